Background: an optimization exercise with open tools, aiming at small area. Do not read the settings as production practice. Where RTL was checked, it was by simulation tests only, not by an equivalence proof against the original. The runs stand in the order in which they began. Some may have run side by side, so a run need not build on the results above it, and the first need not be the original design. Not every run is shown, and edits may drop behaviour that the tests do not exercise. The RTL of runs 3 to 5 and 14 to 16 was laid out without a check of its function. Power and IR drop assume default switching activity.

File: config.mk
export PLATFORM = sky130hd
export DESIGN_NAME = kb_core
export DESIGN_NICKNAME = kb_core
export VERILOG_FILES = /design/flow/design.v
export SDC_FILE = /design/flow/constraint.sdc
export NUM_CORES = 4
export LEC_CHECK = 0
export CAP_MARGIN = 20
export CORE_MARGIN = 2
export CORE_UTILIZATION = 40
export SLEW_MARGIN = 20
File: constraint.sdc
create_clock -name core_clock -period 10.0 [get_ports {clk}]
set_input_delay 2.0000 -clock core_clock [delete_from_list [all_inputs] [get_ports {clk}]]
set_output_delay 2.0000 -clock core_clock [all_outputs]
set_load 0.01 [all_outputs]
File: design.v
module kb_keymap (
    input  wire       layer,
    input  wire [6:0] idx,
    output reg  [7:0] code
);
    always @(*) begin
        case ({layer, idx})
            {1'b0, 7'd0}: code = 8'h29;
            {1'b0, 7'd1}: code = 8'h35;
            {1'b0, 7'd2}: code = 8'h2B;
            {1'b0, 7'd3}: code = 8'h39;
            {1'b0, 7'd4}: code = 8'hE1;
            {1'b0, 7'd5}: code = 8'hE0;
            {1'b0, 7'd6}: code = 8'h3A;
            {1'b0, 7'd7}: code = 8'h1E;
            {1'b0, 7'd8}: code = 8'h14;
            {1'b0, 7'd9}: code = 8'h04;
            {1'b0, 7'd10}: code = 8'h1D;
            {1'b0, 7'd11}: code = 8'hE3;
            {1'b0, 7'd12}: code = 8'h3B;
            {1'b0, 7'd13}: code = 8'h1F;
            {1'b0, 7'd14}: code = 8'h1A;
            {1'b0, 7'd15}: code = 8'h16;
            {1'b0, 7'd16}: code = 8'h1B;
            {1'b0, 7'd17}: code = 8'hE2;
            {1'b0, 7'd18}: code = 8'h3C;
            {1'b0, 7'd19}: code = 8'h20;
            {1'b0, 7'd20}: code = 8'h08;
            {1'b0, 7'd21}: code = 8'h07;
            {1'b0, 7'd22}: code = 8'h06;
            {1'b0, 7'd24}: code = 8'h3D;
            {1'b0, 7'd25}: code = 8'h21;
            {1'b0, 7'd26}: code = 8'h15;
            {1'b0, 7'd27}: code = 8'h09;
            {1'b0, 7'd28}: code = 8'h19;
            {1'b0, 7'd30}: code = 8'h3E;
            {1'b0, 7'd31}: code = 8'h22;
            {1'b0, 7'd32}: code = 8'h17;
            {1'b0, 7'd33}: code = 8'h0A;
            {1'b0, 7'd34}: code = 8'h05;
            {1'b0, 7'd35}: code = 8'h2C;
            {1'b0, 7'd36}: code = 8'h3F;
            {1'b0, 7'd37}: code = 8'h23;
            {1'b0, 7'd38}: code = 8'h1C;
            {1'b0, 7'd39}: code = 8'h0B;
            {1'b0, 7'd40}: code = 8'h11;
            {1'b0, 7'd42}: code = 8'h40;
            {1'b0, 7'd43}: code = 8'h24;
            {1'b0, 7'd44}: code = 8'h18;
            {1'b0, 7'd45}: code = 8'h0D;
            {1'b0, 7'd46}: code = 8'h10;
            {1'b0, 7'd48}: code = 8'h41;
            {1'b0, 7'd49}: code = 8'h25;
            {1'b0, 7'd50}: code = 8'h0C;
            {1'b0, 7'd51}: code = 8'h0E;
            {1'b0, 7'd52}: code = 8'h36;
            {1'b0, 7'd54}: code = 8'h42;
            {1'b0, 7'd55}: code = 8'h26;
            {1'b0, 7'd56}: code = 8'h12;
            {1'b0, 7'd57}: code = 8'h0F;
            {1'b0, 7'd58}: code = 8'h37;
            {1'b0, 7'd59}: code = 8'hE6;
            {1'b0, 7'd60}: code = 8'h43;
            {1'b0, 7'd61}: code = 8'h27;
            {1'b0, 7'd62}: code = 8'h13;
            {1'b0, 7'd63}: code = 8'h33;
            {1'b0, 7'd64}: code = 8'h38;
            {1'b0, 7'd65}: code = 8'hE7;
            {1'b0, 7'd66}: code = 8'h44;
            {1'b0, 7'd67}: code = 8'h2D;
            {1'b0, 7'd68}: code = 8'h2F;
            {1'b0, 7'd69}: code = 8'h34;
            {1'b0, 7'd71}: code = 8'hE4;
            {1'b0, 7'd72}: code = 8'h45;
            {1'b0, 7'd73}: code = 8'h2E;
            {1'b0, 7'd74}: code = 8'h30;
            {1'b0, 7'd77}: code = 8'h50;
            {1'b0, 7'd78}: code = 8'h46;
            {1'b0, 7'd79}: code = 8'h2A;
            {1'b0, 7'd80}: code = 8'h31;
            {1'b0, 7'd81}: code = 8'h28;
            {1'b0, 7'd82}: code = 8'hE5;
            {1'b0, 7'd83}: code = 8'h51;
            {1'b0, 7'd84}: code = 8'h4C;
            {1'b0, 7'd85}: code = 8'h49;
            {1'b0, 7'd88}: code = 8'h52;
            {1'b0, 7'd89}: code = 8'h4F;
            {1'b0, 7'd90}: code = 8'h4A;
            {1'b0, 7'd91}: code = 8'h4B;
            {1'b0, 7'd92}: code = 8'h4E;
            {1'b0, 7'd93}: code = 8'h4D;
            {1'b1, 7'd0}: code = 8'h01;
            {1'b1, 7'd1}: code = 8'h35;
            {1'b1, 7'd2}: code = 8'h2B;
            {1'b1, 7'd3}: code = 8'h39;
            {1'b1, 7'd4}: code = 8'hE5;
            {1'b1, 7'd5}: code = 8'hE0;
            {1'b1, 7'd6}: code = 8'h7F;
            {1'b1, 7'd7}: code = 8'h1E;
            {1'b1, 7'd8}: code = 8'h14;
            {1'b1, 7'd9}: code = 8'h03;
            {1'b1, 7'd10}: code = 8'h1D;
            {1'b1, 7'd11}: code = 8'hE3;
            {1'b1, 7'd12}: code = 8'h80;
            {1'b1, 7'd13}: code = 8'h1F;
            {1'b1, 7'd14}: code = 8'h1A;
            {1'b1, 7'd15}: code = 8'h16;
            {1'b1, 7'd16}: code = 8'h1B;
            {1'b1, 7'd17}: code = 8'hE2;
            {1'b1, 7'd18}: code = 8'h81;
            {1'b1, 7'd19}: code = 8'h20;
            {1'b1, 7'd20}: code = 8'h08;
            {1'b1, 7'd21}: code = 8'h07;
            {1'b1, 7'd24}: code = 8'h74;
            {1'b1, 7'd25}: code = 8'h21;
            {1'b1, 7'd26}: code = 8'h15;
            {1'b1, 7'd27}: code = 8'h09;
            {1'b1, 7'd28}: code = 8'h19;
            {1'b1, 7'd30}: code = 8'h75;
            {1'b1, 7'd31}: code = 8'h22;
            {1'b1, 7'd32}: code = 8'h17;
            {1'b1, 7'd33}: code = 8'h0A;
            {1'b1, 7'd34}: code = 8'h05;
            {1'b1, 7'd36}: code = 8'h76;
            {1'b1, 7'd37}: code = 8'h23;
            {1'b1, 7'd38}: code = 8'h1C;
            {1'b1, 7'd39}: code = 8'h0B;
            {1'b1, 7'd40}: code = 8'h11;
            {1'b1, 7'd42}: code = 8'h77;
            {1'b1, 7'd43}: code = 8'h24;
            {1'b1, 7'd44}: code = 8'h18;
            {1'b1, 7'd45}: code = 8'h0D;
            {1'b1, 7'd46}: code = 8'h10;
            {1'b1, 7'd48}: code = 8'h78;
            {1'b1, 7'd49}: code = 8'h25;
            {1'b1, 7'd50}: code = 8'h0C;
            {1'b1, 7'd51}: code = 8'h0E;
            {1'b1, 7'd52}: code = 8'h36;
            {1'b1, 7'd54}: code = 8'h79;
            {1'b1, 7'd55}: code = 8'h26;
            {1'b1, 7'd56}: code = 8'h12;
            {1'b1, 7'd57}: code = 8'h0F;
            {1'b1, 7'd58}: code = 8'h37;
            {1'b1, 7'd59}: code = 8'hE6;
            {1'b1, 7'd60}: code = 8'h7A;
            {1'b1, 7'd61}: code = 8'h27;
            {1'b1, 7'd62}: code = 8'h13;
            {1'b1, 7'd63}: code = 8'h33;
            {1'b1, 7'd64}: code = 8'h38;
            {1'b1, 7'd65}: code = 8'hE7;
            {1'b1, 7'd66}: code = 8'h7B;
            {1'b1, 7'd67}: code = 8'h2D;
            {1'b1, 7'd68}: code = 8'h2F;
            {1'b1, 7'd69}: code = 8'h34;
            {1'b1, 7'd71}: code = 8'hE4;
            {1'b1, 7'd72}: code = 8'h7C;
            {1'b1, 7'd73}: code = 8'h2E;
            {1'b1, 7'd74}: code = 8'h30;
            {1'b1, 7'd77}: code = 8'h4A;
            {1'b1, 7'd78}: code = 8'h48;
            {1'b1, 7'd79}: code = 8'h2A;
            {1'b1, 7'd80}: code = 8'h31;
            {1'b1, 7'd81}: code = 8'h28;
            {1'b1, 7'd82}: code = 8'hE5;
            {1'b1, 7'd83}: code = 8'h4E;
            {1'b1, 7'd84}: code = 8'h47;
            {1'b1, 7'd85}: code = 8'h49;
            {1'b1, 7'd88}: code = 8'h4B;
            {1'b1, 7'd89}: code = 8'h4D;
            {1'b1, 7'd90}: code = 8'h02;
            {1'b1, 7'd91}: code = 8'h4B;
            {1'b1, 7'd92}: code = 8'h4E;
            {1'b1, 7'd93}: code = 8'h4D;
            default: code = 8'h00;
        endcase
    end
endmodule
module kb_core (
    input  wire        clk,
    input  wire        rst,             
    output reg  [15:0] col,             
    input  wire [5:0]  row,             
    output reg         tx_push,         
    output reg  [63:0] tx_report,       
    input  wire        tx_ok,           
    input  wire        hreq_valid,      
    input  wire        hreq_set,        
    input  wire [1:0]  hreq_type,       
    input  wire [7:0]  hreq_id,         
    input  wire [3:0]  hreq_len,        
    input  wire [7:0]  hreq_data,       
    output reg         hresp_valid,     
    output reg         hresp_err,       
    output reg  [63:0] hresp_report,    
    output reg  [4:0]  leds,            
    output reg         boot
);
    localparam NCOLS       = 16;
    localparam NCELLS      = 96;
    localparam FN_CELL     = 95;
    localparam BOOT_CELL   = 0;
    localparam KC_ROLLOVER = 8'h01;
    localparam T_SETTLE    = 4;       
    localparam T_FIRST     = 200;     
    localparam T_PERIOD    = 700;     
    localparam DB_N        = 4;       
    localparam S_ASSERT   = 4'd0,  S_SETTLE1 = 4'd1, S_SAMPLE = 4'd2,
               S_DEASSERT = 4'd3,  S_SETTLE2 = 4'd4, S_NEXT   = 4'd5,
               S_PUMP     = 4'd6,  S_BOOTCHK = 4'd7, S_WAIT   = 4'd8,
               S_LAYER    = 4'd9,  S_ENC     = 4'd10, S_DONE  = 4'd11,
               S_COMMIT   = 4'd12, S_PUSH    = 4'd13, S_BOOTED = 4'd14;
    reg  [3:0]  state;
    reg         first_scan;
    reg  [3:0]  c;
    reg  [2:0]  settle;
    reg  [9:0]  tmr;
    reg  [95:0] raw;
    reg  [95:0] deb;
    reg  [1:0]  dbc [0:95];
    reg  [6:0]  k;
    reg         layer;
    reg  [7:0]  mods;
    reg  [7:0]  slot [0:5];
    reg  [63:0] rep;
    reg  [63:0] br_report;
    reg  [63:0] last_sent;
    wire [7:0] code;
    kb_keymap u_map (.layer(layer), .idx(k), .code(code));
    wire cls_empty = (code == 8'h00);
    wire cls_sent  = (code == 8'h01) || (code == 8'h02) || (code == 8'h03);
    wire cls_mod   = (code[7:3] == 5'b11100);
    wire cls_norm  = !cls_empty && !cls_sent && !cls_mod;
    reg [2:0] first_empty;
    integer i;
    always @(*) begin
        first_empty = 3'd6;
        for (i = 5; i >= 0; i = i - 1)
            if (slot[i] == 8'h00)
                first_empty = i[2:0];
    end
    always @(posedge clk) begin
        if (rst) begin
            state      <= S_ASSERT;
            first_scan <= 1'b1;
            c          <= 4'd0;
            settle     <= 3'd0;
            tmr        <= 10'd0;
            col        <= 16'd0;
            raw        <= 96'd0;
            deb        <= 96'd0;
            for (i = 0; i < NCELLS; i = i + 1)
                dbc[i] <= 2'd0;
            k          <= 7'd0;
            layer      <= 1'b0;
            mods       <= 8'h00;
            for (i = 0; i < 6; i = i + 1)
                slot[i] <= 8'h00;
            rep        <= 64'd0;
            br_report  <= 64'd0;
            last_sent  <= 64'd0;
            tx_push    <= 1'b0;
            tx_report  <= 64'd0;
            boot       <= 1'b0;
        end else begin
            tx_push <= 1'b0;
            if (tmr != 10'd0)
                tmr <= tmr - 10'd1;
            case (state)
                S_ASSERT: begin
                    col    <= 16'd1 << c;
                    settle <= 3'd0;
                    state  <= S_SETTLE1;
                end
                S_SETTLE1: begin
                    if (settle == T_SETTLE - 1) state <= S_SAMPLE;
                    else settle <= settle + 3'd1;
                end
                S_SAMPLE: begin
                    raw[c*6 +: 6] <= row;
                    state <= S_DEASSERT;
                end
                S_DEASSERT: begin
                    col    <= 16'd0;
                    settle <= 3'd0;
                    state  <= S_SETTLE2;
                end
                S_SETTLE2: begin
                    if (settle == T_SETTLE - 1) state <= S_NEXT;
                    else settle <= settle + 3'd1;
                end
                S_NEXT: begin
                    if (c == NCOLS - 1) begin
                        c     <= 4'd0;
                        state <= S_PUMP;
                    end else begin
                        c     <= c + 4'd1;
                        state <= S_ASSERT;
                    end
                end
                S_PUMP: begin
                    for (i = 0; i < NCELLS; i = i + 1) begin
                        if (first_scan) begin
                            deb[i] <= raw[i];
                            dbc[i] <= 2'd0;
                        end else if (raw[i] == deb[i]) begin
                            dbc[i] <= 2'd0;
                        end else if (dbc[i] == DB_N - 1) begin
                            deb[i] <= raw[i];
                            dbc[i] <= 2'd0;
                        end else begin
                            dbc[i] <= dbc[i] + 2'd1;
                        end
                    end
                    state <= first_scan ? S_BOOTCHK : S_LAYER;
                end
                S_BOOTCHK: begin
                    first_scan <= 1'b0;
                    if (deb[BOOT_CELL]) begin
                        boot  <= 1'b1;
                        state <= S_BOOTED;
                    end else begin
                        tmr   <= T_FIRST;
                        state <= S_WAIT;
                    end
                end
                S_WAIT: begin
                    if (tmr == 10'd0) state <= S_ASSERT;
                end
                S_LAYER: begin
                    layer <= deb[FN_CELL];
                    mods  <= 8'h00;
                    for (i = 0; i < 6; i = i + 1)
                        slot[i] <= 8'h00;
                    k     <= 7'd0;
                    state <= S_ENC;
                end
                S_ENC: begin
                    if (deb[k]) begin
                        if (cls_mod)
                            mods <= mods | (8'h01 << code[2:0]);
                        else if (cls_sent)
                            for (i = 0; i < 6; i = i + 1)
                                slot[i] <= code;
                        else if (cls_norm) begin
                            if (first_empty == 3'd6)
                                for (i = 0; i < 6; i = i + 1)
                                    slot[i] <= KC_ROLLOVER;
                            else
                                slot[first_empty] <= code;
                        end
                    end
                    if (k == NCELLS - 1) state <= S_DONE;
                    else k <= k + 7'd1;
                end
                S_DONE: begin
                    rep   <= {slot[5], slot[4], slot[3], slot[2],
                              slot[1], slot[0], 8'h00, mods};
                    state <= S_COMMIT;
                end
                S_COMMIT: begin
                    br_report <= rep;
                    state     <= S_PUSH;
                end
                S_PUSH: begin
                    if (rep != last_sent) begin
                        tx_push   <= 1'b1;
                        tx_report <= rep;
                    end
                    tmr   <= T_PERIOD;
                    state <= S_WAIT;
                end
                default: begin   
                    col  <= 16'd0;
                    boot <= 1'b1;
                end
            endcase
            if (tx_push && tx_ok)
                last_sent <= tx_report;
        end
    end
    always @(posedge clk) begin
        if (rst) begin
            hresp_valid  <= 1'b0;
            hresp_err    <= 1'b0;
            hresp_report <= 64'd0;
            leds         <= 5'd0;
        end else begin
            hresp_valid <= hreq_valid;
            if (hreq_valid) begin
                if (!hreq_set) begin
                    hresp_err    <= (hreq_type != 2'd1);
                    hresp_report <= br_report;
                end else begin
                    if (hreq_type == 2'd2 && hreq_id == 8'd0 && hreq_len == 4'd1) begin
                        hresp_err <= 1'b0;
                        leds      <= hreq_data[4:0];
                    end else
                        hresp_err <= 1'b1;
                    hresp_report <= 64'd0;
                end
            end
        end
    end
endmodule
File: run.sh
#!/bin/bash
# synth_recipe.tcl (not shown) runs the flow's synth.tcl, then flattens the netlist and writes it again
# the make line also repeats each setting of config.mk as NAME=value (left out here)
make -C /OpenROAD-flow-scripts/flow DESIGN_CONFIG=/design/flow/config.mk WORK_HOME=/design/flow/orfs CLKGATE_MAP_FILE= SYNTH_SCRIPT=/design/flow/synth_recipe.tcl finish
==> results of run 1 <==
-- per-layer routing --
| metal | GRT usage | vias up | routed length (um) |
|---|---|---|---|
| met5 | 0 | - | 0 |
| met2 | 0.326 | 857 | 44600 |
| li1 | - | 14800 | - |
| met4 | 0.0655 | 0 | 2500 |
| met3 | 0.0317 | 146 | 5690 |
| met1 | 0.308 | 14600 | 49400 |
-- worst paths after layout --
path                        startpoint                    to  slack (ns)
setup / recovery     k[0]$_SDFFE_PP0P_  slot[3][3]$_DFFE_PP_        4.25
hold / removal    mods[6]$_SDFFE_PP0P_   rep[6]$_SDFFE_PP0P_        0.45
setup reg to reg     k[0]$_SDFFE_PP0P_  slot[3][3]$_DFFE_PP_        4.25
hold reg to reg   mods[6]$_SDFFE_PP0P_   rep[6]$_SDFFE_PP0P_        0.45
-- cells in the mapped netlist (73+ instances only) --
cell type	instances
a21oi_1	311
a22oi_1	138
a32oi_1	101
clkbuf_1	244
dfxtp_1	727
ha_1	130
mux2i_1	186
nand2_1	484
nand2b_1	79
nand3b_1	73
nor2_1	632
nor3_1	135
o21ai_0	195
xnor2_1	126
-- layout make-up --
cell class                      instances  area share
Multi-Input combinational cell       3078       0.455
Sequential cell                       775       0.384
Clock buffer                          136      0.0649
Timing Repair Buffer                  214      0.0492
Tap cell                             1176      0.0353
Clock inverter                         19     0.00789
Inverter                               46     0.00417
-- worst register-to-register path: stages, from the launching register on --
cell and delay [ns]:
dfxtp_2 0.66, buf_4 0.55, inv_1 0.36, ha_1 0.51, ha_1 0.41, nor2_1 0.36
nor2_1 0.07, a211oi_1 0.24, nor3_1 0.12, nor4_4 0.71, and2_1 0.39, nor3_1 0.08
nor2_1 0.40, o21ai_0 0.50
-- kinds of logic (layout without fill, tap and decap cells) --
group,after synthesis,in the layout
compound gates,948,948
mux,212,212
buf+inv,367,415
simple gates,1596,1596
fa+ha+maj,131,131
xor+xnor,175,175
flops,775,775
other cells,1,16
-- sequential cells by signal, summed over array words and instances (netlist names), 8 cells and up --
name / count
hresp_report: 56
rep: 56
tmr: 10
raw: 96
dbc: 192
mods: 8
deb: 96
tx_report: 56
slot: 48
col: 16
last_sent: 56
br_report: 56
-- where the power goes --
part / internal (mW) / total, mW / switching (mW)
registers: 3.17 / 3.23 / 0.0535
clock network: 2.02 / 3.32 / 1.31
logic: 0.182 / 0.531 / 0.349
-- cells in the final DEF, fill, tap and decap left out, types with 23 or more instances in the layout --
cell	netlist	final
dfxtp_1	727	721
nor2_1	632	631
nand2_1	484	482
a21oi_1	311	310
o21ai_0	195	192
mux2i_1	186	186
clkdlybuf4s50_1	0	164
a22oi_1	138	138
nor3_1	135	133
ha_1	130	130
xnor2_1	126	126
a32oi_1	101	101
clkbuf_16	0	89
nand2b_1	79	79
nand3b_1	73	73
nand3_1	57	55
xor2_1	48	48
edfxtp_1	48	48
buf_4	31	45
inv_1	42	42
clkbuf_8	0	30
nor4_1	24	24
nor2b_1	23	23
-- metrics by stage --
step	power, mW	instances	hold WS [ns]
2_1_floorplan	3.67	4220	0.431
3_3_place_gp	3.82	5289	0.441
3_5_place_dp	3.82	5289	0.444
4_1_cts	7.15	5444	0.454
5_1_grt	7.35	5444	0.469
6_report	7.08	5444	0.449
==> out/metrics.yaml, run 1 <==
status:
  outcome: "no timing/DRC/antenna violations"
worst_setup_path:
  critPathKind: "reg2reg"
  cpMostUsedCell: "nor2_1"
  worstSetupPathDepth: 13
  worstPathArrival_ns: 5.99
  r2r_cells: 13
  end_kind: "flop"
  cp_max_fo: 35
  cp.required_ns: 10.24
  critPathLaunchType: "flop"
  path_cells: "buf_4 -> inv_1 -> ha_1 -> ha_1 -> nor2_1 -> nor2_1 -> a211oi_1 -> nor3_1 -> nor4_4 -> and2_1 -> nor3_1 -> nor2_1 -> o21ai_0"
  path_buf_inv: 2
  slowest_delay_ns: 0.71
  cp_slowest_cell: "nor4_4"
  critical_path.top_delay_family: "simple AND/OR/NAND/NOR gates"
global_routing:
  grtUsageTotal: 0.213
  antenna_found_initial: 0
  grt_pass1_wl_um: 161000
  grt_max_degree: 204
  grt-ovfl-total: 0
  grt_pass1_vias: 28200
yosys:
  synth_comb_area_leader: "simple AND/OR/NAND/NOR gates"
  synth-compound-area-share: 0.169
  synth_area_mm2: 0.0364
  synth_cell_types: 91
  synth_seq_cells: 775
  ys_seq_area_frac: 0.440
  synth_edf_count: 48
  synthXorXnorAreaFrac: 0.0425
  syn_inst: 4205
  synth_area_leader_cell: "dfxtp_1"
  synthAdderAreaFrac: 0.0453
  synth_flop_cell: "dfxtp_1"
  syn_area_per_cell_um2: 8.65
  synth_area_leaders: "dfxtp_1 (40%), nor2_1 (6.5%), mux2i_1 (5.1%), nand2_1 (5.0%), ha_1 (4.5%)"
  ys_warn_count: 3
  synthMuxAreaShare: 0.0648
  synth-simple-area-share: 0.197
  synth.top_cell.area_share: 0.400
  ys_async_sr_fraction: 0
cts:
  ctsHoldBuffers: 0
  cts_inserted_buffers: 87
  clk_latency_ns: 0.66
  numClockSinks: 775
  root_buffer: "clkbuf_16"
  cts_max_level: 3
  cts_tree: "done"
  cts.reportedPaths.clkPinSlew_ns: 0.06
  cts_resized: 0
  post_cts_buffers: 0
  clk_path_buf_depth: 3
placed_design:
  dpl_cell_area_mm2: 0.0386
  pre_cts_slack_ns: 4.27
  port_buffers: 166
  place.gp.congestion: 0.904
  hpwlAfterDp_um: 66700
drt:
  antenna_left: 0
  drt_pass1_iterations: 6
  vias_per_cell: 5.58
  drc: 0
  vias: 30400
  routedWlPerCell_um: 18.8
  routed_wl_um: 102000
  drt-initial-drc-count: 2641
min_path:
  min_path_cells: 2
  hold_path.class: "reg2reg"
sta:
  worst_slew_pin_slew_ns: 1.08
  max_freq_mhz: 174
  report.final.hold_viol_count: 0
  final-setup-viol-count: 0
  rsz0062_at_grt: "false"
  finalSetupTns_ns: 0
  setup_slack_ns: 4.25
  finClkSkew_ns: 0.0525
  min_period_over_period: 0.575
  fin_crit_ns: 5.75
  slew_violations: 0
  worst_slew_margin_rel: 0.281
power_and_ir_drop:
  p_per_area_mw_per_mm2: 170
  power.leakage_nw: 15.0
  ir_worst_vdd_mv: 0.119
cells_and_area:
  seq_area_mm2: 0.0160
  drive_above_1_share: 0.0621
  final_core_util: 0.463
  finalNetCount: 4366
  n_antenna_cell: 0
  fin_area_mm2: 0.0417
  multiInputGateArea_mm2: 0.0189
  syn_to_final_growth_pct: 14.6
  fillCellCount: 8772
floorplanning:
  start_util: 0.404
  die_area_mm2: 0.0933
  die_y_um: 306
  rows: 110
  num_io_pins: 186
  coreArea_mm2: 0.0900
  die_w_um: 306
flow_run:
  cap_viol_max_count: 0
==> inputs of run 2 (changes only) <==
==> design.v (replaced) <==
module kb_keymap (
    input  wire       layer,
    input  wire [3:0] c,
    input  wire [2:0] r,
    output reg  [7:0] code
);
    always @(*) begin
        case ({layer, c, r})
            {1'b0, 4'd0, 3'd0}: code = 8'h29;   
            {1'b0, 4'd0, 3'd1}: code = 8'h35;   
            {1'b0, 4'd0, 3'd2}: code = 8'h2B;   
            {1'b0, 4'd0, 3'd3}: code = 8'h39;   
            {1'b0, 4'd0, 3'd4}: code = 8'hE1;   
            {1'b0, 4'd0, 3'd5}: code = 8'hE0;   
            {1'b0, 4'd1, 3'd0}: code = 8'h3A;   
            {1'b0, 4'd1, 3'd1}: code = 8'h1E;   
            {1'b0, 4'd1, 3'd2}: code = 8'h14;   
            {1'b0, 4'd1, 3'd3}: code = 8'h04;   
            {1'b0, 4'd1, 3'd4}: code = 8'h1D;   
            {1'b0, 4'd1, 3'd5}: code = 8'hE3;   
            {1'b0, 4'd2, 3'd0}: code = 8'h3B;   
            {1'b0, 4'd2, 3'd1}: code = 8'h1F;   
            {1'b0, 4'd2, 3'd2}: code = 8'h1A;   
            {1'b0, 4'd2, 3'd3}: code = 8'h16;   
            {1'b0, 4'd2, 3'd4}: code = 8'h1B;   
            {1'b0, 4'd2, 3'd5}: code = 8'hE2;   
            {1'b0, 4'd3, 3'd0}: code = 8'h3C;   
            {1'b0, 4'd3, 3'd1}: code = 8'h20;   
            {1'b0, 4'd3, 3'd2}: code = 8'h08;   
            {1'b0, 4'd3, 3'd3}: code = 8'h07;   
            {1'b0, 4'd3, 3'd4}: code = 8'h06;   
            {1'b0, 4'd4, 3'd0}: code = 8'h3D;   
            {1'b0, 4'd4, 3'd1}: code = 8'h21;   
            {1'b0, 4'd4, 3'd2}: code = 8'h15;   
            {1'b0, 4'd4, 3'd3}: code = 8'h09;   
            {1'b0, 4'd4, 3'd4}: code = 8'h19;   
            {1'b0, 4'd5, 3'd0}: code = 8'h3E;   
            {1'b0, 4'd5, 3'd1}: code = 8'h22;   
            {1'b0, 4'd5, 3'd2}: code = 8'h17;   
            {1'b0, 4'd5, 3'd3}: code = 8'h0A;   
            {1'b0, 4'd5, 3'd4}: code = 8'h05;   
            {1'b0, 4'd5, 3'd5}: code = 8'h2C;   
            {1'b0, 4'd6, 3'd0}: code = 8'h3F;   
            {1'b0, 4'd6, 3'd1}: code = 8'h23;   
            {1'b0, 4'd6, 3'd2}: code = 8'h1C;   
            {1'b0, 4'd6, 3'd3}: code = 8'h0B;   
            {1'b0, 4'd6, 3'd4}: code = 8'h11;   
            {1'b0, 4'd7, 3'd0}: code = 8'h40;   
            {1'b0, 4'd7, 3'd1}: code = 8'h24;   
            {1'b0, 4'd7, 3'd2}: code = 8'h18;   
            {1'b0, 4'd7, 3'd3}: code = 8'h0D;   
            {1'b0, 4'd7, 3'd4}: code = 8'h10;   
            {1'b0, 4'd8, 3'd0}: code = 8'h41;   
            {1'b0, 4'd8, 3'd1}: code = 8'h25;   
            {1'b0, 4'd8, 3'd2}: code = 8'h0C;   
            {1'b0, 4'd8, 3'd3}: code = 8'h0E;   
            {1'b0, 4'd8, 3'd4}: code = 8'h36;   
            {1'b0, 4'd9, 3'd0}: code = 8'h42;   
            {1'b0, 4'd9, 3'd1}: code = 8'h26;   
            {1'b0, 4'd9, 3'd2}: code = 8'h12;   
            {1'b0, 4'd9, 3'd3}: code = 8'h0F;   
            {1'b0, 4'd9, 3'd4}: code = 8'h37;   
            {1'b0, 4'd9, 3'd5}: code = 8'hE6;   
            {1'b0, 4'd10, 3'd0}: code = 8'h43;   
            {1'b0, 4'd10, 3'd1}: code = 8'h27;   
            {1'b0, 4'd10, 3'd2}: code = 8'h13;   
            {1'b0, 4'd10, 3'd3}: code = 8'h33;   
            {1'b0, 4'd10, 3'd4}: code = 8'h38;   
            {1'b0, 4'd10, 3'd5}: code = 8'hE7;   
            {1'b0, 4'd11, 3'd0}: code = 8'h44;   
            {1'b0, 4'd11, 3'd1}: code = 8'h2D;   
            {1'b0, 4'd11, 3'd2}: code = 8'h2F;   
            {1'b0, 4'd11, 3'd3}: code = 8'h34;   
            {1'b0, 4'd11, 3'd5}: code = 8'hE4;   
            {1'b0, 4'd12, 3'd0}: code = 8'h45;   
            {1'b0, 4'd12, 3'd1}: code = 8'h2E;   
            {1'b0, 4'd12, 3'd2}: code = 8'h30;   
            {1'b0, 4'd12, 3'd5}: code = 8'h50;   
            {1'b0, 4'd13, 3'd0}: code = 8'h46;   
            {1'b0, 4'd13, 3'd1}: code = 8'h2A;   
            {1'b0, 4'd13, 3'd2}: code = 8'h31;   
            {1'b0, 4'd13, 3'd3}: code = 8'h28;   
            {1'b0, 4'd13, 3'd4}: code = 8'hE5;   
            {1'b0, 4'd13, 3'd5}: code = 8'h51;   
            {1'b0, 4'd14, 3'd0}: code = 8'h4C;   
            {1'b0, 4'd14, 3'd1}: code = 8'h49;   
            {1'b0, 4'd14, 3'd4}: code = 8'h52;   
            {1'b0, 4'd14, 3'd5}: code = 8'h4F;   
            {1'b0, 4'd15, 3'd0}: code = 8'h4A;   
            {1'b0, 4'd15, 3'd1}: code = 8'h4B;   
            {1'b0, 4'd15, 3'd2}: code = 8'h4E;   
            {1'b0, 4'd15, 3'd3}: code = 8'h4D;   
            {1'b1, 4'd0, 3'd0}: code = 8'h01;   
            {1'b1, 4'd0, 3'd1}: code = 8'h35;   
            {1'b1, 4'd0, 3'd2}: code = 8'h2B;   
            {1'b1, 4'd0, 3'd3}: code = 8'h39;   
            {1'b1, 4'd0, 3'd4}: code = 8'hE5;   
            {1'b1, 4'd0, 3'd5}: code = 8'hE0;   
            {1'b1, 4'd1, 3'd0}: code = 8'h7F;   
            {1'b1, 4'd1, 3'd1}: code = 8'h1E;   
            {1'b1, 4'd1, 3'd2}: code = 8'h14;   
            {1'b1, 4'd1, 3'd3}: code = 8'h03;   
            {1'b1, 4'd1, 3'd4}: code = 8'h1D;   
            {1'b1, 4'd1, 3'd5}: code = 8'hE3;   
            {1'b1, 4'd2, 3'd0}: code = 8'h80;   
            {1'b1, 4'd2, 3'd1}: code = 8'h1F;   
            {1'b1, 4'd2, 3'd2}: code = 8'h1A;   
            {1'b1, 4'd2, 3'd3}: code = 8'h16;   
            {1'b1, 4'd2, 3'd4}: code = 8'h1B;   
            {1'b1, 4'd2, 3'd5}: code = 8'hE2;   
            {1'b1, 4'd3, 3'd0}: code = 8'h81;   
            {1'b1, 4'd3, 3'd1}: code = 8'h20;   
            {1'b1, 4'd3, 3'd2}: code = 8'h08;   
            {1'b1, 4'd3, 3'd3}: code = 8'h07;   
            {1'b1, 4'd4, 3'd0}: code = 8'h74;   
            {1'b1, 4'd4, 3'd1}: code = 8'h21;   
            {1'b1, 4'd4, 3'd2}: code = 8'h15;   
            {1'b1, 4'd4, 3'd3}: code = 8'h09;   
            {1'b1, 4'd4, 3'd4}: code = 8'h19;   
            {1'b1, 4'd5, 3'd0}: code = 8'h75;   
            {1'b1, 4'd5, 3'd1}: code = 8'h22;   
            {1'b1, 4'd5, 3'd2}: code = 8'h17;   
            {1'b1, 4'd5, 3'd3}: code = 8'h0A;   
            {1'b1, 4'd5, 3'd4}: code = 8'h05;   
            {1'b1, 4'd6, 3'd0}: code = 8'h76;   
            {1'b1, 4'd6, 3'd1}: code = 8'h23;   
            {1'b1, 4'd6, 3'd2}: code = 8'h1C;   
            {1'b1, 4'd6, 3'd3}: code = 8'h0B;   
            {1'b1, 4'd6, 3'd4}: code = 8'h11;   
            {1'b1, 4'd7, 3'd0}: code = 8'h77;   
            {1'b1, 4'd7, 3'd1}: code = 8'h24;   
            {1'b1, 4'd7, 3'd2}: code = 8'h18;   
            {1'b1, 4'd7, 3'd3}: code = 8'h0D;   
            {1'b1, 4'd7, 3'd4}: code = 8'h10;   
            {1'b1, 4'd8, 3'd0}: code = 8'h78;   
            {1'b1, 4'd8, 3'd1}: code = 8'h25;   
            {1'b1, 4'd8, 3'd2}: code = 8'h0C;   
            {1'b1, 4'd8, 3'd3}: code = 8'h0E;   
            {1'b1, 4'd8, 3'd4}: code = 8'h36;   
            {1'b1, 4'd9, 3'd0}: code = 8'h79;   
            {1'b1, 4'd9, 3'd1}: code = 8'h26;   
            {1'b1, 4'd9, 3'd2}: code = 8'h12;   
            {1'b1, 4'd9, 3'd3}: code = 8'h0F;   
            {1'b1, 4'd9, 3'd4}: code = 8'h37;   
            {1'b1, 4'd9, 3'd5}: code = 8'hE6;   
            {1'b1, 4'd10, 3'd0}: code = 8'h7A;   
            {1'b1, 4'd10, 3'd1}: code = 8'h27;   
            {1'b1, 4'd10, 3'd2}: code = 8'h13;   
            {1'b1, 4'd10, 3'd3}: code = 8'h33;   
            {1'b1, 4'd10, 3'd4}: code = 8'h38;   
            {1'b1, 4'd10, 3'd5}: code = 8'hE7;   
            {1'b1, 4'd11, 3'd0}: code = 8'h7B;   
            {1'b1, 4'd11, 3'd1}: code = 8'h2D;   
            {1'b1, 4'd11, 3'd2}: code = 8'h2F;   
            {1'b1, 4'd11, 3'd3}: code = 8'h34;   
            {1'b1, 4'd11, 3'd5}: code = 8'hE4;   
            {1'b1, 4'd12, 3'd0}: code = 8'h7C;   
            {1'b1, 4'd12, 3'd1}: code = 8'h2E;   
            {1'b1, 4'd12, 3'd2}: code = 8'h30;   
            {1'b1, 4'd12, 3'd5}: code = 8'h4A;   
            {1'b1, 4'd13, 3'd0}: code = 8'h48;   
            {1'b1, 4'd13, 3'd1}: code = 8'h2A;   
            {1'b1, 4'd13, 3'd2}: code = 8'h31;   
            {1'b1, 4'd13, 3'd3}: code = 8'h28;   
            {1'b1, 4'd13, 3'd4}: code = 8'hE5;   
            {1'b1, 4'd13, 3'd5}: code = 8'h4E;   
            {1'b1, 4'd14, 3'd0}: code = 8'h47;   
            {1'b1, 4'd14, 3'd1}: code = 8'h49;   
            {1'b1, 4'd14, 3'd4}: code = 8'h4B;   
            {1'b1, 4'd14, 3'd5}: code = 8'h4D;   
            {1'b1, 4'd15, 3'd0}: code = 8'h02;   
            {1'b1, 4'd15, 3'd1}: code = 8'h4B;   
            {1'b1, 4'd15, 3'd2}: code = 8'h4E;   
            {1'b1, 4'd15, 3'd3}: code = 8'h4D;   
            default: code = 8'h00;
        endcase
    end
endmodule
module kb_core (
    input  wire        clk,
    input  wire        rst,             
    output wire [15:0] col,
    input  wire [5:0]  row,
    output wire        tx_push,
    output wire [63:0] tx_report,
    input  wire        tx_ok,
    input  wire        hreq_valid,
    input  wire        hreq_set,
    input  wire [1:0]  hreq_type,
    input  wire [7:0]  hreq_id,
    input  wire [3:0]  hreq_len,
    input  wire [7:0]  hreq_data,
    output reg         hresp_valid,
    output reg         hresp_err,
    output wire [63:0] hresp_report,
    output reg  [4:0]  leds,
    output wire        boot
);
    reg  [9:0] q;
    reg        scan;
    reg        first;
    reg        booted;
    wire [3:0] c   = q[7:4];
    wire [3:0] sub = q[3:0];
    assign col = (scan && sub >= 4'd3 && sub <= 4'd8) ? (16'd1 << c) : 16'd0;
    wire smp      = scan && sub == 4'd7;
    wire post_end = !scan && (first ? q == 10'd488 : q == 10'd63);
    wire enc_reg  = q[9:7] == 3'b010;
    wire [9:0] inc = scan ? ((sub == 4'd13 && c != 4'd15) ? 10'd5 : 10'd1)
                          : ((enc_reg && q[2:0] == 3'd5) ? 10'd3 : 10'd1);
    always @(posedge clk) begin
        if (rst) begin
            q     <= 10'd2;
            scan  <= 1'b1;
            first <= 1'b1;
        end else if (post_end && !booted) begin
            q     <= 10'd2;
            scan  <= 1'b1;
            first <= 1'b0;
        end else begin
            q <= q + inc;
            if (q == 10'd253) scan <= 1'b0;
        end
    end
    reg  [3:0]  ph;
    reg  [17:0] ring [0:15];
    reg  [5:0]  sb [0:1];           
    reg  [1:0]  pend;
    wire        tap_col_hit = scan ? (ph == c || ph == c - 4'd1) : (ph == 4'd15);
    wire        upd = pend[ph[0]] && tap_col_hit;
    wire [5:0]  x   = sb[ph[0]];
    function [2:0] deb_next(input [2:0] s, input xi, input fi);
        reg diff;
        begin
            diff = xi ^ s[2];
            if (fi) deb_next = {xi, 2'b00};
            else deb_next = {(s[1] && !s[0]) ? xi : s[2], diff && s[0], diff && !s[1]};
        end
    endfunction
    integer i;
    reg [17:0] tap_new;
    always @(*) begin
        for (i = 0; i < 6; i = i + 1)
            tap_new[i*3 +: 3] = upd ? deb_next(ring[15][i*3 +: 3], x[i], first)
                                    : ring[15][i*3 +: 3];
    end
    always @(posedge clk) begin
        ph <= ph + 4'd1;
        ring[0] <= tap_new;
        for (i = 1; i < 16; i = i + 1)
            ring[i] <= ring[i - 1];
        if (smp) sb[c[0]] <= row;
        if (rst) pend <= 2'b00;
        else begin
            if (upd) pend[ph[0]] <= 1'b0;
            if (smp) pend[c[0]] <= 1'b1;
        end
    end
    reg  [2:0] fn;
    always @(posedge clk)
        if (smp && c == 4'd15) fn <= deb_next(fn, row[5], first);
    wire layer = fn[2];
    wire [3:0] ec = q[6:3];
    wire [2:0] er = q[2:0];
    wire [3:0] rs = ph + ~ec;       
    wire [17:0] rcol = ring[rs];
    wire pressed = (er == 3'd0) ? rcol[2]  : (er == 3'd1) ? rcol[5]  :
                   (er == 3'd2) ? rcol[8]  : (er == 3'd3) ? rcol[11] :
                   (er == 3'd4) ? rcol[14] : rcol[17];
    wire run = !scan && !first;
    wire clr = run && q == 10'd255;
    wire enc = run && enc_reg;
    wire [7:0] code;
    kb_keymap u_map (.layer(layer), .c(ec), .r(er), .code(code));
    wire cls_empty = (code == 8'h00);
    wire cls_sent  = (code[7:2] == 6'd0) && !cls_empty;
    wire cls_mod   = (code[7:3] == 5'b11100);
    wire cls_norm  = !cls_empty && !cls_sent && !cls_mod;
    reg  [7:0] slot [0:5];
    reg  [7:0] mods;
    wire [5:0] z;
    genvar g;
    generate for (g = 0; g < 6; g = g + 1) begin : gz
        assign z[g] = (slot[g] == 8'h00);
    end endgenerate
    wire act  = enc && pressed;
    wire roll = act && cls_norm && !z[5];
    wire fill = clr || roll || (act && cls_sent);
    wire [7:0] data = clr ? 8'h00 : roll ? 8'h01 : code;
    always @(posedge clk) begin
        for (i = 0; i < 6; i = i + 1)
            if (fill || (act && cls_norm && z[i] && (i == 0 || !z[i - 1 + (i == 0)])))
                slot[i] <= data;
        if (clr) mods <= 8'h00;
        else if (act && cls_mod) mods <= mods | (8'h01 << code[2:0]);
    end
    wire bootnow = !scan && first && q == 10'd256 && pressed;
    assign boot = booted || bootnow;
    always @(posedge clk) begin
        if (rst) booted <= 1'b0;
        else if (bootnow) booted <= 1'b1;
    end
    reg  [55:0] br;         
    reg  [55:0] last;       
    wire commit = run && q == 10'd386;
    always @(posedge clk) begin
        if (rst) br <= 56'd0;
        else if (commit) br <= {slot[5], slot[4], slot[3], slot[2], slot[1], slot[0], mods};
    end
    assign tx_push   = run && q == 10'd387 && (br != last);
    assign tx_report = {br[55:8], 8'h00, br[7:0]};
    always @(posedge clk) begin
        if (rst) last <= 56'd0;
        else if (tx_push && tx_ok) last <= br;
    end
    reg rset;
    assign hresp_report = rset ? 64'd0 : tx_report;
    always @(posedge clk) begin
        rset        <= hreq_set;
        hresp_valid <= hreq_valid && !rst;
        hresp_err   <= hreq_set ? !(hreq_type == 2'd2 && hreq_id == 8'd0 && hreq_len == 4'd1)
                                : (hreq_type != 2'd1);
        if (rst) leds <= 5'd0;
        else if (hreq_valid && hreq_set && hreq_type == 2'd2 && hreq_id == 8'd0 && hreq_len == 4'd1)
            leds <= hreq_data[4:0];
    end
endmodule
==> run 2 against run 1 <==
Register-to-register slack better by 0.22 ns. Power down 41%. Largest cell class is now registers. Synthesized cell count down 58%. Still clean. Global-route usage down 1.9 points. Die area down 48%. Clock power down 44%. Via count down 56%. Clock skew down 0.031 ns. Routed wire length down 54%.
==> out/metrics.yaml, run 2 <==
min_path:
  hold_path.class: "reg2reg"
  hp-start: "ring[0][1]$_DFF_P_"
drt:
  antenna_left: 0
  drc: 0
  routedWlPerCell_um: 18.6
  vias_per_cell: 5.28
  vias: 13400
  drt-initial-drc-count: 1125
  drt_pass1_iterations: 5
  routed_wl_um: 47300
global_routing:
  grtUsageTotal: 0.194
  grt_max_degree: 82
  grt_pass1_wl_um: 72700
  antenna_found_initial: 0
  grt-ovfl-total: 0
  grt_pass1_vias: 12800
sta:
  report.final.hold_viol_count: 0
  slew_violations: 0
  hold_ws_ns: 0.315
  worst_slew_margin_rel: 0.306
  finClkSkew_ns: 0.0215
  worst_slew_pin_slew_ns: 1.04
  finalSetupTns_ns: 0
  rsz0062_at_grt: "false"
  min_period_over_period: 0.718
  max_freq_mhz: 139
  final-setup-viol-count: 0
  fin_crit_ns: 7.18
floorplanning:
  die_w_um: 219
  die_area_mm2: 0.0482
  start_util: 0.408
  num_io_pins: 186
  rows: 78
  coreArea_mm2: 0.0456
  die_y_um: 219
power_and_ir_drop:
  power.leakage_nw: 8.54
  p_per_area_mw_per_mm2: 187
  clkPwrFrac: 0.449
  intPower_mw: 3.22
  total_power_mw: 4.15
  p_comb_frac: 0.053
  p_seq_frac: 0.497
  p_switching_uw: 934
  swShare: 0.225
  ir_worst_vdd_mv: 0.127
cts:
  root_buffer: "clkbuf_16"
  numClockSinks: 498
  ctsHoldBuffers: 0
  clk_latency_ns: 0.59
  cts_inserted_buffers: 51
  cts_max_level: 2
  cts.reportedPaths.clkPinSlew_ns: 0.06
  clk_path_buf_depth: 3
  post_cts_buffers: 0
  cts_resized: 0
  cts_tree: "done"
yosys:
  synth_flop_cell: "dfxtp_1"
  ys_top_cells_by_count: "dfxtp_1 (435), nand2_1 (194), nor2_1 (132)"
  synth_edf_count: 63
  synth_area_leader_cell: "dfxtp_1"
  syn_area_per_cell_um2: 10.4
  ys_async_sr_fraction: 0
  synth_cell_types: 85
  syn_inst: 1787
  synth_seq_cells: 498
  synth_area_leaders: "dfxtp_1 (47%), edfxtp_1 (10%), mux2i_1 (4.5%), nand2_1 (3.9%), a21oi_1 (2.9%)"
  synth.top_cell.area_share: 0.469
  synth_area_mm2: 0.0186
  ys_warn_count: 4
  ys_seq_area_frac: 0.571
  synth.most_common_cell: "dfxtp_1"
worst_setup_path:
  reg2reg_from: "ph[0]$_DFF_P_"
  worstPathArrival_ns: 5.18
  end_kind: "output pin"
  slowest_delay_ns: 0.77
  cp_slowest_cell: "dfxtp_1"
  cp.required_ns: 8.00
  critPathLaunchType: "flop"
  cp_max_fo: 17
  path_cells: "ha_1 -> inv_1 -> fa_1 -> xor2_2 -> buf_4 -> nand2_1 -> a32o_1 -> o211ai_2 -> a21oi_1 -> o31ai_1 -> a21o_1 -> clkdlybuf4s50_1"
  crit_start: "ph[0]$_DFF_P_"
  critPathKind: "reg2out"
cells_and_area:
  top_register: "ring"
  top_regs: "ring x288, br x56, last x56"
  layout_commonest_cell: "dfxtp_1"
  layout_common_cells: "dfxtp_1 (431), nand2_1 (192), clkdlybuf4s50_1 (165)"
  largest_reg_flops: 288
  n_antenna_cell: 0
  finalNetCount: 1960
  syn_to_final_growth_pct: 19.6
  drive_above_1_share: 0.0772
  fillCellCount: 4203
status:
  outcome: "no timing/DRC/antenna violations"
flow_run:
  cap_viol_max_count: 0
placed_design:
  place.gp.congestion: 0.923
  hpwlAfterDp_um: 31600
  port_buffers: 166
==> run 2: cell types whose count changed in the layout (fill, tap and decap cells not counted), moves of 55 or more <==
cell and delta:
a22oi_1 -129, nand2_1 -290, ha_1 -111, nor3_1 -114
nor2b_1 +55, dfxtp_1 -290, xnor2_1 -73, a32oi_1 -96
o21ai_0 -145, nand3b_1 -67, nand2b_1 -59, a21oi_1 -203
nor2_1 -499, mux2i_1 -102
==> run 2: cell type report <==
class / count / area (um^2) / share of cell area
clock buffers: 72 / 1490 / 0.0669
clock inverters: 19 / 188 / 0.00845
inverters: 31 / 116 / 0.00524
multi-input cells: 1139 / 7260 / 0.327
flip-flops and latches: 498 / 10600 / 0.477
well taps: 600 / 751 / 0.0338
repair buffers: 185 / 1810 / 0.0817
==> run 2: per-layer routing <==
metal | global-route usage | wire length [um]
met1 | 0.277 | 22300
met2 | 0.295 | 20900
met3 | 0.0335 | 2990
met4 | 0.0653 | 1150
met5 | 0 | 0
==> run 2: power groups by stage <==
stage | Clock [mW] | Sequential [mW] | Combinational (mW)
floorplan | 0 | 2.10 | 0.156
global placement | 0 | 2.11 | 0.220
detailed placement | 0 | 2.11 | 0.218
CTS | 1.92 | 2.06 | 0.219
global route | 1.99 | 2.07 | 0.240
finish | 1.87 | 2.06 | 0.222
==> run 2: worst paths after layout <==
path | endpoint | cells after the start | slack (ns)
worst min-delay path | ring[1][1]$_DFF_P_ | 0 | 0.32
worst max register to register | slot[3][6]$_DFFE_PP_ | 12 | 4.47
worst max-delay path | boot | 12 | 2.82
worst min register to register | ring[1][1]$_DFF_P_ | 0 | 0.32
==> run 2: stage by stage <==
step	utilization	std cells	instance area [um^2]	worst slack, ns
2_1_floorplan	-	1802	18600	4.89
3_3_place_gp	0.450	2452	20500	3.48
3_5_place_dp	0.451	2453	20500	3.46
4_1_cts	0.487	2544	22200	2.78
5_1_grt	0.487	2544	22200	2.49
6_report	0.487	2544	22200	2.82
==> run 2: cells by family after synthesis <==
family / Yosys count / share of synthesized area
xor gates and xnor gates: 82 / 0.0391
other: 1 / 0.000202
adders and majority gates: 21 / 0.0150
buffers and inverters: 165 / 0.0426
and+or+nand+nor: 577 / 0.150
muxes: 98 / 0.0562
AOI/OAI and AO/OA: 345 / 0.126
DFF: 498 / 0.571
==> run 2: critical path, delay by kind of cell (launching register included) <==
family | cells | cell delay [ns]
XOR/XNOR | 1 | 0.63
adder cells (fa/ha/maj) | 2 | 0.72
AND/OR/NAND/NOR | 1 | 0.08
buffers and inverters | 3 | 0.99
AO/OA/AOI/OAI | 5 | 1.39
flip-flops | 1 | 0.77
==> inputs of run 3 (changes only) <==
==> design.v (replaced) <==
module kb_keymap (input wire layer, input wire [3:0] c, input wire [2:0] r, output reg [7:0] code);
  wire [15:0] cs = 16'd1 << c; wire [5:0] rs = 6'd1 << r;
  always @(*) begin code = 0;
    code[0] = (cs[0]&((rs[0]|rs[1]|rs[2]|rs[3]|rs[4])))|(cs[1]&((rs[4]|rs[5])|(layer&(rs[0]|rs[3]))))|(cs[2]&((rs[1]|rs[4])|(~layer&(rs[0]))))|(cs[3]&((rs[3])|(layer&(rs[0]))))|(cs[4]&((rs[1]|rs[2]|rs[3]|rs[4])|(~layer&(rs[0]))))|(cs[5]&((rs[2]|rs[4])|(layer&(rs[0]))))|(cs[6]&((rs[1]|rs[3]|rs[4])|(~layer&(rs[0]))))|(cs[7]&((rs[3])|(layer&(rs[0]))))|(cs[8]&((rs[1])|(~layer&(rs[0]))))|(cs[9]&((rs[3]|rs[4])|(layer&(rs[0]))))|(cs[10]&((rs[1]|rs[2]|rs[3]|rs[5])|(~layer&(rs[0]))))|(cs[11]&((rs[1]|rs[2])|(layer&(rs[0]))))|(cs[12]&((~layer&(rs[0]))))|(cs[13]&((rs[2]|rs[4])|(~layer&(rs[5]))))|(cs[14]&((rs[1]|rs[5])|(layer&(rs[0]|rs[4]))))|(cs[15]&((rs[1]|rs[3])));
    code[1] = (cs[0]&((rs[2])))|(cs[1]&((rs[0]|rs[1]|rs[5])|(layer&(rs[3]))))|(cs[2]&((rs[1]|rs[2]|rs[3]|rs[4]|rs[5])|(~layer&(rs[0]))))|(cs[3]&((rs[3])|(~layer&(rs[4]))))|(cs[5]&((rs[1]|rs[2]|rs[3])|(~layer&(rs[0]))))|(cs[6]&((rs[0]|rs[1]|rs[3])))|(cs[7]&((layer&(rs[0]))))|(cs[8]&((rs[3]|rs[4])))|(cs[9]&((rs[1]|rs[2]|rs[3]|rs[4]|rs[5])|(~layer&(rs[0]))))|(cs[10]&((rs[0]|rs[1]|rs[2]|rs[3]|rs[5])))|(cs[11]&((rs[2])|(layer&(rs[0]))))|(cs[12]&((rs[1])|(layer&(rs[5]))))|(cs[13]&((rs[1])|(~layer&(rs[0]))|(layer&(rs[5]))))|(cs[14]&((rs[4])|(~layer&(rs[5]))|(layer&(rs[0]))))|(cs[15]&((rs[0]|rs[1]|rs[2])));
    code[2] = (cs[0]&((rs[1])|(layer&(rs[4]))))|(cs[1]&((rs[1]|rs[2]|rs[4])|(~layer&(rs[3]))|(layer&(rs[0]))))|(cs[2]&((rs[1]|rs[3])))|(cs[3]&((rs[3])|(~layer&(rs[0]|rs[4]))))|(cs[4]&((rs[0]|rs[2])))|(cs[5]&((rs[0]|rs[2]|rs[4])|(~layer&(rs[5]))))|(cs[6]&((rs[0]|rs[2])))|(cs[7]&((rs[1]|rs[3])|(layer&(rs[0]))))|(cs[8]&((rs[1]|rs[2]|rs[3]|rs[4])))|(cs[9]&((rs[1]|rs[3]|rs[4]|rs[5])))|(cs[10]&((rs[1]|rs[5])))|(cs[11]&((rs[1]|rs[2]|rs[3]|rs[5])|(~layer&(rs[0]))))|(cs[12]&((rs[0]|rs[1])))|(cs[13]&((rs[4])|(~layer&(rs[0]))|(layer&(rs[5]))))|(cs[14]&((rs[0]|rs[5])))|(cs[15]&((rs[2]|rs[3])));
    code[3] = (cs[0]&((rs[2]|rs[3])|(~layer&(rs[0]))))|(cs[1]&((rs[0]|rs[1]|rs[4])))|(cs[2]&((rs[1]|rs[2]|rs[4])|(~layer&(rs[0]))))|(cs[3]&((rs[2])|(~layer&(rs[0]))))|(cs[4]&((rs[3]|rs[4])|(~layer&(rs[0]))))|(cs[5]&((rs[3])|(~layer&(rs[0]|rs[5]))))|(cs[6]&((rs[2]|rs[3])|(~layer&(rs[0]))))|(cs[7]&((rs[2]|rs[3])))|(cs[8]&((rs[2]|rs[3])|(layer&(rs[0]))))|(cs[9]&((rs[3])|(layer&(rs[0]))))|(cs[10]&((rs[4])|(layer&(rs[0]))))|(cs[11]&((rs[1]|rs[2])|(layer&(rs[0]))))|(cs[12]&((rs[1])|(layer&(rs[0]|rs[5]))))|(cs[13]&((rs[1]|rs[3])|(layer&(rs[0]|rs[5]))))|(cs[14]&((rs[1]|rs[5])|(~layer&(rs[0]))|(layer&(rs[4]))))|(cs[15]&((rs[1]|rs[2]|rs[3])|(~layer&(rs[0]))));
    code[4] = (cs[0]&((rs[1]|rs[3])))|(cs[1]&((rs[0]|rs[1]|rs[2]|rs[4])))|(cs[2]&((rs[1]|rs[2]|rs[3]|rs[4])|(~layer&(rs[0]))))|(cs[3]&((~layer&(rs[0]))))|(cs[4]&((rs[0]|rs[2]|rs[4])))|(cs[5]&((rs[0]|rs[2])))|(cs[6]&((rs[0]|rs[2]|rs[4])))|(cs[7]&((rs[2]|rs[4])|(layer&(rs[0]))))|(cs[8]&((rs[4])|(layer&(rs[0]))))|(cs[9]&((rs[2]|rs[4])|(layer&(rs[0]))))|(cs[10]&((rs[2]|rs[3]|rs[4])|(layer&(rs[0]))))|(cs[11]&((rs[3])|(layer&(rs[0]))))|(cs[12]&((rs[2])|(~layer&(rs[5]))|(layer&(rs[0]))))|(cs[13]&((rs[2])|(~layer&(rs[5]))))|(cs[14]&((~layer&(rs[4]))));
    code[5] = (cs[0]&((rs[1]|rs[2]|rs[3]|rs[4]|rs[5])|(~layer&(rs[0]))))|(cs[1]&((rs[0]|rs[5])))|(cs[2]&((rs[5])|(~layer&(rs[0]))))|(cs[3]&((rs[1])|(~layer&(rs[0]))))|(cs[4]&((rs[0]|rs[1])))|(cs[5]&((rs[0]|rs[1])|(~layer&(rs[5]))))|(cs[6]&((rs[0]|rs[1])))|(cs[7]&((rs[1])|(layer&(rs[0]))))|(cs[8]&((rs[1]|rs[4])|(layer&(rs[0]))))|(cs[9]&((rs[1]|rs[4]|rs[5])|(layer&(rs[0]))))|(cs[10]&((rs[1]|rs[3]|rs[4]|rs[5])|(layer&(rs[0]))))|(cs[11]&((rs[1]|rs[2]|rs[3]|rs[5])|(layer&(rs[0]))))|(cs[12]&((rs[1]|rs[2])|(layer&(rs[0]))))|(cs[13]&((rs[1]|rs[2]|rs[3]|rs[4])));
    code[6] = (cs[0]&((rs[4]|rs[5])))|(cs[1]&((rs[5])|(layer&(rs[0]))))|(cs[2]&((rs[5])))|(cs[4]&((layer&(rs[0]))))|(cs[5]&((layer&(rs[0]))))|(cs[6]&((layer&(rs[0]))))|(cs[7]&((rs[0])))|(cs[8]&((rs[0])))|(cs[9]&((rs[0]|rs[5])))|(cs[10]&((rs[0]|rs[5])))|(cs[11]&((rs[0]|rs[5])))|(cs[12]&((rs[0]|rs[5])))|(cs[13]&((rs[0]|rs[4]|rs[5])))|(cs[14]&((rs[0]|rs[1]|rs[4]|rs[5])))|(cs[15]&((rs[1]|rs[2]|rs[3])|(~layer&(rs[0]))));
    code[7] = (cs[0]&((rs[4]|rs[5])))|(cs[1]&((rs[5])))|(cs[2]&((rs[5])|(layer&(rs[0]))))|(cs[3]&((layer&(rs[0]))))|(cs[9]&((rs[5])))|(cs[10]&((rs[5])))|(cs[11]&((rs[5])))|(cs[13]&((rs[4])));
  end
endmodule
module kb_core (
    input  wire        clk,
    input  wire        rst,             
    output wire [15:0] col,
    input  wire [5:0]  row,
    output wire        tx_push,
    output wire [63:0] tx_report,
    input  wire        tx_ok,
    input  wire        hreq_valid,
    input  wire        hreq_set,
    input  wire [1:0]  hreq_type,
    input  wire [7:0]  hreq_id,
    input  wire [3:0]  hreq_len,
    input  wire [7:0]  hreq_data,
    output reg         hresp_valid,
    output reg         hresp_err,
    output wire [63:0] hresp_report,
    output reg  [4:0]  leds,
    output wire        boot
);
    reg  [9:0] q;
    reg        scan;
    reg        first;
    reg        booted;
    wire [3:0] c   = q[7:4];
    wire [3:0] sub = q[3:0];
    assign col = (scan && sub >= 4'd3 && sub <= 4'd8) ? (16'd1 << c) : 16'd0;
    wire smp      = scan && sub == 4'd7;
    wire post_end = !scan && (first ? q == 10'd488 : q == 10'd63);
    wire enc_reg  = q[9:7] == 3'b010;
    wire [9:0] inc = scan ? ((sub == 4'd13 && c != 4'd15) ? 10'd5 : 10'd1)
                          : ((enc_reg && q[2:0] == 3'd5) ? 10'd3 : 10'd1);
    always @(posedge clk) begin
        if (rst) begin
            q     <= 10'd2;
            scan  <= 1'b1;
            first <= 1'b1;
        end else if (post_end && !booted) begin
            q     <= 10'd2;
            scan  <= 1'b1;
            first <= 1'b0;
        end else begin
            q <= q + inc;
            if (q == 10'd253) scan <= 1'b0;
        end
    end
    reg  [3:0]  ph;
    reg  [17:0] ring [0:15];
    reg  [5:0]  sb [0:1];           
    reg  [1:0]  pend;
    wire        tap_col_hit = scan ? (ph == c || ph == c - 4'd1) : (ph == 4'd15);
    wire        upd = pend[ph[0]] && tap_col_hit;
    wire [5:0]  x   = sb[ph[0]];
    function [2:0] deb_next(input [2:0] s, input xi, input fi);
        reg diff;
        begin
            diff = xi ^ s[2];
            if (fi) deb_next = {xi, 2'b00};
            else deb_next = {(s[1] && !s[0]) ? xi : s[2], diff && s[0], diff && !s[1]};
        end
    endfunction
    integer i;
    reg [17:0] tap_new;
    always @(*) begin
        for (i = 0; i < 6; i = i + 1)
            tap_new[i*3 +: 3] = upd ? deb_next(ring[15][i*3 +: 3], x[i], first)
                                    : ring[15][i*3 +: 3];
    end
    always @(posedge clk) begin
        ph <= ph + 4'd1;
        ring[0] <= tap_new;
        for (i = 1; i < 16; i = i + 1)
            ring[i] <= ring[i - 1];
        if (smp) sb[c[0]] <= row;
        if (rst) pend <= 2'b00;
        else begin
            if (upd) pend[ph[0]] <= 1'b0;
            if (smp) pend[c[0]] <= 1'b1;
        end
    end
    reg  [2:0] fn;
    always @(posedge clk)
        if (smp && c == 4'd15) fn <= deb_next(fn, row[5], first);
    wire layer = fn[2];
    wire [3:0] ec = q[6:3];
    wire [2:0] er = q[2:0];
    wire [3:0] rs = ph + ~ec;       
    wire [17:0] rcol = ring[rs];
    wire pressed = (er == 3'd0) ? rcol[2]  : (er == 3'd1) ? rcol[5]  :
                   (er == 3'd2) ? rcol[8]  : (er == 3'd3) ? rcol[11] :
                   (er == 3'd4) ? rcol[14] : rcol[17];
    wire run = !scan && !first;
    wire clr = run && q == 10'd255;
    wire enc = run && enc_reg;
    wire [7:0] code;
    kb_keymap u_map (.layer(layer), .c(ec), .r(er), .code(code));
    wire cls_empty = (code == 8'h00);
    wire cls_sent  = (code[7:2] == 6'd0) && !cls_empty;
    wire cls_mod   = (code[7:3] == 5'b11100);
    wire cls_norm  = !cls_empty && !cls_sent && !cls_mod;
    reg  [7:0] slot [0:5];
    reg  [7:0] mods;
    wire [5:0] z;
    genvar g;
    generate for (g = 0; g < 6; g = g + 1) begin : gz
        assign z[g] = (slot[g] == 8'h00);
    end endgenerate
    wire act  = enc && pressed;
    wire roll = act && cls_norm && !z[5];
    wire fill = clr || roll || (act && cls_sent);
    wire [7:0] data = clr ? 8'h00 : roll ? 8'h01 : code;
    always @(posedge clk) begin
        for (i = 0; i < 6; i = i + 1)
            if (fill || (act && cls_norm && z[i] && (i == 0 || !z[i - 1 + (i == 0)])))
                slot[i] <= data;
        if (clr) mods <= 8'h00;
        else if (act && cls_mod) mods <= mods | (8'h01 << code[2:0]);
    end
    wire bootnow = !scan && first && q == 10'd256 && pressed;
    assign boot = booted || bootnow;
    always @(posedge clk) begin
        if (rst) booted <= 1'b0;
        else if (bootnow) booted <= 1'b1;
    end
    reg  [55:0] br;
    reg  [55:0] last;
    reg         bv, lv, nz;
    wire commit = run && q == 10'd386;
    always @(posedge clk) begin
        if (commit) br <= {slot[5], slot[4], slot[3], slot[2], slot[1], slot[0], mods};
        if (tx_push && tx_ok) last <= br;
        if (clr) nz <= 1'b0;
        else if (act && !cls_empty) nz <= 1'b1;
        if (rst) begin
            bv <= 1'b0;
            lv <= 1'b0;
        end else begin
            if (commit) bv <= 1'b1;
            if (tx_push && tx_ok) lv <= 1'b1;
        end
    end
    assign tx_push   = run && q == 10'd387 && (lv ? (br != last) : nz);
    assign tx_report = {br[55:8], 8'h00, br[7:0]};
    reg rset;
    assign hresp_report = (rset || !bv) ? 64'd0 : tx_report;
    always @(posedge clk) begin
        rset        <= hreq_set;
        hresp_valid <= hreq_valid && !rst;
        hresp_err   <= hreq_set ? !(hreq_type == 2'd2 && hreq_id == 8'd0 && hreq_len == 4'd1)
                                : (hreq_type != 2'd1);
        if (rst) leds <= 5'd0;
        else if (hreq_valid && hreq_set && hreq_type == 2'd2 && hreq_id == 8'd0 && hreq_len == 4'd1)
            leds <= hreq_data[4:0];
    end
endmodule
--- a/config.mk
+++ b/config.mk
@@ -5,7 +5,9 @@
 export SDC_FILE = /design/flow/constraint.sdc
 export NUM_CORES = 4
 export LEC_CHECK = 0
+export ABC_AREA = 1
 export CAP_MARGIN = 20
 export CORE_MARGIN = 2
 export CORE_UTILIZATION = 40
+export CTS_BUF_LIST = sky130_fd_sc_hd__clkbuf_4
 export SLEW_MARGIN = 20
==> run 3 against run 2 <==
Combinational power shrank about 40%. Power shrank 9.4%. Fmax shrank 5.5%. Utilization grew 0.26 points. Sequential share of layout area grew 8.1 points. Clock skew grew 0.053 ns. Clock power shrank 19%. Synthesized area shrank 6.0%. Cell count shrank 0.20%. Clock-buffer cell count grew 92. Register-to-register slack gained 0.45 ns. Routed wire length shrank 7.7%.
==> out/metrics.yaml, run 3 <==
yosys:
  ys_top_cells_by_count: "dfxtp_1 (326), nand2_1 (259), nor2_1 (221)"
  synth.top_cell.area_share: 0.374
  synth_cell_types: 68
  ys_warn_count: 4
  synth_area_leader_cell: "dfxtp_1"
  synth_area_mm2: 0.0175
  ys_seq_area_frac: 0.675
  synth_edf_count: 175
  synth.most_common_cell: "dfxtp_1"
  syn_inst: 1614
  synth_seq_cells: 501
  ys_async_sr_fraction: 0
  synth_area_leaders: "dfxtp_1 (37%), edfxtp_1 (30%), nand2_1 (5.6%), nor2_1 (4.8%), inv_1 (3.1%)"
  syn_area_per_cell_um2: 10.8
  synth_flop_cell: "dfxtp_1"
sta:
  fin_crit_ns: 7.60
  report.final.hold_viol_count: 0
  min_period_over_period: 0.760
  setup_slack_ns: 2.40
  slew_violations: 0
  worst_slew_margin_rel: 0.299
  worst_slew_pin_slew_ns: 1.04
  finClkSkew_ns: 0.0748
  final-setup-viol-count: 0
  rsz0062_at_grt: "false"
  max_freq_mhz: 132
  finalSetupTns_ns: 0
drt:
  topRoutingLayerUsed: "met4"
  routed_wl_um: 43600
  dr_wl_met2_um: 20300
  antenna_left: 0
  drc: 0
  drt-initial-drc-count: 953
  vias: 12100
  routedWlPerCell_um: 17.2
  vias_per_cell: 4.78
  drt_pass1_iterations: 5
  drt-met1-wl_um: 19800
  dr_wl_met3_um: 2650
placed_design:
  hpwlAfterDp_um: 31600
  port_buffers: 166
  place.gp.congestion: 0.888
  pre_cts_slack_ns: 3.29
floorplanning:
  die_y_um: 213
  start_util: 0.405
  die_w_um: 213
  rows: 76
  num_io_pins: 186
  die_area_mm2: 0.0453
  coreArea_mm2: 0.0431
power_and_ir_drop:
  total_power_mw: 3.76
  power.leakage_nw: 8.54
  p_per_area_mw_per_mm2: 178
  ir_worst_vdd_mv: 0.0987
cells_and_area:
  layout_commonest_cell: "dfxtp_1"
  seq_area_mm2: 0.0118
  finalNetCount: 1923
  drive_above_1_share: 0.134
  top_register: "ring"
  layout_common_cells: "dfxtp_1 (326), nand2_1 (258), nor2_1 (220)"
  syn_to_final_growth_pct: 20.9
  multiInputGateArea_mm2: 0.00484
  largest_reg_flops: 288
  fillCellCount: 4017
  top_regs: "ring x288, br x56, last x56"
cts:
  cts_inserted_buffers: 118
  post_cts_buffers: 0
  numClockSinks: 501
  cts_tree: "done"
  clk_latency_ns: 0.84
  cts.reportedPaths.clkPinSlew_ns: 0.07
  clk_path_buf_depth: 3
  root_buffer: "clkbuf_4"
  cts_max_level: 3
  ctsHoldBuffers: 0
  cts_resized: 0
global_routing:
  antenna_found_initial: 1
  grt_pass1_vias: 11800
  grt_pass1_wl_um: 66400
  grt-ovfl-total: 0
  grtUsageTotal: 0.193
  grt_max_degree: 58
worst_setup_path:
  critPathKind: "reg2out"
  cp.required_ns: 8.00
  r2r_cells: 19
  cp_max_fo: 16
  end_kind: "output pin"
  worstPathArrival_ns: 5.60
  critPathLaunchType: "flop"
flow_run:
  cap_viol_max_count: 0
min_path:
  hold_path.class: "reg2reg"
  min_path_cells: 0
status:
  outcome: "no timing/DRC/antenna violations"
## run 3: cell types whose count changed in the layout (fill, tap and decap cells not counted), sizes merged, moves of 22 or more
cell / before / now
nand3: 32 / 62
edfxtp: 63 / 175
nor2: 132 / 245
a21oi: 108 / 33
xnor2: 53 / 11
dfxtp: 435 / 326
mux2i: 84 / 12
clkbuf: 72 / 164
inv: 36 / 162
nand2: 196 / 269
nor2b: 78 / 0
clkinv: 9 / 31
## run 3: worst paths after layout
kind / start / endpoint / slack, ns
worst max-delay path: q[3]$_SDFF_PP0_ / boot / 2.40
worst min-delay path: ring[4][3]$_DFF_P_ / ring[5][3]$_DFF_P_ / 0.30
worst max register to register: q[3]$_SDFF_PP0_ / slot[5][0]$_DFFE_PP_ / 4.92
worst min register to register: ring[4][3]$_DFF_P_ / ring[5][3]$_DFF_P_ / 0.30
## run 3: stage by stage
step / instances / hold slack [ns] / instance area, um^2 / util
5_1_grt: 2539 / 0.315 / 21100 / 0.490
2_1_floorplan: 1629 / 0.310 / 17500 / -
3_5_place_dp: 2341 / 0.312 / 19700 / 0.457
3_3_place_gp: 2341 / 0.310 / 19700 / 0.457
6_report: 2539 / 0.303 / 21100 / 0.490
4_1_cts: 2537 / 0.311 / 21100 / 0.490
## run 3: metal layers
metal / up-vias / global-route usage
li1: 5967 / -
met5: - / 0
met2: 409 / 0.311
met1: 5708 / 0.257
met3: 64 / 0.0441
met4: 0 / 0.0692
## run 3: logic make-up (layout without fill, tap and decap cells)
logic type,Yosys count,in the layout,synth area share
AOI/OAI and AO/OA,147,147,0.0530
xor gates and xnor gates,40,40,0.0205
adders and majority gates,13,13,0.0102
buffers and inverters,208,532,0.0514
DFF,501,501,0.675
muxes,12,12,0.00688
other,1,17,0.000215
and+or+nand+nor,692,692,0.183
## run 3: final cells by class
type                            count  area share
Tap cell                          585      0.0347
Sequential cell                   501       0.558
Multi-Input combinational cell    920       0.229
Inverter                          163      0.0293
Clock buffer                      164      0.0583
Timing Repair Buffer              173      0.0818
Antenna cell                        1    0.000119
Clock inverter                     32     0.00824
## run 3: report_power, final
part           switching, mW  internal, mW
clock network          0.742         0.778
logic                 0.0943        0.0384
registers            0.00669          2.10
## run 3: critical path: stages, from the launching register on
cell and delay [ns]:
dfxtp_1 0.71, inv_2 0.23, ha_1 0.26, inv_1 0.07, fa_1 0.46, nor2_1 0.58, inv_1 0.30, nor2_1 0.34
nand2_1 0.08, nand2_1 0.08, nor2_1 0.04, nand2_1 0.11, o21bai_1 0.08, nand2_1 0.06, nand2_1 0.05, nand2_1 0.08
nand2_2 0.06, nand2_4 0.12, and2_2 0.22, nand4_1 0.12, nand2_1 0.09, clkdlybuf4s50_1 0.62
==> inputs of run 4 (changes only) <==
--- a/config.mk
+++ b/config.mk
@@ -9,5 +9,4 @@
 export CAP_MARGIN = 20
 export CORE_MARGIN = 2
 export CORE_UTILIZATION = 40
-export CTS_BUF_LIST = sky130_fd_sc_hd__clkbuf_4
 export SLEW_MARGIN = 20
==> run 4 against run 3 <==
Worst hold slack better by 0.019 ns. First-iteration DRC count is 5.0% lower. Non-clock buffer count unchanged. Clock power up 16%. Largest power group unchanged. Highest routed layer unchanged.
==> out/metrics.yaml, run 4 <==
floorplanning:
  die_w_um: 213
  start_util: 0.405
  die_area_mm2: 0.0453
  coreArea_mm2: 0.0431
  num_io_pins: 186
  rows: 76
  die_y_um: 213
placed_design:
  port_buffers: 166
  place.gp.congestion: 0.888
  hpwlAfterDp_um: 31600
  dp.cells: 2341
cells_and_area:
  top_regs: "ring x288, br x56, last x56"
  n_antenna_cell: 0
  layout_commonest_cell: "dfxtp_1"
  top_register: "ring"
  final_core_util: 0.494
  layout_common_cells: "dfxtp_1 (326), nand2_1 (258), nor2_1 (220)"
  finalNetCount: 1853
  syn_to_final_growth_pct: 22.0
  drive_above_1_share: 0.0873
  largest_reg_flops: 288
  final_cells: 2430
  fillCellCount: 3922
yosys:
  synth_area_leaders: "dfxtp_1 (37%), edfxtp_1 (30%), nand2_1 (5.6%), nor2_1 (4.8%), inv_1 (3.1%)"
  synth.most_common_cell: "dfxtp_1"
  ys_seq_area_frac: 0.675
  ys_top_cells_by_count: "dfxtp_1 (326), nand2_1 (259), nor2_1 (221)"
  synth_seq_cells: 501
  synth_area_leader_cell: "dfxtp_1"
  syn_inst: 1614
  ys_warn_count: 4
  syn_area_per_cell_um2: 10.8
  synth_area_mm2: 0.0175
  synth_edf_count: 175
  ys_async_sr_fraction: 0
  synth.top_cell.area_share: 0.374
  synth_flop_cell: "dfxtp_1"
  synth_cell_types: 68
sta:
  worst_slew_pin_slew_ns: 1.07
  rsz0062_at_grt: "false"
  report.final.hold_viol_count: 0
  final-setup-viol-count: 0
  hold_ws_ns: 0.322
  finalSetupTns_ns: 0
  slew_violations: 0
  finClkSkew_ns: 0.0318
  worst_slew_margin_rel: 0.281
  max_freq_mhz: 136
  fin_crit_ns: 7.35
  min_period_over_period: 0.735
global_routing:
  grt_max_degree: 58
  grtUsageTotal: 0.190
  grt_pass1_wl_um: 65300
  antenna_found_initial: 0
  grt-ovfl-total: 0
  grt_pass1_vias: 11300
cts:
  clk_path_buf_depth: 3
  clk_latency_ns: 0.59
  root_buffer: "clkbuf_16"
  ctsHoldBuffers: 0
  cts_tree: "done"
  cts_inserted_buffers: 48
  cts_max_level: 2
  post_cts_buffers: 0
  cts.reportedPaths.clkPinSlew_ns: 0.06
  numClockSinks: 501
  cts_resized: 0
flow_run:
  cap_viol_max_count: 0
worst_setup_path:
  critPathLaunchType: "flop"
  cp_max_fo: 16
  cp.required_ns: 8.00
  end_kind: "output pin"
  critPathKind: "reg2out"
  worstPathArrival_ns: 5.35
drt:
  drt_pass1_iterations: 5
  routedWlPerCell_um: 17.7
  vias_per_cell: 4.87
  antenna_left: 0
  vias: 11800
  routed_wl_um: 43100
  drt-initial-drc-count: 905
  drc: 0
power_and_ir_drop:
  p_per_area_mw_per_mm2: 188
  ir_worst_vdd_mv: 0.144
  total_power_mw: 4.01
  power.leakage_nw: 8.49
min_path:
  hold_path.class: "reg2reg"
status:
  outcome: "no timing/DRC/antenna violations"
run 4: cell counts after synthesis:
Identical to the previous run, type by type.
run 4: final cells by class:
class                      instances  area (um^2)  area share
clock inverter                    20          188     0.00881
clock buffer                      68         1400      0.0658
tap                              585          732      0.0344
sequential                       501        11800       0.553
timing repair buffer             173         1730      0.0811
multi-input combinational        920         4840       0.228
inverter                         163          619      0.0291
run 4: kinds of logic (layout without fill, tap and decap cells):
group | Yosys count | after routing | share of synthesized area
buffers and inverters | 208 | 424 | 0.0514
other | 1 | 16 | 0.000215
xor gates and xnor gates | 40 | 40 | 0.0205
DFF | 501 | 501 | 0.675
and+or+nand+nor | 692 | 692 | 0.183
AOI/OAI and AO/OA | 147 | 147 | 0.0530
adders and majority gates | 13 | 13 | 0.0102
muxes | 12 | 12 | 0.00688
run 4: stage by stage:
step | setup slack, ns | cell area (um^2)
final | 2.65 | 21300
after global routing | 2.30 | 21300
after CTS | 2.59 | 21300
after detailed placement | 3.29 | 19700
after global placement | 3.34 | 19700
after floorplan | 5.11 | 17500
run 4: worst paths after layout:
path         cells after the start               start  slack, ns                   end
max                             21     q[3]$_SDFF_PP0_       2.65                  boot
min                              0  ring[3][7]$_DFF_P_       0.32    ring[4][7]$_DFF_P_
max reg2reg                     19     q[3]$_SDFF_PP0_       4.93  slot[3][0]$_DFFE_PP_
min reg2reg                      0  ring[3][7]$_DFF_P_       0.32    ring[4][7]$_DFF_P_
run 4: power breakdown:
group	total, mW	internal, mW	switching, mW
sequential	2.11	2.11	0.00668
combinational	0.133	0.0384	0.0942
clock	1.77	1.01	0.752
total	4.01	3.16	0.853
run 4: layer usage:
metal,vias to the layer above,wire [um],global-route usage
met5,-,0,0
met3,58,2690,0.0381
met4,0,774,0.0526
li1,5755,-,-
met2,386,20200,0.308
met1,5628,19400,0.258
run 4: worst max-delay path, cell delays in order (launching register included):
cell and delay, ns:
dfxtp_1 0.71, inv_2 0.23, ha_1 0.26, inv_1 0.07, fa_1 0.46, nor2_1 0.58
inv_1 0.30, nor2_1 0.35, nand2_1 0.08, nand2_1 0.08, nor2_1 0.04, nand2_1 0.10
o21bai_1 0.08, nand2_1 0.06, nand2_1 0.05, nand2_1 0.08, nand2_2 0.06, nand2_4 0.12
and2_2 0.21, nand4_1 0.12, nand2_1 0.09, clkdlybuf4s50_1 0.62
==> inputs of run 5 (changes only) <==
==> flow/run.sh (new file) <==
#!/bin/bash
set -euo pipefail
export BUFFER_PORTS_ARGS="-buffer_cell sky130_fd_sc_hd__buf_1"
bash standard.sh > standard.log 2>&1
==> standard.sh (new file) <==
#!/bin/bash
# synth_recipe.tcl (not shown) runs the flow's synth.tcl, then flattens the netlist and writes it again
# the make line also repeats each setting of config.mk as NAME=value (left out here)
make -C /OpenROAD-flow-scripts/flow DESIGN_CONFIG=/design/flow/config.mk WORK_HOME=/design/flow/orfs CLKGATE_MAP_FILE= SYNTH_SCRIPT=/design/flow/synth_recipe.tcl "${@:-finish}"
removed: run.sh
==> run 5 against run 4 <==
Flip-flop and latch count unchanged. Cell area down 4.7%. Sequential share of layout area up 2.8 points. Critical endpoint unchanged. Synthesized cell count unchanged. Power up 0.89%. Critical path depth down 3. Global-route usage down 0.69 points. Non-clock buffer count down 1. Still clean. Clock-buffer cell count down 4. First-iteration DRC count up 6.4%.
==> out/metrics.yaml, run 5 <==
status:
  outcome: "no timing/DRC/antenna violations"
yosys:
  synth.top_cell.area_share: 0.374
  synth_seq_cells: 501
  syn_area_per_cell_um2: 10.8
  synth.most_common_cell: "dfxtp_1"
  ys_seq_area_frac: 0.675
  syn_inst: 1614
  ys_top_cells_by_count: "dfxtp_1 (326), nand2_1 (259), nor2_1 (221)"
  ys_warn_count: 4
  synth_area_leaders: "dfxtp_1 (37%), edfxtp_1 (30%), nand2_1 (5.6%), nor2_1 (4.8%), inv_1 (3.1%)"
  ys_async_sr_fraction: 0
  synth_area_leader_cell: "dfxtp_1"
  synth_flop_cell: "dfxtp_1"
  synth_cell_types: 68
  synth_edf_count: 175
  synth_area_mm2: 0.0175
worst_setup_path:
  cp_max_fo: 16
  critical_path.top_delay_family: "simple AND/OR/NAND/NOR gates"
  cpMostUsedCell: "nand2_1"
  crit_start: "ph[0]$_DFF_P_"
  path_buf_inv: 3
  critPathLaunchType: "flop"
  worstPathArrival_ns: 4.91
  cp.required_ns: 8.00
  path_cells: "ha_1 -> inv_1 -> fa_1 -> xor2_2 -> inv_2 -> nor2_2 -> nand2_2 -> o21ai_0 -> o21bai_1 -> nand3_1 -> nand2_1 -> nand2_1 -> nand2_2 -> nand2_4 -> and2_2 -> nand4_1 -> nand2_1 -> buf_1"
  reg2reg_from: "ph[0]$_DFF_P_"
  cp_slowest_cell: "dfxtp_1"
  critPathKind: "reg2out"
  slowest_delay_ns: 0.75
  end_kind: "output pin"
sta:
  max_freq_mhz: 145
  slew_violations: 0
  finClkSkew_ns: 0.0272
  fin_crit_ns: 6.91
  rsz0062_at_grt: "false"
  report.final.hold_viol_count: 0
  min_period_over_period: 0.691
  final-setup-viol-count: 0
  worst_slew_pin_slew_ns: 1.00
  worst_slew_margin_rel: 0.331
  finalSetupTns_ns: 0
placed_design:
  port_buffers: 166
  place.gp.congestion: 0.881
  hpwlAfterDp_um: 30000
global_routing:
  grt-ovfl-total: 0
  grt_max_degree: 58
  grtUsageTotal: 0.183
  grt_pass1_vias: 11000
  grt_pass1_wl_um: 63100
  antenna_found_initial: 0
drt:
  drt_pass1_iterations: 5
  antenna_left: 0
  routedWlPerCell_um: 16.9
  vias: 11800
  drc: 0
  routed_wl_um: 41100
  drt-initial-drc-count: 963
  vias_per_cell: 4.86
cells_and_area:
  largest_reg_flops: 288
  fillCellCount: 3918
  finalNetCount: 1853
  top_register: "ring"
  n_antenna_cell: 0
  drive_above_1_share: 0.0867
  layout_common_cells: "dfxtp_1 (326), nand2_1 (258), nor2_1 (220)"
  syn_to_final_growth_pct: 16.2
  layout_commonest_cell: "dfxtp_1"
  top_regs: "ring x288, br x56, last x56"
cts:
  cts.reportedPaths.clkPinSlew_ns: 0.06
  numClockSinks: 501
  clk_path_buf_depth: 3
  ctsHoldBuffers: 0
  post_cts_buffers: 0
  cts_inserted_buffers: 49
  cts_tree: "done"
  cts_resized: 0
  root_buffer: "clkbuf_16"
  cts_max_level: 2
  clk_latency_ns: 0.59
floorplanning:
  coreArea_mm2: 0.0431
  rows: 76
  start_util: 0.405
  die_y_um: 213
  num_io_pins: 186
  die_area_mm2: 0.0453
  die_w_um: 213
min_path:
  hp-start: "ring[11][10]$_DFF_P_"
  hold_path.class: "reg2reg"
power_and_ir_drop:
  total_power_mw: 4.05
  p_per_area_mw_per_mm2: 199
  ir_worst_vdd_mv: 0.147
  power.leakage_nw: 8.09
flow_run:
  cap_viol_max_count: 0
==> run 5: cell counts after synthesis <==
Identical to the previous run, type by type.
==> run 5: final cells by class <==
cell class	instances	area, um^2	share of cell area
clock inverter	25	230	0.0114
multi-input combinational	920	4840	0.239
sequential	501	11800	0.581
tap	585	732	0.0361
timing repair buffer	172	668	0.0329
inverter	163	619	0.0305
clock buffer	64	1410	0.0694
==> run 5: logic make-up (layout without fill, tap and decap cells) <==
kind of cell | after synthesis | after routing | share of synthesized area
DFF | 501 | 501 | 0.675
adders and majority gates | 13 | 13 | 0.0102
muxes | 12 | 12 | 0.00688
buffers and inverters | 208 | 424 | 0.0514
other | 1 | 16 | 0.000215
xor gates and xnor gates | 40 | 40 | 0.0205
AOI/OAI and AO/OA | 147 | 147 | 0.0530
and+or+nand+nor | 692 | 692 | 0.183
==> run 5: power by group <==
part	switching (mW)	leakage [nW]	total (mW)	internal, mW
clock	0.758	0.804	1.81	1.05
sequential	0.00585	4.26	2.11	2.11
combinational	0.0937	3.02	0.124	0.0299
==> run 5: worst paths after layout <==
kind | end | slack, ns | cells after the start
hold / removal | ring[12][10]$_DFF_P_ | 0.32 | 0
setup / recovery | boot | 3.09 | 18
hold reg to reg | ring[12][10]$_DFF_P_ | 0.32 | 0
setup reg to reg | slot[5][0]$_DFFE_PP_ | 5.09 | 18
==> run 5: metal layers <==
layer / global-route usage / routed length [um] / share of wire / vias up
met4: 0.0557 / 855 / 0.021 / 0
met1: 0.252 / 18700 / 0.46 / 5605
met5: 0 / 0 / 0 / -
met2: 0.295 / 19100 / 0.46 / 385
li1: - / - / - / 5752
met3: 0.0321 / 2430 / 0.059 / 68
==> run 5: metrics by stage <==
stage	hold WS, ns	cell area [um^2]	std cells	setup slack, ns	util
after floorplan	0.310	17500	1629	5.11	-
after global placement	0.310	18600	2341	3.74	0.433
after detailed placement	0.312	18600	2341	3.73	0.433
after CTS	0.323	20300	2430	3.08	0.471
after global routing	0.325	20300	2430	2.65	0.471
final	0.321	20300	2430	3.09	0.471
==> inputs of run 6 (changes only) <==
==> design.v (replaced) <==
module kb_keymap (
    input  wire       layer,
    input  wire [3:0] u,
    input  wire [2:0] r,
    output reg  [7:0] code
);
    wire [15:0] us = 16'd1 << u;
    wire [7:0]  rs = 8'd1 << r;
    always @(*) begin
        code[0] = (us[0]&((rs[0]|rs[1]|rs[2]|rs[3]|rs[4])))
            | (us[6]&((rs[4]|rs[5])|(layer&(rs[0]|rs[3]))))
            | (us[12]&((rs[1]|rs[4])|(~layer&(rs[0]))))
            | (us[2]&((rs[3])|(layer&(rs[0]))))
            | (us[8]&((rs[1]|rs[2]|rs[3]|rs[4])|(~layer&(rs[0]))))
            | (us[14]&((rs[2]|rs[4])|(layer&(rs[0]))))
            | (us[4]&((rs[1]|rs[3]|rs[4])|(~layer&(rs[0]))))
            | (us[10]&((rs[3])|(layer&(rs[0]))))
            | (us[1]&((rs[1])|(~layer&(rs[0]))))
            | (us[7]&((rs[3]|rs[4])|(layer&(rs[0]))))
            | (us[13]&((rs[1]|rs[2]|rs[3]|rs[5])|(~layer&(rs[0]))))
            | (us[3]&((rs[1]|rs[2])|(layer&(rs[0]))))
            | (us[9]&((~layer&(rs[0]))))
            | (us[15]&((rs[2]|rs[4])|(~layer&(rs[5]))))
            | (us[5]&((rs[1]|rs[5])|(layer&(rs[0]|rs[4]))))
            | (us[11]&((rs[1]|rs[3])));
        code[1] = (us[0]&((rs[2])))
            | (us[6]&((rs[0]|rs[1]|rs[5])|(layer&(rs[3]))))
            | (us[12]&((rs[1]|rs[2]|rs[3]|rs[4]|rs[5])|(~layer&(rs[0]))))
            | (us[2]&((rs[3])|(~layer&(rs[4]))))
            | (us[14]&((rs[1]|rs[2]|rs[3])|(~layer&(rs[0]))))
            | (us[4]&((rs[0]|rs[1]|rs[3])))
            | (us[10]&((layer&(rs[0]))))
            | (us[1]&((rs[3]|rs[4])))
            | (us[7]&((rs[1]|rs[2]|rs[3]|rs[4]|rs[5])|(~layer&(rs[0]))))
            | (us[13]&((rs[0]|rs[1]|rs[2]|rs[3]|rs[5])))
            | (us[3]&((rs[2])|(layer&(rs[0]))))
            | (us[9]&((rs[1])|(layer&(rs[5]))))
            | (us[15]&((rs[1])|(~layer&(rs[0]))|(layer&(rs[5]))))
            | (us[5]&((rs[4])|(~layer&(rs[5]))|(layer&(rs[0]))))
            | (us[11]&((rs[0]|rs[1]|rs[2])));
        code[2] = (us[0]&((rs[1])|(layer&(rs[4]))))
            | (us[6]&((rs[1]|rs[2]|rs[4])|(~layer&(rs[3]))|(layer&(rs[0]))))
            | (us[12]&((rs[1]|rs[3])))
            | (us[2]&((rs[3])|(~layer&(rs[0]|rs[4]))))
            | (us[8]&((rs[0]|rs[2])))
            | (us[14]&((rs[0]|rs[2]|rs[4])|(~layer&(rs[5]))))
            | (us[4]&((rs[0]|rs[2])))
            | (us[10]&((rs[1]|rs[3])|(layer&(rs[0]))))
            | (us[1]&((rs[1]|rs[2]|rs[3]|rs[4])))
            | (us[7]&((rs[1]|rs[3]|rs[4]|rs[5])))
            | (us[13]&((rs[1]|rs[5])))
            | (us[3]&((rs[1]|rs[2]|rs[3]|rs[5])|(~layer&(rs[0]))))
            | (us[9]&((rs[0]|rs[1])))
            | (us[15]&((rs[4])|(~layer&(rs[0]))|(layer&(rs[5]))))
            | (us[5]&((rs[0]|rs[5])))
            | (us[11]&((rs[2]|rs[3])));
        code[3] = (us[0]&((rs[2]|rs[3])|(~layer&(rs[0]))))
            | (us[6]&((rs[0]|rs[1]|rs[4])))
            | (us[12]&((rs[1]|rs[2]|rs[4])|(~layer&(rs[0]))))
            | (us[2]&((rs[2])|(~layer&(rs[0]))))
            | (us[8]&((rs[3]|rs[4])|(~layer&(rs[0]))))
            | (us[14]&((rs[3])|(~layer&(rs[0]|rs[5]))))
            | (us[4]&((rs[2]|rs[3])|(~layer&(rs[0]))))
            | (us[10]&((rs[2]|rs[3])))
            | (us[1]&((rs[2]|rs[3])|(layer&(rs[0]))))
            | (us[7]&((rs[3])|(layer&(rs[0]))))
            | (us[13]&((rs[4])|(layer&(rs[0]))))
            | (us[3]&((rs[1]|rs[2])|(layer&(rs[0]))))
            | (us[9]&((rs[1])|(layer&(rs[0]|rs[5]))))
            | (us[15]&((rs[1]|rs[3])|(layer&(rs[0]|rs[5]))))
            | (us[5]&((rs[1]|rs[5])|(~layer&(rs[0]))|(layer&(rs[4]))))
            | (us[11]&((rs[1]|rs[2]|rs[3])|(~layer&(rs[0]))));
        code[4] = (us[0]&((rs[1]|rs[3])))
            | (us[6]&((rs[0]|rs[1]|rs[2]|rs[4])))
            | (us[12]&((rs[1]|rs[2]|rs[3]|rs[4])|(~layer&(rs[0]))))
            | (us[2]&((~layer&(rs[0]))))
            | (us[8]&((rs[0]|rs[2]|rs[4])))
            | (us[14]&((rs[0]|rs[2])))
            | (us[4]&((rs[0]|rs[2]|rs[4])))
            | (us[10]&((rs[2]|rs[4])|(layer&(rs[0]))))
            | (us[1]&((rs[4])|(layer&(rs[0]))))
            | (us[7]&((rs[2]|rs[4])|(layer&(rs[0]))))
            | (us[13]&((rs[2]|rs[3]|rs[4])|(layer&(rs[0]))))
            | (us[3]&((rs[3])|(layer&(rs[0]))))
            | (us[9]&((rs[2])|(~layer&(rs[5]))|(layer&(rs[0]))))
            | (us[15]&((rs[2])|(~layer&(rs[5]))))
            | (us[5]&((~layer&(rs[4]))));
        code[5] = (us[0]&((rs[1]|rs[2]|rs[3]|rs[4]|rs[5])|(~layer&(rs[0]))))
            | (us[6]&((rs[0]|rs[5])))
            | (us[12]&((rs[5])|(~layer&(rs[0]))))
            | (us[2]&((rs[1])|(~layer&(rs[0]))))
            | (us[8]&((rs[0]|rs[1])))
            | (us[14]&((rs[0]|rs[1])|(~layer&(rs[5]))))
            | (us[4]&((rs[0]|rs[1])))
            | (us[10]&((rs[1])|(layer&(rs[0]))))
            | (us[1]&((rs[1]|rs[4])|(layer&(rs[0]))))
            | (us[7]&((rs[1]|rs[4]|rs[5])|(layer&(rs[0]))))
            | (us[13]&((rs[1]|rs[3]|rs[4]|rs[5])|(layer&(rs[0]))))
            | (us[3]&((rs[1]|rs[2]|rs[3]|rs[5])|(layer&(rs[0]))))
            | (us[9]&((rs[1]|rs[2])|(layer&(rs[0]))))
            | (us[15]&((rs[1]|rs[2]|rs[3]|rs[4])));
        code[6] = (us[0]&((rs[4]|rs[5])))
            | (us[6]&((rs[5])|(layer&(rs[0]))))
            | (us[12]&((rs[5])))
            | (us[8]&((layer&(rs[0]))))
            | (us[14]&((layer&(rs[0]))))
            | (us[4]&((layer&(rs[0]))))
            | (us[10]&((rs[0])))
            | (us[1]&((rs[0])))
            | (us[7]&((rs[0]|rs[5])))
            | (us[13]&((rs[0]|rs[5])))
            | (us[3]&((rs[0]|rs[5])))
            | (us[9]&((rs[0]|rs[5])))
            | (us[15]&((rs[0]|rs[4]|rs[5])))
            | (us[5]&((rs[0]|rs[1]|rs[4]|rs[5])))
            | (us[11]&((rs[1]|rs[2]|rs[3])|(~layer&(rs[0]))));
        code[7] = (us[0]&((rs[4]|rs[5])))
            | (us[6]&((rs[5])))
            | (us[12]&((rs[5])|(layer&(rs[0]))))
            | (us[2]&((layer&(rs[0]))))
            | (us[7]&((rs[5])))
            | (us[13]&((rs[5])))
            | (us[3]&((rs[5])))
            | (us[15]&((rs[4])));
    end
endmodule
module kb_core (
    input  wire        clk,
    input  wire        rst,             
    output wire [15:0] col,
    input  wire [5:0]  row,
    output wire        tx_push,
    output wire [63:0] tx_report,
    input  wire        tx_ok,
    input  wire        hreq_valid,
    input  wire        hreq_set,
    input  wire [1:0]  hreq_type,
    input  wire [7:0]  hreq_id,
    input  wire [3:0]  hreq_len,
    input  wire [7:0]  hreq_data,
    output reg         hresp_valid,
    output reg         hresp_err,
    output wire [63:0] hresp_report,
    output reg  [4:0]  leds,
    output reg         boot
);
    reg  [9:0] q;
    reg        scan;
    reg        first;
    wire [3:0] c   = q[7:4];
    wire [3:0] sub = q[3:0];
    assign col = (scan && sub >= 4'd3 && sub <= 4'd8) ? (16'd1 << c) : 16'd0;
    wire smp      = scan && sub == 4'd7;
    wire post_end = !scan && (first ? q == 10'd456 : q == 10'd31);
    always @(posedge clk) begin
        if (rst) begin
            q     <= 10'd2;
            scan  <= 1'b1;
            first <= 1'b1;
        end else if (post_end && !boot) begin
            q     <= 10'd2;
            scan  <= 1'b1;
            first <= 1'b0;
        end else begin
            q <= q + ((scan && sub == 4'd13 && c != 4'd15) ? 10'd5 : 10'd1);
            if (q == 10'd253) scan <= 1'b0;
        end
    end
    function [2:0] deb_next(input [2:0] s, input xi, input fi);
        begin
            if (fi) deb_next = {xi, 2'b00};
            else deb_next = {(s[1] && !s[0]) ? xi : s[2],
                             (xi ^ s[2]) && s[0], (xi ^ s[2]) && !s[1]};
        end
    endfunction
    function [3:0] lpos(input [3:0] cc);    
        lpos = {cc[2:0], 1'b0} + {cc[1:0], 2'b00} + {3'b000, cc[3]};
    endfunction
    reg  [3:0]  ph;
    reg  [17:0] ring [0:15];
    reg  [5:0]  sb [0:1];           
    reg  [1:0]  pend;
    wire [3:0]  cm1  = c - 4'd1;
    wire        hitA = scan && ph == lpos(c);
    wire        hitB = scan && ph == lpos(cm1);
    wire        hitZ = !scan && ph == lpos(4'd15);
    wire        bsel = hitZ || (hitA ? c[0] : cm1[0]);
    wire        upd  = pend[bsel] && (hitA || hitB || hitZ);
    wire [5:0]  x    = sb[bsel];
    integer i;
    reg [17:0] tap_new;
    always @(*) begin
        for (i = 0; i < 6; i = i + 1)
            tap_new[i*3 +: 3] = upd ? deb_next(ring[15][i*3 +: 3], x[i], first)
                                    : ring[15][i*3 +: 3];
    end
    always @(posedge clk) begin
        ph <= ph + 4'd1;
        ring[0] <= tap_new;
        for (i = 1; i < 16; i = i + 1)
            ring[i] <= ring[i - 1];
        if (smp) sb[c[0]] <= row;
        if (rst) pend <= 2'b00;
        else begin
            if (upd) pend[bsel] <= 1'b0;
            if (smp) pend[c[0]] <= 1'b1;
        end
    end
    reg  [2:0] fn;
    reg        bc;
    always @(posedge clk) begin
        if (smp && c == 4'd15) fn <= deb_next(fn, row[5], first);
        if (smp && c == 4'd0) bc <= row[0];
    end
    wire layer = fn[2];
    always @(posedge clk) begin
        if (rst) boot <= 1'b0;
        else if (!scan && first && q == 10'd255 && bc) boot <= 1'b1;
    end
    reg        on, set;
    reg  [2:0] er;
    wire [3:0] u     = ph - {1'b0, er} - 4'd1 - {set, 3'b000};
    wire       inwin = q >= 10'd247 && q <= 10'd256;
    wire       start = !first && !on && inwin && ph[2:0] == 3'd0;
    wire       last_cell = er == 3'd5 && u == lpos(4'd15);
    wire       wrap  = (er == 3'd5 && u != lpos(4'd7)) || er == 3'd6;
    always @(posedge clk) begin
        if (rst) on <= 1'b0;
        else if (start) on <= 1'b1;
        else if (on && last_cell) on <= 1'b0;
        if (start) set <= ph[3];
        er <= (!on || wrap) ? 3'd0 : er + 3'd1;
    end
    wire [5:0] lane;
    genvar g;
    generate for (g = 0; g < 6; g = g + 1) begin : gl
        assign lane[g] = set ? ring[g + 8][g*3 + 2] : ring[g][g*3 + 2];
    end endgenerate
    wire pressed = (er == 3'd0) ? lane[0] : (er == 3'd1) ? lane[1] :
                   (er == 3'd2) ? lane[2] : (er == 3'd3) ? lane[3] :
                   (er == 3'd4) ? lane[4] : (er == 3'd5) ? lane[5] : 1'b0;
    wire clr = start;
    wire [7:0] code;
    kb_keymap u_map (.layer(layer), .u(u), .r(er), .code(code));
    wire cls_empty = (code == 8'h00);
    wire cls_sent  = (code[7:2] == 6'd0) && !cls_empty;
    wire cls_mod   = (code[7:3] == 5'b11100);
    wire cls_norm  = !cls_empty && !cls_sent && !cls_mod;
    reg  [7:0] slot [0:5];
    reg  [7:0] mods;
    wire [5:0] z;
    generate for (g = 0; g < 6; g = g + 1) begin : gz
        assign z[g] = (slot[g] == 8'h00);
    end endgenerate
    wire act  = on && pressed;
    wire roll = act && cls_norm && !z[5];
    wire fill = clr || roll || (act && cls_sent);
    wire [7:0] data = clr ? 8'h00 : roll ? 8'h01 : code;
    always @(posedge clk) begin
        for (i = 0; i < 6; i = i + 1)
            if (fill || (act && cls_norm && z[i] && (i == 0 || !z[i - 1 + (i == 0)])))
                slot[i] <= data;
        if (clr) mods <= 8'h00;
        else if (act && cls_mod) mods <= mods | (8'h01 << code[2:0]);
    end
    reg  [55:0] br;
    reg  [55:0] last;
    reg         bv, lv, nz;
    wire run    = !scan && !first;
    wire commit = run && q == 10'd354;
    always @(posedge clk) begin
        if (commit) br <= {slot[5], slot[4], slot[3], slot[2], slot[1], slot[0], mods};
        if (tx_push && tx_ok) last <= br;
        if (clr) nz <= 1'b0;
        else if (act && !cls_empty) nz <= 1'b1;
        if (rst) begin
            bv <= 1'b0;
            lv <= 1'b0;
        end else begin
            if (commit) bv <= 1'b1;
            if (tx_push && tx_ok) lv <= 1'b1;
        end
    end
    assign tx_push   = run && q == 10'd355 && (lv ? (br != last) : nz);
    assign tx_report = {br[55:8], 8'h00, br[7:0]};
    reg rset;
    assign hresp_report = (rset || !bv) ? 64'd0 : tx_report;
    always @(posedge clk) begin
        rset        <= hreq_set;
        hresp_valid <= hreq_valid && !rst;
        hresp_err   <= hreq_set ? !(hreq_type == 2'd2 && hreq_id == 8'd0 && hreq_len == 4'd1)
                                : (hreq_type != 2'd1);
        if (rst) leds <= 5'd0;
        else if (hreq_valid && hreq_set && hreq_type == 2'd2 && hreq_id == 8'd0 && hreq_len == 4'd1)
            leds <= hreq_data[4:0];
    end
endmodule
==> flow/run.sh (replaced) <==
#!/bin/bash
set -euo pipefail
export BUFFER_PORTS_ARGS="-buffer_cell sky130_fd_sc_hd__buf_1"
export CTS_ARGS="-sink_clustering_enable -repair_clock_nets -dont_use_dummy_load -buf_list sky130_fd_sc_hd__clkbuf_8 -sink_clustering_size 24 -sink_clustering_max_diameter 40"
bash standard.sh > standard.log 2>&1
==> run 6 against run 5 <==
Synthesized cell count is 3.0% lower. First-iteration DRC count down 8.3%. Die area shrank 1.7%. Flip-flop and latch count is 6 higher. Cell count fell by 5.5%. Highest routed layer unchanged. Cell area is 6.3% lower. Clock-buffer cell count decreased by 12. Sequential share of layout area is 4.6 points higher.
==> out/metrics.yaml, run 6 <==
cells_and_area:
  top_regs: "ring x288, br x56, last x56"
  layout_commonest_cell: "dfxtp_1"
  drive_above_1_share: 0.0620
  fillCellCount: 3982
  finalNetCount: 1816
  layout_common_cells: "dfxtp_1 (330), nand2_1 (256), nor2_1 (180)"
  top_register: "ring"
  largest_reg_flops: 288
  syn_to_final_growth_pct: 10.8
  n_antenna_cell: 0
global_routing:
  antenna_found_initial: 0
  grt-ovfl-total: 0
  grt_pass1_vias: 10600
  grtUsageTotal: 0.162
  grt_pass1_wl_um: 56200
  grt_max_degree: 58
sta:
  report.final.hold_viol_count: 0
  worst_slew_margin_rel: 0.302
  min_period_over_period: 0.460
  finClkSkew_ns: 0.0918
  final-setup-viol-count: 0
  fin_crit_ns: 4.60
  rsz0062_at_grt: "false"
  max_freq_mhz: 217
  worst_slew_pin_slew_ns: 1.04
  slew_violations: 0
  setup_slack_ns: 5.40
  finalSetupTns_ns: 0
power_and_ir_drop:
  clkPwrFrac: 0.316
  p_switching_uw: 658
  intPower_mw: 2.70
  total_power_mw: 3.35
  p_per_area_mw_per_mm2: 177
  p_comb_frac: 0.013
  swShare: 0.196
  power.leakage_nw: 7.66
  ir_worst_vdd_mv: 0.145
  p_seq_frac: 0.671
yosys:
  synth_flop_cell: "dfxtp_1"
  synth.top_cell.area_share: 0.385
  synth_area_leader_cell: "dfxtp_1"
  ys_async_sr_fraction: 0
  synth_cell_types: 51
  synth_edf_count: 177
  ys_seq_area_frac: 0.695
  synth_seq_cells: 507
  syn_inst: 1565
  ys_top_cells_by_count: "dfxtp_1 (330), nand2_1 (257), nor2_1 (181)"
  synth.most_common_cell: "dfxtp_1"
  synth_area_mm2: 0.0172
  synth_area_leaders: "dfxtp_1 (38%), edfxtp_1 (31%), nand2_1 (5.6%), nor2_1 (4.0%), inv_1 (3.4%)"
  ys_warn_count: 4
  syn_area_per_cell_um2: 11.0
min_path:
  min_path_cells: 0
  hold_path.class: "reg2reg"
cts:
  cts.reportedPaths.clkPinSlew_ns: 0.10
  root_buffer: "clkbuf_8"
  cts_max_level: 2
  cts_inserted_buffers: 52
  numClockSinks: 507
  post_cts_buffers: 0
  cts_resized: 0
  clk_path_buf_depth: 3
  ctsHoldBuffers: 0
  cts_tree: "done"
  clk_latency_ns: 0.64
drt:
  drt-initial-drc-count: 883
  drc: 0
  antenna_left: 0
  routedWlPerCell_um: 15.8
  vias_per_cell: 4.84
  vias: 11100
  routed_wl_um: 36300
  drt_pass1_iterations: 5
floorplanning:
  die_area_mm2: 0.0446
  start_util: 0.407
  num_io_pins: 186
  die_y_um: 211
  die_w_um: 211
  rows: 75
  coreArea_mm2: 0.0421
placed_design:
  pre_cts_slack_ns: 5.75
  port_buffers: 166
  hpwlAfterDp_um: 25900
  place.gp.congestion: 0.870
status:
  outcome: "no timing/DRC/antenna violations"
worst_setup_path:
  worstPathArrival_ns: 2.60
  critPathKind: "reg2out"
  r2r_cells: 18
  cp_max_fo: 21
  end_kind: "output pin"
  critPathLaunchType: "flop"
  cp.required_ns: 8.00
flow_run:
  cap_viol_max_count: 0
-- run 6: changes by cell type after synthesis, moves of 5 or more --
cell      before  now
buf_1          0    5
ha_1          11   23
inv_1        143  155
inv_2         14    6
mux2i_1       12    6
nand3_1       61   96
nand4_1       37   23
nor2_1       221  181
o211ai_1       7    2
o31ai_1       15    0
xnor2_1       11   16
xor2_1        28   23
-- run 6: worst max-delay path, stage by stage (launching register included) --
cell and delay (ns):
dfxtp_1 0.61, nor3_1 0.30, nand4_1 0.23, or3_1 0.42
a21oi_1 0.19, buf_1 0.20
-- run 6: metrics by stage --
step,cell area (um^2),hold slack (ns),util,instances
finish,19000,0.254,0.451,2297
global route,19000,0.248,0.451,2297
CTS,19000,0.231,0.451,2297
detailed placement,18300,0.312,0.434,2245
global placement,18300,0.311,0.434,2245
floorplan,17200,0.310,-,1580
-- run 6: layout make-up --
class | count | area (um^2) | share of cell area
clock buffer | 52 | 716 | 0.0377
inverter | 166 | 623 | 0.0328
multi-input combinational | 862 | 4410 | 0.232
sequential | 507 | 11900 | 0.627
tap | 539 | 674 | 0.0355
timing repair buffer | 171 | 661 | 0.0348
-- run 6: path summary, 6_finish.rpt --
path / end / from / slack [ns]
setup / recovery: tx_push / first$_SDFFE_PP1P_ / 5.40
hold / removal: ring[5][11]$_DFF_P_ / ring[4][11]$_DFF_P_ / 0.25
setup reg to reg: slot[0][0]$_DFFE_PP_ / er[1]$_SDFF_PP0_ / 5.64
hold reg to reg: ring[5][11]$_DFF_P_ / ring[4][11]$_DFF_P_ / 0.25
-- run 6: logic make-up after synthesis --
kind of cell | Yosys count | synth area share
multiplexers | 6 | 0.00350
AO/OA/AOI/OAI | 117 | 0.0382
XOR/XNOR | 39 | 0.0199
buffers and inverters | 211 | 0.0521
AND/OR/NAND/NOR | 661 | 0.175
flip-flops | 507 | 0.695
adder cells (fa/ha/maj) | 23 | 0.0168
other | 1 | 0.000219
-- run 6: power by group through the flow --
| stage | logic, mW | registers (mW) | clock network (mW) |
|---|---|---|---|
| 6_report | 0.0442 | 2.25 | 1.06 |
| 5_1_grt | 0.0500 | 2.26 | 1.18 |
| 4_1_cts | 0.0442 | 2.25 | 1.10 |
| 3_5_place_dp | 0.0437 | 2.30 | 0 |
| 3_3_place_gp | 0.0429 | 2.30 | 0 |
| 2_1_floorplan | 0.0337 | 2.28 | 0 |
-- run 6: per-layer routing --
layer	part of all wire	GRT usage
met5	0	0
met4	0.030	0.0695
met3	0.054	0.0278
met2	0.46	0.265
met1	0.45	0.212
==> inputs of run 7 (changes only) <==
==> flow/run.sh (replaced) <==
#!/bin/bash
set -euo pipefail
export BUFFER_PORTS_ARGS="-buffer_cell sky130_fd_sc_hd__buf_1"
export CTS_ARGS="-sink_clustering_enable -repair_clock_nets -dont_use_dummy_load -buf_list sky130_fd_sc_hd__clkbuf_8 -sink_clustering_size 18 -sink_clustering_max_diameter 60"
bash standard.sh > standard.log 2>&1
==> run 7 against run 6 <==
Worst hold slack improved by 0.027 ns. Power fell by 5.2%. Worst setup slack better by 0.054 ns. Clock power is 16% lower. Synthesized area is the same. Die area stayed put.
==> out/metrics.yaml, run 7 <==
status:
  outcome: "no timing/DRC/antenna violations"
cts:
  cts.reportedPaths.clkPinSlew_ns: 0.10
  root_buffer: "clkbuf_8"
  cts_inserted_buffers: 36
  clk_path_buf_depth: 3
  ctsHoldBuffers: 0
  numClockSinks: 507
  cts_max_level: 2
  cts_resized: 0
  post_cts_buffers: 0
  cts_tree: "done"
  clk_latency_ns: 0.58
drt:
  vias_per_cell: 4.87
  drt-initial-drc-count: 884
  routedWlPerCell_um: 15.8
  vias: 11100
  antenna_left: 0
  drt_pass1_iterations: 5
  drc: 0
  routed_wl_um: 36000
yosys:
  synth_edf_count: 177
  ys_async_sr_fraction: 0
  synth_cell_types: 51
  ys_seq_area_frac: 0.695
  ys_top_cells_by_count: "dfxtp_1 (330), nand2_1 (257), nor2_1 (181)"
  synth_flop_cell: "dfxtp_1"
  syn_area_per_cell_um2: 11.0
  synth_area_leader_cell: "dfxtp_1"
  synth.most_common_cell: "dfxtp_1"
  ys_warn_count: 4
  synth_area_leaders: "dfxtp_1 (38%), edfxtp_1 (31%), nand2_1 (5.6%), nor2_1 (4.0%), inv_1 (3.4%)"
  synth_seq_cells: 507
  syn_inst: 1565
  synth_area_mm2: 0.0172
  synth.top_cell.area_share: 0.385
cells_and_area:
  final_cells: 2281
  syn_to_final_growth_pct: 9.48
  fin_area_mm2: 0.0188
  largest_reg_flops: 288
  top_regs: "ring x288, br x56, last x56"
  finalNetCount: 1800
  top_register: "ring"
  layout_common_cells: "dfxtp_1 (330), nand2_1 (256), nor2_1 (180)"
  drive_above_1_share: 0.0534
  layout_commonest_cell: "dfxtp_1"
  n_antenna_cell: 0
placed_design:
  hpwlAfterDp_um: 25900
  port_buffers: 166
  dp.cells: 2245
  dpl_cell_area_mm2: 0.0183
  place.gp.congestion: 0.870
power_and_ir_drop:
  total_power_mw: 3.18
  power.leakage_nw: 7.54
  p_per_area_mw_per_mm2: 169
  ir_worst_vdd_mv: 0.134
floorplanning:
  start_util: 0.407
  die_w_um: 211
  coreArea_mm2: 0.0421
  num_io_pins: 186
  die_area_mm2: 0.0446
  rows: 75
  die_y_um: 211
sta:
  max_freq_mhz: 220
  fin_crit_ns: 4.54
  worst_slew_margin_rel: 0.272
  worst_slew_pin_slew_ns: 1.09
  slew_violations: 0
  min_period_over_period: 0.454
  hold_ws_ns: 0.281
  report.final.hold_viol_count: 0
  finalSetupTns_ns: 0
  rsz0062_at_grt: "false"
  final-setup-viol-count: 0
  finClkSkew_ns: 0.0544
worst_setup_path:
  path_buf_inv: 1
  end_kind: "output pin"
  path_cells: "nor3_1 -> nand4_1 -> or3_1 -> a21oi_1 -> buf_1"
  cp_slowest_cell: "dfxtp_1"
  critPathLaunchType: "flop"
  worstPathArrival_ns: 2.54
  slowest_delay_ns: 0.63
  cp.required_ns: 8.00
  critical_path.top_delay_family: "simple AND/OR/NAND/NOR gates"
  cp_max_fo: 21
  critPathKind: "reg2out"
flow_run:
  cap_viol_max_count: 0
global_routing:
  grt_pass1_wl_um: 55700
  antenna_found_initial: 0
  grt-ovfl-total: 0
  grtUsageTotal: 0.160
  grt_pass1_vias: 10500
  grt_max_degree: 58
min_path:
  hold_path.class: "reg2reg"
run 7: cell counts after synthesis:
No cell type changed its count.
run 7: kinds of logic after synthesis:
family          after synthesis  synth area share
mux                           6           0.00350
other cells                   1          0.000219
fa+ha+maj                    23            0.0168
simple gates                661             0.175
compound gates              117            0.0382
buf+inv                     211            0.0521
flops                       507             0.695
xor+xnor                     39            0.0199
run 7: worst register-to-register path, delay by kind of cell, from the launching register on:
family          cells  cell delay (ns)
simple gates       14             2.40
fa+ha+maj           2             0.58
flops               1             0.56
compound gates      1             0.53
buf+inv             1             0.06
run 7: cell type report:
| class | count | area, um^2 |
|---|---|---|
| timing repair buffer | 171 | 661 |
| inverter | 166 | 623 |
| fill | 3991 | 23300 |
| sequential | 507 | 11900 |
| tap | 539 | 674 |
| multi-input combinational | 862 | 4410 |
| clock buffer | 36 | 495 |
run 7: stage by stage:
| step | worst slack, ns | utilization |
|---|---|---|
| floorplan | 6.24 | - |
| global placement | 5.74 | 0.434 |
| detailed placement | 5.75 | 0.434 |
| CTS | 5.36 | 0.446 |
| global route | 5.25 | 0.446 |
| finish | 5.46 | 0.446 |
run 7: path summary, 6_finish.rpt:
path	start	endpoint	slack (ns)	depth (start not counted)
setup / recovery	first$_SDFFE_PP1P_	tx_push	5.46	5
hold / removal	ring[13][16]$_DFF_P_	ring[14][16]$_DFF_P_	0.28	0
setup reg to reg	er[1]$_SDFF_PP0_	slot[0][0]$_DFFE_PP_	5.62	18
hold reg to reg	ring[13][16]$_DFF_P_	ring[14][16]$_DFF_P_	0.28	0
run 7: metal layers:
| metal | global-route usage | wire [um] | up-vias |
|---|---|---|---|
| li1 | - | - | 5447 |
| met1 | 0.212 | 16400 | 5258 |
| met2 | 0.265 | 16800 | 339 |
| met3 | 0.0238 | 1840 | 67 |
| met4 | 0.0629 | 1010 | 0 |
| met5 | 0 | 0 | - |
run 7: power by group:
part | internal (mW) | total (mW) | switching (mW)
Clock | 0.325 | 0.888 | 0.562
Sequential | 2.22 | 2.25 | 0.0285
Combinational | 0.0146 | 0.0440 | 0.0293
==> inputs of run 8 (changes only) <==
==> flow/run.sh (replaced) <==
#!/bin/bash
# The standard layout (standard.sh) with three changes:
# - synthesis maps logic with an area-oriented ABC script (same synthesis
#   script otherwise, so the registers are the standard synthesis's);
# - port buffers use the smallest buffer cell;
# - a leaner clock tree (clkbuf_8, clusters of at most 18 sinks within 60 um,
#   no dummy loads).
# standard.sh's output goes to standard.log; ORFS keeps one log per step
# under orfs/logs.
set -euo pipefail
here=$(pwd)
rm -rf "$here/scripts"
cp -r "$FLOW_HOME/scripts" "$here/scripts"
cat > "$here/scripts/abc_area.script" <<'A'
strash
dch -f
amap
topo
dnsize -c
A
export SCRIPTS_DIR="$here/scripts"
export BUFFER_PORTS_ARGS="-buffer_cell sky130_fd_sc_hd__buf_1"
export CTS_ARGS="-sink_clustering_enable -repair_clock_nets -dont_use_dummy_load -buf_list sky130_fd_sc_hd__clkbuf_8 -sink_clustering_size 18 -sink_clustering_max_diameter 60"
bash standard.sh > standard.log 2>&1
==> run 8 against run 7 <==
Critical path type is now reg2reg. First-iteration DRC count shrank 30%. Highest routed layer unchanged. Routed wire length decreased by 3.8%. Clock skew grew 0.052 ns. Still clean. Register-to-register slack got worse by 2.7 ns.
==> out/metrics.yaml, run 8 <==
sta:
  setup_slack_ns: 2.88
  rsz0062_at_grt: "false"
  min_period_over_period: 0.712
  fin_crit_ns: 7.12
  worst_slew_margin_rel: 0.200
  slew_violations: 0
  max_freq_mhz: 140
  finClkSkew_ns: 0.107
  final-setup-viol-count: 0
  report.final.hold_viol_count: 0
  worst_slew_pin_slew_ns: 1.17
  finalSetupTns_ns: 0
yosys:
  synth_area_leaders: "dfxtp_1 (41%), edfxtp_1 (33%), nor2_1 (5.9%), clkinv_1 (2.7%), a21oi_1 (2.1%)"
  synth_area_leader_cell: "dfxtp_1"
  synth.top_cell.area_share: 0.407
  synth_cell_types: 48
  synth_seq_cells: 507
  syn_inst: 1341
  syn_area_per_cell_um2: 12.1
  synth.most_common_cell: "dfxtp_1"
  synth_edf_count: 177
  synth_flop_cell: "dfxtp_1"
  ys_warn_count: 4
  ys_async_sr_fraction: 0
  synth_area_mm2: 0.0162
  ys_seq_area_frac: 0.734
  ys_top_cells_by_count: "dfxtp_1 (330), nor2_1 (255), edfxtp_1 (177)"
worst_setup_path:
  critPathLaunchType: "flop"
  critPathKind: "reg2reg"
  slowest_delay_ns: 0.52
  cp_max_fo: 8
  r2r_cells: 33
  end_kind: "flop"
  cpMostUsedCell: "nor2_1"
  cp_slowest_cell: "a2111oi_0"
  cp.required_ns: 10.31
  reg2reg_slack_ns: 2.88
  worstPathArrival_ns: 7.43
drt:
  drc: 0
  drt_pass1_iterations: 5
  antenna_left: 0
  routed_wl_um: 34700
  routedWlPerCell_um: 16.7
  drt-initial-drc-count: 619
  vias: 10300
  vias_per_cell: 4.96
cells_and_area:
  multiInputGateArea_mm2: 0.00383
  seq_area_mm2: 0.0119
  finalNetCount: 1610
  top_register: "ring"
  fillCellCount: 3703
  top_regs: "ring x288, br x56, last x56"
  syn_to_final_growth_pct: 11.1
  drive_above_1_share: 0.0322
  final_core_util: 0.452
  n_antenna_cell: 0
  largest_reg_flops: 288
  layout_common_cells: "dfxtp_1 (330), nor2_1 (255), edfxtp_1 (177)"
  layout_commonest_cell: "dfxtp_1"
cts:
  cts.reportedPaths.clkPinSlew_ns: 0.10
  cts_inserted_buffers: 37
  post_cts_buffers: 0
  ctsHoldBuffers: 0
  cts_resized: 0
  numClockSinks: 507
  clk_latency_ns: 0.63
  cts_tree: "done"
  root_buffer: "clkbuf_8"
  cts_max_level: 2
  clk_path_buf_depth: 3
min_path:
  hold_path.class: "reg2reg"
  min_path_cells: 0
placed_design:
  pre_cts_slack_ns: 2.99
  hpwlAfterDp_um: 24600
  place.gp.congestion: 0.864
  port_buffers: 166
floorplanning:
  die_area_mm2: 0.0422
  coreArea_mm2: 0.0399
  die_y_um: 206
  rows: 73
  start_util: 0.407
  num_io_pins: 186
  die_w_um: 206
global_routing:
  grt_max_degree: 58
  grt-ovfl-total: 0
  grtUsageTotal: 0.165
  grtUsageMet1: 0.227
  gr-usage-met3: 0.0288
  grt_pass1_wl_um: 53400
  antenna_found_initial: 0
  met2_usage: 0.263
  grt_pass1_vias: 9677
  top_usage_layer: "met2"
flow_run:
  cap_viol_max_count: 0
status:
  outcome: "no timing/DRC/antenna violations"
run 8: stage by stage:
| step | cell area, um^2 | hold slack [ns] | std cells |
|---|---|---|---|
| after global placement | 17500 | 0.311 | 2040 |
| after detailed placement | 17500 | 0.312 | 2040 |
| after floorplan | 16300 | 0.310 | 1356 |
| after global routing | 18100 | 0.253 | 2077 |
| after CTS | 18100 | 0.254 | 2077 |
| final | 18100 | 0.258 | 2077 |
run 8: metal layers:
metal	wire, um	share of wire	up-vias
li1	-	-	5080
met1	16100	0.46	4859
met2	15900	0.46	318
met3	1990	0.057	52
met4	756	0.022	0
met5	0	0	-
run 8: final timing paths:
check / start / end
worst max-delay path: ph[1]$_DFF_P_ / slot[2][2]$_DFFE_PP_
worst min-delay path: ring[9][16]$_DFF_P_ / ring[10][16]$_DFF_P_
worst max register to register: ph[1]$_DFF_P_ / slot[2][2]$_DFFE_PP_
worst min register to register: ring[9][16]$_DFF_P_ / ring[10][16]$_DFF_P_
run 8: cell families after synthesis:
kind of cell | synth area share
and+or+nand+nor | 0.122
buffers and inverters | 0.0344
DFF | 0.734
other | 0.000231
AOI/OAI and AO/OA | 0.0923
adders and majority gates | 0.0177
run 8: cell type report:
cell class                      count  area share
Clock buffer                       37      0.0282
Timing Repair Buffer              175      0.0383
Multi-Input combinational cell    716       0.212
Tap cell                          525      0.0364
Sequential cell                   507       0.660
Inverter                          117      0.0243
run 8: critical path, delay by kind of cell, from the launching register on:
kind | cells | cell delay, ns
buffers and inverters | 8 | 1.36
DFF | 1 | 0.37
adders and majority gates | 2 | 0.71
AOI/OAI and AO/OA | 9 | 1.97
and+or+nand+nor | 14 | 2.46
Power of run 8 is not shown: the default activity estimate is doubtful for this run.
==> inputs of run 9 (changes only) <==
==> flow/run.sh (replaced) <==
#!/bin/bash
# The standard layout (standard.sh) with three changes:
# - synthesis maps logic with an area-oriented ABC script (the same synthesis
#   script otherwise, so the registers are the standard synthesis's);
# - port buffers use the smallest buffer cell;
# - a leaner clock tree (sky130_fd_sc_hd__clkbuf_2 sky130_fd_sc_hd__clkbuf_4 sky130_fd_sc_hd__clkbuf_8, clusters of at most 18 sinks within 60 um,
#   no dummy loads).
# standard.sh's output goes to standard.log; ORFS keeps one log per step
# under orfs/logs.
set -euo pipefail
here=$(pwd)
rm -rf "$here/scripts"
cp -r "$FLOW_HOME/scripts" "$here/scripts"
cat > "$here/scripts/abc_area.script" <<'A'
strash
dch -f
amap
topo
dnsize -c
A
export SCRIPTS_DIR="$here/scripts"
export BUFFER_PORTS_ARGS="-buffer_cell sky130_fd_sc_hd__buf_1"
export CTS_ARGS="-sink_clustering_enable -repair_clock_nets -dont_use_dummy_load -buf_list {sky130_fd_sc_hd__clkbuf_2 sky130_fd_sc_hd__clkbuf_4 sky130_fd_sc_hd__clkbuf_8} -sink_clustering_size 18 -sink_clustering_max_diameter 60"
bash standard.sh > standard.log 2>&1
==> run 9 against run 8 <==
Highest routed layer unchanged. Critical path depth is the same. Routed wire length is the same. Worst hold slack is the same.
==> out/metrics.yaml, run 9 <==
worst_setup_path:
  cp_slowest_cell: "a2111oi_0"
  critPathLaunchType: "flop"
  cpMostUsedCell: "nor2_1"
  end_kind: "flop"
  cp.required_ns: 10.31
  slowest_delay_ns: 0.52
  cp_max_fo: 8
  critPathKind: "reg2reg"
  worstPathArrival_ns: 7.43
sta:
  finalSetupTns_ns: 0
  finClkSkew_ns: 0.107
  worst_slew_margin_rel: 0.200
  final-setup-viol-count: 0
  fin_crit_ns: 7.12
  worst_slew_pin_slew_ns: 1.17
  report.final.hold_viol_count: 0
  hold_ws_ns: 0.258
  rsz0062_at_grt: "false"
  min_period_over_period: 0.712
  slew_violations: 0
  max_freq_mhz: 140
drt:
  routedWlPerCell_um: 16.7
  antenna_left: 0
  drc: 0
  vias: 10300
  vias_per_cell: 4.96
  routed_wl_um: 34700
  drt-initial-drc-count: 619
  drt_pass1_iterations: 5
cts:
  clk_latency_ns: 0.63
  ctsHoldBuffers: 0
  cts_inserted_buffers: 37
  cts.reportedPaths.clkPinSlew_ns: 0.10
  clk_path_buf_depth: 3
  cts_max_level: 2
  post_cts_buffers: 0
  cts_tree: "done"
  root_buffer: "clkbuf_8"
  numClockSinks: 507
  cts_resized: 0
min_path:
  hold_path.class: "reg2reg"
yosys:
  synth_cell_types: 48
  ys_top_cells_by_count: "dfxtp_1 (330), nor2_1 (255), edfxtp_1 (177)"
  synth_edf_count: 177
  synth.most_common_cell: "dfxtp_1"
  synth_seq_cells: 507
  synth_area_mm2: 0.0162
  ys_async_sr_fraction: 0
  synth_area_leaders: "dfxtp_1 (41%), edfxtp_1 (33%), nor2_1 (5.9%), clkinv_1 (2.7%), a21oi_1 (2.1%)"
  syn_area_per_cell_um2: 12.1
  ys_warn_count: 4
  syn_inst: 1341
  synth_area_leader_cell: "dfxtp_1"
  ys_seq_area_frac: 0.734
  synth.top_cell.area_share: 0.407
  synth_flop_cell: "dfxtp_1"
cells_and_area:
  n_antenna_cell: 0
  fin_area_mm2: 0.0181
  drive_above_1_share: 0.0322
  final_core_util: 0.452
  syn_to_final_growth_pct: 11.1
  layout_commonest_cell: "dfxtp_1"
  top_regs: "ring x288, br x56, last x56"
  fillCellCount: 3703
  top_register: "ring"
  layout_common_cells: "dfxtp_1 (330), nor2_1 (255), edfxtp_1 (177)"
  largest_reg_flops: 288
  finalNetCount: 1610
floorplanning:
  die_area_mm2: 0.0422
  die_y_um: 206
  coreArea_mm2: 0.0399
  start_util: 0.407
  rows: 73
  num_io_pins: 186
  die_w_um: 206
placed_design:
  port_buffers: 166
  dpl_cell_area_mm2: 0.0175
  hpwlAfterDp_um: 24600
  place.gp.congestion: 0.864
status:
  outcome: "no timing/DRC/antenna violations"
global_routing:
  grtUsageTotal: 0.165
  grt_max_degree: 58
  grt_pass1_wl_um: 53400
  grt-ovfl-total: 0
  grt_pass1_vias: 9677
  antenna_found_initial: 0
flow_run:
  cap_viol_max_count: 0
## run 9: cell counts after synthesis
No cell type changed its count.
## run 9: path summary, 6_finish.rpt
kind              slack [ns]  depth (start not counted)                   end                start
setup / recovery        2.88                         33  slot[2][2]$_DFFE_PP_        ph[1]$_DFF_P_
hold reg to reg         0.26                          0  ring[10][16]$_DFF_P_  ring[9][16]$_DFF_P_
hold / removal          0.26                          0  ring[10][16]$_DFF_P_  ring[9][16]$_DFF_P_
setup reg to reg        2.88                         33  slot[2][2]$_DFFE_PP_        ph[1]$_DFF_P_
## run 9: cell families after synthesis
| family | after synthesis | synth area share |
|---|---|---|
| simple gates | 450 | 0.122 |
| fa+ha+maj | 23 | 0.0177 |
| other cells | 1 | 0.000231 |
| buf+inv | 133 | 0.0344 |
| compound gates | 227 | 0.0923 |
| flops | 507 | 0.734 |
## run 9: layout make-up
cell class              count  area [um^2]  area share
multi-input cells         716         3830       0.212
repair buffers            175          691      0.0383
clock buffers              37          509      0.0282
flip-flops and latches    507        11900       0.660
well taps                 525          657      0.0364
inverters                 117          439      0.0243
## run 9: metal layers
layer | share of wire | global-route usage
met5 | 0 | 0
met4 | 0.022 | 0.0581
met3 | 0.057 | 0.0288
met2 | 0.46 | 0.263
met1 | 0.46 | 0.227
## run 9: per-stage QoR
stage               worst slack, ns  instances
floorplan                      3.82       1356
global placement               3.00       2040
detailed placement             2.99       2040
CTS                            3.02       2077
global route                   2.34       2077
finish                         2.88       2077
## run 9: critical path, delay by kind of cell (launching register included)
family	cells	cell delay (ns)
buffers and inverters	8	1.36
DFF	1	0.37
and+or+nand+nor	14	2.46
adders and majority gates	2	0.71
AOI/OAI and AO/OA	9	1.97
Power of run 9 is not shown: the default activity estimate is doubtful for this run.
==> inputs of run 10 (changes only) <==
==> flow/run.sh (replaced) <==
#!/bin/bash
# The standard layout (standard.sh) with three changes:
# - synthesis maps logic with an area-oriented ABC script (the same synthesis
#   script otherwise, so the registers are the standard synthesis's);
# - port buffers use the smallest buffer cell;
# - a leaner clock tree (sky130_fd_sc_hd__clkbuf_4, clusters of at most 12 sinks within 50 um,
#   no dummy loads).
# standard.sh's output goes to standard.log; ORFS keeps one log per step
# under orfs/logs.
set -euo pipefail
here=$(pwd)
rm -rf "$here/scripts"
cp -r "$FLOW_HOME/scripts" "$here/scripts"
cat > "$here/scripts/abc_area.script" <<'A'
strash
dch -f
amap
topo
dnsize -c
A
export SCRIPTS_DIR="$here/scripts"
export BUFFER_PORTS_ARGS="-buffer_cell sky130_fd_sc_hd__buf_1"
export CTS_ARGS="-sink_clustering_enable -repair_clock_nets -dont_use_dummy_load -buf_list {sky130_fd_sc_hd__clkbuf_4} -sink_clustering_size 12 -sink_clustering_max_diameter 50"
bash standard.sh > standard.log 2>&1
==> run 10 against run 9 <==
Register-to-register slack lost 0.098 ns. Non-clock buffer count is the same. First-iteration DRC count decreased by 1.3%. Utilization decreased by 0.32 points. Still clean on timing, DRC and antenna. Synthesized cell count unchanged. Global-route usage is essentially flat. Clock skew grew 0.024 ns. Routed wire length rose by 0.17%. Largest cell class unchanged. Worst hold slack got worse by 0.014 ns. Cell count rose by 0.72%. Worst setup slack got worse by 0.098 ns. Fmax is 1.4% lower.
==> out/metrics.yaml, run 10 <==
yosys:
  ys_warn_count: 4
  synth_area_leaders: "dfxtp_1 (41%), edfxtp_1 (33%), nor2_1 (5.9%), clkinv_1 (2.7%), a21oi_1 (2.1%)"
  synth_area_mm2: 0.0162
  ys_async_sr_fraction: 0
  ys_top_cells_by_count: "dfxtp_1 (330), nor2_1 (255), edfxtp_1 (177)"
  ys_seq_area_frac: 0.734
  synth_seq_cells: 507
  syn_area_per_cell_um2: 12.1
  syn_inst: 1341
  synth_area_leader_cell: "dfxtp_1"
  synth_cell_types: 48
  synth.top_cell.area_share: 0.407
  synth_flop_cell: "dfxtp_1"
  synth_edf_count: 177
  synth.most_common_cell: "dfxtp_1"
cts:
  cts_tree: "done"
  root_buffer: "clkbuf_4"
  ctsHoldBuffers: 0
  numClockSinks: 507
  post_cts_buffers: 0
  cts_resized: 0
  clk_latency_ns: 0.81
  clk_path_buf_depth: 3
  cts_inserted_buffers: 50
  cts_max_level: 2
  cts.reportedPaths.clkPinSlew_ns: 0.11
drt:
  antenna_left: 0
  routedWlPerCell_um: 16.6
  vias: 10400
  drt-initial-drc-count: 611
  drt_pass1_iterations: 6
  routed_wl_um: 34700
  vias_per_cell: 4.96
  drc: 0
worst_setup_path:
  reg2reg_from: "ph[1]$_DFF_P_"
  cp_slowest_cell: "nor2_1"
  r2r_end: "slot[0][6]$_DFFE_PP_"
  worstPathArrival_ns: 7.62
  critPathLaunchType: "flop"
  reg2reg_slack_ns: 2.78
  slowest_delay_ns: 0.54
  critical_path.top_delay_family: "simple AND/OR/NAND/NOR gates"
  r2r_cells: 33
  cp.required_ns: 10.40
  critPathKind: "reg2reg"
  path_buf_inv: 8
  cp_max_fo: 8
  end_kind: "flop"
  cpMostUsedCell: "nor2_1"
status:
  outcome: "no timing/DRC/antenna violations"
floorplanning:
  num_io_pins: 186
  coreArea_mm2: 0.0399
  die_area_mm2: 0.0422
  die_w_um: 206
  die_y_um: 206
  start_util: 0.407
  rows: 73
sta:
  report.final.hold_viol_count: 0
  fin_crit_ns: 7.22
  max_freq_mhz: 139
  min_period_over_period: 0.722
  finClkSkew_ns: 0.131
  slew_violations: 0
  final-setup-viol-count: 0
  worst_slew_pin_slew_ns: 1.07
  finalSetupTns_ns: 0
  rsz0062_at_grt: "false"
  worst_slew_margin_rel: 0.287
cells_and_area:
  layout_commonest_cell: "dfxtp_1"
  fillCellCount: 3736
  finalNetCount: 1623
  drive_above_1_share: 0.0403
  syn_to_final_growth_pct: 10.3
  largest_reg_flops: 288
  layout_common_cells: "dfxtp_1 (330), nor2_1 (255), edfxtp_1 (177)"
  top_regs: "ring x288, br x56, last x56"
  top_register: "ring"
global_routing:
  antenna_found_initial: 2
  grtUsageTotal: 0.165
  grt_pass1_wl_um: 53700
  grt-ovfl-total: 0
  grt_pass1_vias: 9806
  grt_max_degree: 58
min_path:
  hp-start: "ring[4][2]$_DFF_P_"
  min_path_cells: 0
  hold_path_end: "ring[5][2]$_DFF_P_"
  hold_path.class: "reg2reg"
placed_design:
  hpwlAfterDp_um: 24600
  port_buffers: 166
  place.gp.congestion: 0.864
flow_run:
  cap_viol_max_count: 0
[run 10: cell counts after synthesis]
No cell type changed its count.
[run 10: per-layer routing]
| layer | up-vias | routed length [um] | global-route usage |
|---|---|---|---|
| met5 | - | 0 | 0 |
| met4 | 0 | 745 | 0.0547 |
| met3 | 58 | 2140 | 0.0318 |
| met2 | 351 | 15800 | 0.265 |
| met1 | 4845 | 16000 | 0.225 |
| li1 | 5130 | - | - |
[run 10: final cells by class]
class	instances	area, um^2	share of cell area
Sequential cell	507	11900	0.665
Tap cell	525	657	0.0367
Multi-Input combinational cell	716	3830	0.214
Antenna cell	2	5.00	0.000279
Clock buffer	50	375	0.0209
Inverter	117	439	0.0245
Timing Repair Buffer	175	691	0.0385
[run 10: worst max-delay path by stage]
stage | from | end | depth (start not counted)
final | ph[1]$_DFF_P_ | slot[0][6]$_DFFE_PP_ | 33
after global routing | ph[1]$_DFF_P_ | slot[0][6]$_DFFE_PP_ | 33
after CTS | ph[1]$_DFF_P_ | slot[1][2]$_DFFE_PP_ | 33
after detailed placement | ph[1]$_DFF_P_ | slot[5][2]$_DFFE_PP_ | 33
after global placement | ph[1]$_DFF_P_ | slot[3][2]$_DFFE_PP_ | 33
after floorplan | ph[1]$_DFF_P_ | slot[0][0]$_DFFE_PP_ | 32
[run 10: kinds of logic (layout without fill, tap and decap cells)]
kind of cell	after synthesis	in the layout	share of synthesized area
other	1	18	0.000231
AOI/OAI and AO/OA	227	227	0.0923
adders and majority gates	23	23	0.0177
and+or+nand+nor	450	450	0.122
DFF	507	507	0.734
buffers and inverters	133	342	0.0344
[run 10: stage by stage]
step / cell area [um^2] / utilization / hold WS, ns / instances / worst slack (ns)
after floorplan: 16300 / - / 0.310 / 1356 / 3.82
after global placement: 17500 / 0.439 / 0.311 / 2040 / 3.00
after detailed placement: 17500 / 0.439 / 0.312 / 2040 / 2.99
after CTS: 17900 / 0.449 / 0.248 / 2090 / 2.86
after global routing: 17900 / 0.449 / 0.260 / 2092 / 2.18
final: 17900 / 0.449 / 0.244 / 2092 / 2.78
Power of run 10 is not shown: the default activity estimate is doubtful for this run.
==> inputs of run 11 (changes only) <==
--- a/flow/run.sh
+++ b/flow/run.sh
@@ -13,6 +13,9 @@
 cp -r "$FLOW_HOME/scripts" "$here/scripts"
 cat > "$here/scripts/abc_area.script" <<'A'
 strash
+&get -n
+&deepsyn -J 50
+&put
 dch -f
 amap
 topo
--- a/config.mk
+++ b/config.mk
@@ -8,5 +8,5 @@
 export ABC_AREA = 1
 export CAP_MARGIN = 20
 export CORE_MARGIN = 2
-export CORE_UTILIZATION = 40
+export CORE_UTILIZATION = 55
 export SLEW_MARGIN = 20
==> run 11 against run 10 <==
Still clean on timing, DRC and antenna. Utilization is 16 points higher. Critical path depth is 7 lower. Flip-flop and latch count stayed put. Die area is 27% lower. Routed wire length is 3.6% higher. Critical path type unchanged. Critical endpoint is now slot[1][2]$_DFFE_PP_.
==> out/metrics.yaml, run 11 <==
status:
  outcome: "no timing/DRC/antenna violations"
cells_and_area:
  top_regs: "ring x288, br x56, last x56"
  layout_commonest_cell: "dfxtp_1"
  fin_area_mm2: 0.0176
  layout_common_cells: "dfxtp_1 (330), nor2_1 (227), edfxtp_1 (177)"
  fillCellCount: 2318
  drive_above_1_share: 0.0403
  finalNetCount: 1595
  largest_reg_flops: 288
  top_register: "ring"
  syn_to_final_growth_pct: 9.27
placed_design:
  place.gp.congestion: 0.943
  pre_cts_slack_ns: 3.33
  hpwlAfterDp_um: 26500
  port_buffers: 166
  dpl_cell_area_mm2: 0.0173
cts:
  post_cts_buffers: 0
  cts.reportedPaths.clkPinSlew_ns: 0.12
  ctsHoldBuffers: 0
  cts_max_level: 2
  clk_latency_ns: 0.72
  cts_tree: "done"
  clk_path_buf_depth: 3
  numClockSinks: 507
  root_buffer: "clkbuf_4"
  cts_inserted_buffers: 50
  cts_resized: 0
floorplanning:
  rows: 62
  die_y_um: 175
  die_w_um: 175
  num_io_pins: 186
  coreArea_mm2: 0.0288
  start_util: 0.561
  die_area_mm2: 0.0307
global_routing:
  grtUsageTotal: 0.235
  grt_pass1_vias: 9892
  grt_pass1_wl_um: 55400
  grt_max_degree: 58
  antenna_found_initial: 1
  grt-ovfl-total: 0
yosys:
  synthAdderAreaFrac: 0.0178
  synth_edf_count: 177
  ys_top_cells_by_count: "dfxtp_1 (330), nor2_1 (227), edfxtp_1 (177)"
  syn_inst: 1313
  synth.most_common_cell: "dfxtp_1"
  synth-compound-area-share: 0.0973
  synth_seq_cells: 507
  ys_seq_area_frac: 0.738
  synthMuxAreaShare: 0
  synth_area_leader_cell: "dfxtp_1"
  ys_async_sr_fraction: 0
  synth_area_leaders: "dfxtp_1 (41%), edfxtp_1 (33%), nor2_1 (5.3%), clkinv_1 (3.8%), ha_1 (1.8%)"
  synth_area_mm2: 0.0161
  synth-simple-area-share: 0.101
  syn_area_per_cell_um2: 12.3
  synth.top_cell.area_share: 0.409
  synth_flop_cell: "dfxtp_1"
  synth_cell_types: 48
  ys_warn_count: 4
  synthXorXnorAreaFrac: 0
  synth_comb_area_leader: "simple AND/OR/NAND/NOR gates"
drt:
  vias_per_cell: 5.41
  drt_pass1_iterations: 5
  drt-initial-drc-count: 912
  antenna_left: 0
  drc: 0
  vias: 10400
  routedWlPerCell_um: 18.7
  routed_wl_um: 36000
worst_setup_path:
  cp_slowest_cell: "a21oi_1"
  critPathKind: "reg2reg"
  cp.required_ns: 10.42
  path_buf_inv: 8
  cp_max_fo: 16
  critical_path.top_delay_family: "simple AND/OR/NAND/NOR gates"
  critPathLaunchType: "flop"
  cpMostUsedCell: "clkinv_1"
  worstPathArrival_ns: 7.20
  end_kind: "flop"
  slowest_delay_ns: 0.45
sta:
  hold_ws_ns: 0.270
  max_freq_mhz: 147
  fin_crit_ns: 6.78
  worst_slew_margin_rel: 0.290
  report.final.hold_viol_count: 0
  final-setup-viol-count: 0
  slew_violations: 0
  rsz0062_at_grt: "false"
  setup_slack_ns: 3.22
  min_period_over_period: 0.678
  finalSetupTns_ns: 0
  worst_slew_pin_slew_ns: 1.04
  finClkSkew_ns: 0.0829
min_path:
  hold_path.class: "reg2reg"
flow_run:
  cap_viol_max_count: 0
run 11: through the flow:
step                 util  instances
detailed placement  0.599       1869
finish              0.613       1922
global placement    0.599       1869
CTS                 0.612       1919
global route        0.613       1922
floorplan               -       1328
run 11: cells by family (layout without fill, tap and decap cells):
group,Yosys count,in the layout
compound gates,230,230
buf+inv,181,390
flops,507,507
other cells,1,17
fa+ha+maj,23,23
simple gates,371,371
run 11: routing by layer:
metal	wire (um)	part of all wire	global-route usage	vias to the layer above
met3	2170	0.060	0.0348	83
met4	1180	0.033	0.0878	0
met1	16000	0.44	0.324	4867
met5	0	0	0	-
met2	16700	0.46	0.379	443
li1	-	-	-	5014
run 11: path summary, 6_finish.rpt:
path	from	to	slack [ns]	depth (start not counted)
worst max-delay path	ph[1]$_DFF_P_	slot[1][2]$_DFFE_PP_	3.22	26
worst min-delay path	ring[6][5]$_DFF_P_	ring[7][5]$_DFF_P_	0.27	0
worst min register to register	ring[6][5]$_DFF_P_	ring[7][5]$_DFF_P_	0.27	0
worst max register to register	ph[1]$_DFF_P_	slot[1][2]$_DFFE_PP_	3.22	26
run 11: layout make-up:
class / count / area [um^2] / area share
sequential: 507 / 11900 / 0.676
multi-input combinational: 640 / 3560 / 0.202
timing repair buffer: 175 / 686 / 0.0389
inverter: 165 / 619 / 0.0351
tap: 384 / 480 / 0.0272
clock buffer: 50 / 375 / 0.0213
antenna: 1 / 2.50 / 0.000142
run 11: worst register-to-register path, cell delays in order (launching register included):
cell and delay, ns:
dfxtp_1 0.38, clkinv_1 0.20, ha_1 0.34, clkinv_1 0.06
ha_1 0.36, nand2_1 0.21, nor2_1 0.09, nor2_1 0.13
a21oi_1 0.08, a31oi_1 0.17, buf_4 0.25, clkinv_1 0.36
nor3_1 0.45, clkinv_1 0.31, a21oi_1 0.38, nor3_1 0.10
nor3_1 0.43, nor4b_1 0.37, or2_0 0.20, nor2_1 0.08
clkinv_1 0.13, a21oi_1 0.08, nor2_1 0.11, clkinv_1 0.21
a21oi_1 0.45, o21ai_0 0.37, clkbuf_2 0.25
Power of run 11 is not shown: the default activity estimate is doubtful for this run.
==> inputs of run 12 (changes only) <==
==> flow/run.sh (replaced) <==
#!/bin/bash
# The standard layout (standard.sh) with three changes:
# - synthesis maps logic with an area-oriented ABC script (the same synthesis
#   script otherwise, so the registers are the standard synthesis's);
# - port buffers use the smallest buffer cell;
# - a leaner clock tree (sky130_fd_sc_hd__clkbuf_8, clusters of at most 18 sinks within 60 um,
#   no dummy loads).
# standard.sh's output goes to standard.log; ORFS keeps one log per step
# under orfs/logs.
set -euo pipefail
here=$(pwd)
rm -rf "$here/scripts"
cp -r "$FLOW_HOME/scripts" "$here/scripts"
cat > "$here/scripts/abc_area.script" <<'A'
strash
&get -n
&deepsyn -J 50
&put
dch -f
amap
topo
dnsize -c
A
export SCRIPTS_DIR="$here/scripts"
export BUFFER_PORTS_ARGS="-buffer_cell sky130_fd_sc_hd__buf_1"
export CTS_ARGS="-sink_clustering_enable -repair_clock_nets -dont_use_dummy_load -buf_list {sky130_fd_sc_hd__clkbuf_8} -sink_clustering_size 18 -sink_clustering_max_diameter 60"
bash standard.sh > standard.log 2>&1
==> run 12 against run 11 <==
Still clean. Routed wire length is 0.49% lower. Sequential share of layout area down 0.36 points. First-iteration DRC count decreased by 3.9%. Synthesized cell count unchanged. Global-route usage is 0.069 points lower. Clock-buffer cell count down 15.
==> out/metrics.yaml, run 12 <==
cells_and_area:
  fin_area_mm2: 0.0177
  layout_commonest_cell: "dfxtp_1"
  n_antenna_cell: 0
  finalNetCount: 1578
  top_regs: "ring x288, br x56, last x56"
  multiInputGateArea_mm2: 0.00356
  final_core_util: 0.616
  fillCellCount: 2269
  seq_area_mm2: 0.0119
  drive_above_1_share: 0.0296
  top_register: "ring"
  syn_to_final_growth_pct: 9.85
  largest_reg_flops: 288
  layout_common_cells: "dfxtp_1 (330), nor2_1 (227), edfxtp_1 (177)"
sta:
  rsz0062_at_grt: "false"
  finalSetupTns_ns: 0
  worst_slew_margin_rel: 0.276
  hold_ws_ns: 0.291
  fin_crit_ns: 6.83
  finClkSkew_ns: 0.0567
  report.final.hold_viol_count: 0
  worst_slew_pin_slew_ns: 1.07
  max_freq_mhz: 146
  final-setup-viol-count: 0
  slew_violations: 0
  min_period_over_period: 0.683
global_routing:
  grt_pass1_wl_um: 55300
  grt_max_degree: 58
  grt_pass1_vias: 9709
  antenna_found_initial: 0
  grt-ovfl-total: 0
  grtUsageTotal: 0.234
drt:
  drt_pass1_iterations: 6
  dr_wl_met2_um: 16600
  routed_wl_um: 35800
  drt-met1-wl_um: 16100
  vias: 10200
  topRoutingLayerUsed: "met4"
  antenna_left: 0
  drt-initial-drc-count: 876
  dr_wl_met3_um: 2060
  routedWlPerCell_um: 18.8
  drc: 0
  vias_per_cell: 5.38
floorplanning:
  die_w_um: 175
  num_io_pins: 186
  die_y_um: 175
  die_area_mm2: 0.0307
  coreArea_mm2: 0.0288
  rows: 62
  start_util: 0.561
cts:
  cts_resized: 0
  cts_tree: "done"
  ctsHoldBuffers: 0
  clk_latency_ns: 0.55
  root_buffer: "clkbuf_8"
  cts.reportedPaths.clkPinSlew_ns: 0.10
  post_cts_buffers: 0
  cts_inserted_buffers: 35
  clk_path_buf_depth: 3
  numClockSinks: 507
  cts_max_level: 2
yosys:
  synth_cell_types: 48
  syn_inst: 1313
  synth_flop_cell: "dfxtp_1"
  synth_area_leader_cell: "dfxtp_1"
  synth.most_common_cell: "dfxtp_1"
  ys_async_sr_fraction: 0
  ys_top_cells_by_count: "dfxtp_1 (330), nor2_1 (227), edfxtp_1 (177)"
  synth_area_mm2: 0.0161
  synth_edf_count: 177
  syn_area_per_cell_um2: 12.3
  synth_seq_cells: 507
  synth_area_leaders: "dfxtp_1 (41%), edfxtp_1 (33%), nor2_1 (5.3%), clkinv_1 (3.8%), ha_1 (1.8%)"
  ys_warn_count: 4
  synth.top_cell.area_share: 0.409
  ys_seq_area_frac: 0.738
min_path:
  hold_path.class: "reg2reg"
  hp-start: "ring[13][5]$_DFF_P_"
placed_design:
  hpwlAfterDp_um: 26500
  port_buffers: 166
  place.gp.congestion: 0.943
  dpl_cell_area_mm2: 0.0173
worst_setup_path:
  end_kind: "flop"
  worstPathArrival_ns: 6.94
  cp.required_ns: 10.11
  cp_max_fo: 16
  reg2reg_from: "ph[1]$_DFF_P_"
  crit_start: "ph[1]$_DFF_P_"
  critPathLaunchType: "flop"
  critPathKind: "reg2reg"
flow_run:
  cap_viol_max_count: 0
status:
  outcome: "no timing/DRC/antenna violations"
[run 12: cell count changes in the layout (fill, tap and decap cells not counted), sizes merged]
cell / previous run / this run
buf: 174 / 173
diode: 1 / 0
clkbuf: 51 / 35
[run 12: final timing paths]
kind / endpoint / slack [ns] / cells after the start
setup / recovery: slot[5][1]$_DFFE_PP_ / 3.17 / 25
hold / removal: ring[14][5]$_DFF_P_ / 0.29 / 0
setup reg to reg: slot[5][1]$_DFFE_PP_ / 3.17 / 25
hold reg to reg: ring[14][5]$_DFF_P_ / 0.29 / 0
[run 12: per-layer routing]
metal	vias to the layer above	global-route usage
met2	395	0.379
met3	70	0.0310
met1	4827	0.329
li1	4945	-
met5	-	0
met4	0	0.0774
[run 12: logic make-up (layout without fill, tap and decap cells)]
| kind of cell | Yosys count | in the layout | synth area share |
|---|---|---|---|
| AO/OA/AOI/OAI | 230 | 230 | 0.0973 |
| adder cells (fa/ha/maj) | 23 | 23 | 0.0178 |
| buffers and inverters | 181 | 373 | 0.0458 |
| flip-flops | 507 | 507 | 0.738 |
| other | 1 | 16 | 0.000232 |
| AND/OR/NAND/NOR | 371 | 371 | 0.101 |
[run 12: cell type report]
type,count,share of cell area
Tap cell,384,0.0271
Timing Repair Buffer,173,0.0381
Sequential cell,507,0.672
Multi-Input combinational cell,640,0.201
Inverter,165,0.0349
Clock buffer,35,0.0272
[run 12: metrics by stage]
| stage | worst slack, ns | cells |
|---|---|---|
| final | 3.17 | 1904 |
| after global routing | 2.61 | 1904 |
| after CTS | 3.27 | 1904 |
| after detailed placement | 3.33 | 1869 |
| after global placement | 3.32 | 1869 |
| after floorplan | 4.33 | 1328 |
[run 12: worst max-delay path, cell delays in order (launching register included)]
cell	delay, ns
dfxtp_1	0.40
clkinv_1	0.20
ha_1	0.34
clkinv_1	0.06
ha_1	0.35
nand2_1	0.21
nor2_1	0.09
nor2_1	0.13
a21oi_1	0.08
a31oi_1	0.17
buf_4	0.25
clkinv_1	0.35
nor3_1	0.48
clkinv_1	0.33
a21oi_1	0.33
nor3_1	0.10
nor3_1	0.43
nor4b_1	0.37
or2_0	0.19
nor2_1	0.08
clkinv_1	0.13
a21oi_1	0.08
nor2_1	0.11
clkinv_1	0.20
a21oi_1	0.43
o21ai_0	0.51
Power of run 12 is not shown: the default activity estimate is doubtful for this run.
==> inputs of run 13 (changes only) <==
==> flow/run.sh (replaced) <==
#!/bin/bash
# The standard layout (standard.sh) with three changes:
# - synthesis maps logic with an area-oriented ABC script (the same synthesis
#   script otherwise, so the registers are the standard synthesis's);
# - port buffers use the smallest buffer cell;
# - a leaner clock tree (sky130_fd_sc_hd__clkbuf_4, clusters of at most 10 sinks within 40 um,
#   no dummy loads).
# standard.sh's output goes to standard.log; ORFS keeps one log per step
# under orfs/logs.
set -euo pipefail
here=$(pwd)
rm -rf "$here/scripts"
cp -r "$FLOW_HOME/scripts" "$here/scripts"
cat > "$here/scripts/abc_area.script" <<'A'
strash
&get -n
&deepsyn -J 50
&put
dch -f
amap
topo
dnsize -c
A
export SCRIPTS_DIR="$here/scripts"
export BUFFER_PORTS_ARGS="-buffer_cell sky130_fd_sc_hd__buf_1"
export CTS_ARGS="-sink_clustering_enable -repair_clock_nets -dont_use_dummy_load -buf_list {sky130_fd_sc_hd__clkbuf_4} -sink_clustering_size 10 -sink_clustering_max_diameter 40"
bash standard.sh > standard.log 2>&1
==> run 13 against run 12 <==
Worst setup slack improved by 0.026 ns. Critical path depth rose by 1. Critical path type unchanged. Clock-buffer cell count rose by 25. Critical endpoint is now slot[1][2]$_DFFE_PP_.
==> out/metrics.yaml, run 13 <==
status:
  outcome: "no timing/DRC/antenna violations"
floorplanning:
  die_area_mm2: 0.0307
  num_io_pins: 186
  coreArea_mm2: 0.0288
  start_util: 0.561
  rows: 62
  die_w_um: 175
  die_y_um: 175
worst_setup_path:
  worstPathArrival_ns: 7.21
  end_kind: "flop"
  path_buf_inv: 8
  critical_path.top_delay_family: "simple AND/OR/NAND/NOR gates"
  cp.required_ns: 10.40
  cp_slowest_cell: "nor3_1"
  critPathKind: "reg2reg"
  slowest_delay_ns: 0.46
  critPathLaunchType: "flop"
  cp_max_fo: 16
  cpMostUsedCell: "clkinv_1"
cts:
  cts_max_level: 2
  numClockSinks: 507
  ctsHoldBuffers: 0
  cts_resized: 0
  root_buffer: "clkbuf_4"
  cts_tree: "done"
  clk_latency_ns: 0.77
  clk_path_buf_depth: 3
  cts_inserted_buffers: 60
  post_cts_buffers: 0
  cts.reportedPaths.clkPinSlew_ns: 0.09
sta:
  max_freq_mhz: 147
  report.final.hold_viol_count: 0
  slew_violations: 0
  final-setup-viol-count: 0
  min_period_over_period: 0.681
  worst_slew_margin_rel: 0.259
  fin_crit_ns: 6.81
  worst_slew_pin_slew_ns: 1.08
  rsz0062_at_grt: "false"
  finClkSkew_ns: 0.145
  setup_slack_ns: 3.19
  finalSetupTns_ns: 0
global_routing:
  grtUsageTotal: 0.236
  antenna_found_initial: 1
  gr-usage-met3: 0.0364
  grt-ovfl-total: 0
  grt_max_degree: 58
  grt_pass1_vias: 10000
  met2_usage: 0.377
  top_usage_layer: "met2"
  grtUsageMet1: 0.327
  grt_pass1_wl_um: 55900
drt:
  drt-initial-drc-count: 871
  vias_per_cell: 5.41
  routed_wl_um: 36200
  antenna_left: 0
  routedWlPerCell_um: 18.7
  vias: 10500
  drc: 0
  drt_pass1_iterations: 5
flow_run:
  cap_viol_max_count: 0
placed_design:
  dpl_cell_area_mm2: 0.0173
  pre_cts_slack_ns: 3.33
  port_buffers: 166
  hpwlAfterDp_um: 26500
  place.gp.congestion: 0.943
cells_and_area:
  top_register: "ring"
  finalNetCount: 1605
  top_regs: "ring x288, br x56, last x56"
  fin_area_mm2: 0.0177
  layout_commonest_cell: "dfxtp_1"
  drive_above_1_share: 0.0465
  largest_reg_flops: 288
  fillCellCount: 2333
  syn_to_final_growth_pct: 9.73
  layout_common_cells: "dfxtp_1 (330), nor2_1 (227), edfxtp_1 (177)"
yosys:
  synth_edf_count: 177
  synth_area_leader_cell: "dfxtp_1"
  syn_area_per_cell_um2: 12.3
  synth_cell_types: 48
  synth.most_common_cell: "dfxtp_1"
  synth_seq_cells: 507
  ys_warn_count: 4
  syn_inst: 1313
  ys_async_sr_fraction: 0
  synth_area_mm2: 0.0161
  synth.top_cell.area_share: 0.409
  synth_area_leaders: "dfxtp_1 (41%), edfxtp_1 (33%), nor2_1 (5.3%), clkinv_1 (3.8%), ha_1 (1.8%)"
  synth_flop_cell: "dfxtp_1"
  ys_seq_area_frac: 0.738
  ys_top_cells_by_count: "dfxtp_1 (330), nor2_1 (227), edfxtp_1 (177)"
min_path:
  hold_path.class: "reg2reg"
-- run 13: cell counts after synthesis --
No cell type changed its count.
-- run 13: layout make-up --
| cell class | instances | area [um^2] | share of cell area |
|---|---|---|---|
| Multi-Input combinational cell | 640 | 3560 | 0.201 |
| Sequential cell | 507 | 11900 | 0.673 |
| Clock buffer | 60 | 450 | 0.0254 |
| Timing Repair Buffer | 175 | 686 | 0.0387 |
| Tap cell | 384 | 480 | 0.0271 |
| Antenna cell | 1 | 2.50 | 0.000141 |
| Inverter | 165 | 619 | 0.0350 |
-- run 13: layer usage --
| metal | routed length (um) | part of all wire |
|---|---|---|
| met3 | 2040 | 0.056 |
| met5 | 0 | 0 |
| met2 | 16600 | 0.46 |
| met4 | 1270 | 0.035 |
| met1 | 16300 | 0.45 |
-- run 13: path summary, 6_finish.rpt --
path | startpoint | to | slack [ns] | cells past startpoint
worst max-delay path | ph[1]$_DFF_P_ | slot[1][2]$_DFFE_PP_ | 3.19 | 26
worst min-delay path | ring[12][2]$_DFF_P_ | ring[13][2]$_DFF_P_ | 0.27 | 0
worst max register to register | ph[1]$_DFF_P_ | slot[1][2]$_DFFE_PP_ | 3.19 | 26
worst min register to register | ring[12][2]$_DFF_P_ | ring[13][2]$_DFF_P_ | 0.27 | 0
-- run 13: worst reg2reg max path: cells and delay by family, from the launching register on --
family / cells / cell delay [ns]
DFF: 1 / 0.38
adders and majority gates: 2 / 0.70
buffers and inverters: 8 / 1.76
and+or+nand+nor: 10 / 2.13
AOI/OAI and AO/OA: 6 / 1.53
-- run 13: cells by family after synthesis --
family,share of synthesized area
DFF,0.738
and+or+nand+nor,0.101
AOI/OAI and AO/OA,0.0973
buffers and inverters,0.0458
adders and majority gates,0.0178
other,0.000232
-- run 13: stage by stage --
stage,std cells,util,hold WS (ns)
after CTS,1929,0.615,0.253
after global routing,1932,0.616,0.249
after global placement,1869,0.599,0.310
after detailed placement,1869,0.599,0.312
after floorplan,1328,-,0.310
final,1932,0.616,0.267
Power of run 13 is not shown: the default activity estimate is doubtful for this run.
==> inputs of run 14 (changes only) <==
--- a/design.v
+++ b/design.v
@@ -149,21 +149,21 @@
     reg        first;
     wire [3:0] c   = q[7:4];
     wire [3:0] sub = q[3:0];
-    assign col = (scan && sub >= 4'd3 && sub <= 4'd8) ? (16'd1 << c) : 16'd0;
-    wire smp      = scan && sub == 4'd7;
-    wire post_end = !scan && (first ? q == 10'd456 : q == 10'd31);
+    assign col = (scan && !sub[3] && sub[2:1] != 2'b00) ? (16'd1 << c) : 16'd0;
+    wire smp      = scan && sub == 4'd6;
+    wire post_end = !scan && (first ? q == 10'd455 : q == 10'd30);
     always @(posedge clk) begin
         if (rst) begin
-            q     <= 10'd2;
+            q     <= 10'd1;
             scan  <= 1'b1;
             first <= 1'b1;
         end else if (post_end && !boot) begin
-            q     <= 10'd2;
+            q     <= 10'd1;
             scan  <= 1'b1;
             first <= 1'b0;
         end else begin
-            q <= q + ((scan && sub == 4'd13 && c != 4'd15) ? 10'd5 : 10'd1);
-            if (q == 10'd253) scan <= 1'b0;
+            q <= q + ((scan && sub == 4'd12 && c != 4'd15) ? 10'd5 : 10'd1);
+            if (q == 10'd252) scan <= 1'b0;
         end
     end
     function [2:0] deb_next(input [2:0] s, input xi, input fi);
@@ -215,12 +215,12 @@
     wire layer = fn[2];
     always @(posedge clk) begin
         if (rst) boot <= 1'b0;
-        else if (!scan && first && q == 10'd255 && bc) boot <= 1'b1;
+        else if (!scan && first && q == 10'd254 && bc) boot <= 1'b1;
     end
     reg        on, set;
     reg  [2:0] er;
     wire [3:0] u     = ph - {1'b0, er} - 4'd1 - {set, 3'b000};
-    wire       inwin = q >= 10'd247 && q <= 10'd256;
+    wire       inwin = q >= 10'd246 && q <= 10'd255;
     wire       start = !first && !on && inwin && ph[2:0] == 3'd0;
     wire       last_cell = er == 3'd5 && u == lpos(4'd15);
     wire       wrap  = (er == 3'd5 && u != lpos(4'd7)) || er == 3'd6;
@@ -267,7 +267,7 @@
     reg  [55:0] last;
     reg         bv, lv, nz;
     wire run    = !scan && !first;
-    wire commit = run && q == 10'd354;
+    wire commit = run && q == 10'd353;
     always @(posedge clk) begin
         if (commit) br <= {slot[5], slot[4], slot[3], slot[2], slot[1], slot[0], mods};
         if (tx_push && tx_ok) last <= br;
@@ -281,7 +281,7 @@
             if (tx_push && tx_ok) lv <= 1'b1;
         end
     end
-    assign tx_push   = run && q == 10'd355 && (lv ? (br != last) : nz);
+    assign tx_push   = run && q == 10'd354 && (lv ? (br != last) : nz);
     assign tx_report = {br[55:8], 8'h00, br[7:0]};
     reg rset;
     assign hresp_report = (rset || !bv) ? 64'd0 : tx_report;
==> flow/run.sh (replaced) <==
#!/bin/bash
# The standard layout (standard.sh) with three changes:
# - synthesis maps logic with an area-oriented ABC script (the same synthesis
#   script otherwise, so the registers are the standard synthesis's);
# - port buffers use the smallest buffer cell;
# - a leaner clock tree (sky130_fd_sc_hd__clkbuf_16, clusters of at most 32 sinks within 70 um,
#   no dummy loads).
# standard.sh's output goes to standard.log; ORFS keeps one log per step
# under orfs/logs.
set -euo pipefail
here=$(pwd)
rm -rf "$here/scripts"
cp -r "$FLOW_HOME/scripts" "$here/scripts"
cat > "$here/scripts/abc_area.script" <<'A'
strash
&get -n
&deepsyn -J 50
&put
dch -f
amap
topo
dnsize -c
A
export SCRIPTS_DIR="$here/scripts"
export BUFFER_PORTS_ARGS="-buffer_cell sky130_fd_sc_hd__buf_1"
export CTS_ARGS="-sink_clustering_enable -repair_clock_nets -dont_use_dummy_load -buf_list {sky130_fd_sc_hd__clkbuf_16} -sink_clustering_size 32 -sink_clustering_max_diameter 70"
bash standard.sh > standard.log 2>&1
==> run 14 against run 13 <==
Largest cell class unchanged. Clock-buffer cell count decreased by 36. Highest routed layer unchanged. Non-clock buffer count increased by 1. Register-to-register slack improved by 0.80 ns. Sequential share of layout area decreased by 0.45 points. Synthesized area decreased by 0.20%. Worst hold slack got worse by 0.00098 ns.
==> out/metrics.yaml, run 14 <==
yosys:
  synth_flop_cell: "dfxtp_1"
  synth_area_mm2: 0.0161
  synth_cell_types: 48
  synth.top_cell.area_share: 0.410
  synth_seq_cells: 507
  synth.most_common_cell: "dfxtp_1"
  syn_inst: 1301
  synth_area_leader_cell: "dfxtp_1"
  synth_area_leaders: "dfxtp_1 (41%), edfxtp_1 (33%), nor2_1 (5.1%), clkinv_1 (3.8%), ha_1 (1.9%)"
  ys_top_cells_by_count: "dfxtp_1 (330), nor2_1 (219), edfxtp_1 (177)"
  syn_area_per_cell_um2: 12.4
  ys_async_sr_fraction: 0
  ys_seq_area_frac: 0.740
  synth_edf_count: 177
  ys_warn_count: 4
floorplanning:
  start_util: 0.560
  die_area_mm2: 0.0307
  coreArea_mm2: 0.0288
  die_y_um: 175
  die_w_um: 175
  rows: 62
  num_io_pins: 186
drt:
  vias: 10300
  drt-initial-drc-count: 1116
  drt_pass1_iterations: 6
  vias_per_cell: 5.47
  routed_wl_um: 36900
  drc: 0
  routedWlPerCell_um: 19.6
  antenna_left: 0
sta:
  final-setup-viol-count: 0
  report.final.hold_viol_count: 0
  slew_violations: 0
  worst_slew_margin_rel: 0.323
  finalSetupTns_ns: 0
  max_freq_mhz: 166
  finClkSkew_ns: 0.0879
  worst_slew_pin_slew_ns: 1.00
  min_period_over_period: 0.601
  fin_crit_ns: 6.01
  rsz0062_at_grt: "false"
placed_design:
  hpwlAfterDp_um: 27200
  port_buffers: 166
  place.gp.congestion: 0.948
worst_setup_path:
  cpMostUsedCell: "nor2_1"
  path_buf_inv: 8
  cp.required_ns: 10.24
  critPathLaunchType: "flop"
  critPathKind: "reg2reg"
  worstPathArrival_ns: 6.24
  cp_slowest_cell: "dfxtp_1"
  critical_path.top_delay_family: "simple AND/OR/NAND/NOR gates"
  worstSetupPathDepth: 29
  end_kind: "flop"
  cp_max_fo: 11
  slowest_delay_ns: 0.41
  r2r_cells: 29
cts:
  clk_latency_ns: 0.57
  root_buffer: "clkbuf_16"
  cts_inserted_buffers: 24
  numClockSinks: 507
  cts_max_level: 1
  cts_tree: "done"
  post_cts_buffers: 0
  ctsHoldBuffers: 0
  cts_resized: 0
  cts.reportedPaths.clkPinSlew_ns: 0.11
  clk_path_buf_depth: 3
cells_and_area:
  drive_above_1_share: 0.0253
  finalNetCount: 1559
  layout_common_cells: "dfxtp_1 (330), nor2_1 (219), edfxtp_1 (177)"
  n_antenna_cell: 0
  top_regs: "ring x288, br x56, last x56"
  top_register: "ring"
  final_core_util: 0.620
  largest_reg_flops: 288
  syn_to_final_growth_pct: 10.7
  layout_commonest_cell: "dfxtp_1"
flow_run:
  cap_viol_max_count: 0
global_routing:
  grtUsageTotal: 0.239
  antenna_found_initial: 0
  grt_pass1_vias: 9737
  grt_pass1_wl_um: 56300
  grt_max_degree: 58
  grt-ovfl-total: 0
min_path:
  min_path_cells: 0
  hold_path.class: "reg2reg"
status:
  outcome: "no timing/DRC/antenna violations"
## run 14: kinds of logic after synthesis
| group | count (synthesis) | share of synthesized area |
|---|---|---|
| DFF | 507 | 0.740 |
| and+or+nand+nor | 371 | 0.101 |
| AOI/OAI and AO/OA | 221 | 0.0955 |
| buffers and inverters | 177 | 0.0450 |
| adders and majority gates | 24 | 0.0186 |
| other | 1 | 0.000233 |
## run 14: final cells by class
| cell class | instances | area, um^2 |
|---|---|---|
| flip-flops and latches | 507 | 11900 |
| well taps | 384 | 480 |
| inverters | 161 | 604 |
| fillers | 2315 | 10900 |
| repair buffers | 176 | 696 |
| clock buffers | 24 | 601 |
| multi-input cells | 632 | 3540 |
## run 14: metrics by stage
step | std cells | cell area [um^2] | hold WS, ns | setup WS (ns)
after global placement | 1859 | 17200 | 0.310 | 4.05
final | 1884 | 17800 | 0.266 | 3.99
after global routing | 1884 | 17800 | 0.272 | 3.42
after detailed placement | 1859 | 17200 | 0.312 | 4.09
after CTS | 1883 | 17800 | 0.269 | 4.07
after floorplan | 1316 | 16200 | 0.310 | 4.74
## run 14: worst paths after layout
kind,start,to,slack [ns]
max,ph[1]$_DFF_P_,slot[5][0]$_DFFE_PP_,3.99
min,ring[9][1]$_DFF_P_,ring[10][1]$_DFF_P_,0.27
max reg2reg,ph[1]$_DFF_P_,slot[5][0]$_DFFE_PP_,3.99
min reg2reg,ring[9][1]$_DFF_P_,ring[10][1]$_DFF_P_,0.27
## run 14: layer usage
metal,GRT usage,vias to the layer above,wire [um]
li1,-,4916,-
met1,0.356,4926,17200
met2,0.367,410,16300
met3,0.0287,62,2260
met4,0.0747,0,1170
met5,0,-,0
Power of run 14 is not shown: the default activity estimate is doubtful for this run.
==> inputs of run 15 (changes only) <==
==> flow/run.sh (replaced) <==
#!/bin/bash
# The standard layout (standard.sh) with three changes:
# - synthesis maps logic with an area-oriented ABC script (the same synthesis
#   script otherwise, so the registers are the standard synthesis's);
# - port buffers use the smallest buffer cell;
# - a leaner clock tree (sky130_fd_sc_hd__clkbuf_4, clusters of at most 10 sinks within 40 um,
#   no dummy loads).
# standard.sh's output goes to standard.log; ORFS keeps one log per step
# under orfs/logs.
set -euo pipefail
here=$(pwd)
rm -rf "$here/scripts"
cp -r "$FLOW_HOME/scripts" "$here/scripts"
cat > "$here/scripts/abc_area.script" <<'A'
strash
&get -n
&deepsyn -J 50
&put
dch -f
amap
topo
dnsize -c
A
export SCRIPTS_DIR="$here/scripts"
export BUFFER_PORTS_ARGS="-buffer_cell sky130_fd_sc_hd__buf_1"
export CTS_ARGS="-sink_clustering_enable -repair_clock_nets -dont_use_dummy_load -buf_list {sky130_fd_sc_hd__clkbuf_4} -sink_clustering_size 10 -sink_clustering_max_diameter 40"
bash standard.sh > standard.log 2>&1
==> run 15 against run 14 <==
Sequential share of layout area increased by 0.39 points. First-iteration DRC count is 19% lower. Clock-buffer cell count increased by 42. Cell count grew 2.3%. Worst setup slack got worse by 0.031 ns. Via count up 2.5%. Synthesized area unchanged. Die area did not move. Utilization decreased by 0.36 points. Cell area down 0.58%. Largest cell class unchanged.
==> out/metrics.yaml, run 15 <==
drt:
  vias_per_cell: 5.49
  routedWlPerCell_um: 19.2
  drt-initial-drc-count: 908
  routed_wl_um: 36900
  drc: 0
  antenna_left: 0
  vias: 10600
  drt_pass1_iterations: 5
sta:
  worst_slew_margin_rel: 0.313
  slew_violations: 0
  worst_slew_pin_slew_ns: 1.02
  final-setup-viol-count: 0
  finClkSkew_ns: 0.134
  hold_ws_ns: 0.236
  finalSetupTns_ns: 0
  report.final.hold_viol_count: 0
  fin_crit_ns: 6.04
  rsz0062_at_grt: "false"
  max_freq_mhz: 166
  min_period_over_period: 0.604
cells_and_area:
  top_regs: "ring x288, br x56, last x56"
  layout_common_cells: "dfxtp_1 (330), nor2_1 (219), edfxtp_1 (177)"
  finalNetCount: 1601
  top_register: "ring"
  fillCellCount: 2362
  syn_to_final_growth_pct: 10.1
  layout_commonest_cell: "dfxtp_1"
  final_core_util: 0.616
  largest_reg_flops: 288
  drive_above_1_share: 0.0519
  final_cells: 1927
placed_design:
  place.gp.congestion: 0.948
  dp.cells: 1859
  hpwlAfterDp_um: 27200
  port_buffers: 166
cts:
  clk_path_buf_depth: 3
  post_cts_buffers: 0
  cts_resized: 0
  cts_tree: "done"
  numClockSinks: 507
  cts_inserted_buffers: 66
  ctsHoldBuffers: 0
  root_buffer: "clkbuf_4"
  clk_latency_ns: 0.71
  cts_max_level: 3
  cts.reportedPaths.clkPinSlew_ns: 0.10
worst_setup_path:
  slowest_delay_ns: 0.42
  critPathLaunchType: "flop"
  end_kind: "flop"
  cp_slowest_cell: "dfxtp_1"
  cpMostUsedCell: "nor2_1"
  critPathKind: "reg2reg"
  worstPathArrival_ns: 6.40
  cp.required_ns: 10.36
  cp_max_fo: 11
yosys:
  synth.most_common_cell: "dfxtp_1"
  ys_seq_area_frac: 0.740
  ys_warn_count: 4
  synth_cell_types: 48
  syn_inst: 1301
  synth.top_cell.area_share: 0.410
  ys_async_sr_fraction: 0
  ys_top_cells_by_count: "dfxtp_1 (330), nor2_1 (219), edfxtp_1 (177)"
  synth_seq_cells: 507
  syn_area_per_cell_um2: 12.4
  synth_area_mm2: 0.0161
  synth_edf_count: 177
  synth_area_leader_cell: "dfxtp_1"
  synth_flop_cell: "dfxtp_1"
  synth_area_leaders: "dfxtp_1 (41%), edfxtp_1 (33%), nor2_1 (5.1%), clkinv_1 (3.8%), ha_1 (1.9%)"
status:
  outcome: "no timing/DRC/antenna violations"
global_routing:
  grtUsageTotal: 0.243
  grt-ovfl-total: 0
  antenna_found_initial: 1
  grt_pass1_wl_um: 56900
  grt_pass1_vias: 10100
  grt_max_degree: 58
floorplanning:
  rows: 62
  die_y_um: 175
  coreArea_mm2: 0.0288
  num_io_pins: 186
  die_area_mm2: 0.0307
  start_util: 0.560
  die_w_um: 175
flow_run:
  cap_viol_max_count: 0
min_path:
  hold_path.class: "reg2reg"
[run 15: per-stage QoR]
stage / cell area (um^2) / setup slack (ns)
4_1_cts: 17700 / 4.04
3_5_place_dp: 17200 / 4.09
6_report: 17700 / 3.96
5_1_grt: 17700 / 3.39
3_3_place_gp: 17200 / 4.05
2_1_floorplan: 16200 / 4.74
[run 15: worst paths after layout]
kind,from,endpoint,slack (ns),depth (start not counted)
worst max-delay path,ph[1]$_DFF_P_,slot[5][0]$_DFFE_PP_,3.96,29
worst min-delay path,ring[4][11]$_DFF_P_,ring[5][11]$_DFF_P_,0.24,0
worst max register to register,ph[1]$_DFF_P_,slot[5][0]$_DFFE_PP_,3.96,29
worst min register to register,ring[4][11]$_DFF_P_,ring[5][11]$_DFF_P_,0.24,0
[run 15: critical path, delay by kind of cell (launching register included)]
family / cells / cell delay [ns]
DFF: 1 / 0.42
buffers and inverters: 8 / 1.66
AOI/OAI and AO/OA: 4 / 0.83
adders and majority gates: 2 / 0.73
and+or+nand+nor: 15 / 2.15
[run 15: logic make-up after synthesis]
family                     share of synthesized area
AOI/OAI and AO/OA                             0.0955
adders and majority gates                     0.0186
buffers and inverters                         0.0450
DFF                                            0.740
other                                       0.000233
and+or+nand+nor                                0.101
[run 15: final cells by class]
cell class,count,area (um^2),area share
inverter,161,604,0.0341
antenna,1,2.50,0.000141
tap,384,480,0.0271
clock buffer,66,495,0.0279
sequential,507,11900,0.672
multi-input combinational,632,3540,0.199
timing repair buffer,176,696,0.0392
[run 15: routing by layer]
metal	vias up	part of all wire	GRT usage
li1	5023	-	-
met1	4991	0.46	0.349
met2	472	0.43	0.363
met3	91	0.067	0.0433
met4	0	0.039	0.104
met5	-	0	0
Power of run 15 is not shown: the default activity estimate is doubtful for this run.
==> inputs of run 16 (changes only) <==
--- a/flow/run.sh
+++ b/flow/run.sh
@@ -13,6 +13,7 @@
 cp -r "$FLOW_HOME/scripts" "$here/scripts"
 cat > "$here/scripts/abc_area.script" <<'A'
 strash
+dc2
 &get -n
 &deepsyn -J 50
 &put
==> run 16 against run 15 <==
Fmax down 14%. Utilization is 0.15 points lower. Synthesized area is 0.12% higher. Routed wire length fell by 2.3%.
==> out/metrics.yaml, run 16 <==
global_routing:
  grt_max_degree: 58
  antenna_found_initial: 1
  grtUsageTotal: 0.234
  grt_pass1_vias: 9858
  grt_pass1_wl_um: 55000
  grt-ovfl-total: 0
yosys:
  ys_seq_area_frac: 0.739
  synth_area_mm2: 0.0161
  ys_async_sr_fraction: 0
  synth_edf_count: 177
  syn_inst: 1307
  ys_top_cells_by_count: "dfxtp_1 (330), nor2_1 (201), edfxtp_1 (177)"
  synth.top_cell.area_share: 0.409
  ys_warn_count: 4
  synth_cell_types: 48
  synth_area_leaders: "dfxtp_1 (41%), edfxtp_1 (33%), nor2_1 (4.7%), clkinv_1 (4.0%), ha_1 (1.9%)"
  synth_area_leader_cell: "dfxtp_1"
  syn_area_per_cell_um2: 12.3
  synth.most_common_cell: "dfxtp_1"
  synth_seq_cells: 507
  synth_flop_cell: "dfxtp_1"
cells_and_area:
  layout_common_cells: "dfxtp_1 (330), nor2_1 (201), edfxtp_1 (177)"
  seq_area_mm2: 0.0119
  largest_reg_flops: 288
  top_register: "ring"
  drive_above_1_share: 0.0461
  fillCellCount: 2402
  top_regs: "ring x288, br x56, last x56"
  layout_commonest_cell: "dfxtp_1"
  multiInputGateArea_mm2: 0.00351
  finalNetCount: 1598
  syn_to_final_growth_pct: 9.66
status:
  outcome: "no timing/DRC/antenna violations"
worst_setup_path:
  r2r_end: "slot[1][1]$_DFFE_PP_"
  reg2reg_from: "ph[1]$_DFF_P_"
  critPathLaunchType: "flop"
  critPathKind: "reg2reg"
  crit_start: "ph[1]$_DFF_P_"
  cp_max_fo: 12
  worstSetupPathDepth: 29
  cp_slowest_cell: "a2111oi_0"
  reg2reg_slack_ns: 3.00
  end_kind: "flop"
  r2r_cells: 29
  cp.required_ns: 10.30
  slowest_delay_ns: 0.69
  critical_path.top_delay_family: "compound AO/OA/AOI/OAI gates"
  path_buf_inv: 9
  crit_path_end: "slot[1][1]$_DFFE_PP_"
  worstPathArrival_ns: 7.30
  cpMostUsedCell: "clkinv_1"
drt:
  routedWlPerCell_um: 18.7
  drc: 0
  drt-met1-wl_um: 16300
  drt-initial-drc-count: 859
  routed_wl_um: 36100
  vias: 10400
  vias_per_cell: 5.40
  dr_wl_met3_um: 2450
  dr_wl_met2_um: 16000
  antenna_left: 0
  topRoutingLayerUsed: "met4"
  drt_pass1_iterations: 5
cts:
  cts_resized: 0
  cts.reportedPaths.clkPinSlew_ns: 0.10
  clk_path_buf_depth: 3
  root_buffer: "clkbuf_4"
  cts_tree: "done"
  ctsHoldBuffers: 0
  cts_max_level: 2
  cts_inserted_buffers: 60
  post_cts_buffers: 0
  clk_latency_ns: 0.74
  numClockSinks: 507
sta:
  min_period_over_period: 0.700
  final-setup-viol-count: 0
  finalSetupTns_ns: 0
  worst_slew_margin_rel: 0.235
  rsz0062_at_grt: "false"
  fin_crit_ns: 7.00
  slew_violations: 0
  max_freq_mhz: 143
  report.final.hold_viol_count: 0
  finClkSkew_ns: 0.143
  worst_slew_pin_slew_ns: 1.14
min_path:
  hold_path.class: "reg2reg"
  hp-start: "ring[8][8]$_DFF_P_"
floorplanning:
  start_util: 0.561
  coreArea_mm2: 0.0288
  num_io_pins: 186
  die_y_um: 175
  die_area_mm2: 0.0307
  die_w_um: 175
  rows: 62
placed_design:
  place.gp.congestion: 0.939
  hpwlAfterDp_um: 26900
  port_buffers: 166
flow_run:
  cap_viol_max_count: 0
run 16: cell count changes in the layout (fill, tap and decap cells not counted), moves of 4 or more:
cell and delta:
clkbuf_4 -6, or4_1 -4, buf_4 -4, a211oi_1 -4
a221o_1 +6, nor3_1 +4, clkinv_1 +13, nor2_1 -18
a221oi_1 -6, a21oi_1 +6, o22ai_1 +8, o21ai_0 +13
run 16: area by class of cell:
type | instances | share of cell area
antenna | 1 | 0.000141
clock buffer | 60 | 0.0255
inverter | 174 | 0.0369
multi-input combinational | 625 | 0.199
sequential | 507 | 0.674
tap | 384 | 0.0272
timing repair buffer | 173 | 0.0379
run 16: kinds of logic after synthesis:
| logic type | after synthesis | synth area share |
|---|---|---|
| compound gates | 234 | 0.0987 |
| flops | 507 | 0.739 |
| other cells | 1 | 0.000232 |
| simple gates | 351 | 0.0956 |
| fa+ha+maj | 24 | 0.0186 |
| buf+inv | 190 | 0.0479 |
run 16: worst register-to-register path: cells and delay by family, from the launching register on:
kind	cells	cell delay, ns
DFF	1	0.40
AOI/OAI and AO/OA	7	2.10
and+or+nand+nor	11	1.91
adders and majority gates	2	0.69
buffers and inverters	9	1.53
run 16: worst min path at each step:
stage                           to  depth (start not counted)
2_1_floorplan  ring[10][0]$_DFF_P_                          0
3_3_place_gp   ring[8][10]$_DFF_P_                          0
3_5_place_dp   ring[3][16]$_DFF_P_                          0
4_1_cts         ring[9][8]$_DFF_P_                          0
5_1_grt         ring[8][5]$_DFF_P_                          0
6_report        ring[9][8]$_DFF_P_                          0
run 16: routing by layer:
metal	GRT usage	up-vias
li1	-	5013
met1	0.331	4841
met2	0.358	448
met3	0.0426	91
met4	0.102	0
met5	0	-
run 16: per-stage QoR:
step	setup slack [ns]	hold WS, ns	utilization	area, um^2	cells
2_1_floorplan	4.15	0.310	-	16200	1322
3_3_place_gp	3.31	0.310	0.599	17200	1861
3_5_place_dp	3.11	0.312	0.599	17200	1861
4_1_cts	2.94	0.240	0.614	17700	1921
5_1_grt	2.22	0.230	0.615	17700	1924
6_report	3.00	0.243	0.615	17700	1924
Power of run 16 is not shown: the default activity estimate is doubtful for this run.
==> inputs of run 17 (changes only) <==
--- a/design.v
+++ b/design.v
@@ -200,11 +200,8 @@
         for (i = 1; i < 16; i = i + 1)
             ring[i] <= ring[i - 1];
         if (smp) sb[c[0]] <= row;
-        if (rst) pend <= 2'b00;
-        else begin
-            if (upd) pend[bsel] <= 1'b0;
-            if (smp) pend[c[0]] <= 1'b1;
-        end
+        if (upd) pend[bsel] <= 1'b0;
+        if (smp) pend[c[0]] <= 1'b1;
     end
     reg  [2:0] fn;
     reg        bc;
@@ -239,7 +236,7 @@
     wire pressed = (er == 3'd0) ? lane[0] : (er == 3'd1) ? lane[1] :
                    (er == 3'd2) ? lane[2] : (er == 3'd3) ? lane[3] :
                    (er == 3'd4) ? lane[4] : (er == 3'd5) ? lane[5] : 1'b0;
-    wire clr = start;
+    wire clr = start || rst;        
     wire [7:0] code;
     kb_keymap u_map (.layer(layer), .u(u), .r(er), .code(code));
     wire cls_empty = (code == 8'h00);
@@ -265,26 +262,18 @@
     end
     reg  [55:0] br;
     reg  [55:0] last;
-    reg         bv, lv, nz;
     wire run    = !scan && !first;
     wire commit = run && q == 10'd353;
-    always @(posedge clk) begin
-        if (commit) br <= {slot[5], slot[4], slot[3], slot[2], slot[1], slot[0], mods};
-        if (tx_push && tx_ok) last <= br;
-        if (clr) nz <= 1'b0;
-        else if (act && !cls_empty) nz <= 1'b1;
-        if (rst) begin
-            bv <= 1'b0;
-            lv <= 1'b0;
-        end else begin
-            if (commit) bv <= 1'b1;
-            if (tx_push && tx_ok) lv <= 1'b1;
-        end
-    end
-    assign tx_push   = run && q == 10'd354 && (lv ? (br != last) : nz);
+    wire init0  = scan && first && q == 10'd1;
+    wire init1  = scan && first && q == 10'd2;
+    always @(posedge clk) begin
+        if (commit || init0) br <= {slot[5], slot[4], slot[3], slot[2], slot[1], slot[0], mods};
+        if ((tx_push && tx_ok) || init1) last <= br;
+    end
+    assign tx_push   = run && q == 10'd354 && (br != last);
     assign tx_report = {br[55:8], 8'h00, br[7:0]};
     reg rset;
-    assign hresp_report = (rset || !bv) ? 64'd0 : tx_report;
+    assign hresp_report = rset ? 64'd0 : tx_report;
     always @(posedge clk) begin
         rset        <= hreq_set;
         hresp_valid <= hreq_valid && !rst;
--- a/flow/run.sh
+++ b/flow/run.sh
@@ -13,7 +13,6 @@
 cp -r "$FLOW_HOME/scripts" "$here/scripts"
 cat > "$here/scripts/abc_area.script" <<'A'
 strash
-dc2
 &get -n
 &deepsyn -J 50
 &put
==> run 17 against run 16 <==
Worst setup slack worse by 0.39 ns. Clock skew is 0.052 ns lower. Clock-buffer cell count stayed put. Worst hold slack better by 0.032 ns. Utilization is 0.29 points lower. Sequential share of layout area is 0.16 points higher. Via count is 0.47% higher. Critical endpoint is now slot[4][4]$_DFFE_PP_. Largest cell class unchanged.
==> out/metrics.yaml, run 17 <==
status:
  outcome: "no timing/DRC/antenna violations"
worst_setup_path:
  slowest_delay_ns: 0.83
  cpMostUsedCell: "clkinv_1"
  worstPathArrival_ns: 7.69
  critical_path.top_delay_family: "simple AND/OR/NAND/NOR gates"
  crit_start: "ph[1]$_DFF_P_"
  cp_max_fo: 12
  cp.required_ns: 10.29
  path_buf_inv: 7
  end_kind: "flop"
  cp_slowest_cell: "a31oi_1"
  reg2reg_from: "ph[1]$_DFF_P_"
  critPathLaunchType: "flop"
  critPathKind: "reg2reg"
sta:
  final-setup-viol-count: 0
  worst_slew_margin_rel: 0.301
  min_period_over_period: 0.740
  report.final.hold_viol_count: 0
  finalSetupTns_ns: 0
  slew_violations: 0
  fin_crit_ns: 7.40
  worst_slew_pin_slew_ns: 1.04
  setup_slack_ns: 2.60
  max_freq_mhz: 135
  finClkSkew_ns: 0.0908
  rsz0062_at_grt: "false"
cells_and_area:
  syn_to_final_growth_pct: 9.77
  top_regs: "ring x288, br x56, last x56"
  layout_commonest_cell: "dfxtp_1"
  fin_area_mm2: 0.0176
  drive_above_1_share: 0.0455
  layout_common_cells: "dfxtp_1 (326), nor2_1 (209), edfxtp_1 (177)"
  largest_reg_flops: 288
  final_cells: 1925
  top_register: "ring"
  finalNetCount: 1599
yosys:
  synth_seq_cells: 504
  ys_seq_area_frac: 0.741
  syn_area_per_cell_um2: 12.2
  synth_area_leaders: "dfxtp_1 (41%), edfxtp_1 (33%), nor2_1 (4.9%), clkinv_1 (3.7%), ha_1 (1.9%)"
  syn_inst: 1308
  ys_top_cells_by_count: "dfxtp_1 (327), nor2_1 (209), edfxtp_1 (177)"
  ys_warn_count: 4
  ys_async_sr_fraction: 0
  synth_area_leader_cell: "dfxtp_1"
  synth_edf_count: 177
  synth.most_common_cell: "dfxtp_1"
  synth_area_mm2: 0.0160
  synth.top_cell.area_share: 0.409
  synth_flop_cell: "dfxtp_1"
  synth_cell_types: 41
floorplanning:
  die_y_um: 175
  rows: 62
  die_area_mm2: 0.0305
  start_util: 0.557
  num_io_pins: 186
  coreArea_mm2: 0.0287
  die_w_um: 175
power_and_ir_drop:
  p_comb_frac: 0.052
  swShare: 0.229
  p_per_area_mw_per_mm2: 186
  p_seq_frac: 0.689
  clkPwrFrac: 0.259
  total_power_mw: 3.26
  ir_worst_vdd_mv: 0.144
  intPower_mw: 2.52
  power.leakage_nw: 6.25
  p_switching_uw: 746
global_routing:
  antenna_found_initial: 1
  grt_pass1_wl_um: 54900
  grt-ovfl-total: 0
  grt_pass1_vias: 9814
  grt_max_degree: 57
  grtUsageTotal: 0.236
cts:
  root_buffer: "clkbuf_4"
  cts_inserted_buffers: 60
  post_cts_buffers: 0
  clk_path_buf_depth: 3
  cts_max_level: 2
  ctsHoldBuffers: 0
  cts_resized: 0
  cts.reportedPaths.clkPinSlew_ns: 0.10
  clk_latency_ns: 0.74
  numClockSinks: 504
  cts_tree: "done"
placed_design:
  pre_cts_slack_ns: 2.73
  hpwlAfterDp_um: 26600
  port_buffers: 166
  place.gp.congestion: 0.935
  dpl_cell_area_mm2: 0.0171
  dp.cells: 1863
drt:
  drc: 0
  routed_wl_um: 36000
  antenna_left: 0
  routedWlPerCell_um: 18.7
  vias_per_cell: 5.42
  drt-initial-drc-count: 1104
  vias: 10400
  drt_pass1_iterations: 6
min_path:
  hp-start: "ring[7][11]$_DFF_P_"
  hold_path.class: "reg2reg"
flow_run:
  cap_viol_max_count: 0
==> run 17: changes by cell type after synthesis, moves of 4 or more <==
cell | previous run | this run
a221o_1 | 11 | 0
o221ai_1 | 24 | 11
o21ai_0 | 48 | 55
a2111o_1 | 4 | 0
clkinv_1 | 174 | 157
or2_0 | 7 | 2
nor2_1 | 201 | 209
o211ai_1 | 4 | 0
a211oi_1 | 7 | 24
o2111ai_1 | 2 | 7
nand2_1 | 48 | 61
nor3_1 | 25 | 31
a21oi_1 | 39 | 44
nand4_1 | 4 | 12
==> run 17: area by class of cell <==
cell class                 instances  area, um^2
clock buffer                      60         450
antenna                            1        2.50
sequential                       504       11900
tap                              384         480
inverter                         157         589
timing repair buffer             173         686
multi-input combinational        646        3490
fill                            2355       11100
==> run 17: worst reg2reg max path: stages, from the launching register on <==
cell and delay (ns):
dfxtp_1 0.36, clkinv_1 0.12, ha_1 0.30, clkinv_1 0.06, ha_1 0.36, clkinv_1 0.12, nor2_1 0.20, clkinv_1 0.17
nor2_1 0.15, nor2_1 0.07, a31oi_1 0.83, clkinv_1 0.66, nand2_1 0.27, clkinv_1 0.14, nor2_1 0.17, o21bai_1 0.08
or4_1 0.41, nor4_1 0.41, nand2_1 0.14, nor3_1 0.29, nor3_1 0.15, clkinv_1 0.16, a21oi_1 0.08, or2_0 0.37
a31oi_1 0.44, o21ai_0 0.50
==> run 17: worst paths after layout <==
kind / to / slack, ns / depth (start not counted)
max reg2reg: slot[4][4]$_DFFE_PP_ / 2.60 / 25
min reg2reg: ring[8][11]$_DFF_P_ / 0.28 / 0
max: slot[4][4]$_DFFE_PP_ / 2.60 / 25
min: ring[8][11]$_DFF_P_ / 0.28 / 0
==> run 17: cells by family after synthesis <==
group                    share of synthesized area
flip-flops                                   0.741
adder cells (fa/ha/maj)                     0.0188
other                                     0.000234
buffers and inverters                       0.0443
AND/OR/NAND/NOR                              0.101
AO/OA/AOI/OAI                               0.0946
==> run 17: per-stage QoR <==
stage | hold slack, ns | utilization
after floorplan | 0.310 | -
after global placement | 0.310 | 0.595
after detailed placement | 0.312 | 0.595
after CTS | 0.284 | 0.611
after global routing | 0.270 | 0.612
final | 0.276 | 0.612
==> run 17: power groups by stage <==
stage	combinational, mW	clock (mW)	sequential [mW]
finish	0.169	0.847	2.25
CTS	0.167	0.880	2.25
detailed placement	0.166	0	2.30
global route	0.187	0.966	2.26
global placement	0.165	0	2.30
floorplan	0.0917	0	2.29
==> run 17: layer usage <==
layer / routed length, um / vias to the layer above / part of all wire / track usage
met3: 2660 / 89 / 0.074 / 0.0374
met2: 16200 / 489 / 0.45 / 0.374
li1: - / 5024 / - / -
met4: 1310 / 0 / 0.036 / 0.0851
met5: 0 / - / 0 / 0
met1: 15800 / 4840 / 0.44 / 0.333
==> inputs of run 18 (changes only) <==
--- a/flow/run.sh
+++ b/flow/run.sh
@@ -13,6 +13,7 @@
 cp -r "$FLOW_HOME/scripts" "$here/scripts"
 cat > "$here/scripts/abc_area.script" <<'A'
 strash
+dc2
 &get -n
 &deepsyn -J 50
 &put
==> run 18 against run 17 <==
Cell area hardly changed. Die area barely moved. Clock-buffer cell count down 1. Critical path depth unchanged. Synthesized cell count down 0.46%. Global-route usage decreased by 0.27 points. Via count fell by 0.42%. Clock power fell by 1%. Largest cell class unchanged. Still clean.
==> out/metrics.yaml, run 18 <==
status:
  outcome: "no timing/DRC/antenna violations"
yosys:
  synth_area_leader_cell: "dfxtp_1"
  synth_cell_types: 45
  ys_warn_count: 4
  ys_seq_area_frac: 0.742
  synth_comb_area_leader: "simple AND/OR/NAND/NOR gates"
  synthAdderAreaFrac: 0.0188
  synth_flop_cell: "dfxtp_1"
  ys_async_sr_fraction: 0
  synth_area_leaders: "dfxtp_1 (41%), edfxtp_1 (33%), nor2_1 (5.0%), clkinv_1 (3.7%), ha_1 (1.9%)"
  syn_inst: 1302
  synthXorXnorAreaFrac: 0
  synth-compound-area-share: 0.0919
  synth-simple-area-share: 0.103
  synth.most_common_cell: "dfxtp_1"
  syn_area_per_cell_um2: 12.3
  synthMuxAreaShare: 0
  synth_seq_cells: 504
  synth_area_mm2: 0.0160
  synth.top_cell.area_share: 0.409
  ys_top_cells_by_count: "dfxtp_1 (327), nor2_1 (213), edfxtp_1 (177)"
  synth_edf_count: 177
floorplanning:
  coreArea_mm2: 0.0287
  num_io_pins: 186
  die_w_um: 175
  die_y_um: 175
  start_util: 0.557
  rows: 62
  die_area_mm2: 0.0305
cells_and_area:
  layout_commonest_cell: "dfxtp_1"
  top_regs: "ring x288, br x56, last x56"
  layout_common_cells: "dfxtp_1 (326), nor2_1 (213), edfxtp_1 (177)"
  top_register: "ring"
  drive_above_1_share: 0.0450
  finalNetCount: 1592
  syn_to_final_growth_pct: 9.73
  largest_reg_flops: 288
  final_cells: 1918
sta:
  fin_crit_ns: 6.68
  report.final.hold_viol_count: 0
  max_freq_mhz: 150
  setup_slack_ns: 3.32
  finalSetupTns_ns: 0
  slew_violations: 0
  rsz0062_at_grt: "false"
  worst_slew_margin_rel: 0.292
  min_period_over_period: 0.668
  final-setup-viol-count: 0
  finClkSkew_ns: 0.120
  worst_slew_pin_slew_ns: 1.05
worst_setup_path:
  critPathLaunchType: "flop"
  cp_slowest_cell: "o21ai_0"
  worstPathArrival_ns: 6.97
  critPathKind: "reg2reg"
  reg2reg_from: "ph[1]$_DFF_P_"
  cp_max_fo: 8
  critical_path.top_delay_family: "simple AND/OR/NAND/NOR gates"
  slowest_delay_ns: 0.51
  r2r_end: "slot[0][7]$_DFFE_PP_"
  path_buf_inv: 9
  cp.required_ns: 10.28
  r2r_cells: 25
  end_kind: "flop"
  cpMostUsedCell: "clkinv_1"
  reg2reg_slack_ns: 3.32
placed_design:
  dp.cells: 1856
  pre_cts_slack_ns: 3.56
  place.gp.congestion: 0.932
  hpwlAfterDp_um: 26400
  port_buffers: 166
drt:
  vias: 10400
  antenna_left: 0
  drc: 0
  drt_pass1_iterations: 6
  vias_per_cell: 5.42
  routedWlPerCell_um: 18.6
  routed_wl_um: 35600
  drt-initial-drc-count: 823
power_and_ir_drop:
  ir_worst_vdd_mv: 0.118
  total_power_mw: 3.23
  intPower_mw: 2.50
  p_comb_frac: 0.052
  clkPwrFrac: 0.258
  p_switching_uw: 733
  p_seq_frac: 0.690
  p_per_area_mw_per_mm2: 184
  swShare: 0.227
  power.leakage_nw: 6.21
cts:
  ctsHoldBuffers: 0
  cts.reportedPaths.clkPinSlew_ns: 0.10
  cts_tree: "done"
  cts_inserted_buffers: 59
  cts_max_level: 2
  post_cts_buffers: 0
  numClockSinks: 504
  root_buffer: "clkbuf_4"
  cts_resized: 0
  clk_path_buf_depth: 3
  clk_latency_ns: 0.74
global_routing:
  grt-ovfl-total: 0
  antenna_found_initial: 1
  grt_pass1_vias: 9818
  grt_pass1_wl_um: 54500
  grtUsageTotal: 0.233
  grt_max_degree: 57
min_path:
  hp-start: "ring[0][13]$_DFF_P_"
  min_path_cells: 0
  hold_path_end: "ring[1][13]$_DFF_P_"
  hold_path.class: "reg2reg"
flow_run:
  cap_viol_max_count: 0
-- run 18: cell count changes after synthesis, sizes merged, moves of 3 or more --
| cell | previous run | this run |
|---|---|---|
| a21oi | 44 | 33 |
| a22oi | 5 | 2 |
| o21a | 2 | 6 |
| a221o | 0 | 3 |
| nand3 | 11 | 14 |
| a211oi | 24 | 17 |
| o221ai | 11 | 14 |
| or4 | 5 | 8 |
| nor2 | 209 | 213 |
| o2111ai | 7 | 3 |
-- run 18: per-layer routing --
metal,vias to the layer above,share of wire,track usage
met4,0,0.039,0.101
met1,4868,0.45,0.329
li1,5001,-,-
met2,446,0.44,0.360
met3,83,0.073,0.0398
met5,-,0,0
-- run 18: layout make-up --
type	instances	area (um^2)
Multi-Input combinational cell	641	3500
Inverter	156	586
Fill cell	2370	11200
Tap cell	384	480
Antenna cell	1	2.50
Sequential cell	504	11900
Clock buffer	59	443
Timing Repair Buffer	173	671
-- run 18: cells by family (layout without fill, tap and decap cells) --
| logic type | after synthesis | after routing |
|---|---|---|
| compound gates | 221 | 221 |
| flops | 504 | 504 |
| fa+ha+maj | 24 | 24 |
| other cells | 1 | 17 |
| buf+inv | 172 | 388 |
| simple gates | 380 | 380 |
-- run 18: worst max-delay path by stage --
stage / slack [ns] / cells after the start / from / end
after CTS: 3.51 / 25 / ph[1]$_DFF_P_ / slot[0][7]$_DFFE_PP_
final: 3.32 / 25 / ph[1]$_DFF_P_ / slot[0][7]$_DFFE_PP_
after global placement: 3.52 / 25 / ph[1]$_DFF_P_ / slot[3][5]$_DFFE_PP_
after detailed placement: 3.56 / 25 / ph[1]$_DFF_P_ / slot[0][7]$_DFFE_PP_
after floorplan: 4.31 / 3 / first$_SDFFE_PP1P_ / last[0]$_DFFE_PP_
after global routing: 2.67 / 27 / ph[1]$_DFF_P_ / slot[0][7]$_DFFE_PP_
-- run 18: power groups by stage --
stage	clock network, mW	logic [mW]	registers, mW
3_5_place_dp	0	0.168	2.28
4_1_cts	0.868	0.168	2.23
2_1_floorplan	0	0.0917	2.27
3_3_place_gp	0	0.166	2.28
5_1_grt	0.947	0.185	2.24
6_report	0.835	0.167	2.23
-- run 18: stage by stage --
stage | hold slack [ns] | instance area [um^2] | utilization
4_1_cts | 0.242 | 17500 | 0.611
3_5_place_dp | 0.312 | 17100 | 0.596
3_3_place_gp | 0.310 | 17100 | 0.596
2_1_floorplan | 0.310 | 16000 | -
6_report | 0.273 | 17500 | 0.611
5_1_grt | 0.249 | 17500 | 0.611
-- run 18: worst register-to-register path: cells and delay by family, from the launching register on --
family	cells	cell delay, ns
compound gates	5	1.38
flops	1	0.43
buf+inv	9	1.38
fa+ha+maj	2	0.78
simple gates	9	2.33
==> inputs of run 19 (changes only) <==
--- a/config.mk
+++ b/config.mk
@@ -9,4 +9,6 @@
 export CAP_MARGIN = 20
 export CORE_MARGIN = 2
 export CORE_UTILIZATION = 55
+export GPL_ROUTABILITY_DRIVEN = 0
+export GPL_TIMING_DRIVEN = 0
 export SLEW_MARGIN = 20
==> run 19 against run 18 <==
Utilization is 0.73 points higher. Still clean on timing, DRC and antenna. Critical path type unchanged. Via count is 1.1% higher. Synthesized cell count stayed put. Global-route usage is 0.67 points lower. Clock power is 0.7% higher. Power is 0.72% higher. Routed wire length is 3.0% lower. Cell count is 0.78% higher. Combinational power is 11% higher.
==> out/metrics.yaml, run 19 <==
placed_design:
  pre_cts_slack_ns: 2.92
  port_buffers: 166
  hpwlAfterDp_um: 25700
yosys:
  ys_warn_count: 4
  syn_area_per_cell_um2: 12.3
  synth_flop_cell: "dfxtp_1"
  synth.most_common_cell: "dfxtp_1"
  synth_area_mm2: 0.0160
  synth_edf_count: 177
  ys_async_sr_fraction: 0
  synth_cell_types: 45
  synth_seq_cells: 504
  ys_top_cells_by_count: "dfxtp_1 (327), nor2_1 (213), edfxtp_1 (177)"
  synth.top_cell.area_share: 0.409
  syn_inst: 1302
  ys_seq_area_frac: 0.742
  synth_area_leaders: "dfxtp_1 (41%), edfxtp_1 (33%), nor2_1 (5.0%), clkinv_1 (3.7%), ha_1 (1.9%)"
  synth_area_leader_cell: "dfxtp_1"
sta:
  min_period_over_period: 0.733
  worst_slew_pin_slew_ns: 1.05
  fin_crit_ns: 7.33
  setup_slack_ns: 2.67
  final-setup-viol-count: 0
  rsz0062_at_grt: "false"
  finClkSkew_ns: 0.102
  max_freq_mhz: 136
  slew_violations: 0
  finalSetupTns_ns: 0
  hold_ws_ns: 0.306
  report.final.hold_viol_count: 0
  worst_slew_margin_rel: 0.295
global_routing:
  grtUsageTotal: 0.227
  antenna_found_initial: 1
  grt-ovfl-total: 0
  grt_pass1_vias: 10000
  grt_pass1_wl_um: 53500
  grt_max_degree: 53
cts:
  root_buffer: "clkbuf_4"
  clk_path_buf_depth: 3
  clk_latency_ns: 0.73
  ctsHoldBuffers: 0
  cts_max_level: 2
  cts_inserted_buffers: 60
  cts_resized: 0
  cts.reportedPaths.clkPinSlew_ns: 0.09
  numClockSinks: 504
  post_cts_buffers: 0
  cts_tree: "done"
power_and_ir_drop:
  swShare: 0.227
  ir_worst_vdd_mv: 0.133
  p_switching_uw: 740
  clkPwrFrac: 0.258
  intPower_mw: 2.52
  power.leakage_nw: 6.33
  p_per_area_mw_per_mm2: 183
  p_seq_frac: 0.685
  p_comb_frac: 0.057
floorplanning:
  start_util: 0.557
  die_area_mm2: 0.0305
  die_y_um: 175
  rows: 62
  die_w_um: 175
  num_io_pins: 186
  coreArea_mm2: 0.0287
drt:
  antenna_left: 0
  drc: 0
  drt_pass1_iterations: 9
  routed_wl_um: 34600
  vias: 10500
  routedWlPerCell_um: 17.9
  drt-initial-drc-count: 1245
  vias_per_cell: 5.44
worst_setup_path:
  cp.required_ns: 10.29
  worstPathArrival_ns: 7.62
  cp_max_fo: 8
  end_kind: "flop"
  critPathKind: "reg2reg"
  critPathLaunchType: "flop"
cells_and_area:
  drive_above_1_share: 0.0543
  layout_common_cells: "dfxtp_1 (326), nor2_1 (213), edfxtp_1 (177)"
  largest_reg_flops: 288
  top_regs: "ring x288, br x56, last x56"
  finalNetCount: 1607
  layout_commonest_cell: "dfxtp_1"
  top_register: "ring"
  syn_to_final_growth_pct: 11.0
  final_core_util: 0.619
status:
  outcome: "no timing/DRC/antenna violations"
flow_run:
  cap_viol_max_count: 0
min_path:
  hold_path.class: "reg2reg"
==> run 19: changes by cell type in the layout (fill, tap and decap cells not counted), sizes merged <==
| cell | before | now |
|---|---|---|
| buf | 172 | 187 |
==> run 19: critical path, cell delays in order, from the launching register on <==
cell and delay, ns:
dfxtp_1 0.44, clkinv_1 0.27, ha_1 0.38, clkinv_1 0.06
ha_1 0.42, clkinv_1 0.12, nor2_1 0.22, nand2_1 0.13
clkinv_1 0.08, nor2_1 0.05, a31oi_1 0.62, nand2_1 0.24
clkinv_1 0.20, nor2_1 0.11, clkinv_1 0.11, nor2_1 0.07
o21ai_0 0.29, nand4_1 0.23, a2111oi_0 0.75, nand3_1 0.14
nor3_1 0.25, nor3_1 0.13, clkinv_1 0.15, a21oi_1 0.09
or2_0 0.37, a31oi_1 0.47, o21ai_0 0.53
==> run 19: cells by family (layout without fill, tap and decap cells) <==
| kind of cell | after synthesis | count (layout) | synth area share |
|---|---|---|---|
| AOI/OAI and AO/OA | 221 | 221 | 0.0919 |
| adders and majority gates | 24 | 24 | 0.0188 |
| buffers and inverters | 172 | 403 | 0.0441 |
| DFF | 504 | 504 | 0.742 |
| other | 1 | 17 | 0.000234 |
| and+or+nand+nor | 380 | 380 | 0.103 |
==> run 19: worst paths after layout <==
path,cells after the start,to,slack (ns),start
setup reg to reg,26,slot[5][7]$_DFFE_PP_,2.67,ph[1]$_DFF_P_
hold / removal,0,ring[14][2]$_DFF_P_,0.31,ring[13][2]$_DFF_P_
setup / recovery,26,slot[5][7]$_DFFE_PP_,2.67,ph[1]$_DFF_P_
hold reg to reg,0,ring[14][2]$_DFF_P_,0.31,ring[13][2]$_DFF_P_
==> run 19: power by group through the flow <==
stage / Combinational, mW / Sequential (mW) / Clock [mW]
final: 0.186 / 2.23 / 0.841
after global routing: 0.205 / 2.24 / 0.956
after CTS: 0.188 / 2.23 / 0.883
after detailed placement: 0.187 / 2.28 / 0
after global placement: 0.168 / 2.29 / 0
after floorplan: 0.0917 / 2.27 / 0
==> run 19: area by class of cell <==
type	instances	area [um^2]
Buffer	16	120
Timing Repair Buffer	171	753
Tap cell	384	480
Sequential cell	504	11900
Inverter	156	586
Clock buffer	60	450
Antenna cell	1	2.50
Multi-Input combinational cell	641	3500
Fill cell	2384	10900
==> run 19: stage by stage <==
stage / total power, mW / cell area, um^2 / std cells
5_1_grt: 3.40 / 17800 / 1933
4_1_cts: 3.30 / 17800 / 1932
6_report: 3.26 / 17800 / 1933
3_5_place_dp: 2.46 / 17300 / 1872
3_3_place_gp: 2.45 / 17200 / 1867
2_1_floorplan: 2.36 / 16000 / 1317
==> run 19: routing by layer <==
metal | up-vias | wire length, um | GRT usage
li1 | 5034 | - | -
met2 | 495 | 15100 | 0.356
met4 | 0 | 1420 | 0.0903
met3 | 140 | 2470 | 0.0437
met1 | 4842 | 15600 | 0.314
met5 | - | 0 | 0
==> inputs of run 20 (changes only) <==
--- a/config.mk
+++ b/config.mk
@@ -8,7 +8,5 @@
 export ABC_AREA = 1
 export CAP_MARGIN = 20
 export CORE_MARGIN = 2
-export CORE_UTILIZATION = 55
-export GPL_ROUTABILITY_DRIVEN = 0
-export GPL_TIMING_DRIVEN = 0
+export CORE_UTILIZATION = 70
 export SLEW_MARGIN = 20
==> run 20 against run 19 <==
Synthesized cell count did not move. Utilization rose by 15 points. Fmax rose by 2.3%. First-iteration DRC count rose by 12%. Global-route usage rose by 12 points. Synthesized area did not move. Largest power group unchanged. Register-to-register slack improved by 0.16 ns. Still clean on timing, DRC and antenna. Via count rose by 6.7%. Die area fell by 21%.
==> out/metrics.yaml, run 20 <==
status:
  outcome: "no timing/DRC/antenna violations"
global_routing:
  grt-ovfl-total: 0
  grtUsageTotal: 0.346
  antenna_found_initial: 1
  grt_max_degree: 57
  grt_pass1_wl_um: 62200
  grt_pass1_vias: 11000
power_and_ir_drop:
  p_comb_frac: 0.054
  p_seq_frac: 0.685
  p_switching_uw: 762
  ir_worst_vdd_mv: 0.168
  swShare: 0.233
  power.leakage_nw: 6.19
  p_per_area_mw_per_mm2: 188
  clkPwrFrac: 0.261
  intPower_mw: 2.50
floorplanning:
  die_y_um: 155
  die_area_mm2: 0.0241
  start_util: 0.711
  coreArea_mm2: 0.0225
  num_io_pins: 186
  die_w_um: 155
  rows: 55
cts:
  post_cts_buffers: 0
  cts.reportedPaths.clkPinSlew_ns: 0.10
  cts_resized: 0
  ctsHoldBuffers: 0
  cts_tree: "done"
  cts_inserted_buffers: 59
  cts_max_level: 2
  clk_latency_ns: 0.75
  root_buffer: "clkbuf_4"
  clk_path_buf_depth: 3
  numClockSinks: 504
sta:
  fin_crit_ns: 7.17
  finClkSkew_ns: 0.113
  slew_violations: 0
  min_period_over_period: 0.717
  report.final.hold_viol_count: 0
  final-setup-viol-count: 0
  rsz0062_at_grt: "false"
  max_freq_mhz: 140
  worst_slew_margin_rel: 0.305
  worst_slew_pin_slew_ns: 1.03
  finalSetupTns_ns: 0
drt:
  vias: 11200
  routed_wl_um: 41400
  drt-initial-drc-count: 1391
  drt_pass1_iterations: 6
  vias_per_cell: 6.18
  antenna_left: 0
  drc: 0
  routedWlPerCell_um: 22.8
placed_design:
  hpwlAfterDp_um: 29900
  place.gp.congestion: 0.970
  port_buffers: 166
  dp.cells: 1754
yosys:
  syn_inst: 1302
  synth_cell_types: 45
  ys_warn_count: 4
  synth_edf_count: 177
  synth.most_common_cell: "dfxtp_1"
  synth.top_cell.area_share: 0.409
  synth_area_leader_cell: "dfxtp_1"
  ys_top_cells_by_count: "dfxtp_1 (327), nor2_1 (213), edfxtp_1 (177)"
  synth_flop_cell: "dfxtp_1"
  ys_async_sr_fraction: 0
  synth_area_mm2: 0.0160
  synth_area_leaders: "dfxtp_1 (41%), edfxtp_1 (33%), nor2_1 (5.0%), clkinv_1 (3.7%), ha_1 (1.9%)"
  synth_seq_cells: 504
  syn_area_per_cell_um2: 12.3
  ys_seq_area_frac: 0.742
cells_and_area:
  syn_to_final_growth_pct: 8.76
  top_register: "ring"
  layout_common_cells: "dfxtp_1 (326), nor2_1 (213), edfxtp_1 (177)"
  seq_area_mm2: 0.0119
  final_cells: 1814
  finalNetCount: 1587
  multiInputGateArea_mm2: 0.00350
  top_regs: "ring x288, br x56, last x56"
  drive_above_1_share: 0.0419
  fillCellCount: 1271
  largest_reg_flops: 288
  layout_commonest_cell: "dfxtp_1"
worst_setup_path:
  reg2reg_from: "ph[1]$_DFF_P_"
  r2r_cells: 24
  crit_start: "ph[1]$_DFF_P_"
  critPathLaunchType: "flop"
  cp.required_ns: 10.27
  reg2reg_slack_ns: 2.83
  critPathKind: "reg2reg"
  crit_path_end: "slot[4][6]$_DFFE_PP_"
  end_kind: "flop"
  worstPathArrival_ns: 7.44
  cp_max_fo: 8
  r2r_end: "slot[4][6]$_DFFE_PP_"
flow_run:
  cap_viol_max_count: 0
min_path:
  hold_path.class: "reg2reg"
[run 20: critical path, cell delays in order (launching register included)]
cell and delay [ns]:
dfxtp_1 0.46, clkinv_1 0.22, ha_1 0.33, clkinv_1 0.06
ha_1 0.44, clkinv_1 0.13, nor2_1 0.18, nand2_1 0.13
clkinv_1 0.08, nor2_1 0.05, a31oi_1 0.67, clkinv_1 0.49
nor2_1 0.55, clkinv_1 0.23, nor3_1 0.41, a21oi_1 0.08
o221ai_1 0.09, or4_1 0.21, nor3_1 0.10, nor3_1 0.26
clkinv_1 0.24, a21oi_1 0.24, or2_0 0.43, a31oi_1 0.20
o21ai_1 0.51
[run 20: metal layers]
metal	wire, um	global-route usage	part of all wire
met1	14800	0.420	0.36
met5	0	0	0
met2	20600	0.602	0.50
met3	4170	0.0741	0.10
met4	1820	0.146	0.044
[run 20: layout make-up]
cell class | count | share of cell area
inverters | 156 | 0.0337
clock buffers | 59 | 0.0255
repair buffers | 168 | 0.0367
multi-input cells | 641 | 0.201
flip-flops and latches | 504 | 0.682
well taps | 285 | 0.0205
diodes | 1 | 0.000144
[run 20: worst min-delay path by stage]
stage	from	end	cells past startpoint
6_report	ring[3][2]$_DFF_P_	ring[4][2]$_DFF_P_	0
5_1_grt	ring[3][2]$_DFF_P_	ring[4][2]$_DFF_P_	0
4_1_cts	ring[3][2]$_DFF_P_	ring[4][2]$_DFF_P_	0
3_5_place_dp	ring[10][2]$_DFF_P_	ring[11][2]$_DFF_P_	0
3_3_place_gp	ring[1][10]$_DFF_P_	ring[2][10]$_DFF_P_	0
2_1_floorplan	ring[9][0]$_DFF_P_	ring[10][0]$_DFF_P_	0
[run 20: per-stage QoR]
step / setup slack, ns / util / power (mW) / hold slack, ns / cell area [um^2]
3_5_place_dp: 3.01 / 0.753 / 2.45 / 0.312 / 16900
3_3_place_gp: 3.10 / 0.753 / 2.43 / 0.309 / 16900
5_1_grt: 2.33 / 0.773 / 3.37 / 0.247 / 17400
6_report: 2.83 / 0.773 / 3.26 / 0.265 / 17400
2_1_floorplan: 4.31 / - / 2.36 / 0.310 / 16000
4_1_cts: 2.98 / 0.773 / 3.27 / 0.264 / 17400
[run 20: power by group through the flow]
stage               logic [mW]  registers [mW]  clock network [mW]
finish                   0.177            2.24               0.850
detailed placement       0.172            2.28                   0
global route             0.191            2.24               0.936
floorplan               0.0917            2.27                   0
CTS                      0.174            2.23               0.860
global placement         0.162            2.27                   0
[run 20: kinds of logic (layout without fill, tap and decap cells)]
| group | Yosys count | after routing | synth area share |
|---|---|---|---|
| compound gates | 221 | 221 | 0.0919 |
| other cells | 1 | 17 | 0.000234 |
| fa+ha+maj | 24 | 24 | 0.0188 |
| simple gates | 380 | 380 | 0.103 |
| buf+inv | 172 | 383 | 0.0441 |
| flops | 504 | 504 | 0.742 |
==> inputs of run 21 (changes only) <==
--- a/flow/run.sh
+++ b/flow/run.sh
@@ -15,7 +15,7 @@
 strash
 dc2
 &get -n
-&deepsyn -J 50
+&deepsyn -J 200
 &put
 dch -f
 amap
==> run 21 against run 20 <==
Still clean on timing, DRC and antenna. Non-clock buffer count unchanged. Global-route usage is the same. Die area unchanged. Cell count stayed put.
==> out/metrics.yaml, run 21 <==
sta:
  slew_violations: 0
  finClkSkew_ns: 0.113
  max_freq_mhz: 140
  fin_crit_ns: 7.17
  final-setup-viol-count: 0
  min_period_over_period: 0.717
  report.final.hold_viol_count: 0
  worst_slew_pin_slew_ns: 1.03
  finalSetupTns_ns: 0
  worst_slew_margin_rel: 0.305
  rsz0062_at_grt: "false"
yosys:
  ys_async_sr_fraction: 0
  synth_edf_count: 177
  ys_warn_count: 4
  synth_area_mm2: 0.0160
  ys_seq_area_frac: 0.742
  synth_flop_cell: "dfxtp_1"
  synth.top_cell.area_share: 0.409
  synth_seq_cells: 504
  synth.most_common_cell: "dfxtp_1"
  synth_area_leaders: "dfxtp_1 (41%), edfxtp_1 (33%), nor2_1 (5.0%), clkinv_1 (3.7%), ha_1 (1.9%)"
  syn_area_per_cell_um2: 12.3
  ys_top_cells_by_count: "dfxtp_1 (327), nor2_1 (213), edfxtp_1 (177)"
  synth_area_leader_cell: "dfxtp_1"
  synth_cell_types: 45
  syn_inst: 1302
floorplanning:
  die_area_mm2: 0.0241
  coreArea_mm2: 0.0225
  rows: 55
  die_w_um: 155
  num_io_pins: 186
  die_y_um: 155
  start_util: 0.711
cells_and_area:
  syn_to_final_growth_pct: 8.76
  largest_reg_flops: 288
  finalNetCount: 1587
  layout_common_cells: "dfxtp_1 (326), nor2_1 (213), edfxtp_1 (177)"
  top_regs: "ring x288, br x56, last x56"
  fin_area_mm2: 0.0174
  drive_above_1_share: 0.0419
  fillCellCount: 1271
  layout_commonest_cell: "dfxtp_1"
  top_register: "ring"
global_routing:
  grt_pass1_vias: 11000
  grt_max_degree: 57
  grtUsageTotal: 0.346
  grt-ovfl-total: 0
  grt_pass1_wl_um: 62200
  antenna_found_initial: 1
drt:
  vias_per_cell: 6.18
  vias: 11200
  drc: 0
  drt_pass1_iterations: 6
  routedWlPerCell_um: 22.8
  antenna_left: 0
  drt-initial-drc-count: 1391
  routed_wl_um: 41400
cts:
  cts.reportedPaths.clkPinSlew_ns: 0.10
  ctsHoldBuffers: 0
  cts_resized: 0
  clk_path_buf_depth: 3
  cts_max_level: 2
  clk_latency_ns: 0.75
  cts_tree: "done"
  cts_inserted_buffers: 59
  numClockSinks: 504
  root_buffer: "clkbuf_4"
  post_cts_buffers: 0
power_and_ir_drop:
  total_power_mw: 3.26
  swShare: 0.233
  p_switching_uw: 762
  ir_worst_vdd_mv: 0.168
  p_seq_frac: 0.685
  clkPwrFrac: 0.261
  intPower_mw: 2.50
  p_per_area_mw_per_mm2: 188
  power.leakage_nw: 6.19
  p_comb_frac: 0.054
status:
  outcome: "no timing/DRC/antenna violations"
worst_setup_path:
  reg2reg_from: "ph[1]$_DFF_P_"
  critPathKind: "reg2reg"
  cp_max_fo: 8
  cp.required_ns: 10.27
  crit_start: "ph[1]$_DFF_P_"
  critPathLaunchType: "flop"
  worstPathArrival_ns: 7.44
  reg2reg_slack_ns: 2.83
  end_kind: "flop"
placed_design:
  dpl_cell_area_mm2: 0.0169
  place.gp.congestion: 0.970
  port_buffers: 166
  hpwlAfterDp_um: 29900
min_path:
  hp-start: "ring[3][2]$_DFF_P_"
  hold_path.class: "reg2reg"
flow_run:
  cap_viol_max_count: 0
-- run 21: cell counts in the layout (fill, tap and decap cells not counted) --
Identical to the previous run, type by type.
-- run 21: worst max-delay path: stages, from the launching register on --
cell and delay (ns):
dfxtp_1 0.46, clkinv_1 0.22, ha_1 0.33, clkinv_1 0.06
ha_1 0.44, clkinv_1 0.13, nor2_1 0.18, nand2_1 0.13
clkinv_1 0.08, nor2_1 0.05, a31oi_1 0.67, clkinv_1 0.49
nor2_1 0.55, clkinv_1 0.23, nor3_1 0.41, a21oi_1 0.08
o221ai_1 0.09, or4_1 0.21, nor3_1 0.10, nor3_1 0.26
clkinv_1 0.24, a21oi_1 0.24, or2_0 0.43, a31oi_1 0.20
o21ai_1 0.51
-- run 21: area by class of cell --
type / count / area, um^2 / area share
sequential: 504 / 11900 / 0.682
multi-input combinational: 641 / 3500 / 0.201
timing repair buffer: 168 / 638 / 0.0367
inverter: 156 / 586 / 0.0337
clock buffer: 59 / 443 / 0.0255
tap: 285 / 357 / 0.0205
antenna: 1 / 2.50 / 0.000144
-- run 21: power groups by stage --
stage	logic, mW	clock network, mW	registers (mW)
after floorplan	0.0917	0	2.27
after global placement	0.162	0	2.27
after CTS	0.174	0.860	2.23
after global routing	0.191	0.936	2.24
after detailed placement	0.172	0	2.28
final	0.177	0.850	2.24
-- run 21: kinds of logic (layout without fill, tap and decap cells) --
group / after synthesis / count (layout) / share of synthesized area
AOI/OAI and AO/OA: 221 / 221 / 0.0919
adders and majority gates: 24 / 24 / 0.0188
buffers and inverters: 172 / 383 / 0.0441
DFF: 504 / 504 / 0.742
other: 1 / 17 / 0.000234
and+or+nand+nor: 380 / 380 / 0.103
-- run 21: metrics by stage --
stage,setup slack (ns),hold slack [ns],util,instances
final,2.83,0.265,0.773,1814
after floorplan,4.31,0.310,-,1317
after CTS,2.98,0.264,0.773,1813
after global routing,2.33,0.247,0.773,1814
after global placement,3.10,0.309,0.753,1754
after detailed placement,3.01,0.312,0.753,1754
-- run 21: worst paths after layout --
check	endpoint	depth (start not counted)
max	slot[4][6]$_DFFE_PP_	24
max reg2reg	slot[4][6]$_DFFE_PP_	24
min	ring[4][2]$_DFF_P_	0
min reg2reg	ring[4][2]$_DFF_P_	0
-- run 21: layer usage --
layer | vias to the layer above | global-route usage | part of all wire | wire (um)
met3 | 169 | 0.0741 | 0.10 | 4170
met5 | - | 0 | 0 | 0
met4 | 0 | 0.146 | 0.044 | 1820
li1 | 4965 | - | - | -
met2 | 838 | 0.602 | 0.50 | 20600
met1 | 5242 | 0.420 | 0.36 | 14800
==> inputs of run 22 (changes only) <==
--- a/flow/run.sh
+++ b/flow/run.sh
@@ -15,7 +15,7 @@
 strash
 dc2
 &get -n
-&deepsyn -J 200
+&deepsyn -J 50
 &put
 dch -f
 amap
--- a/config.mk
+++ b/config.mk
@@ -6,7 +6,7 @@
 export NUM_CORES = 4
 export LEC_CHECK = 0
 export ABC_AREA = 1
-export CAP_MARGIN = 20
+export CAP_MARGIN = 5
 export CORE_MARGIN = 2
 export CORE_UTILIZATION = 70
-export SLEW_MARGIN = 20
+export SLEW_MARGIN = 5
==> run 22 against run 21 <==
Register-to-register slack is essentially flat. Utilization is the same. Fmax shrank 0.18%. Worst hold slack gained 0.00071 ns. Worst setup slack lost 0.013 ns. Critical path type unchanged. Clock power is essentially flat. Sequential power is essentially flat. Combinational power is essentially flat. Critical path depth grew 2. Clock-buffer cell count is the same. Power is essentially flat.
==> out/metrics.yaml, run 22 <==
drt:
  antenna_left: 0
  routedWlPerCell_um: 22.8
  vias_per_cell: 6.19
  drt_pass1_iterations: 6
  drt-initial-drc-count: 1404
  routed_wl_um: 41400
  vias: 11200
  drc: 0
global_routing:
  antenna_found_initial: 1
  grtUsageTotal: 0.346
  grt-ovfl-total: 0
  grt_pass1_wl_um: 62200
  grt_max_degree: 57
  grt_pass1_vias: 11000
yosys:
  synthXorXnorAreaFrac: 0
  synth_area_mm2: 0.0160
  synth_comb_area_leader: "simple AND/OR/NAND/NOR gates"
  ys_seq_area_frac: 0.742
  syn_inst: 1302
  synth_flop_cell: "dfxtp_1"
  ys_async_sr_fraction: 0
  synthAdderAreaFrac: 0.0188
  synth-compound-area-share: 0.0919
  synthMuxAreaShare: 0
  syn_area_per_cell_um2: 12.3
  ys_warn_count: 4
  synth_cell_types: 45
  ys_top_cells_by_count: "dfxtp_1 (327), nor2_1 (213), edfxtp_1 (177)"
  synth.top_cell.area_share: 0.409
  synth_edf_count: 177
  synth_area_leader_cell: "dfxtp_1"
  synth.most_common_cell: "dfxtp_1"
  synth_area_leaders: "dfxtp_1 (41%), edfxtp_1 (33%), nor2_1 (5.0%), clkinv_1 (3.7%), ha_1 (1.9%)"
  synth_seq_cells: 504
  synth-simple-area-share: 0.103
sta:
  min_period_over_period: 0.718
  final-setup-viol-count: 0
  finalSetupTns_ns: 0
  rsz0062_at_grt: "false"
  setup_slack_ns: 2.82
  worst_slew_pin_slew_ns: 1.23
  fin_crit_ns: 7.18
  max_freq_mhz: 139
  worst_slew_margin_rel: 0.170
  finClkSkew_ns: 0.113
  report.final.hold_viol_count: 0
  slew_violations: 0
cells_and_area:
  layout_commonest_cell: "dfxtp_1"
  layout_common_cells: "dfxtp_1 (326), nor2_1 (213), edfxtp_1 (177)"
  finalNetCount: 1587
  largest_reg_flops: 288
  drive_above_1_share: 0.0419
  top_regs: "ring x288, br x56, last x56"
  syn_to_final_growth_pct: 8.76
  multiInputGateArea_mm2: 0.00350
  fillCellCount: 1271
  seq_area_mm2: 0.0119
  top_register: "ring"
worst_setup_path:
  crit_start: "ph[1]$_DFF_P_"
  r2r_end: "slot[4][6]$_DFFE_PP_"
  critPathLaunchType: "flop"
  r2r_cells: 26
  cp_max_fo: 8
  reg2reg_from: "ph[1]$_DFF_P_"
  cp.required_ns: 10.23
  critPathKind: "reg2reg"
  crit_path_end: "slot[4][6]$_DFFE_PP_"
  end_kind: "flop"
  worstPathArrival_ns: 7.41
  reg2reg_slack_ns: 2.82
cts:
  cts_max_level: 2
  root_buffer: "clkbuf_4"
  numClockSinks: 504
  ctsHoldBuffers: 0
  cts.reportedPaths.clkPinSlew_ns: 0.10
  cts_inserted_buffers: 59
  clk_latency_ns: 0.75
  cts_resized: 0
  clk_path_buf_depth: 3
  post_cts_buffers: 0
  cts_tree: "done"
placed_design:
  pre_cts_slack_ns: 3.01
  place.gp.congestion: 0.970
  hpwlAfterDp_um: 29900
  port_buffers: 166
power_and_ir_drop:
  total_power_mw: 3.26
  power.leakage_nw: 6.19
  p_per_area_mw_per_mm2: 188
  ir_worst_vdd_mv: 0.168
floorplanning:
  num_io_pins: 186
  die_y_um: 155
  die_area_mm2: 0.0241
  die_w_um: 155
  start_util: 0.711
  rows: 55
  coreArea_mm2: 0.0225
flow_run:
  cap_viol_max_count: 0
status:
  outcome: "no timing/DRC/antenna violations"
min_path:
  hold_path.class: "reg2reg"
[run 22: logic make-up (layout without fill, tap and decap cells)]
logic type,count (synthesis),in the layout
flip-flops,504,504
AND/OR/NAND/NOR,380,380
AO/OA/AOI/OAI,221,221
buffers and inverters,172,383
adder cells (fa/ha/maj),24,24
other,1,17
[run 22: layer usage]
layer / global-route usage / part of all wire
met1: 0.420 / 0.36
met2: 0.602 / 0.50
met3: 0.0741 / 0.10
met4: 0.146 / 0.045
met5: 0 / 0
[run 22: worst min path at each step]
stage                              startpoint             endpoint  slack [ns]  depth (start not counted)
after floorplan            ring[9][0]$_DFF_P_  ring[10][0]$_DFF_P_        0.31                          0
after global placement    ring[1][10]$_DFF_P_  ring[2][10]$_DFF_P_        0.31                          0
after detailed placement  ring[10][2]$_DFF_P_  ring[11][2]$_DFF_P_        0.31                          0
after CTS                  ring[3][2]$_DFF_P_   ring[4][2]$_DFF_P_        0.26                          0
after global routing       ring[3][2]$_DFF_P_   ring[4][2]$_DFF_P_        0.25                          0
final                      ring[3][2]$_DFF_P_   ring[4][2]$_DFF_P_        0.27                          0
[run 22: worst max-delay path, cell delays in order, from the launching register on]
cell	delay [ns]
dfxtp_1	0.46
clkinv_1	0.22
ha_1	0.33
clkinv_1	0.06
ha_1	0.44
clkinv_1	0.13
nor2_1	0.18
nand2_1	0.13
clkinv_1	0.08
nor2_1	0.05
a31oi_1	0.67
nand2_1	0.25
clkinv_1	0.21
nor2_1	0.09
clkinv_1	0.13
nor2_1	0.09
o21ai_0	0.25
nand4_1	0.16
a2111oi_0	0.69
nand3_1	0.14
nor3_1	0.27
nor3_1	0.12
clkinv_1	0.15
a21oi_1	0.08
or2_0	0.40
a31oi_1	0.42
o21ai_0	0.56
[run 22: power breakdown]
group,switching (mW),internal [mW]
registers,0.0527,2.18
logic,0.129,0.0481
clock network,0.581,0.270
total,0.763,2.50
[run 22: area by class of cell]
type,count,share of cell area
antenna,1,0.000144
clock buffer,59,0.0255
inverter,156,0.0337
multi-input combinational,641,0.201
sequential,504,0.682
tap,285,0.0205
timing repair buffer,168,0.0367
[run 22: per-stage QoR]
stage	instances	instance area (um^2)	utilization	hold WS [ns]
6_report	1814	17400	0.773	0.265
5_1_grt	1814	17400	0.773	0.247
4_1_cts	1813	17400	0.773	0.264
3_5_place_dp	1754	16900	0.753	0.312
3_3_place_gp	1754	16900	0.753	0.309
2_1_floorplan	1317	16000	-	0.310

==> afterwards: timing with drivers on the ports <==
The results above use ideal ports. As a check the final layouts listed here were re-extracted and re-timed, cells and wires unchanged. Step 1 assumes that a clkbuf_16 drives the clock port and a buf_2 every other input. Step 2 also shifts input and output timing later by t, the mid clock arrival at the registers, as if the neighbouring blocks saw the same clock. Slacks: ideal / step 1 / step 2; pairs: ideal / step 1.
run | shift t [ns] | slack for setup (ns) | worst data-port slew with drivers (ns)
run 1 | 0.693 | 4.249 / 4.249 / 4.249 | 0.05
run 2 | 0.634 | 2.821 / 2.766 / 3.400 | 0.04
run 3 | 0.857 | 2.400 / 2.348 / 3.205 | 0.05
run 4 | 0.633 | 2.646 / 2.592 / 3.225 | 0.05
run 5 | 0.631 | 3.095 / 3.040 / 3.670 | 0.03
run 6 | 0.644 | 5.402 / 5.354 / 5.636 | 0.04
run 7 | 0.607 | 5.455 / 5.408 / 5.623 | 0.04
run 8 | 0.606 | 2.880 / 2.880 / 2.880 | 0.08
run 9 | 0.606 | 2.880 / 2.880 / 2.880 | 0.08
run 10 | 0.782 | 2.782 / 2.782 / 2.782 | 0.08
run 11 | 0.695 | 3.216 / 3.216 / 3.216 | 0.04
run 12 | 0.562 | 3.168 / 3.168 / 3.168 | 0.04
run 13 | 0.731 | 3.195 / 3.195 / 3.195 | 0.04
run 14 | 0.574 | 3.994 / 3.994 / 3.994 | 0.04
run 15 | 0.689 | 3.962 / 3.962 / 3.962 | 0.04
run 16 | 0.713 | 2.996 / 2.996 / 2.996 | 0.05
run 17 | 0.728 | 2.603 / 2.603 / 2.603 | 0.05
run 18 | 0.726 | 3.315 / 3.315 / 3.315 | 0.03
run 19 | 0.723 | 2.673 / 2.673 / 2.673 | 0.04
run 20 | 0.718 | 2.835 / 2.835 / 2.835 | 0.06
run 21 | 0.718 | 2.835 / 2.835 / 2.835 | 0.06
run 22 | 0.720 | 2.822 / 2.822 / 2.822 | 0.06
After both steps setup and hold are still met in every run listed.
